Context: an optimization exercise on an open-source flow, tuned for small area, a short achievable clock period and few clock cycles per item. The choices shown serve that exercise and are no tape-out recipe.
RTL that was checked went through simulation tests only; none was proved equivalent to the original.
Runs are listed by start time; runs that overlapped did not see each other's results, and the first one shown may already differ from the original design.
Some runs may be left out. An edit can pass the tests and still lose a function that they never use.
The RTL of runs 3 to 11, 17, 21 and 22 was laid out without a check of its function.

## flow/config.mk

```make
export PLATFORM = sky130hd
export DESIGN_NAME = vesc_fext
export DESIGN_NICKNAME = vesc_fext
export VERILOG_FILES = /design/flow/design.v
export SDC_FILE = /design/flow/constraint.sdc
export NUM_CORES = 4
export LEC_CHECK = 0
export CAP_MARGIN = 20
export CORE_MARGIN = 2
export CORE_UTILIZATION = 40
export SLEW_MARGIN = 20
```

## flow/constraint.sdc

```tcl
create_clock -name core_clock -period 10.0 [get_ports {clk}]
set_input_delay 2.0000 -clock core_clock [delete_from_list [all_inputs] [get_ports {clk}]]
set_output_delay 2.0000 -clock core_clock [all_outputs]
set_load 0.01 [all_outputs]
```

## flow/design.v

```verilog
module vesc_fext (
    input  wire       clk,
    input  wire       rst,
    input  wire       in_valid,
    input  wire [7:0] in_data,
    input  wire       in_last,
    output wire       in_ready,
    output wire       out_valid,
    output wire [7:0] out_data,
    output wire       out_last,
    output wire       out_found,
    output wire [6:0] out_len,
    input  wire       out_ready
);
    localparam DEPTH = 128;
    localparam S_LOAD  = 4'd0,
               S_SCAN  = 4'd1,
               S_LEN1  = 4'd2,
               S_LEN2  = 4'd3,
               S_BOUND = 4'd4,
               S_TERM  = 4'd5,
               S_CRC   = 4'd6,
               S_CMPHI = 4'd7,
               S_CMPLO = 4'd8,
               S_OUT   = 4'd9;
    function [15:0] crc_step;
        input [15:0] c;
        input [7:0]  b;
        reg   [15:0] t;
        begin
            t = {c[7:0], c[15:8]};
            t = t ^ {8'h00, b};
            t = t ^ {12'h000, t[7:4]};
            t = t ^ {t[3:0], 12'h000};
            t = t ^ {3'b000, t[7:0], 5'b00000};
            crc_step = t;
        end
    endfunction
    reg [7:0]  mem [0:DEPTH-1];
    reg [3:0]  state;
    reg [7:0]  n;           
    reg        overflow;    
    reg [6:0]  i;           
    reg [15:0] len;         
    reg [6:0]  ptr;         
    reg [15:0] cnt;         
    reg [15:0] crc;
    reg [7:0]  sum_hi;      
    reg        found;
    wire [16:0] e_end = {10'd0, i} + {1'b0, len} + 17'd6;
    wire tail_ok = ({1'b0, i} + 8'd7) <= n;
    reg  [6:0] rd_addr;
    always @(*) begin
        case (state)
            S_SCAN:  rd_addr = i;
            S_LEN1:  rd_addr = i + 7'd1;
            S_LEN2:  rd_addr = i + 7'd2;
            S_TERM:  rd_addr = e_end[6:0] - 7'd1;
            S_CMPHI: rd_addr = e_end[6:0] - 7'd3;
            S_CMPLO: rd_addr = e_end[6:0] - 7'd2;
            default: rd_addr = ptr;
        endcase
    end
    wire [7:0] rd_data = mem[rd_addr];
    assign in_ready  = (state == S_LOAD);
    assign out_valid = (state == S_OUT);
    assign out_found = found;
    assign out_len   = found ? len[6:0] : 7'd0;
    assign out_data  = (found && len != 16'd0) ? rd_data : 8'h00;
    assign out_last  = !found || len == 16'd0 || cnt == 16'd1;
    always @(posedge clk) begin
        if (state == S_LOAD && in_valid && !overflow && n != DEPTH)
            mem[n[6:0]] <= in_data;
    end
    always @(posedge clk) begin
        if (rst) begin
            state    <= S_LOAD;
            n        <= 8'd0;
            overflow <= 1'b0;
            i        <= 7'd0;
            len      <= 16'd0;
            ptr      <= 7'd0;
            cnt      <= 16'd0;
            crc      <= 16'd0;
            sum_hi   <= 8'd0;
            found    <= 1'b0;
        end else begin
            case (state)
                S_LOAD: begin
                    if (in_valid) begin
                        if (n == DEPTH)
                            overflow <= 1'b1;
                        else
                            n <= n + 8'd1;
                        if (in_last) begin
                            i     <= 7'd0;
                            state <= S_SCAN;
                        end
                    end
                end
                S_SCAN: begin
                    if (overflow || !tail_ok) begin
                        found <= 1'b0;
                        state <= S_OUT;
                    end else if (rd_data == 8'h03) begin
                        state <= S_LEN1;
                    end else begin
                        i <= i + 7'd1;
                    end
                end
                S_LEN1: begin
                    len[15:8] <= rd_data;
                    state     <= S_LEN2;
                end
                S_LEN2: begin
                    len[7:0] <= rd_data;
                    state    <= S_BOUND;
                end
                S_BOUND: begin
                    if (e_end <= {9'd0, n}) begin
                        state <= S_TERM;
                    end else begin
                        i     <= i + 7'd1;
                        state <= S_SCAN;
                    end
                end
                S_TERM: begin
                    if (rd_data == 8'h03) begin
                        crc   <= 16'd0;
                        ptr   <= i + 7'd3;
                        cnt   <= len;
                        state <= S_CRC;
                    end else begin
                        i     <= i + 7'd1;
                        state <= S_SCAN;
                    end
                end
                S_CRC: begin
                    if (cnt == 16'd0) begin
                        state <= S_CMPHI;
                    end else begin
                        crc <= crc_step(crc, rd_data);
                        ptr <= ptr + 7'd1;
                        cnt <= cnt - 16'd1;
                    end
                end
                S_CMPHI: begin
                    sum_hi <= rd_data;
                    state  <= S_CMPLO;
                end
                S_CMPLO: begin
                    if ({sum_hi, rd_data} == crc) begin
                        found <= 1'b1;
                        ptr   <= i + 7'd3;
                        cnt   <= len;
                        state <= S_OUT;
                    end else begin
                        i     <= i + 7'd1;
                        state <= S_SCAN;
                    end
                end
                S_OUT: begin
                    if (out_ready) begin
                        if (out_last) begin
                            n        <= 8'd0;
                            overflow <= 1'b0;
                            found    <= 1'b0;
                            state    <= S_LOAD;
                        end else begin
                            ptr <= ptr + 7'd1;
                            cnt <= cnt - 16'd1;
                        end
                    end
                end
                default: state <= S_LOAD;
            endcase
        end
    end
endmodule
```

## flow/run.sh

```bash
#!/bin/bash
# synth_recipe.tcl (not shown) runs the flow's synth.tcl, then flattens the netlist and writes it again
# the make line also repeats each setting of config.mk as NAME=value (left out here)
make -C /OpenROAD-flow-scripts/flow DESIGN_CONFIG=/design/flow/config.mk WORK_HOME=/design/flow/orfs CLKGATE_MAP_FILE= SYNTH_SCRIPT=/design/flow/synth_recipe.tcl finish
```

==> qor.txt, run 1 <==
largest net degree at the start of global routing - 105
Crit. End Element - output pin
DRC violations left - 0
Setup Skew - 68.29 ps
Die Wd - 347.3 um
Syn Nets - 3437
largest area contributor in the netlist - edfxtp_1
DIE AREA - 120600 um^2
clk sinks - 1108
GR Util All Layers - 23.19%
area fraction of the dominant cell type after synthesis - 65.24%
Synth area leaders - edfxtp_1 (65%), mux4_2 (4.4%), nand2_1 (3.8%)
htree depth - 3
layout cell share with drive strength beyond 1 - 11.39%
max-cap violation count - 0
root buf cell - clkbuf_16
cts bufs inserted - 111
synthesized flop and latch total - 1108
synthesized area - 47130 um^2
Routed WL per cell - 28.38 um
Synth Area per Inst - 13.95 um^2
HPWL Detailed - 90340 um
Final min period - 9314 ps
TNS Setup - 0 ps
placement-stage cell area - 49160 um^2
Resized cells post-CTS - 0
initial antenna violation count - 3
post-route ant nets - 0
CTS tree - done
post-route cell area - 52610 um^2
number of flops mapped to enable cells by yosys - 1024
Final Hold Fails - 0
Finished Core Util - 45.15%
Final Cycle Share - 93.14%
worst setup path class - reg2out
max-slew violation count - 0
post-CTS setup buffers - 0
deepest clock path buffer count - 3
CP max FO - 39
Clock Latency Late Sink - 730 ps
Detailed Routing Iterations Pass 1 - 6
unrepaired setup endpoints after global routing - false
Hold/Removal Path Class - reg2reg
Port Buffers - 31
outcome - complete, no violations
Placement Rows - 125
most frequent cells in the layout - edfxtp_1 (1024), nand2_1 (477), nor2_1 (271)
synth warn - 1
Initial Utilization - 40.45%
first-pass GRT wire length - 204400 um
asr flop ratio synth - 0%
Slew @ Worst Pin - 1116 ps
startpoint types - flip-flop
vias in the first global route - 28180
Iteration-0 DRC Markers - 3902
Final GP Congestion - 0.9435
Multi-input gate area - 13640 um^2
I/O pins - 32
Syn Inst Count - 3379
area taken by flip-flops and latches - 32430 um^2
Die Span Y - 347.3 um
fmax - 107.4 MHz
unique cell type count in the Yosys netlist - 93
via count - 30110
Filler cells - 10260
Critical Path AT - 7310 ps
most common cell after layout, fill and taps aside - edfxtp_1
area grow syn2layout - 11.62%
Via density - 5.987
Worst Path Required - 8000 ps
commonest register cell after synthesis - edfxtp_1
slew margin rel. - 25.62%
grt total ovfl - 0
cts hold-fix bufs - 0
final WL - 142700 um
endpoints failing setup - 0
sequential fraction of the synthesis area - 68.81%
register clock-pin slew on the reported worst setup and hold paths - 60 ps
NumNets Final - 3475
Core ar. - 116500 um^2
==> Yosys cell counts, types with 9 or more instances <==
library cell and count:
buf_1 11, a21oi_1 168, a311oi_1 19, a22oi_1 56, or4_1 9, nor4_1 11, nand4_1 20, mux2i_1 119
or3_1 17, o21ai_1 14, o31ai_1 16, o22ai_1 18, nor2b_1 15, nand2_1 483, xnor2_1 41, a21o_1 16
a31oi_1 47, and3_1 26, nor3_1 40, clkbuf_1 59, edfxtp_1 1024, o211ai_1 20, dfxtp_1 84, nor2_1 275
buf_2 86, o21a_1 14, a221o_1 9, buf_6 12, and2_1 13, o21ai_0 61, xor2_1 19, nand2b_1 12
or2_2 9, a221oi_1 15, a32oi_1 15, ha_1 43, inv_1 42, buf_4 28, mux4_2 93, a211oi_1 32
nand3_1 141
==> worst paths after layout <==
path | startpoint | end | slack, ps | cells past startpoint
setup / recovery | state[3]$_SDFFE_PP0P_ | out_data[0] | 690 | 18
hold / removal | cnt[11]$_SDFFE_PP0P_ | cnt[11]$_SDFFE_PP0P_ | 480 | 2
setup reg to reg | state[3]$_SDFFE_PP0P_ | i[0]$_SDFFE_PP0P_ | 2240 | 21
hold reg to reg | cnt[11]$_SDFFE_PP0P_ | cnt[11]$_SDFFE_PP0P_ | 480 | 2
==> routing by layer <==
layer,part of all wire (%),up-vias,global-route usage [%]
met1,41,15170,32.71
met4,3.6,4,7.817
met2,45,1590,35.38
met3,9.9,293,5.314
met5,0.020,-,0
li1,-,13050,-
==> area by class of cell <==
type	instances	share of cell area (%)
Sequential cell	1108	61.65
Multi-Input combinational cell	2033	25.93
Clock buffer	138	5.511
Tap cell	1524	3.625
Timing Repair Buffer	121	2.007
Clock inverter	60	0.9704
Inverter	42	0.2997
Antenna cell	3	0.01427
==> per-stage QoR <==
step                      cells  setup slack, ps  hold WS, ps
after global routing       5026            602.9        503.9
final                      5029            685.8        480.7
after floorplan            3379             3663        451.8
after global placement     4827             1679        476.9
after detailed placement   4827             1623        475.9
after CTS                  5025            858.6        484.4
==> state kept, by name (all words and copies together), names as in the netlist <==
signal,count
cnt,16
state,4
crc,16
found,1
sum_hi,8
mem,1024
i,7
len,16
overflow,1
n,8
ptr,7
==> logic make-up (layout without fill, tap and decap cells) <==
group,count (synthesis),after routing,share of synthesized area [%]
adder cells (fa/ha/maj),45,45,1.226
flip-flops,1108,1108,68.81
other,0,3,0
multiplexers,221,221,7.186
buffers and inverters,238,361,2.538
AO/OA/AOI/OAI,610,610,8.821
AND/OR/NAND/NOR,1095,1095,10.22
XOR/XNOR,62,62,1.200
==> critical path, stage by stage, from the launching register on <==
cell             delay, ps
dfxtp_1                300
buf_4                  230
nor2b_4                230
and2_1                 250
nand2_1                440
fa_1                   620
xor2_1                 160
a21oi_1                140
o22ai_1                140
o21a_4                 440
buf_12                 310
nor2_1                 700
a32oi_1                210
nand4_1                240
nand3_1                360
or4_1                  740
and2_1                 310
nor2b_1                180
clkdlybuf4s50_1        510
Testbench counts, summed over its fixed seeds: cycles 234,314, items 1,280.
Power of run 1 is not shown: the default activity estimate is doubtful for this run.
==> inputs of run 2 (changes only) <==
==> flow/design.v (replaced) <==
module vesc_fext (
    input  wire       clk,
    input  wire       rst,
    input  wire       in_valid,
    input  wire [7:0] in_data,
    input  wire       in_last,
    output wire       in_ready,
    output wire       out_valid,
    output wire [7:0] out_data,
    output wire       out_last,
    output wire       out_found,
    output wire [6:0] out_len,
    input  wire       out_ready
);
    localparam Q = 3'd4;    
    function [15:0] crc_step;
        input [15:0] c;
        input [7:0]  b;
        reg   [15:0] t;
        begin
            t = {c[7:0], c[15:8]};
            t = t ^ {8'h00, b};
            t = t ^ {12'h000, t[7:4]};
            t = t ^ {t[3:0], 12'h000};
            t = t ^ {3'b000, t[7:0], 5'b00000};
            crc_step = t;
        end
    endfunction
    reg  [1023:0] ring;
    reg  [6:0]    ph;
    wire [7:0]    tap_wb = ring[1023:1016];
    wire [7:0]    tap    = ring[1007:1000];
    wire [6:0]    tslot  = ph + 7'd2;
    reg        in_ready_r;
    reg        iv;           
    reg [7:0]  id;
    reg        il;
    reg        ist;          
    wire       wr = iv & ist;
    always @(posedge clk)
        ring <= {ring[1015:0], wr ? id : tap_wb};
    reg        inbuf;        
    reg [6:0]  nb;           
    reg        big_acc;      
    reg [6:0]  wnext;        
    reg [2:0]  owed;         
    reg        ovf;          
    reg        rs;           
    reg [3:0]  eF;           
    reg [6:0]  eL [0:3];
    reg [6:0]  ep [0:3];
    reg [3:0]  ef;
    reg [1:0]  hd, tl;
    reg [2:0]  fcnt;
    reg [6:0]  bc;           
    reg        ov;
    wire xfer = in_valid & in_ready_r;
    wire xst  = xfer & ~big_acc;
    wire [1:0] h1 = hd + 2'd1, h2 = hd + 2'd2, h3 = hd + 2'd3;
    wire       F0 = (fcnt != 3'd0) & eF[hd];
    wire       F1 = (fcnt >  3'd1) & eF[h1];
    wire       F2 = (fcnt >  3'd2) & eF[h2];
    wire       F3 = (fcnt >  3'd3) & eF[h3];
    wire       hval  = (fcnt != 3'd0);
    wire [6:0] hL    = eL[hd];
    wire [6:0] rd    = ep[hd] + bc;
    wire       avail = hval & (~F0 | (tslot == rd));
    wire [6:0] bc1   = bc + 7'd1;
    wire       lastb = ~F0 | (bc1 == hL);
    wire       ld    = ~ov | out_ready;
    wire       take  = ld & avail;
    wire       pop   = take & lastb;
    wire       cap   = take & F0;
    wire       Fpend = F0 | F1 | F2 | F3;
    wire [6:0] O     = (F0 ? ep[hd] : F1 ? ep[h1] : F2 ? ep[h2] : ep[h3]) + bc;
    wire       sfree = ~(Fpend & (O == tslot)) | cap;
    wire       inbuf_n  = xfer ? ~in_last : inbuf;
    wire       bigacc_n = xfer ? (~in_last & (big_acc | (nb == 7'd127))) : big_acc;
    wire [2:0] owed_n   = owed + {2'b00, xfer & ~inbuf} - {2'b00, pop};
    wire       aligned  = xst | (tslot == wnext);
    wire       rdy_n    = bigacc_n ? 1'b1 :
                          inbuf_n  ? (aligned & sfree) :
                          (~ovf & ~rs & ((owed_n == 3'd0) |
                                         ((owed_n < Q) & aligned & sfree)));
    always @(posedge clk) begin
        id <= in_data;
        il <= in_last;
        if (rst) begin
            in_ready_r <= 1'b0;
            iv      <= 1'b0;
            ist     <= 1'b0;
            inbuf   <= 1'b0;
            nb      <= 7'd0;
            big_acc <= 1'b0;
            wnext   <= 7'd0;
            owed    <= 3'd0;
        end else begin
            in_ready_r <= rdy_n;
            iv      <= xfer;
            ist     <= ~big_acc;
            inbuf   <= inbuf_n;
            big_acc <= bigacc_n;
            owed    <= owed_n;
            if (xfer)
                nb <= in_last ? 7'd0 : nb + {6'd0, ~big_acc};
            if (xst)
                wnext <= ph + 7'd2;
        end
    end
    reg [6:0]  pos;          
    reg        d1_03, d2_03, d1_00;
    reg        big;          
    reg        rsf;          
    reg [6:0]  blen;         
    reg [6:0]  ovf_pos, ovf_slot;
    reg        bz0, bz1;     
    reg [15:0] crc0, crc1;
    reg [6:0]  cnt0, cnt1;
    reg [6:0]  L0, L1;
    reg [6:0]  p0s, p1s;     
    reg        o;            
    reg        bf;           
    reg [6:0]  bL, bp;
    wire       rs_go = rs & ~rsf & (tslot == ovf_slot);
    wire       ev    = rs ? (rsf | rs_go) : wr;
    wire [7:0] eb    = rs ? tap : id;
    wire       elast = rs ? (pos == blen) : il;
    wire       eend  = rs ? (ev & elast) : (iv & il);
    wire [6:0] cslot = rs ? tslot : ph;
    wire       bign  = big | (iv & ~ist);
    wire t0 = bz0 & (cnt0 == 7'd0);
    wire t1 = bz1 & (cnt1 == 7'd0);
    wire is03 = (eb == 8'h03);
    wire pa0 = ev & t0 & is03 & (crc0 == 16'd0) & ((L0 != 7'd0) | ~elast);
    wire pa1 = ev & t1 & is03 & (crc1 == 16'd0) & ((L1 != 7'd0) | ~elast);
    wire w1  = pa1 & ~(pa0 & o);              
    wire [6:0] wL = w1 ? L1 : L0;
    wire [6:0] wp = w1 ? p1s : p0s;
    wire pany = pa0 | pa1;
    wire [8:0] lim  = {2'b00, pos} + {1'b0, eb};
    wire cand  = ev & d2_03 & d1_00 & (lim <= 9'd124);
    wire aok   = cand & ~bf & ~pany & ~ovf;
    wire fr0   = ~bz0 | t0;
    wire fr1   = ~bz1 | t1;
    wire al0   = aok & fr0;
    wire al1   = aok & ~fr0 & fr1;
    wire alx   = aok & ~fr0 & ~fr1;
    wire ffound = (bf | pany) & ~bign;
    wire [6:0] fL = pany ? wL : bL;
    wire [6:0] fp = pany ? wp : bp;
    wire rescan = eend & ovf & ~bf & ~pany & ~bign;
    wire push   = eend & ~rescan;
    always @(posedge clk) begin
        if (ev) begin
            if (bz0 & ~t0) begin crc0 <= crc_step(crc0, eb); cnt0 <= cnt0 - 7'd1; end
            if (bz1 & ~t1) begin crc1 <= crc_step(crc1, eb); cnt1 <= cnt1 - 7'd1; end
            if (al0) begin crc0 <= 16'd0; cnt0 <= eb[6:0] + 7'd2; L0 <= eb[6:0]; p0s <= cslot + 7'd1; end
            if (al1) begin crc1 <= 16'd0; cnt1 <= eb[6:0] + 7'd2; L1 <= eb[6:0]; p1s <= cslot + 7'd1; end
            if (pany) begin bL <= wL; bp <= wp; end
            if (alx) begin ovf_pos <= pos - 7'd2; ovf_slot <= cslot - 7'd2; end
        end
        if (rst) begin
            pos <= 7'd0; d1_03 <= 1'b0; d2_03 <= 1'b0; d1_00 <= 1'b0;
            big <= 1'b0; rs <= 1'b0; rsf <= 1'b0; ovf <= 1'b0;
            bz0 <= 1'b0; bz1 <= 1'b0; o <= 1'b0; bf <= 1'b0;
        end else if (eend) begin
            pos <= rescan ? ovf_pos : 7'd0;
            d1_03 <= 1'b0; d2_03 <= 1'b0; d1_00 <= 1'b0;
            big <= 1'b0; ovf <= 1'b0; bz0 <= 1'b0; bz1 <= 1'b0; bf <= 1'b0;
            rs <= rescan; rsf <= 1'b0;
            if (!rs) blen <= pos;
        end else begin
            if (iv & ~ist) big <= 1'b1;
            if (rs_go) rsf <= 1'b1;
            if (ev) begin
                pos   <= pos + 7'd1;
                d1_03 <= is03;
                d2_03 <= d1_03;
                d1_00 <= (eb == 8'h00);
                if (pany) bf <= 1'b1;
                if (alx) ovf <= 1'b1;
                if (al0) bz0 <= 1'b1;
                else if (t0 | (pa1 & ~pa0 & ~o)) bz0 <= 1'b0;
                if (al1) bz1 <= 1'b1;
                else if (t1 | (pa0 & ~pa1 & o)) bz1 <= 1'b0;
                if (al0) o <= 1'b0;
                if (al1) o <= 1'b1;
            end
        end
    end
    reg [7:0] od;
    reg       olast, ofound;
    reg [6:0] olen;
    always @(posedge clk) begin
        if (push) begin
            ef[tl] <= ffound;
            eF[tl] <= ffound & (fL != 7'd0);
            eL[tl] <= ffound ? fL : 7'd0;
            ep[tl] <= fp;
        end
        if (ld) begin
            od     <= F0 ? tap : 8'h00;
            olast  <= lastb;
            ofound <= ef[hd];
            olen   <= hL;
        end
        if (rst) begin
            hd <= 2'd0; tl <= 2'd0; fcnt <= 3'd0; bc <= 7'd0; ov <= 1'b0;
            ph <= 7'd0;
        end else begin
            ph <= ph + 7'd1;
            if (push) tl <= tl + 2'd1;
            if (pop)  hd <= hd + 2'd1;
            fcnt <= fcnt + {2'b00, push} - {2'b00, pop};
            if (ld) ov <= avail;
            if (take) bc <= lastb ? 7'd0 : bc1;
        end
    end
    assign in_ready  = in_ready_r;
    assign out_valid = ov;
    assign out_data  = od;
    assign out_last  = olast;
    assign out_found = ofound;
    assign out_len   = olen;
endmodule
==> run 2 against run 1 <==
Net effect:
- first-iteration DRC count is 80% lower
- global-route usage is 11 points lower
- critical path type is now reg2reg
- largest cell class unchanged
- synthesized area shrank 27%
==> qor.txt, run 2 <==
area share of fa/ha/maj cells after synthesis - 1.937%
xor/xnor share of the synthesized area - 3.962%
GR Util All Layers - 12.32%
Filler cells - 7225
Via density - 4.464
Most common cell on crit path - ha_1
Initial Utilization - 40.27%
Synth area leaders - dfxtp_1 (64%), edfxtp_1 (17%), xnor2_1 (2.7%)
worst setup path class - reg2reg
Worst path top cell family by delay - simple AND/OR/NAND/NOR gates
asr flop ratio synth - 0%
largest net degree at the start of global routing - 58
grt total ovfl - 0
Detailed Routing Iterations Pass 1 - 5
Die Wd - 296.5 um
unique cell type count in the Yosys netlist - 78
Clock Latency Late Sink - 670 ps
endpoints failing setup - 0
max-slew violation count - 0
CP max FO - 23
Critical Path Start - ph[1]$_SDFF_PP0_
HPWL Detailed - 33260 um
Final Hold Fails - 0
NumNets Final - 2397
worst path cell trace - ha_1 -> xor2_1 -> xor2_1 -> or4b_1 -> o21a_1 -> inv_2 -> o2111ai_2 -> and4b_1 -> nor2_2 -> inv_2 -> ha_1 -> inv_1 -> ha_1 -> inv_1 -> fa_1 -> xnor2_1 -> nor2_1
fmax - 160.9 MHz
Resized cells post-CTS - 0
R2R Setup Slk - 3790 ps
most common cell in the netlist - dfxtp_1
worst reg2reg startpoint - ph[1]$_SDFF_PP0_
Critical Path AT - 6720 ps
max-cap violation count - 0
WP depth - 17
Simple-Gate Fraction of Synth Area - 5.362%
I/O pins - 32
number of flops mapped to enable cells by yosys - 190
worst-path cell with the longest stage delay - dfxtp_1
Slew @ Worst Pin - 983.0 ps
path depth of the worst reg2reg path - 17
Synth Area per Inst - 15.41 um^2
synthesized flop and latch total - 1287
DRC violations left - 0
mux contribution to synthesized area - 2.891%
unrepaired setup endpoints after global routing - false
Setup Skew - 40.09 ps
synth warn - 1
via count - 15940
layout cell share with drive strength beyond 1 - 10.71%
Port Buffers - 31
Iteration-0 DRC Markers - 787
number of buffers and inverters on the critical path - 4
clk sinks - 1287
sequential fraction of the synthesis area - 80.82%
complex-gate fraction of the synthesized area - 3.944%
Die Span Y - 296.5 um
Syn Inst Count - 2222
Crit. End Element - flip-flop
TNS Setup - 0 ps
max FFs per register - 1024
Hold/Removal Path Class - reg2reg
Core ar. - 85010 um^2
startpoint types - flip-flop
most frequent cells in the layout - dfxtp_1 (1097), edfxtp_1 (190), clkbuf_16 (115)
RR Endpoint - fcnt[2]$_SDFF_PP0_
htree depth - 3
Largest stage delay, worst path - 610 ps
slew margin rel. - 34.31%
top flop regs - ring: 1024 flops, eL: 28 flops, ep: 28 flops
first-pass GRT wire length - 85910 um
final WL - 52790 um
area grow syn2layout - 16.44%
most common cell after layout, fill and taps aside - dfxtp_1
Syn Nets - 2285
deepest clock path buffer count - 3
synth cell count leaders - dfxtp_1 (1097), edfxtp_1 (190), nand2_1 (114)
Routed WL per cell - 14.78 um
root buf cell - clkbuf_16
outcome - complete, no violations
Worst setup endpoint - fcnt[2]$_SDFF_PP0_
largest family of logic cells by synthesized area - simple AND/OR/NAND/NOR gates
commonest register cell after synthesis - dfxtp_1
cts bufs inserted - 113
Final GP Congestion - 0.8148
post-route ant nets - 0
vias in the first global route - 16170
DIE AREA - 87940 um^2
area fraction of the dominant cell type after synthesis - 64.15%
Worst Path Required - 10500 ps
initial antenna violation count - 5
beginning of the worst hold path - ring[987]$_DFF_P_
synthesized area - 34230 um^2
post-CTS setup buffers - 0
Final min period - 6215 ps
Final Cycle Share - 62.15%
register clock-pin slew on the reported worst setup and hold paths - 60 ps
cts hold-fix bufs - 0
CTS tree - done
Placement Rows - 107
largest area contributor in the netlist - dfxtp_1
## run 2: changes by cell type after synthesis, moves of 71 or more
cell	previous run	this run
edfxtp_1	1024	190
nand3_1	141	26
buf_2	86	6
dfxtp_1	84	1097
mux2i_1	119	37
nand2_1	483	114
nor2_1	275	102
a21oi_1	168	58
mux4_2	93	22
## run 2: routing by layer
metal  vias up  share of wire [%]  routed length (um)  track usage (%)
met5         -                  0                   0                0
met4         0                2.9                1522            4.915
met3       106                6.3                3337            3.340
met2       367                 42               22050            17.66
met1      7720                 49               25880            17.66
li1       7751                  -                   -                -
## run 2: cells by family (layout without fill, tap and decap cells)
family	count (synthesis)	after routing
other cells	0	1
fa+ha+maj	50	50
mux	70	70
xor+xnor	150	150
buf+inv	96	301
compound gates	192	192
simple gates	377	377
flops	1287	1287
## run 2: area by class of cell
type	count	area [um^2]	share of cell area, %
Antenna cell	1	2.502	0.006278
Clock inverter	51	670.6	1.682
Tap cell	1144	1431	3.591
Multi-Input combinational cell	839	6227	15.62
Inverter	49	183.9	0.4614
Timing Repair Buffer	44	402.9	1.011
Clock buffer	157	3276	8.218
Sequential cell	1287	27670	69.41
## run 2: worst min-delay path by stage
stage                         endpoint  slack (ps)  depth (start not counted)
floorplan           ring[1000]$_DFF_P_         310                          0
global placement     ring[353]$_DFF_P_         310                          0
detailed placement   ring[161]$_DFF_P_         310                          0
CTS                  ring[995]$_DFF_P_         290                          0
global route         ring[995]$_DFF_P_         290                          0
finish               ring[995]$_DFF_P_         290                          0
## run 2: metrics by stage
| step | instance area, um^2 | utilization (%) | hold slack [ps] | setup WS [ps] | cells |
|---|---|---|---|---|---|
| final | 39860 | 46.89 | 292.0 | 3785 | 3572 |
| after global routing | 39860 | 46.89 | 290.6 | 3274 | 3571 |
| after CTS | 39840 | 46.87 | 292.3 | 3765 | 3570 |
| after detailed placement | 35900 | 42.23 | 312.1 | 3780 | 3362 |
| after global placement | 35890 | 42.22 | 310.1 | 4024 | 3362 |
| after floorplan | 34230 | - | 309.6 | 4611 | 2222 |
Testbench counts for the RTL of run 2, summed over its fixed seeds: cycles 95,114, items 1,280.
Power of run 2 is not shown: the default activity estimate is doubtful for this run.
==> inputs of run 3 (changes only) <==
==> flow/design.v (replaced) <==
module vesc_fext (
    input  wire       clk,
    input  wire       rst,
    input  wire       in_valid,
    input  wire [7:0] in_data,
    input  wire       in_last,
    output wire       in_ready,
    output wire       out_valid,
    output wire [7:0] out_data,
    output wire       out_last,
    output wire       out_found,
    output wire [6:0] out_len,
    input  wire       out_ready
);
    localparam Q = 3'd4;    
    function [15:0] crc_step;
        input [15:0] c;
        input [7:0]  b;
        reg   [15:0] t;
        begin
            t = {c[7:0], c[15:8]};
            t = t ^ {8'h00, b};
            t = t ^ {12'h000, t[7:4]};
            t = t ^ {t[3:0], 12'h000};
            t = t ^ {3'b000, t[7:0], 5'b00000};
            crc_step = t;
        end
    endfunction
    reg  [1023:0] ring;
    reg  [6:0]    T;
    wire [7:0]    r127 = ring[1023:1016];
    wire [7:0]    r126 = ring[1015:1008];
    wire [7:0]    tap  = ring[1007:1000];
    reg        iv;           
    reg        iw;           
    reg        ie;           
    reg        il;           
    reg [7:0]  id;
    always @(posedge clk)
        ring <= {ring[1015:0], iw ? id : r127};
    reg        in_ready_r;
    reg        inbuf;        
    reg [6:0]  nb;           
    reg        big_acc;      
    reg [6:0]  wnext;        
    reg [2:0]  owed;         
    reg        ovf;          
    reg        rs;           
    reg [3:0]  ef, eF;       
    reg [6:0]  eL [0:3];
    reg [6:0]  ep [0:3];
    reg [1:0]  hd, tl;
    reg [2:0]  fcnt;
    reg [6:0]  rdo;          
    reg [6:0]  left;         
    reg        ov;
    reg        dv;           
    reg        dbig, dovf;
    reg        bf;           
    reg [6:0]  bL, bp;
    wire       rescan = dv & dovf & ~bf & ~dbig;
    wire       push   = dv & ~rescan;
    wire       pfound = bf & ~dbig;
    wire       pF     = pfound & (bL != 7'd0);
    wire [1:0] h1 = hd + 2'd1, h2 = hd + 2'd2, h3 = hd + 2'd3;
    wire       hv    = (fcnt != 3'd0);
    wire       F0    = hv & eF[hd];
    wire       F1    = (fcnt > 3'd1) & eF[h1];
    wire       F2    = (fcnt > 3'd2) & eF[h2];
    wire       F3    = (fcnt > 3'd3) & eF[h3];
    wire       avail = hv & (~F0 | (T == rdo));
    wire       lastb = ~F0 | (left == 7'd0);
    wire       ld    = ~ov | out_ready;
    wire       take  = ld & avail;
    wire       pop   = take & lastb;
    wire       cap   = take & F0;
    wire [3:0] m;
    assign m[0] = (ep[0] == T);
    assign m[1] = (ep[1] == T);
    assign m[2] = (ep[2] == T);
    assign m[3] = (ep[3] == T);
    wire       busyT = F0 ? (rdo == T) : F1 ? m[h1] : F2 ? m[h2] : F3 & m[h3];
    wire       sfree = ~busyT | cap;
    wire xfer   = in_valid & in_ready_r;
    wire start  = xfer & ~inbuf;
    wire [2:0] owed_n = owed + {2'b00, start} - {2'b00, pop};
    wire al     = (T == wnext);
    wire newok  = ~ovf & ~rs & ((owed_n == 3'd0) | ((owed_n < Q) & sfree));
    wire rdy_x  = in_last ? (newok & (~big_acc | al | (owed_n == 3'd0)))
                          : (big_acc | (nb == 7'd127) | sfree);
    wire rdy_nx = big_acc ? 1'b1 :
                  inbuf   ? (al & sfree) :
                  (~ovf & ~rs & ((owed_n == 3'd0) | ((owed_n < Q) & al & sfree)));
    wire rdy_n  = xfer ? rdy_x : rdy_nx;
    reg        rsw;          
    reg        rsf;          
    reg [6:0]  rs_start;     
    reg [6:0]  rs_last;      
    wire       rs_go   = rsw & (T == rs_start);
    wire       feed    = rs_go | rsf;
    wire       feedend = (T == rs_last);
    always @(posedge clk) begin
        id <= rs ? r126 : in_data;
        il <= rs ? feedend : in_last;
        if (rst) begin
            in_ready_r <= 1'b0;
            iv      <= 1'b0;
            iw      <= 1'b0;
            ie      <= 1'b0;
            inbuf   <= 1'b0;
            nb      <= 7'd0;
            big_acc <= 1'b0;
            wnext   <= 7'd0;
            owed    <= 3'd0;
            rsf     <= 1'b0;
            rsw     <= 1'b0;
        end else begin
            in_ready_r <= rdy_n;
            iv      <= rs ? feed : (xfer & ~big_acc);
            iw      <= xfer & ~big_acc;
            ie      <= xfer & in_last;
            owed    <= owed_n;
            if (xfer) begin
                inbuf   <= ~in_last;
                big_acc <= ~in_last & (big_acc | (nb == 7'd127));
                nb      <= in_last ? 7'd0 : nb + {6'd0, ~big_acc};
            end
            if (xfer & ~big_acc)
                wnext <= T;
            rsf <= feed & ~feedend;
            rsw <= (rsw & ~rs_go) | rescan;
        end
    end
    reg [6:0]  pos;          
    reg [7:0]  rem;          
    reg        d1_03, d2_03, d1_00;
    reg [6:0]  ovf_pos;      
    reg [7:0]  ovf_rem;
    reg [6:0]  ovf_term;     
    reg        bz0, bz1;     
    reg [15:0] crc0, crc1;
    reg [6:0]  cnt0, cnt1;
    reg [6:0]  L0, L1;
    reg [6:0]  p0s, p1s;     
    reg        o;            
    wire       ev    = iv;
    wire [7:0] eb    = id;
    wire       eend  = rs ? (iv & il) : ie;
    wire       bign  = ie & ~iw;    
    wire t0 = bz0 & (cnt0 == 7'd0);
    wire t1 = bz1 & (cnt1 == 7'd0);
    wire is03 = (eb == 8'h03);
    wire pa0 = ev & t0 & is03 & (crc0 == 16'd0) & ((L0 != 7'd0) | ~il);
    wire pa1 = ev & t1 & is03 & (crc1 == 16'd0) & ((L1 != 7'd0) | ~il);
    wire w1  = pa1 & ~(pa0 & o);              
    wire pany = pa0 | pa1;
    wire cand  = ev & d2_03 & d1_00 & ~rem[7] & ({1'b0, eb} <= {1'b0, rem});
    wire aok   = cand & ~bf & ~ovf;
    wire fr0   = ~bz0 | t0;
    wire fr1   = ~bz1 | t1;
    wire al0   = aok & fr0;
    wire al1   = aok & ~fr0 & fr1;
    wire alx   = aok & ~fr0 & ~fr1;
    wire [6:0] Tm1 = T - 7'd1;
    always @(posedge clk) begin
        if (ev) begin
            if (bz0 & ~t0) begin crc0 <= crc_step(crc0, eb); cnt0 <= cnt0 - 7'd1; end
            if (bz1 & ~t1) begin crc1 <= crc_step(crc1, eb); cnt1 <= cnt1 - 7'd1; end
            if (al0) begin crc0 <= 16'd0; cnt0 <= eb[6:0] + 7'd2; L0 <= eb[6:0]; p0s <= Tm1; end
            if (al1) begin crc1 <= 16'd0; cnt1 <= eb[6:0] + 7'd2; L1 <= eb[6:0]; p1s <= Tm1; end
            if (pany) begin bL <= w1 ? L1 : L0; bp <= w1 ? p1s : p0s; end
            if (alx) begin
                ovf_pos  <= pos - 7'd2;
                ovf_rem  <= rem + 8'd2;
                ovf_term <= pos + 7'd3;
                rs_start <= T - 7'd3;
            end
        end
        if (eend & ~rs)
            rs_last <= Tm1;
        if (rst) begin
            pos <= 7'd0; rem <= 8'd124;
            d1_03 <= 1'b0; d2_03 <= 1'b0; d1_00 <= 1'b0;
            ovf <= 1'b0; rs <= 1'b0;
            bz0 <= 1'b0; bz1 <= 1'b0; o <= 1'b0; bf <= 1'b0;
            dv <= 1'b0; dbig <= 1'b0; dovf <= 1'b0;
        end else begin
            dv <= eend;
            if (eend) begin
                dbig <= bign;
                dovf <= ovf & (ovf_term <= pos);
            end
            if (eend) begin
                pos <= 7'd0; rem <= 8'd124;
                d1_03 <= 1'b0; d2_03 <= 1'b0; d1_00 <= 1'b0;
                bz0 <= 1'b0; bz1 <= 1'b0;
                if (pany) bf <= 1'b1;
            end else begin
                if (ev) begin
                    pos   <= pos + 7'd1;
                    rem   <= rem - 8'd1;
                    d1_03 <= is03;
                    d2_03 <= d1_03;
                    d1_00 <= (eb == 8'h00);
                    if (pany) bf <= 1'b1;
                    if (alx & ~pany) ovf <= 1'b1;
                    if (al0 & ~pany) bz0 <= 1'b1;
                    else if (t0 | (pa1 & ~o)) bz0 <= 1'b0;
                    if (al1 & ~pany) bz1 <= 1'b1;
                    else if (t1 | (pa0 & o)) bz1 <= 1'b0;
                    if (al0) o <= 1'b0;
                    if (al1) o <= 1'b1;
                end
            end
            if (dv) begin
                bf  <= 1'b0;
                ovf <= 1'b0;
                rs  <= rescan;
                if (rescan) begin
                    pos <= ovf_pos;
                    rem <= ovf_rem;
                end
            end
        end
    end
    reg [7:0] od;
    reg       olast, ofound;
    reg [6:0] olen;
    wire [6:0] pL = pfound ? bL : 7'd0;
    always @(posedge clk) begin
        if (push) begin
            ef[tl] <= pfound;
            eF[tl] <= pF;
            eL[tl] <= pL;
            ep[tl] <= bp;
        end
        if (ld) begin
            od     <= F0 ? tap : 8'h00;
            olast  <= lastb;
            ofound <= ef[hd];
            olen   <= eL[hd];
        end
        if (pop) begin
            if (fcnt > 3'd1) begin rdo <= ep[h1]; left <= eL[h1] - 7'd1; end
            else             begin rdo <= bp;     left <= pL - 7'd1;     end
        end else if (cap) begin
            rdo  <= rdo + 7'd1;
            left <= left - 7'd1;
        end else if (push & ~hv) begin
            rdo  <= bp;
            left <= pL - 7'd1;
        end
        if (rst) begin
            hd <= 2'd0; tl <= 2'd0; fcnt <= 3'd0; ov <= 1'b0;
            T <= 7'd0;
        end else begin
            T <= T + 7'd1;
            if (push) tl <= tl + 2'd1;
            if (pop)  hd <= hd + 2'd1;
            fcnt <= fcnt + {2'b00, push} - {2'b00, pop};
            if (ld) ov <= avail;
        end
    end
    assign in_ready  = in_ready_r;
    assign out_valid = ov;
    assign out_data  = od;
    assign out_last  = olast;
    assign out_found = ofound;
    assign out_len   = olen;
endmodule
==> run 3 against run 2 <==
Net effect:
- worst setup slack improved by 940 ps
- count of clock-buffer cells in the layout increased by 9
- global-route usage down 0.53 points
- synthesized area up 2.7%
- clock skew grew 9.4 ps
- routed wire length is 0.93% lower
- via count decreased by 1.2%
- core utilization increased by 0.14 points
- first-iteration DRC count is 17% higher
==> qor.txt, run 3 <==
CTS tree - done
unique cell type count in the Yosys netlist - 65
GR Util All Layers - 11.79%
Syn Inst Count - 2241
complex-gate fraction of the synthesized area - 2.406%
mux contribution to synthesized area - 3.224%
Hold/Removal Path Class - reg2reg
initial antenna violation count - 8
max-slew violation count - 0
Final Cycle Share - 52.71%
Setup WS post-layout - 4729 ps
vias in the first global route - 16230
largest net degree at the start of global routing - 57
deepest clock path buffer count - 3
area fraction of the dominant cell type after synthesis - 62.63%
I/O pins - 32
worst-path cell with the longest stage delay - nand2b_1
Die Wd - 300.5 um
Syn Nets - 2303
CP max FO - 19
synth warn - 1
Ant. Diodes - 0
synthesized flop and latch total - 1319
Final GP Congestion - 0.7974
area share of fa/ha/maj cells after synthesis - 1.786%
top flop regs - ring: 1024 flops, eL: 28 flops, ep: 28 flops
number of flops mapped to enable cells by yosys - 219
Placement Rows - 108
Simple-Gate Fraction of Synth Area - 5.284%
Detailed Routing Iterations Pass 1 - 5
Synth area leaders - dfxtp_1 (63%), edfxtp_1 (19%), xnor2_1 (2.8%)
endpoints failing setup - 0
Routed WL per cell - 14.51 um
asr flop ratio synth - 0%
commonest register cell after synthesis - dfxtp_1
Die Span Y - 300.5 um
Placement Setup Slack - 4067 ps
Finished Core Util - 47.02%
Clock Latency Late Sink - 690 ps
slew margin rel. - 37.21%
Resized cells post-CTS - 0
Critical Path AT - 5830 ps
DIE AREA - 90290 um^2
NumNets Final - 2409
Port Buffers - 31
cts hold-fix bufs - 0
Core ar. - 86890 um^2
worst path cell trace - clkdlybuf4s50_1 -> nand2b_1 -> and2_0 -> nand3_2 -> inv_1 -> ha_1 -> inv_1 -> ha_1 -> inv_1 -> fa_1 -> xor2_1 -> xnor2_1 -> nand2_1 -> o22ai_1 -> a211oi_1 -> a211oi_1
via count - 15750
post-route ant nets - 0
largest family of logic cells by synthesized area - simple AND/OR/NAND/NOR gates
Synth Area per Inst - 15.69 um^2
Slew @ Worst Pin - 940.6 ps
Filler cells - 7356
area grow syn2layout - 16.20%
HPWL Detailed - 31430 um
Most common cell on crit path - inv_1
cts bufs inserted - 117
root buf cell - clkbuf_16
Final min period - 5271 ps
Via density - 4.370
Crit. End Element - flip-flop
synthesized area - 35160 um^2
register clock-pin slew on the reported worst setup and hold paths - 70 ps
outcome - complete, no violations
startpoint types - primary input
max FFs per register - 1024
Final Hold Fails - 0
largest area contributor in the netlist - dfxtp_1
first-pass GRT wire length - 85680 um
TNS Setup - 0 ps
most common cell after layout, fill and taps aside - dfxtp_1
DRC violations left - 0
final WL - 52300 um
Initial Utilization - 40.47%
xor/xnor share of the synthesized area - 4.583%
most common cell in the netlist - dfxtp_1
grt total ovfl - 0
clk sinks - 1319
Largest stage delay, worst path - 600 ps
unrepaired setup endpoints after global routing - false
Worst Path Required - 10550 ps
fmax - 189.7 MHz
sequential fraction of the synthesis area - 81.33%
max-cap violation count - 0
post-CTS setup buffers - 0
most frequent cells in the layout - dfxtp_1 (1100), edfxtp_1 (219), clkbuf_16 (119)
synth cell count leaders - dfxtp_1 (1100), edfxtp_1 (219), xnor2_1 (111)
worst setup path class - in2reg
layout cell share with drive strength beyond 1 - 11.51%
Iteration-0 DRC Markers - 924
htree depth - 3
Setup Skew - 49.48 ps
run 3: cell types whose count changed after synthesis, sizes merged, moves of 11 or more:
cell | previous run | this run
mux2i | 37 | 15
xor2 | 41 | 73
buf | 14 | 27
inv | 48 | 61
a221oi | 15 | 1
nand2 | 114 | 76
nand2b | 7 | 18
o21ai | 35 | 23
a21oi | 58 | 43
edfxtp | 190 | 219
nor2b | 25 | 13
mux2 | 11 | 34
nor4 | 9 | 20
run 3: final cells by class:
cell class | instances | area [um^2] | share of cell area [%]
sequential | 1319 | 28600 | 69.99
multi-input combinational | 805 | 6105 | 14.94
inverter | 62 | 232.7 | 0.5696
timing repair buffer | 42 | 387.9 | 0.9493
clock inverter | 55 | 685.7 | 1.678
tap | 1155 | 1445 | 3.537
clock buffer | 166 | 3405 | 8.333
run 3: routing by layer:
metal  share of wire [%]  vias up  GRT usage, %
met5                   0        -             0
met4                 2.8        0         4.667
met3                 5.2      113         2.662
met2                  42      299         17.46
met1                  50     7596         16.78
li1                    -     7740             -
run 3: path summary, 6_finish.rpt:
check | startpoint | slack (ps) | to | cells past startpoint
worst min-delay path | ring[859]$_DFF_P_ | 280 | ring[867]$_DFF_P_ | 0
worst max-delay path | out_ready | 4730 | in_ready_r$_SDFF_PP0_ | 16
worst max register to register | T[3]$_SDFF_PP0_ | 5400 | in_ready_r$_SDFF_PP0_ | 16
worst min register to register | ring[859]$_DFF_P_ | 280 | ring[867]$_DFF_P_ | 0
run 3: logic make-up (layout without fill, tap and decap cells):
group	Yosys count	count (layout)
flops	1319	1319
simple gates	369	369
xor+xnor	184	184
compound gates	129	129
buf+inv	117	325
mux	74	74
fa+ha+maj	49	49
run 3: worst max-delay path, delay by kind of cell:
family | cells | cell delay [ps]
buffers and inverters | 4 | 870
adder cells (fa/ha/maj) | 3 | 760
XOR/XNOR | 2 | 360
AO/OA/AOI/OAI | 3 | 490
AND/OR/NAND/NOR | 4 | 1320
run 3: through the flow:
| stage | std cells | hold WS (ps) | instance area (um^2) |
|---|---|---|---|
| after CTS | 3604 | 275.4 | 40860 |
| after global placement | 3383 | 310.3 | 36760 |
| after floorplan | 2241 | 309.6 | 35160 |
| final | 3604 | 277.9 | 40860 |
| after detailed placement | 3383 | 312.1 | 36770 |
| after global routing | 3604 | 277.7 | 40860 |
Power of run 3 is not shown: the default activity estimate is doubtful for this run.
==> inputs of run 4 (changes only) <==
--- a/flow/config.mk
+++ b/flow/config.mk
@@ -7,5 +7,7 @@
 export LEC_CHECK = 0
 export CAP_MARGIN = 20
 export CORE_MARGIN = 2
-export CORE_UTILIZATION = 40
+export CORE_UTILIZATION = 65
+export CTS_BUF_LIST = sky130_fd_sc_hd__clkbuf_8 sky130_fd_sc_hd__clkbuf_4
+export CTS_CLUSTER_SIZE = 25
 export SLEW_MARGIN = 20
==> run 4 against run 3 <==
Net effect:
- final cell count decreased by 9.8%
- clock skew decreased by 18 ps
- final area decreased by 1.8%
- count of clock-buffer cells in the layout increased by 122
- register-to-register slack improved by 130 ps
- first-iteration DRC count decreased by 26%
- routed wire length increased by 0.53%
- fmax increased by 2.7%
- die area decreased by 38%
- worst setup slack improved by 140 ps
- critical path type unchanged
- highest routed layer unchanged
==> qor.txt, run 4 <==
Via density - 4.951
max-slew violation count - 0
Syn Inst Count - 2241
worst path cell trace - clkdlybuf4s50_1 -> nand2b_1 -> and2_0 -> nand3_2 -> inv_1 -> ha_1 -> inv_1 -> ha_1 -> inv_1 -> fa_1 -> xor2_1 -> xnor2_1 -> nand2_1 -> o22ai_1 -> a211oi_1 -> a211oi_1
Final min period - 5132 ps
slew margin rel. - 30.33%
synthesized flop and latch total - 1319
vias in the first global route - 16760
startpoint types - primary input
Placement Rows - 85
largest area contributor in the netlist - dfxtp_1
Synth area leaders - dfxtp_1 (63%), edfxtp_1 (19%), xnor2_1 (2.8%)
Slew @ Worst Pin - 1037 ps
endpoints failing setup - 0
largest net degree at the start of global routing - 57
number of buffers and inverters on the critical path - 4
CTS tree - done
area grow syn2layout - 14.09%
Initial Utilization - 65.60%
Detailed Routing Iterations Pass 1 - 5
Routed WL per cell - 16.18 um
clk sinks - 1319
Final Hold Fails - 0
Die Wd - 236.6 um
Port Buffers - 31
unique cell type count in the Yosys netlist - 65
fmax - 194.9 MHz
HPWL Detailed - 30580 um
most common cell in the netlist - dfxtp_1
final WL - 52570 um
DIE AREA - 55970 um^2
Hold/Removal Path Class - reg2reg
worst setup path class - in2reg
register clock-pin slew on the reported worst setup and hold paths - 60 ps
Hold WS - 306.8 ps
most common cell after layout, fill and taps aside - dfxtp_1
first-pass GRT wire length - 87160 um
Resized cells post-CTS - 0
synth warn - 1
deepest clock path buffer count - 3
Setup Skew - 31.78 ps
Worst Path Required - 10690 ps
commonest register cell after synthesis - dfxtp_1
initial antenna violation count - 1
asr flop ratio synth - 0%
Most common cell on crit path - inv_1
max-cap violation count - 0
TNS Setup - 0 ps
Clock Latency Late Sink - 800 ps
unrepaired setup endpoints after global routing - false
root buf cell - clkbuf_8
htree depth - 4
number of flops mapped to enable cells by yosys - 219
grt total ovfl - 0
GR Util All Layers - 19.80%
cts hold-fix bufs - 0
area fraction of the dominant cell type after synthesis - 62.63%
Syn Nets - 2303
post-CTS setup buffers - 0
via count - 16090
Core ar. - 53600 um^2
Crit. End Element - flip-flop
NumNets Final - 2477
top flop regs - ring: 1024 flops, eL: 28 flops, ep: 28 flops
worst-path cell with the longest stage delay - nand2b_1
Worst path top cell family by delay - simple AND/OR/NAND/NOR gates
Final GP Congestion - 0.8105
I/O pins - 32
most frequent cells in the layout - dfxtp_1 (1100), clkbuf_8 (224), edfxtp_1 (219)
cts bufs inserted - 183
Iteration-0 DRC Markers - 684
Critical Path AT - 5820 ps
CP max FO - 19
layout cell share with drive strength beyond 1 - 16.02%
synth cell count leaders - dfxtp_1 (1100), edfxtp_1 (219), xnor2_1 (111)
sequential fraction of the synthesis area - 81.33%
synthesized area - 35160 um^2
Final Cycle Share - 51.32%
Largest stage delay, worst path - 660 ps
max FFs per register - 1024
Die Span Y - 236.6 um
Synth Area per Inst - 15.69 um^2
DRC violations left - 0
outcome - complete, no violations
post-route ant nets - 0
==> run 4: cell counts after synthesis <==
Identical to the previous run, type by type.
==> run 4: layout make-up <==
cell class | instances | area (um^2)
flip-flops and latches | 1319 | 28600
fillers | 3300 | 13490
multi-input cells | 805 | 6101
clock buffers | 288 | 3563
well taps | 696 | 870.8
repair buffers | 44 | 402.9
clock inverters | 35 | 345.3
inverters | 62 | 232.7
diodes | 1 | 2.502
==> run 4: routing by layer <==
| layer | up-vias | global-route usage [%] | wire, um |
|---|---|---|---|
| met5 | - | 0 | 0 |
| li1 | 7902 | - | - |
| met3 | 106 | 5.526 | 2034 |
| met1 | 7816 | 27.27 | 25130 |
| met2 | 266 | 30.02 | 24130 |
| met4 | 0 | 7.998 | 1277 |
==> run 4: worst paths after layout <==
path                                   startpoint                     to  slack, ps  cells after the start
worst max-delay path                    out_ready  in_ready_r$_SDFF_PP0_       4870                     16
worst min-delay path            ring[724]$_DFF_P_      ring[732]$_DFF_P_        310                      0
worst max register to register    T[0]$_SDFF_PP0_  in_ready_r$_SDFF_PP0_       5530                     15
worst min register to register  ring[724]$_DFF_P_      ring[732]$_DFF_P_        310                      0
==> run 4: logic make-up after synthesis <==
family / after synthesis / synth area share [%]
xor+xnor: 184 / 4.583
simple gates: 369 / 5.284
buf+inv: 117 / 1.384
mux: 74 / 3.224
flops: 1319 / 81.33
compound gates: 129 / 2.406
fa+ha+maj: 49 / 1.786
==> run 4: through the flow <==
step | cell area, um^2 | instances | setup slack [ps] | utilization, %
2_1_floorplan | 35160 | 2241 | 5123 | -
3_3_place_gp | 36200 | 2926 | 4206 | 67.54
3_5_place_dp | 36200 | 2926 | 4021 | 67.54
4_1_cts | 40110 | 3249 | 4888 | 74.84
5_1_grt | 40120 | 3250 | 4542 | 74.84
6_report | 40120 | 3250 | 4868 | 74.84
Power of run 4 is not shown: the default activity estimate is doubtful for this run.
==> inputs of run 5 (changes only) <==
--- a/flow/design.v
+++ b/flow/design.v
@@ -53,6 +53,10 @@
     reg [2:0]  fcnt;
     reg [6:0]  rdo;          
     reg [6:0]  left;         
+    reg        hF;           
+    reg        lz;           
+    reg        mt;           
+    reg [3:0]  mr;           
     reg        ov;
     reg        dv;           
     reg        dbig, dovf;
@@ -64,33 +68,46 @@
     wire       pF     = pfound & (bL != 7'd0);
     wire [1:0] h1 = hd + 2'd1, h2 = hd + 2'd2, h3 = hd + 2'd3;
     wire       hv    = (fcnt != 3'd0);
-    wire       F0    = hv & eF[hd];
+    wire       F0    = hv & hF;
     wire       F1    = (fcnt > 3'd1) & eF[h1];
     wire       F2    = (fcnt > 3'd2) & eF[h2];
     wire       F3    = (fcnt > 3'd3) & eF[h3];
-    wire       avail = hv & (~F0 | (T == rdo));
-    wire       lastb = ~F0 | (left == 7'd0);
+    wire       avail = hv & (~hF | mt);
+    wire       lastb = ~hF | lz;
     wire       ld    = ~ov | out_ready;
     wire       take  = ld & avail;
     wire       pop   = take & lastb;
     wire       cap   = take & F0;
-    wire [3:0] m;
-    assign m[0] = (ep[0] == T);
-    assign m[1] = (ep[1] == T);
-    assign m[2] = (ep[2] == T);
-    assign m[3] = (ep[3] == T);
-    wire       busyT = F0 ? (rdo == T) : F1 ? m[h1] : F2 ? m[h2] : F3 & m[h3];
+    wire       busyT = F0 ? mt : F1 ? mr[h1] : F2 ? mr[h2] : F3 & mr[h3];
     wire       sfree = ~busyT | cap;
+    reg  [6:0] T1;
+    wire [3:0] cE;
+    assign cE[0] = (ep[0] == T1);
+    assign cE[1] = (ep[1] == T1);
+    assign cE[2] = (ep[2] == T1);
+    assign cE[3] = (ep[3] == T1);
+    wire       cB = (bp == T1);
+    wire       cR = (rdo == T1);
     wire xfer   = in_valid & in_ready_r;
     wire start  = xfer & ~inbuf;
     wire [2:0] owed_n = owed + {2'b00, start} - {2'b00, pop};
-    wire al     = (T == wnext);
-    wire newok  = ~ovf & ~rs & ((owed_n == 3'd0) | ((owed_n < Q) & sfree));
-    wire rdy_x  = in_last ? (newok & (~big_acc | al | (owed_n == 3'd0)))
+    wire o0 = (owed == 3'd0), o1 = (owed == 3'd1), o3 = (owed < 3'd3), o4 = ~owed[2];
+    wire z_ns  = pop ? o1 : o0;
+    wire lt_ns = pop | o4;
+    wire lt_s  = pop ? o4 : o3;
+    reg  [6:0] jd;           
+    wire al     = (jd == 7'd0);
+    wire [6:0] O  = F0 ? rdo : F1 ? ep[h1] : F2 ? ep[h2] : ep[h3];
+    wire [6:0] dX = jd;
+    wire [6:0] dO = O - wnext;
+    wire jok    = ~(F0 | F1 | F2 | F3) | (dX < dO);
+    wire z_x    = ~inbuf ? 1'b0 : z_ns;
+    wire lt_x   = ~inbuf ? lt_s : lt_ns;
+    wire rdy_x  = in_last ? (~ovf & ~rs & (z_x | (lt_x & sfree & (~big_acc | jok))))
                           : (big_acc | (nb == 7'd127) | sfree);
     wire rdy_nx = big_acc ? 1'b1 :
                   inbuf   ? (al & sfree) :
-                  (~ovf & ~rs & ((owed_n == 3'd0) | ((owed_n < Q) & al & sfree)));
+                  (~ovf & ~rs & (z_ns | (lt_ns & jok & sfree)));
     wire rdy_n  = xfer ? rdy_x : rdy_nx;
     reg        rsw;          
     reg        rsf;          
@@ -111,6 +128,7 @@
             nb      <= 7'd0;
             big_acc <= 1'b0;
             wnext   <= 7'd0;
+            jd      <= 7'd0;
             owed    <= 3'd0;
             rsf     <= 1'b0;
             rsw     <= 1'b0;
@@ -125,8 +143,11 @@
                 big_acc <= ~in_last & (big_acc | (nb == 7'd127));
                 nb      <= in_last ? 7'd0 : nb + {6'd0, ~big_acc};
             end
-            if (xfer & ~big_acc)
+            if (xfer & ~big_acc) begin
                 wnext <= T;
+                jd    <= 7'd1;
+            end else
+                jd    <= jd + 7'd1;
             rsf <= feed & ~feedend;
             rsw <= (rsw & ~rs_go) | rescan;
         end
@@ -241,20 +262,34 @@
             olen   <= eL[hd];
         end
         if (pop) begin
-            if (fcnt > 3'd1) begin rdo <= ep[h1]; left <= eL[h1] - 7'd1; end
-            else             begin rdo <= bp;     left <= pL - 7'd1;     end
+            if (fcnt > 3'd1) begin
+                rdo <= ep[h1]; left <= eL[h1] - 7'd1;
+                hF <= eF[h1]; lz <= (eL[h1] == 7'd1); mt <= cE[h1];
+            end else begin
+                rdo <= bp; left <= pL - 7'd1;
+                hF <= pF; lz <= (pL == 7'd1); mt <= cB;
+            end
         end else if (cap) begin
             rdo  <= rdo + 7'd1;
             left <= left - 7'd1;
+            lz   <= (left == 7'd1);
         end else if (push & ~hv) begin
             rdo  <= bp;
             left <= pL - 7'd1;
-        end
+            hF <= pF; lz <= (pL == 7'd1); mt <= cB;
+        end else
+            mt <= cR;
+        mr[0] <= (push & (tl == 2'd0)) ? cB : cE[0];
+        mr[1] <= (push & (tl == 2'd1)) ? cB : cE[1];
+        mr[2] <= (push & (tl == 2'd2)) ? cB : cE[2];
+        mr[3] <= (push & (tl == 2'd3)) ? cB : cE[3];
         if (rst) begin
             hd <= 2'd0; tl <= 2'd0; fcnt <= 3'd0; ov <= 1'b0;
             T <= 7'd0;
+            T1 <= 7'd1;
         end else begin
             T <= T + 7'd1;
+            T1 <= T1 + 7'd1;
             if (push) tl <= tl + 2'd1;
             if (pop)  hd <= hd + 2'd1;
             fcnt <= fcnt + {2'b00, push} - {2'b00, pop};
--- a/flow/config.mk
+++ b/flow/config.mk
@@ -7,7 +7,5 @@
 export LEC_CHECK = 0
 export CAP_MARGIN = 20
 export CORE_MARGIN = 2
-export CORE_UTILIZATION = 65
-export CTS_BUF_LIST = sky130_fd_sc_hd__clkbuf_8 sky130_fd_sc_hd__clkbuf_4
-export CTS_CLUSTER_SIZE = 25
+export CORE_UTILIZATION = 40
 export SLEW_MARGIN = 20
==> run 5 against run 4 <==
Net effect:
- sequential share of layout area shrank 3.0 points
- via count is 7.6% higher
- fmax shrank 13%
- final cell count increased by 18%
- still clean on timing, DRC and antenna
- synthesized cell count rose by 9.8%
- count of clock-buffer cells in the layout is 117 lower
==> qor.txt, run 5 <==
R2R Setup Slk - 4070 ps
Crit. End Element - flip-flop
endpoints failing setup - 0
Synth Area per Inst - 14.95 um^2
Port Buffers - 31
Final Hold Fails - 0
root buf cell - clkbuf_16
synthesized flop and latch total - 1340
Core ar. - 91390 um^2
register clock-pin slew on the reported worst setup and hold paths - 60 ps
Setup Skew - 46.85 ps
startpoint types - flip-flop
Initial Utilization - 40.26%
fmax - 168.7 MHz
Critical Path AT - 6470 ps
htree depth - 3
unique cell type count in the Yosys netlist - 71
CP max FO - 24
area grow syn2layout - 15.64%
initial antenna violation count - 6
Detailed Routing Iterations Pass 1 - 4
GR Util All Layers - 12.64%
outcome - complete, no violations
max-cap violation count - 0
cts bufs inserted - 119
Die Wd - 307.3 um
largest area contributor in the netlist - dfxtp_1
Resized cells post-CTS - 0
CTS tree - done
area fraction of the dominant cell type after synthesis - 60.84%
Iteration-0 DRC Markers - 1034
sequential fraction of the synthesis area - 78.96%
Slew @ Worst Pin - 1053 ps
largest net degree at the start of global routing - 53
unrepaired setup endpoints after global routing - false
NumNets Final - 2641
layout cell share with drive strength beyond 1 - 9.774%
Syn Inst Count - 2461
grt total ovfl - 0
TNS Setup - 0 ps
synthesized area - 36790 um^2
Routed WL per cell - 15.25 um
I/O pins - 32
Die Span Y - 307.3 um
Placement Rows - 111
clk sinks - 1340
top flop regs - ring: 1024 flops, eL: 28 flops, ep: 28 flops
asr flop ratio synth - 0%
most frequent cells in the layout - dfxtp_1 (1117), edfxtp_1 (222), nor2_1 (146)
post-CTS setup buffers - 0
max-slew violation count - 0
commonest register cell after synthesis - dfxtp_1
deepest clock path buffer count - 3
Syn Nets - 2543
Hold/Removal Path Class - reg2reg
max FFs per register - 1024
final WL - 58650 um
number of flops mapped to enable cells by yosys - 222
HPWL Detailed - 36900 um
vias in the first global route - 17720
first-pass GRT wire length - 96050 um
DRC violations left - 0
Final GP Congestion - 0.8195
DIE AREA - 94410 um^2
slew margin rel. - 29.68%
synth warn - 1
Via density - 4.502
Clock Latency Late Sink - 680 ps
synth cell count leaders - dfxtp_1 (1118), edfxtp_1 (222), nor2_1 (147)
worst setup path class - reg2reg
Final min period - 5927 ps
most common cell in the netlist - dfxtp_1
most common cell after layout, fill and taps aside - dfxtp_1
Ant. Diodes - 0
Synth area leaders - dfxtp_1 (61%), edfxtp_1 (18%), xnor2_1 (2.9%)
cts hold-fix bufs - 0
post-route ant nets - 0
via count - 17320
Final Cycle Share - 59.27%
Worst Path Required - 10540 ps
[run 5: cell types whose count changed after synthesis, sizes merged, moves of 12 or more]
cell / change
inv: +16
dfxtp: +18
o21ai: +27
ha: +19
nor2: +42
a221oi: +12
nand2: +23
clkbuf: +14
[run 5: area by class of cell]
type	count	area [um^2]
clock buffer	171	3354
inverter	78	292.8
multi-input combinational	979	7179
fill	7822	48840
clock inverter	51	804.5
sequential	1340	29050
timing repair buffer	41	380.4
tap	1186	1484
[run 5: worst max-delay path, stage by stage (launching register included)]
cell and delay (ps):
dfxtp_1 1010, mux4_2 410, nor3b_4 660, nor2_4 200
a221oi_1 320, o22ai_1 130, nor2_1 100, a21oi_1 80
ha_1 240, fa_1 400, nor2b_1 120, o21ai_0 90
nand2b_1 120, a21o_1 120, a21oi_1 70, xor2_1 160
xnor2_1 150, ha_1 310, o2111ai_1 100, a21oi_1 170
a211oi_1 100, a21o_1 190, a32o_1 260, a31oi_1 170
a31oi_1 90
[run 5: stage by stage]
| stage | hold WS (ps) | setup slack [ps] | area (um^2) | cells | utilization (%) |
|---|---|---|---|---|---|
| after floorplan | 309.6 | 5441 | 36790 | 2461 | - |
| after global placement | 310.1 | 4138 | 38380 | 3623 | 42.00 |
| after detailed placement | 312.1 | 4013 | 38380 | 3623 | 42.00 |
| after CTS | 310.3 | 3999 | 42540 | 3845 | 46.55 |
| after global routing | 305.9 | 3471 | 42540 | 3846 | 46.56 |
| final | 312.0 | 4073 | 42540 | 3846 | 46.56 |
[run 5: worst paths after layout]
path                       from                    end  depth (start not counted)
max          hd[1]$_SDFFE_PP0P_  in_ready_r$_SDFF_PP0_                         24
min reg2reg    ring[24]$_DFF_P_       ring[32]$_DFF_P_                          0
min            ring[24]$_DFF_P_       ring[32]$_DFF_P_                          0
max reg2reg  hd[1]$_SDFFE_PP0P_  in_ready_r$_SDFF_PP0_                         24
[run 5: logic make-up (layout without fill, tap and decap cells)]
group / count (synthesis) / count (layout) / synth area share (%)
compound gates: 186 / 186 / 3.262
xor+xnor: 199 / 199 / 4.738
fa+ha+maj: 69 / 69 / 2.408
buf+inv: 142 / 341 / 1.581
flops: 1340 / 1340 / 78.96
mux: 79 / 79 / 3.183
simple gates: 446 / 446 / 5.870
[run 5: metal layers]
layer	up-vias	GRT usage, %	share of wire, %
met3	125	2.663	5.0
li1	8507	-	-
met5	-	0	0.073
met4	6	4.969	3.1
met1	8324	18.43	50
met2	353	18.32	42
Power of run 5 is not shown: the default activity estimate is doubtful for this run.
==> inputs of run 6 (changes only) <==
--- a/flow/config.mk
+++ b/flow/config.mk
@@ -7,5 +7,5 @@
 export LEC_CHECK = 0
 export CAP_MARGIN = 20
 export CORE_MARGIN = 2
-export CORE_UTILIZATION = 40
+export CORE_UTILIZATION = 65
 export SLEW_MARGIN = 20
==> run 6 against run 5 <==
Net effect:
- routed wire length grew 16%
- die area shrank 38%
- sequential cell count unchanged
- core utilization up 28 points
- clock skew grew 10 ps
- count of clock-buffer cells in the layout decreased by 8
- via count up 2.9%
- register-to-register slack about the same
- first-iteration DRC count up 12%
- fmax hardly changed
- worst setup slack gained 2.8 ps
- synthesized cell count did not move
==> qor.txt, run 6 <==
R2R Setup Slk - 4080 ps
Slew @ Worst Pin - 1075 ps
Largest stage delay, worst path - 770 ps
Synth Area per Inst - 14.95 um^2
Worst Path Required - 10490 ps
Resized cells post-CTS - 0
unrepaired setup endpoints after global routing - false
Final min period - 5924 ps
Placement Setup Slack - 4168 ps
Worst path top cell family by delay - compound AO/OA/AOI/OAI gates
Die Span Y - 241.9 um
largest area contributor in the netlist - dfxtp_1
number of buffers and inverters on the critical path - 1
number of flops mapped to enable cells by yosys - 222
Ant. Diodes - 0
xor/xnor share of the synthesized area - 4.738%
fmax - 168.8 MHz
NumNets Final - 2635
Iteration-0 DRC Markers - 1156
Finished Core Util - 74.60%
Crit. End Element - flip-flop
endpoints failing setup - 0
Port Buffers - 31
Synth area leaders - dfxtp_1 (61%), edfxtp_1 (18%), xnor2_1 (2.9%)
Die Wd - 241.9 um
largest net degree at the start of global routing - 53
Setup WS post-layout - 4076 ps
first-pass GRT wire length - 108700 um
Final GP Congestion - 0.8750
cts hold-fix bufs - 0
synthesized flop and latch total - 1340
Hold/Removal Path Class - reg2reg
Setup Skew - 57.25 ps
initial antenna violation count - 0
deepest clock path buffer count - 3
layout cell share with drive strength beyond 1 - 10.20%
Simple-Gate Fraction of Synth Area - 5.870%
I/O pins - 32
Clock Latency Late Sink - 690 ps
area grow syn2layout - 13.90%
most frequent cells in the layout - dfxtp_1 (1117), edfxtp_1 (222), nor2_1 (146)
register clock-pin slew on the reported worst setup and hold paths - 70 ps
Syn Nets - 2543
DRC violations left - 0
max-cap violation count - 0
post-route ant nets - 0
commonest register cell after synthesis - dfxtp_1
worst-path cell with the longest stage delay - nor3b_4
vias in the first global route - 18820
Core ar. - 56170 um^2
placement-stage cell area - 37840 um^2
synthesized area - 36790 um^2
Critical Path AT - 6420 ps
final WL - 67920 um
Via density - 5.236
clk sinks - 1340
most common cell in the netlist - dfxtp_1
slew margin rel. - 27.92%
cts bufs inserted - 114
top flop regs - ring: 1024 flops, eL: 28 flops, ep: 28 flops
TNS Setup - 0 ps
CP max FO - 45
outcome - complete, no violations
asr flop ratio synth - 0%
mux contribution to synthesized area - 3.183%
Initial Utilization - 65.50%
area fraction of the dominant cell type after synthesis - 60.84%
Syn Inst Count - 2461
worst setup path class - reg2reg
grt total ovfl - 0
Detailed Routing Iterations Pass 1 - 5
most common cell after layout, fill and taps aside - dfxtp_1
Placement Rows - 87
root buf cell - clkbuf_16
largest family of logic cells by synthesized area - simple AND/OR/NAND/NOR gates
Most common cell on crit path - a21oi_1
unique cell type count in the Yosys netlist - 71
Final Hold Fails - 0
complex-gate fraction of the synthesized area - 3.262%
HPWL Detailed - 35770 um
post-route cell area - 41900 um^2
synth warn - 1
synth cell count leaders - dfxtp_1 (1118), edfxtp_1 (222), nor2_1 (147)
Final Cycle Share - 59.24%
max-slew violation count - 0
DIE AREA - 58520 um^2
Routed WL per cell - 19.95 um
post-CTS setup buffers - 0
area share of fa/ha/maj cells after synthesis - 2.408%
htree depth - 3
max FFs per register - 1024
GR Util All Layers - 23.90%
sequential fraction of the synthesis area - 78.96%
CTS tree - done
startpoint types - flip-flop
via count - 17820
[run 6: through the flow]
stage | cells | hold slack (ps)
2_1_floorplan | 2461 | 309.6
3_3_place_gp | 3193 | 310.8
3_5_place_dp | 3193 | 312.1
4_1_cts | 3404 | 300.5
5_1_grt | 3404 | 302.3
6_report | 3404 | 300.1
[run 6: worst paths after layout]
| kind | endpoint | start | cells past startpoint |
|---|---|---|---|
| worst max-delay path | in_ready_r$_SDFF_PP0_ | hd[0]$_SDFFE_PP0P_ | 25 |
| worst max register to register | in_ready_r$_SDFF_PP0_ | hd[0]$_SDFFE_PP0P_ | 25 |
| worst min-delay path | ring[148]$_DFF_P_ | ring[140]$_DFF_P_ | 0 |
| worst min register to register | ring[148]$_DFF_P_ | ring[140]$_DFF_P_ | 0 |
[run 6: final cells by class]
type / instances / area [um^2]
Timing Repair Buffer: 40 / 372.9
Clock inverter: 48 / 655.6
Tap cell: 756 / 945.9
Fill cell: 3331 / 14270
Inverter: 78 / 292.8
Multi-Input combinational cell: 979 / 7188
Clock buffer: 163 / 3397
Sequential cell: 1340 / 29050
[run 6: cells by family after synthesis]
family / Yosys count
buf+inv: 142
xor+xnor: 199
fa+ha+maj: 69
mux: 79
flops: 1340
simple gates: 446
compound gates: 186
[run 6: layer usage]
layer | global-route usage (%) | up-vias | wire (um)
met4 | 6.373 | 0 | 1509
met3 | 4.453 | 118 | 3361
met2 | 39.28 | 478 | 32730
met1 | 33.05 | 8741 | 30320
met5 | 0 | - | 0
li1 | - | 8485 | -
Power of run 6 is not shown: the default activity estimate is doubtful for this run.
==> inputs of run 7 (changes only) <==
==> flow/design.v (replaced) <==
module vesc_fext (
    input  wire       clk,
    input  wire       rst,
    input  wire       in_valid,
    input  wire [7:0] in_data,
    input  wire       in_last,
    output wire       in_ready,
    output wire       out_valid,
    output wire [7:0] out_data,
    output wire       out_last,
    output wire       out_found,
    output wire [6:0] out_len,
    input  wire       out_ready
);
    function [15:0] crc_step;
        input [15:0] c;
        input [7:0]  b;
        reg   [15:0] t;
        begin
            t = {c[7:0], c[15:8]};
            t = t ^ {8'h00, b};
            t = t ^ {12'h000, t[7:4]};
            t = t ^ {t[3:0], 12'h000};
            t = t ^ {3'b000, t[7:0], 5'b00000};
            crc_step = t;
        end
    endfunction
    reg  [1023:0] ring;
    reg  [6:0]    T, T1;     
    wire [7:0]    r127 = ring[1023:1016];
    wire [7:0]    r126 = ring[1015:1008];
    wire [7:0]    tap  = ring[1007:1000];
    reg        iv;           
    reg        iw;           
    reg        ie;           
    reg        il;           
    reg [7:0]  id;
    always @(posedge clk)
        ring <= {ring[1015:0], iw ? id : r127};
    reg        dv;           
    reg        dbig, dovf;
    reg        bf;           
    reg [6:0]  bL, bp;
    wire       rescan = dv & dovf & ~bf & ~dbig;
    wire       push   = dv & ~rescan;
    wire       pfound = bf & ~dbig;
    wire [6:0] pL     = pfound ? bL : 7'd0;
    wire       pF     = pfound & (bL != 7'd0);
    reg [3:0]  v;            
    reg [3:0]  qf, qF;       
    reg [6:0]  qL0, qL1, qL2, qL3;
    reg [6:0]  qp0, qp1, qp2, qp3;
    reg [3:0]  mr;           
    reg [6:0]  left;         
    reg        lz;           
    reg        ov;
    wire       F0 = v[0] & qF[0];
    wire       F1 = v[1] & qF[1];
    wire       F2 = v[2] & qF[2];
    wire       F3 = v[3] & qF[3];
    wire       avail = v[0] & (~qF[0] | mr[0]);
    wire       lastb = ~qF[0] | lz;
    wire       ld    = ~ov | out_ready;
    wire       take  = ld & avail;
    wire       pop   = take & lastb;
    wire       cap   = take & F0;
    wire       busyT = F0 ? mr[0] : F1 ? mr[1] : F2 ? mr[2] : F3 & mr[3];
    wire       sfree = ~busyT | cap;
    reg        in_ready_r;
    reg        inbuf;        
    reg [6:0]  nb;           
    reg        big_acc;      
    reg [6:0]  jd;           
    reg        jbad;         
    reg [2:0]  owed;         
    reg        ovf;          
    reg        rs;           
    wire xfer   = in_valid & in_ready_r;
    wire start  = xfer & ~inbuf;
    wire [2:0] owed_n = owed + {2'b00, start} - {2'b00, pop};
    wire o0 = (owed == 3'd0), o1 = (owed == 3'd1), o3 = (owed < 3'd3), o4 = ~owed[2];
    wire z_ns  = pop ? o1 : o0;
    wire lt_ns = pop | o4;
    wire lt_s  = pop ? o4 : o3;
    wire al    = (jd == 7'd0);
    wire jok   = al | ~jbad;
    wire z_x   = inbuf & z_ns;
    wire lt_x  = inbuf ? lt_ns : lt_s;
    wire rdy_x  = in_last ? (~ovf & ~rs & (z_x | (lt_x & sfree & (~big_acc | jok))))
                          : (big_acc | (nb == 7'd127) | sfree);
    wire rdy_nx = big_acc ? 1'b1 :
                  inbuf   ? (al & sfree) :
                  (~ovf & ~rs & (z_ns | (lt_ns & jok & sfree)));
    wire rdy_n  = xfer ? rdy_x : rdy_nx;
    reg        rsw;          
    reg        rsf;          
    reg [6:0]  rs_start;     
    reg [6:0]  rs_last;      
    wire       rs_go   = rsw & (T == rs_start);
    wire       feed    = rs_go | rsf;
    wire       feedend = (T == rs_last);
    always @(posedge clk) begin
        id <= rs ? r126 : in_data;
        il <= rs ? feedend : in_last;
        if (rst) begin
            in_ready_r <= 1'b0;
            iv      <= 1'b0;
            iw      <= 1'b0;
            ie      <= 1'b0;
            inbuf   <= 1'b0;
            nb      <= 7'd0;
            big_acc <= 1'b0;
            jd      <= 7'd0;
            jbad    <= 1'b0;
            owed    <= 3'd0;
            rsf     <= 1'b0;
            rsw     <= 1'b0;
        end else begin
            in_ready_r <= rdy_n;
            iv      <= rs ? feed : (xfer & ~big_acc);
            iw      <= xfer & ~big_acc;
            ie      <= xfer & in_last;
            owed    <= owed_n;
            if (xfer) begin
                inbuf   <= ~in_last;
                big_acc <= ~in_last & (big_acc | (nb == 7'd127));
                nb      <= in_last ? 7'd0 : nb + {6'd0, ~big_acc};
            end
            if (xfer & ~big_acc) begin
                jd   <= 7'd1;
                jbad <= ~sfree;
            end else begin
                jd   <= jd + 7'd1;
                if (jd == 7'd127)
                    jbad <= 1'b0;
                else if (~sfree | (push & rs))
                    jbad <= 1'b1;
            end
            rsf <= feed & ~feedend;
            rsw <= (rsw & ~rs_go) | rescan;
        end
    end
    reg [7:0]  rem;          
    reg        d1_03, d2_03, d1_00;
    reg [7:0]  ovf_rem;      
    reg        bz0, bz1;     
    reg [15:0] crc0, crc1;
    reg [6:0]  cnt0, cnt1;
    reg [6:0]  L0, L1;
    reg [6:0]  p0s, p1s;     
    reg        o;            
    wire       ev    = iv;
    wire [7:0] eb    = id;
    wire       eend  = rs ? (iv & il) : ie;
    wire       bign  = ie & ~iw;    
    wire t0 = bz0 & (cnt0 == 7'd0);
    wire t1 = bz1 & (cnt1 == 7'd0);
    wire is03 = (eb == 8'h03);
    wire pa0 = ev & t0 & is03 & (crc0 == 16'd0) & ((L0 != 7'd0) | ~il);
    wire pa1 = ev & t1 & is03 & (crc1 == 16'd0) & ((L1 != 7'd0) | ~il);
    wire w1  = pa1 & ~(pa0 & o);              
    wire pany = pa0 | pa1;
    wire cand  = ev & d2_03 & d1_00 & ~rem[7] & (eb <= rem);
    wire aok   = cand & ~bf & ~ovf;
    wire fr0   = ~bz0 | t0;
    wire fr1   = ~bz1 | t1;
    wire al0   = aok & fr0;
    wire al1   = aok & ~fr0 & fr1;
    wire alx   = aok & ~fr0 & ~fr1;
    wire [6:0] Tm1 = T - 7'd1;
    wire [7:0] rem5 = rem + 8'd5;
    always @(posedge clk) begin
        if (ev) begin
            if (bz0 & ~t0) begin crc0 <= crc_step(crc0, eb); cnt0 <= cnt0 - 7'd1; end
            if (bz1 & ~t1) begin crc1 <= crc_step(crc1, eb); cnt1 <= cnt1 - 7'd1; end
            if (al0) begin crc0 <= 16'd0; cnt0 <= eb[6:0] + 7'd2; L0 <= eb[6:0]; p0s <= Tm1; end
            if (al1) begin crc1 <= 16'd0; cnt1 <= eb[6:0] + 7'd2; L1 <= eb[6:0]; p1s <= Tm1; end
            if (pany) begin bL <= w1 ? L1 : L0; bp <= w1 ? p1s : p0s; end
            if (alx) begin
                ovf_rem  <= rem + 8'd2;
                rs_start <= T - 7'd3;
            end
        end
        if (eend & ~rs)
            rs_last <= Tm1;
        if (rst) begin
            rem <= 8'd124;
            d1_03 <= 1'b0; d2_03 <= 1'b0; d1_00 <= 1'b0;
            ovf <= 1'b0; rs <= 1'b0;
            bz0 <= 1'b0; bz1 <= 1'b0; o <= 1'b0; bf <= 1'b0;
            dv <= 1'b0; dbig <= 1'b0; dovf <= 1'b0;
        end else begin
            dv <= eend;
            if (eend) begin
                dbig <= bign;
                dovf <= ovf & ($signed(rem5) <= $signed(ovf_rem));
            end
            if (eend) begin
                rem <= 8'd124;
                d1_03 <= 1'b0; d2_03 <= 1'b0; d1_00 <= 1'b0;
                bz0 <= 1'b0; bz1 <= 1'b0;
                if (pany) bf <= 1'b1;
            end else if (ev) begin
                rem   <= rem - 8'd1;
                d1_03 <= is03;
                d2_03 <= d1_03;
                d1_00 <= (eb == 8'h00);
                if (pany) bf <= 1'b1;
                if (alx & ~pany) ovf <= 1'b1;
                if (al0 & ~pany) bz0 <= 1'b1;
                else if (t0 | (pa1 & ~o)) bz0 <= 1'b0;
                if (al1 & ~pany) bz1 <= 1'b1;
                else if (t1 | (pa0 & o)) bz1 <= 1'b0;
                if (al0) o <= 1'b0;
                if (al1) o <= 1'b1;
            end
            if (dv) begin
                bf  <= 1'b0;
                ovf <= 1'b0;
                rs  <= rescan;
                if (rescan)
                    rem <= ovf_rem;
            end
        end
    end
    reg [7:0] od;
    reg       olast, ofound;
    reg [6:0] olen;
    wire [3:0] vn = pop ? {1'b0, v[3:1]} : v;
    wire [3:0] pk = push ? (vn ^ {vn[2:0], 1'b1}) : 4'd0;
    wire cB  = (bp  == T1);
    wire c0  = (qp0 == T1), c1 = (qp1 == T1), c2 = (qp2 == T1), c3 = (qp3 == T1);
    always @(posedge clk) begin
        if (pop) begin
            qf[2:0] <= qf[3:1]; qF[2:0] <= qF[3:1];
            qL0 <= qL1; qL1 <= qL2; qL2 <= qL3;
            qp0 <= qp1; qp1 <= qp2; qp2 <= qp3;
            mr[0] <= c1; mr[1] <= c2; mr[2] <= c3;
        end else begin
            if (cap) begin qp0 <= qp0 + 7'd1; mr[0] <= 1'b1; end
            else mr[0] <= c0;
            mr[1] <= c1; mr[2] <= c2; mr[3] <= c3;
        end
        if (pk[0]) begin qf[0] <= pfound; qF[0] <= pF; qL0 <= pL; qp0 <= bp; mr[0] <= cB; end
        if (pk[1]) begin qf[1] <= pfound; qF[1] <= pF; qL1 <= pL; qp1 <= bp; mr[1] <= cB; end
        if (pk[2]) begin qf[2] <= pfound; qF[2] <= pF; qL2 <= pL; qp2 <= bp; mr[2] <= cB; end
        if (pk[3]) begin qf[3] <= pfound; qF[3] <= pF; qL3 <= pL; qp3 <= bp; mr[3] <= cB; end
        if (pop) begin
            left <= pk[0] ? pL - 7'd1 : qL1 - 7'd1;
            lz   <= pk[0] ? (pL == 7'd1) : (qL1 == 7'd1);
        end else if (cap) begin
            left <= left - 7'd1;
            lz   <= (left == 7'd1);
        end else if (pk[0]) begin
            left <= pL - 7'd1;
            lz   <= (pL == 7'd1);
        end
        if (ld) begin
            od     <= F0 ? tap : 8'h00;
            olast  <= lastb;
            ofound <= qf[0];
            olen   <= qL0;
        end
        if (rst) begin
            v <= 4'd0; ov <= 1'b0;
            T <= 7'd0; T1 <= 7'd1;
        end else begin
            T  <= T + 7'd1;
            T1 <= T1 + 7'd1;
            v  <= vn | pk;
            if (ld) ov <= avail;
        end
    end
    assign in_ready  = in_ready_r;
    assign out_valid = ov;
    assign out_data  = od;
    assign out_last  = olast;
    assign out_found = ofound;
    assign out_len   = olen;
endmodule
--- a/flow/config.mk
+++ b/flow/config.mk
@@ -7,5 +7,5 @@
 export LEC_CHECK = 0
 export CAP_MARGIN = 20
 export CORE_MARGIN = 2
-export CORE_UTILIZATION = 65
+export CORE_UTILIZATION = 40
 export SLEW_MARGIN = 20
==> run 7 against run 6 <==
Net effect:
- fmax grew 15%
- sequential cell count shrank 39
- worst setup slack improved by 760 ps
- first-iteration DRC count is 29% lower
- global-route usage decreased by 12 points
- die area grew 50%
- non-clock buffer count fell by 2
- register-to-register slack improved by 2200 ps
- routed wire length is 27% lower
==> qor.txt, run 7 <==
outcome - complete, no violations
startpoint types - primary input
WP depth - 9
deepest clock path buffer count - 3
Slew @ Worst Pin - 1052 ps
NumNets Final - 2369
grt total ovfl - 0
most frequent cells in the layout - dfxtp_1 (1101), edfxtp_1 (200), clkbuf_16 (119)
first-pass GRT wire length - 81850 um
worst setup path class - in2reg
synth warn - 1
path depth of the worst reg2reg path - 8
xor/xnor share of the synthesized area - 4.639%
Crit. End Element - flip-flop
Multi-input gate area - 5736 um^2
Critical Path AT - 5490 ps
area share of fa/ha/maj cells after synthesis - 1.669%
largest area contributor in the netlist - dfxtp_1
DIE AREA - 87790 um^2
Largest stage delay, worst path - 720 ps
fmax - 193.6 MHz
complex-gate fraction of the synthesized area - 2.409%
I/O pins - 32
via count - 15390
synthesized flop and latch total - 1301
Port Buffers - 31
htree depth - 3
Worst setup endpoint - qf[2]$_DFFE_PP_
worst reg2reg startpoint - ov$_SDFFE_PP0P_
synthesized area - 34180 um^2
worst-path cell with the longest stage delay - a21oi_2
Resized cells post-CTS - 0
worst path cell trace - clkdlybuf4s50_1 -> nor2b_1 -> inv_1 -> nand3b_2 -> clkinv_1 -> nand2_1 -> nand3_1 -> a21oi_2 -> or2_2
Final Cycle Share - 51.67%
post-route cell area - 39690 um^2
initial antenna violation count - 2
grt met3 use - 3.078%
met1 global-route usage - 16.34%
number of flops mapped to enable cells by yosys - 200
Via density - 4.328
number of buffers and inverters on the critical path - 3
Syn Nets - 2269
cts bufs inserted - 115
GR Util All Layers - 11.53%
clk sinks - 1301
cts hold-fix bufs - 0
Routed WL per cell - 13.90 um
Synth area leaders - dfxtp_1 (64%), edfxtp_1 (18%), xnor2_1 (2.7%)
Final min period - 5167 ps
max-slew violation count - 0
commonest register cell after synthesis - dfxtp_1
RR Endpoint - qf[2]$_DFFE_PP_
Finished Core Util - 46.76%
Simple-Gate Fraction of Synth Area - 5.327%
endpoints failing setup - 0
area fraction of the dominant cell type after synthesis - 64.49%
area grow syn2layout - 16.14%
Setup Skew - 15.61 ps
Placement Rows - 107
Final GP Congestion - 0.8135
Synth Area per Inst - 15.46 um^2
asr flop ratio synth - 0%
placed insts - 3338
sequential fraction of the synthesis area - 82.07%
Initial Utilization - 40.26%
max FFs per register - 1024
placement-stage cell area - 35750 um^2
gr busiest metal - met2
Worst Path Required - 10320 ps
Die Wd - 296.3 um
vias in the first global route - 15510
final WL - 49440 um
root buf cell - clkbuf_16
synth cell count leaders - dfxtp_1 (1101), edfxtp_1 (200), nor2_1 (106)
top flop regs - ring: 1024 flops, crc0: 16 flops, crc1: 16 flops
R2R Setup Slk - 6240 ps
slew margin rel. - 29.89%
HPWL Detailed - 29270 um
post-route ant nets - 0
Worst path top cell family by delay - simple AND/OR/NAND/NOR gates
Filler cells - 7326
Iteration-0 DRC Markers - 826
register clock-pin slew on the reported worst setup and hold paths - 70 ps
mux contribution to synthesized area - 2.665%
Final Hold Fails - 0
Critical Path Start - out_ready
CP max FO - 27
Final Non-Filler Cells - 3556
met2 GRT Util - 16.61%
post-CTS setup buffers - 0
DRC violations left - 0
largest family of logic cells by synthesized area - simple AND/OR/NAND/NOR gates
CTS tree - done
Hold/Removal Path Class - reg2reg
Core ar. - 84880 um^2
TNS Setup - 0 ps
largest net degree at the start of global routing - 52
most common cell in the netlist - dfxtp_1
unique cell type count in the Yosys netlist - 66
area taken by flip-flops and latches - 28050 um^2
max-cap violation count - 0
Syn Inst Count - 2211
Die Span Y - 296.3 um
Clock Latency Late Sink - 670 ps
Ant. Diodes - 0
unrepaired setup endpoints after global routing - false
layout cell share with drive strength beyond 1 - 11.86%
Detailed Routing Iterations Pass 1 - 5
most common cell after layout, fill and taps aside - dfxtp_1
-- run 7: changes by cell type after synthesis, moves of 16 or more --
cell,previous run,this run
edfxtp_1,222,200
nor2_1,147,106
ha_1,66,44
xnor2_1,120,104
dfxtp_1,1118,1101
mux2_2,20,56
mux4_2,27,0
nand2_1,98,79
inv_1,74,46
-- run 7: worst min path at each step --
stage / start / end / cells past startpoint
2_1_floorplan: ring[992]$_DFF_P_ / ring[1000]$_DFF_P_ / 0
3_3_place_gp: ring[843]$_DFF_P_ / ring[851]$_DFF_P_ / 0
3_5_place_dp: ring[230]$_DFF_P_ / ring[238]$_DFF_P_ / 0
4_1_cts: ring[947]$_DFF_P_ / ring[955]$_DFF_P_ / 0
5_1_grt: ring[46]$_DFF_P_ / ring[54]$_DFF_P_ / 0
6_report: ring[46]$_DFF_P_ / ring[54]$_DFF_P_ / 0
-- run 7: per-layer routing --
layer | vias up | part of all wire, % | routed length [um]
met3 | 119 | 5.6 | 2746
met1 | 7358 | 50 | 24760
met2 | 319 | 41 | 20450
li1 | 7593 | - | -
met4 | 2 | 3.0 | 1471
met5 | - | 0.022 | 11
-- run 7: logic make-up (layout without fill, tap and decap cells) --
group | count (synthesis) | after routing
compound gates | 137 | 137
xor+xnor | 181 | 181
fa+ha+maj | 45 | 45
buf+inv | 102 | 303
flops | 1301 | 1301
mux | 79 | 79
simple gates | 366 | 366
-- run 7: area by class of cell --
class	count	share of cell area [%]
repair buffers	38	0.9016
clock inverters	50	1.264
well taps	1144	3.606
multi-input cells	808	14.45
clock buffers	168	8.672
inverters	47	0.4445
flip-flops and latches	1301	70.66
-- run 7: metrics by stage --
stage | setup WS [ps] | hold WS [ps]
5_1_grt | 4557 | 320.0
4_1_cts | 4854 | 304.2
3_5_place_dp | 4127 | 312.1
6_report | 4833 | 311.4
2_1_floorplan | 5591 | 309.6
3_3_place_gp | 4379 | 310.8
Power of run 7 is not shown: the default activity estimate is doubtful for this run.
==> inputs of run 8 (changes only) <==
--- a/flow/config.mk
+++ b/flow/config.mk
@@ -7,5 +7,7 @@
 export LEC_CHECK = 0
 export CAP_MARGIN = 20
 export CORE_MARGIN = 2
-export CORE_UTILIZATION = 40
+export CORE_UTILIZATION = 65
+export CTS_CLUSTER_DIAMETER = 60
+export CTS_CLUSTER_SIZE = 32
 export SLEW_MARGIN = 20
==> run 8 against run 7 <==
Net effect:
- register-to-register slack worse by 800 ps
- synthesized cell count stayed put
- final area fell by 7.0%
==> qor.txt, run 8 <==
outcome - complete, no violations
Critical Path AT - 6260 ps
cts hold-fix bufs - 0
synthesized area - 34180 um^2
htree depth - 2
complex-gate fraction of the synthesized area - 2.409%
Detailed Routing Iterations Pass 1 - 5
Syn Nets - 2269
Simple-Gate Fraction of Synth Area - 5.327%
Worst Path Required - 10300 ps
Final GP Congestion - 0.8169
endpoints failing setup - 0
area fraction of the dominant cell type after synthesis - 64.49%
most common cell after layout, fill and taps aside - dfxtp_1
Final Cycle Share - 59.59%
Setup Skew - 25.39 ps
Initial Utilization - 65.43%
mux contribution to synthesized area - 2.665%
Syn Inst Count - 2211
clk sinks - 1301
Die Wd - 233.3 um
Iteration-0 DRC Markers - 859
Via density - 4.997
unrepaired setup endpoints after global routing - false
TNS Setup - 0 ps
HPWL Detailed - 30550 um
xor/xnor share of the synthesized area - 4.639%
post-route ant nets - 0
max-cap violation count - 0
Hold WS - 325.2 ps
final WL - 48740 um
Slew @ Worst Pin - 929.2 ps
DRC violations left - 0
Final Non-Filler Cells - 2965
CTS tree - done
asr flop ratio synth - 0%
DIE AREA - 54430 um^2
cts bufs inserted - 53
area grow syn2layout - 7.977%
Core ar. - 52240 um^2
first-pass GRT wire length - 77150 um
initial antenna violation count - 3
CP max FO - 27
deepest clock path buffer count - 3
fmax - 167.8 MHz
Die Span Y - 233.3 um
synth warn - 1
NumNets Final - 2308
max-slew violation count - 0
Hold/Removal Path Class - reg2reg
Placement Setup Slack - 3436 ps
most common cell in the netlist - dfxtp_1
Final min period - 5959 ps
Placement Rows - 84
GR Util All Layers - 18.03%
synthesized flop and latch total - 1301
largest area contributor in the netlist - dfxtp_1
synth cell count leaders - dfxtp_1 (1101), edfxtp_1 (200), nor2_1 (106)
post-CTS setup buffers - 0
Synth Area per Inst - 15.46 um^2
Port Buffers - 31
Resized cells post-CTS - 0
largest net degree at the start of global routing - 52
Ant. Diodes - 0
area share of fa/ha/maj cells after synthesis - 1.669%
placed insts - 2883
most frequent cells in the layout - dfxtp_1 (1101), edfxtp_1 (200), nor2_1 (106)
Clock Latency Late Sink - 650 ps
root buf cell - clkbuf_16
number of flops mapped to enable cells by yosys - 200
worst setup path class - in2reg
top flop regs - ring: 1024 flops, crc0: 16 flops, crc1: 16 flops
Crit. End Element - flip-flop
commonest register cell after synthesis - dfxtp_1
startpoint types - primary input
register clock-pin slew on the reported worst setup and hold paths - 100 ps
Routed WL per cell - 16.44 um
vias in the first global route - 14510
I/O pins - 32
max FFs per register - 1024
largest family of logic cells by synthesized area - simple AND/OR/NAND/NOR gates
grt total ovfl - 0
Setup WS post-layout - 4041 ps
sequential fraction of the synthesis area - 82.07%
via count - 14820
Synth area leaders - dfxtp_1 (64%), edfxtp_1 (18%), xnor2_1 (2.7%)
unique cell type count in the Yosys netlist - 66
layout cell share with drive strength beyond 1 - 7.378%
Final Hold Fails - 0
slew margin rel. - 38.05%
-- run 8: cell counts after synthesis --
No cell type changed its count.
-- run 8: metrics by stage --
stage,utilization (%),cell area [um^2]
after detailed placement,67.35,35180
after global routing,70.65,36900
final,70.65,36900
after floorplan,-,34180
after CTS,70.63,36890
after global placement,67.35,35180
-- run 8: layer usage --
| layer | wire, um | part of all wire (%) | vias to the layer above | GRT usage, % |
|---|---|---|---|---|
| li1 | - | - | 7395 | - |
| met1 | 23870 | 49 | 7140 | 26.17 |
| met2 | 22160 | 45 | 223 | 28.66 |
| met3 | 1865 | 3.8 | 55 | 2.612 |
| met4 | 838 | 1.7 | 2 | 4.817 |
| met5 | 7 | 0.014 | - | 0 |
-- run 8: critical path, cell delays in order --
cell and delay [ps]:
clkdlybuf4s50_1 410, nor2b_1 340, inv_1 470, nand3b_2 210, buf_4 320, clkinv_1 750
nand2_1 390, nand3_1 130, a21oi_2 730, or2_2 490
-- run 8: area by class of cell --
type | count | area, um^2
Tap cell | 688 | 860.8
Sequential cell | 1301 | 28050
Multi-Input combinational cell | 808 | 5742
Clock inverter | 22 | 317.8
Timing Repair Buffer | 39 | 365.4
Inverter | 47 | 176.4
Fill cell | 3426 | 15330
Clock buffer | 60 | 1393
-- run 8: worst paths after layout --
path                                         from                 end  slack [ps]  cells after the start
worst max-delay path                    out_ready     qf[2]$_DFFE_PP_        4040                     10
worst min-delay path            ring[994]$_DFF_P_  ring[1002]$_DFF_P_         330                      0
worst max register to register    ov$_SDFFE_PP0P_     qf[2]$_DFFE_PP_        5440                      9
worst min register to register  ring[994]$_DFF_P_  ring[1002]$_DFF_P_         330                      0
-- run 8: cells by family after synthesis --
| family | count (synthesis) |
|---|---|
| AO/OA/AOI/OAI | 137 |
| multiplexers | 79 |
| buffers and inverters | 102 |
| XOR/XNOR | 181 |
| adder cells (fa/ha/maj) | 45 |
| flip-flops | 1301 |
| AND/OR/NAND/NOR | 366 |
Power of run 8 is not shown: the default activity estimate is doubtful for this run.
==> inputs of run 9 (changes only) <==
--- a/flow/config.mk
+++ b/flow/config.mk
@@ -5,9 +5,9 @@
 export SDC_FILE = /design/flow/constraint.sdc
 export NUM_CORES = 4
 export LEC_CHECK = 0
+export ABC_CLOCK_PERIOD_IN_PS = 4000
 export CAP_MARGIN = 20
 export CORE_MARGIN = 2
 export CORE_UTILIZATION = 65
-export CTS_CLUSTER_DIAMETER = 60
-export CTS_CLUSTER_SIZE = 32
+export SETUP_SLACK_MARGIN = 5
 export SLEW_MARGIN = 20
==> run 9 against run 8 <==
Net effect:
- first-iteration DRC count down 6.2%
- synthesized cell count unchanged
- hold slack worse by 9.3 ps
- largest cell class unchanged
- still clean
- global-route usage up 2.3 points
- final area up 6.0%
- worst setup slack better by 1300 ps
- core utilization up 4.3 points
- non-clock buffer count up 3
- sequential share of layout area down 4.3 points
- critical endpoint is now qL1[5]$_DFFE_PP_
- highest routed layer unchanged
- clock skew up 12 ps
- final cell count up 4.3%
==> qor.txt, run 9 <==
Port Buffers - 31
Initial Utilization - 65.43%
Critical Path AT - 4920 ps
max-slew violation count - 0
worst-path cell with the longest stage delay - nand2_1
outcome - complete, no violations
NumNets Final - 2369
TNS Setup - 0 ps
Final Hold Fails - 0
largest area contributor in the netlist - dfxtp_1
placement-stage cell area - 35180 um^2
Syn Inst Count - 2211
Final GP Congestion - 0.8169
post-route cell area - 39130 um^2
worst path cell trace - clkdlybuf4s50_1 -> nor2b_2 -> clkinvlp_4 -> nand3b_2 -> buf_4 -> o21ai_0 -> xnor2_1 -> nand2_1 -> nand2_1
number of buffers and inverters on the critical path - 3
endpoints failing setup - 0
cts bufs inserted - 110
first-pass GRT wire length - 85440 um
max FFs per register - 1024
GR Util All Layers - 20.30%
worst setup path class - in2reg
Clock Latency Late Sink - 660 ps
Worst Path Required - 10270 ps
synthesized flop and latch total - 1301
Worst path top cell family by delay - simple AND/OR/NAND/NOR gates
root buf cell - clkbuf_16
via count - 15390
most common cell after layout, fill and taps aside - dfxtp_1
grt total ovfl - 0
top flop regs - ring: 1024 flops, crc0: 16 flops, crc1: 16 flops
deepest clock path buffer count - 3
Slew @ Worst Pin - 900.7 ps
commonest register cell after synthesis - dfxtp_1
Synth Area per Inst - 15.46 um^2
Routed WL per cell - 17.39 um
Final Cycle Share - 46.52%
Hold WS - 315.9 ps
Hold/Removal Path Class - reg2reg
vias in the first global route - 15770
post-route ant nets - 0
Die Wd - 233.3 um
area grow syn2layout - 14.49%
unrepaired setup endpoints after global routing - false
Ant. Diodes - 0
Crit. End Element - flip-flop
Synth area leaders - dfxtp_1 (64%), edfxtp_1 (18%), xnor2_1 (2.7%)
Placement Rows - 84
most common cell in the netlist - dfxtp_1
cts hold-fix bufs - 0
Final min period - 4652 ps
Syn Nets - 2269
Setup Skew - 37.50 ps
layout cell share with drive strength beyond 1 - 11.60%
initial antenna violation count - 3
register clock-pin slew on the reported worst setup and hold paths - 60 ps
sequential fraction of the synthesis area - 82.07%
I/O pins - 32
synth cell count leaders - dfxtp_1 (1101), edfxtp_1 (200), nor2_1 (106)
Filler cells - 3083
slew margin rel. - 39.68%
CP max FO - 27
Die Span Y - 233.3 um
area fraction of the dominant cell type after synthesis - 64.49%
startpoint types - primary input
DIE AREA - 54430 um^2
Via density - 4.975
Core ar. - 52240 um^2
HPWL Detailed - 30550 um
htree depth - 3
largest net degree at the start of global routing - 52
asr flop ratio synth - 0%
Most common cell on crit path - nand2_1
Iteration-0 DRC Markers - 806
final WL - 53800 um
CTS tree - done
synth warn - 1
unique cell type count in the Yosys netlist - 66
clk sinks - 1301
Largest stage delay, worst path - 590 ps
synthesized area - 34180 um^2
max-cap violation count - 0
DRC violations left - 0
number of flops mapped to enable cells by yosys - 200
fmax - 215.0 MHz
most frequent cells in the layout - dfxtp_1 (1101), edfxtp_1 (200), clkbuf_16 (116)
Detailed Routing Iterations Pass 1 - 5
-- run 9: path summary, 6_finish.rpt --
| path | cells after the start | start | to | slack, ps |
|---|---|---|---|---|
| setup / recovery | 9 | out_ready | qL1[5]$_DFFE_PP_ | 5350 |
| hold / removal | 0 | ring[934]$_DFF_P_ | ring[942]$_DFF_P_ | 320 |
| setup reg to reg | 9 | id[0]$_DFF_P_ | cnt1[2]$_DFFE_PP_ | 6270 |
| hold reg to reg | 0 | ring[934]$_DFF_P_ | ring[942]$_DFF_P_ | 320 |
-- run 9: layer usage --
layer	track usage [%]	wire length (um)	vias to the layer above
li1	-	-	7580
met1	27.22	24520	7438
met2	33.69	26020	282
met3	3.625	2194	85
met4	6.588	1056	2
met5	0	7	-
-- run 9: cells by family after synthesis --
group / Yosys count / synth area share, %
buf+inv: 102 / 1.223
xor+xnor: 181 / 4.639
compound gates: 137 / 2.409
flops: 1301 / 82.07
fa+ha+maj: 45 / 1.669
simple gates: 366 / 5.327
mux: 79 / 2.665
-- run 9: through the flow --
| stage | setup WS (ps) | instances | util (%) |
|---|---|---|---|
| 2_1_floorplan | 5591 | 2211 | - |
| 3_3_place_gp | 3680 | 2883 | 67.35 |
| 3_5_place_dp | 3436 | 2883 | 67.35 |
| 4_1_cts | 5161 | 3093 | 74.89 |
| 5_1_grt | 5159 | 3093 | 74.91 |
| 6_report | 5348 | 3093 | 74.91 |
-- run 9: layout make-up --
| class | count | area [um^2] | area share [%] |
|---|---|---|---|
| Sequential cell | 1301 | 28050 | 71.68 |
| Multi-Input combinational cell | 808 | 5752 | 14.70 |
| Clock buffer | 153 | 3232 | 8.260 |
| Tap cell | 688 | 860.8 | 2.200 |
| Clock inverter | 53 | 648.1 | 1.656 |
| Timing Repair Buffer | 42 | 400.4 | 1.023 |
| Inverter | 47 | 182.7 | 0.4669 |
| Timing Repair inverter | 1 | 5.005 | 0.01279 |
-- run 9: repair_timing --
item / in CTS / in global routing
pin swaps: 1 / 0
setup buffers: 3 / 0
gates resized for setup: 4 / 1
setup endpoints to repair: 35 / 33
cloned: 1 / 0
Power of run 9 is not shown: the default activity estimate is doubtful for this run.
==> inputs of run 10 (changes only) <==
--- a/flow/config.mk
+++ b/flow/config.mk
@@ -5,7 +5,6 @@
 export SDC_FILE = /design/flow/constraint.sdc
 export NUM_CORES = 4
 export LEC_CHECK = 0
-export ABC_CLOCK_PERIOD_IN_PS = 4000
 export CAP_MARGIN = 20
 export CORE_MARGIN = 2
 export CORE_UTILIZATION = 65
==> run 10 against run 9 <==
Net effect:
- fmax unchanged
- synthesized area unchanged
- critical path type unchanged
- synthesized cell count unchanged
- critical path depth unchanged
- non-clock buffer count unchanged
==> qor.txt, run 10 <==
Routed WL per cell - 17.39 um
worst-path cell with the longest stage delay - nand2_1
Synth area leaders - dfxtp_1 (64%), edfxtp_1 (18%), xnor2_1 (2.7%)
unrepaired setup endpoints after global routing - false
synthesized area - 34180 um^2
Ant. Diodes - 0
Worst Path Required - 10270 ps
via count - 15390
Final min period - 4652 ps
startpoint types - primary input
asr flop ratio synth - 0%
Syn Inst Count - 2211
grt total ovfl - 0
area fraction of the dominant cell type after synthesis - 64.49%
cts bufs inserted - 110
max-cap violation count - 0
Iteration-0 DRC Markers - 806
Synth Area per Inst - 15.46 um^2
HPWL Detailed - 30550 um
TNS Setup - 0 ps
max-slew violation count - 0
number of flops mapped to enable cells by yosys - 200
Syn Nets - 2269
area taken by flip-flops and latches - 28050 um^2
area grow syn2layout - 14.49%
Final Hold Fails - 0
Port Buffers - 31
top flop regs - ring: 1024 flops, crc0: 16 flops, crc1: 16 flops
synth warn - 1
GR Util All Layers - 20.30%
Crit. End Element - flip-flop
worst setup path class - in2reg
Worst path top cell family by delay - simple AND/OR/NAND/NOR gates
synth cell count leaders - dfxtp_1 (1101), edfxtp_1 (200), nor2_1 (106)
post-route ant nets - 0
register clock-pin slew on the reported worst setup and hold paths - 60 ps
commonest register cell after synthesis - dfxtp_1
DIE AREA - 54430 um^2
clk sinks - 1301
max FFs per register - 1024
outcome - complete, no violations
Initial Utilization - 65.43%
CTS tree - done
fmax - 215.0 MHz
Clock Latency Late Sink - 660 ps
Placement Rows - 84
sequential fraction of the synthesis area - 82.07%
largest area contributor in the netlist - dfxtp_1
synthesized flop and latch total - 1301
R2R Setup Slk - 6270 ps
Critical Path AT - 4920 ps
number of buffers and inverters on the critical path - 3
Setup Skew - 37.50 ps
Detailed Routing Iterations Pass 1 - 5
htree depth - 3
first-pass GRT wire length - 85440 um
Most common cell on crit path - nand2_1
vias in the first global route - 15770
most common cell after layout, fill and taps aside - dfxtp_1
most common cell in the netlist - dfxtp_1
Die Span Y - 233.3 um
CP max FO - 27
layout cell share with drive strength beyond 1 - 11.60%
Largest stage delay, worst path - 590 ps
DRC violations left - 0
Final GP Congestion - 0.8169
unique cell type count in the Yosys netlist - 66
worst path cell trace - clkdlybuf4s50_1 -> nor2b_2 -> clkinvlp_4 -> nand3b_2 -> buf_4 -> o21ai_0 -> xnor2_1 -> nand2_1 -> nand2_1
Hold/Removal Path Class - reg2reg
Multi-input gate area - 5752 um^2
Core ar. - 52240 um^2
Slew @ Worst Pin - 900.7 ps
most frequent cells in the layout - dfxtp_1 (1101), edfxtp_1 (200), clkbuf_16 (116)
root buf cell - clkbuf_16
Via density - 4.975
I/O pins - 32
Die Wd - 233.3 um
Final Cycle Share - 46.52%
largest net degree at the start of global routing - 52
initial antenna violation count - 3
NumNets Final - 2369
slew margin rel. - 39.68%
final WL - 53800 um
endpoints failing setup - 0
deepest clock path buffer count - 3
Filler cells - 3083
## run 10: cell counts after synthesis
Identical to the previous run, type by type.
## run 10: timing repair
action                     4_1_cts  5_1_grt
setup endpoints to repair       35       33
gates resized for setup          4        1
setup buffers                    3        0
hold buffers                     0        0
cloned                           1        0
pin swaps                        1        0
## run 10: cell type report
cell class	instances	area share, %
Clock buffer	153	8.260
Clock inverter	53	1.656
Inverter	47	0.4669
Multi-Input combinational cell	808	14.70
Sequential cell	1301	71.68
Tap cell	688	2.200
Timing Repair Buffer	42	1.023
Timing Repair inverter	1	0.01279
## run 10: stage by stage
stage / util, % / cell area (um^2) / setup WS [ps] / std cells / hold slack [ps]
global placement: 67.35 / 35180 / 3680 / 2883 / 309.5
global route: 74.91 / 39130 / 5159 / 3093 / 322.1
CTS: 74.89 / 39120 / 5161 / 3093 / 318.2
detailed placement: 67.35 / 35180 / 3436 / 2883 / 312.1
floorplan: - / 34180 / 5591 / 2211 / 309.6
finish: 74.91 / 39130 / 5348 / 3093 / 315.9
## run 10: worst paths after layout
kind / cells after the start / to / startpoint
min: 0 / ring[942]$_DFF_P_ / ring[934]$_DFF_P_
min reg2reg: 0 / ring[942]$_DFF_P_ / ring[934]$_DFF_P_
max reg2reg: 9 / cnt1[2]$_DFFE_PP_ / id[0]$_DFF_P_
max: 9 / qL1[5]$_DFFE_PP_ / out_ready
## run 10: worst register-to-register path, cell delays in order (launching register included)
cell,delay [ps]
dfxtp_1,600
inv_1,220
ha_1,330
nand4_1,80
nor2_1,140
a21oi_1,110
or3_1,480
nor3_2,630
buf_4,480
mux2_2,410
## run 10: cell families (layout without fill, tap and decap cells)
| family | count (synthesis) | after routing | share of synthesized area (%) |
|---|---|---|---|
| adders and majority gates | 45 | 45 | 1.669 |
| buffers and inverters | 102 | 296 | 1.223 |
| muxes | 79 | 79 | 2.665 |
| xor gates and xnor gates | 181 | 181 | 4.639 |
| DFF | 1301 | 1301 | 82.07 |
| and+or+nand+nor | 366 | 366 | 5.327 |
| AOI/OAI and AO/OA | 137 | 137 | 2.409 |
## run 10: routing by layer
layer / share of wire [%] / vias up / GRT usage, %
li1: - / 7580 / -
met5: 0.013 / - / 0
met4: 2.0 / 2 / 6.588
met1: 46 / 7438 / 27.22
met3: 4.1 / 85 / 3.625
met2: 48 / 282 / 33.69
Power of run 10 is not shown: the default activity estimate is doubtful for this run.
==> inputs of run 11 (changes only) <==
--- a/flow/design.v
+++ b/flow/design.v
@@ -53,15 +53,15 @@
     reg [3:0]  mr;           
     reg [6:0]  left;         
     reg        lz;           
-    reg        ov;
+    reg        ov;           
+    reg        sv;           
     wire       F0 = v[0] & qF[0];
     wire       F1 = v[1] & qF[1];
     wire       F2 = v[2] & qF[2];
     wire       F3 = v[3] & qF[3];
     wire       avail = v[0] & (~qF[0] | mr[0]);
     wire       lastb = ~qF[0] | lz;
-    wire       ld    = ~ov | out_ready;
-    wire       take  = ld & avail;
+    wire       take  = ~sv & avail;
     wire       pop   = take & lastb;
     wire       cap   = take & F0;
     wire       busyT = F0 ? mr[0] : F1 ? mr[1] : F2 ? mr[2] : F3 & mr[3];
@@ -223,9 +223,11 @@
             end
         end
     end
-    reg [7:0] od;
-    reg       olast, ofound;
-    reg [6:0] olen;
+    reg [7:0] od, sd;
+    reg       olast, ofound, slast, sfound;
+    reg [6:0] olen, slen;
+    wire [7:0] bd = F0 ? tap : 8'h00;
+    wire       ald = ~ov | out_ready;
     wire [3:0] vn = pop ? {1'b0, v[3:1]} : v;
     wire [3:0] pk = push ? (vn ^ {vn[2:0], 1'b1}) : 4'd0;
     wire cB  = (bp  == T1);
@@ -255,20 +257,27 @@
             left <= pL - 7'd1;
             lz   <= (pL == 7'd1);
         end
-        if (ld) begin
-            od     <= F0 ? tap : 8'h00;
-            olast  <= lastb;
-            ofound <= qf[0];
-            olen   <= qL0;
+        if (ald) begin
+            od     <= sv ? sd     : bd;
+            olast  <= sv ? slast  : lastb;
+            ofound <= sv ? sfound : qf[0];
+            olen   <= sv ? slen   : qL0;
+        end
+        if (~sv) begin
+            sd     <= bd;
+            slast  <= lastb;
+            sfound <= qf[0];
+            slen   <= qL0;
         end
         if (rst) begin
-            v <= 4'd0; ov <= 1'b0;
+            v <= 4'd0; ov <= 1'b0; sv <= 1'b0;
             T <= 7'd0; T1 <= 7'd1;
         end else begin
             T  <= T + 7'd1;
             T1 <= T1 + 7'd1;
             v  <= vn | pk;
-            if (ld) ov <= avail;
+            if (ald) ov <= sv | take;
+            sv <= sv ? ~out_ready : (take & ov & ~out_ready);
         end
     end
     assign in_ready  = in_ready_r;
--- a/flow/config.mk
+++ b/flow/config.mk
@@ -7,6 +7,8 @@
 export LEC_CHECK = 0
 export CAP_MARGIN = 20
 export CORE_MARGIN = 2
-export CORE_UTILIZATION = 65
+export CORE_UTILIZATION = 40
+export CTS_CLUSTER_DIAMETER = 60
+export CTS_CLUSTER_SIZE = 32
 export SETUP_SLACK_MARGIN = 5
 export SLEW_MARGIN = 20
==> run 11 against run 10 <==
Net effect:
- still clean on timing, DRC and antenna
- routed wire length down 8.5%
- final cell count increased by 13%
- non-clock buffer count increased by 1
- via count shrank 1.1%
- sequential cell count is 18 higher
- fmax rose by 31%
- synthesized cell count grew 1.7%
- critical endpoint is now owed[2]$_SDFF_PP0_
- largest cell class unchanged
==> qor.txt, run 11 <==
max-slew violation count - 0
startpoint types - primary input
Routed WL per cell - 14.02 um
Slew @ Worst Pin - 1047 ps
htree depth - 3
Largest stage delay, worst path - 470 ps
cts bufs inserted - 71
sequential fraction of the synthesis area - 81.88%
slew margin rel. - 30.21%
I/O pins - 32
outcome - complete, no violations
via count - 15220
Detailed Routing Iterations Pass 1 - 5
DR top layer - met5
layout cell share with drive strength beyond 1 - 9.218%
Synth Area per Inst - 15.43 um^2
max FFs per register - 1024
beginning of the worst hold path - ring[376]$_DFF_P_
placed insts - 3389
Hold/Removal Path Class - reg2reg
Worst Path Required - 10490 ps
hold-critical path endpoint - ring[384]$_DFF_P_
M1 WL - 25030 um
largest area contributor in the netlist - dfxtp_1
first-pass GRT wire length - 81280 um
endpoints failing setup - 0
number of flops mapped to enable cells by yosys - 200
DR WL met3 - 2532 um
worst hold stages - 0
grt total ovfl - 0
Setup Skew - 54.37 ps
commonest register cell after synthesis - dfxtp_1
CP max FO - 11
Final GP Congestion - 0.8119
Resized cells post-CTS - 0
post-route ant nets - 0
CTS tree - done
Ant. Diodes - 0
most frequent cells in the layout - dfxtp_1 (1119), edfxtp_1 (200), nor2_1 (115)
Placement Rows - 108
worst-path cell with the longest stage delay - clkdlybuf4s50_1
worst path cell trace - clkdlybuf4s50_1 -> and2_1 -> nand2b_1 -> ha_1 -> inv_1 -> ha_1 -> inv_1 -> fa_1 -> xor2_1 -> nor2_1
path depth of the worst reg2reg path - 8
asr flop ratio synth - 0%
Final min period - 3557 ps
register clock-pin slew on the reported worst setup and hold paths - 110 ps
Synth area leaders - dfxtp_1 (65%), edfxtp_1 (17%), xnor2_1 (2.6%)
area grow syn2layout - 12.07%
Clock Latency Late Sink - 650 ps
DIE AREA - 89110 um^2
Crit. End Element - flip-flop
Die Span Y - 298.5 um
synth cell count leaders - dfxtp_1 (1119), edfxtp_1 (200), nor2_1 (115)
unrepaired setup endpoints after global routing - false
most common cell after layout, fill and taps aside - dfxtp_1
R2R Setup Slk - 6460 ps
Critical Path AT - 4040 ps
largest net degree at the start of global routing - 54
Syn Inst Count - 2249
max-cap violation count - 0
cts hold-fix bufs - 0
root buf cell - clkbuf_16
deepest clock path buffer count - 3
synthesized area - 34700 um^2
fmax - 281.2 MHz
vias in the first global route - 15430
Via density - 4.338
Syn Nets - 2307
final WL - 49210 um
WL met2 - 20320 um
NumNets Final - 2365
area fraction of the dominant cell type after synthesis - 64.57%
number of buffers and inverters on the critical path - 3
Die Wd - 298.5 um
GR Util All Layers - 11.13%
clk sinks - 1319
synth warn - 1
most common cell in the netlist - dfxtp_1
post-CTS setup buffers - 0
initial antenna violation count - 1
worst setup path class - in2reg
Core ar. - 86350 um^2
RR Endpoint - qL2[1]$_DFFE_PP_
HPWL Detailed - 29850 um
Worst path top cell family by delay - adder cells
top flop regs - ring: 1024 flops, crc0: 16 flops, crc1: 16 flops
Iteration-0 DRC Markers - 802
Initial Utilization - 40.18%
synthesized flop and latch total - 1319
Final Hold Fails - 0
worst reg2reg startpoint - sv$_SDFF_PP0_
DRC violations left - 0
TNS Setup - 0 ps
Port Buffers - 31
unique cell type count in the Yosys netlist - 61
Final Non-Filler Cells - 3509
Final Cycle Share - 35.57%
[run 11: worst max path at each step]
stage	from	end	slack, ps	depth (start not counted)
2_1_floorplan	in_valid	owed[2]$_SDFF_PP0_	6400	10
3_3_place_gp	in_valid	owed[2]$_SDFF_PP0_	5810	10
3_5_place_dp	in_valid	owed[2]$_SDFF_PP0_	5830	10
4_1_cts	od[2]$_DFFE_PP_	out_data[2]	6410	1
5_1_grt	sv$_SDFF_PP0_	qL2[1]$_DFFE_PP_	6170	8
6_report	in_valid	owed[2]$_SDFF_PP0_	6440	10
[run 11: metal layers]
layer  global-route usage, %  vias to the layer above
met5                       0                        -
met4                   4.223                        2
met3                   2.712                       86
met2                   16.19                      242
met1                   16.05                     7291
li1                        -                     7602
[run 11: cell type report]
class	instances	area, um^2
flip-flops and latches	1319	28410
multi-input cells	821	5888
repair buffers	43	400.4
clock inverters	45	738.2
well taps	1155	1445
fillers	7422	47470
inverters	51	191.4
clock buffers	75	1812
[run 11: logic make-up (layout without fill, tap and decap cells)]
| group | Yosys count | count (layout) | synth area share, % |
|---|---|---|---|
| flops | 1319 | 1319 | 81.88 |
| simple gates | 361 | 361 | 5.179 |
| xor+xnor | 179 | 179 | 4.519 |
| compound gates | 148 | 148 | 2.633 |
| buf+inv | 109 | 214 | 1.233 |
| mux | 88 | 88 | 2.917 |
| fa+ha+maj | 45 | 45 | 1.644 |
[run 11: per-stage QoR]
stage	instance area (um^2)	worst slack, ps	hold WS (ps)	utilization (%)
2_1_floorplan	34700	6399	309.6	-
3_3_place_gp	36320	5806	310.4	42.06
3_5_place_dp	36330	5827	312.1	42.08
4_1_cts	38880	6407	304.4	45.03
5_1_grt	38880	6170	306.9	45.03
6_report	38880	6443	303.5	45.03
[run 11: worst reg2reg max path, stage by stage, from the launching register on]
cell	delay [ps]
dfxtp_1	830
inv_1	190
nand3b_1	140
buf_4	360
inv_1	110
nand2_1	130
nand3_1	100
a21oi_2	810
or2_2	530
Power of run 11 is not shown: the default activity estimate is doubtful for this run.
==> inputs of run 12 (changes only) <==
--- a/flow/design.v
+++ b/flow/design.v
@@ -193,7 +193,7 @@
             dv <= eend;
             if (eend) begin
                 dbig <= bign;
-                dovf <= ovf & ($signed(rem5) <= $signed(ovf_rem));
+                dovf <= ovf & ({~rem5[7], rem5[6:0]} <= {~ovf_rem[7], ovf_rem[6:0]});
             end
             if (eend) begin
                 rem <= 8'd124;
==> run 12 against run 11 <==
Net effect:
- largest cell class unchanged
- fmax increased by 0.25%
- register-to-register slack improved by 160 ps
- clock skew decreased by 18 ps
- worst setup slack improved by 8.9 ps
- sequential cell count unchanged
- highest routed layer is now met4
- routed wire length increased by 2.8%
- synthesized area increased by 0.26%
- hold slack improved by 3.5 ps
- first-iteration DRC count decreased by 12%
- count of clock-buffer cells in the layout increased by 15
==> qor.txt, run 12 <==
worst hold stages - 0
hold-critical path endpoint - ring[70]$_DFF_P_
largest area contributor in the netlist - dfxtp_1
endpoints failing setup - 0
Synth area leaders - dfxtp_1 (64%), edfxtp_1 (17%), xnor2_1 (2.6%)
fmax - 281.9 MHz
NumNets Final - 2393
Simple-Gate Fraction of Synth Area - 5.374%
vias in the first global route - 15680
via count - 15520
Slew @ Worst Pin - 1030 ps
GR Util All Layers - 11.56%
Crit. End Element - output pin
worst path cell trace - clkdlybuf4s50_1
grt total ovfl - 0
Final Non-Filler Cells - 3551
path depth of the worst reg2reg path - 7
Iteration-0 DRC Markers - 709
area share of fa/ha/maj cells after synthesis - 1.640%
synth warn - 1
RR Endpoint - qp2[0]$_DFFE_PP_
post-CTS setup buffers - 0
I/O pins - 32
clk sinks - 1319
M1 WL - 25320 um
R2R Setup Slk - 6620 ps
synthesized area - 34790 um^2
TNS Setup - 0 ps
deepest clock path buffer count - 3
Final Hold Fails - 0
post-route ant nets - 0
Placement Rows - 108
asr flop ratio synth - 0%
number of flops mapped to enable cells by yosys - 200
mux contribution to synthesized area - 2.849%
Via density - 4.369
cts bufs inserted - 73
initial antenna violation count - 0
most common cell after layout, fill and taps aside - dfxtp_1
Die Span Y - 298.9 um
max FFs per register - 1024
layout cell share with drive strength beyond 1 - 8.848%
first-pass GRT wire length - 84410 um
max-cap violation count - 0
Worst path top cell family by delay - buffers and inverters
worst setup path class - reg2out
most frequent cells in the layout - dfxtp_1 (1119), edfxtp_1 (200), nor2_1 (112)
root buf cell - clkbuf_16
startpoint types - flip-flop
Port Buffers - 31
DIE AREA - 89340 um^2
Hold/Removal Path Class - reg2reg
beginning of the worst hold path - ring[62]$_DFF_P_
Ant. Diodes - 0
htree depth - 3
Filler cells - 7552
CP max FO - 3
most common cell in the netlist - dfxtp_1
register clock-pin slew on the reported worst setup and hold paths - 100 ps
DR WL met3 - 1741 um
HPWL Detailed - 30420 um
Routed WL per cell - 14.24 um
unrepaired setup endpoints after global routing - false
unique cell type count in the Yosys netlist - 63
Die Wd - 298.9 um
number of buffers and inverters on the critical path - 1
Detailed Routing Iterations Pass 1 - 7
slew margin rel. - 31.00%
Resized cells post-CTS - 0
sequential fraction of the synthesis area - 81.66%
area fraction of the dominant cell type after synthesis - 64.40%
CTS tree - done
placed insts - 3415
worst-path cell with the longest stage delay - clkdlybuf4s50_1
area grow syn2layout - 12.60%
outcome - complete, no violations
Worst Path Required - 8000 ps
cts hold-fix bufs - 0
Critical Path AT - 1550 ps
Syn Nets - 2340
largest net degree at the start of global routing - 58
xor/xnor share of the synthesized area - 4.381%
top flop regs - ring: 1024 flops, crc0: 16 flops, crc1: 16 flops
final WL - 50570 um
synthesized flop and latch total - 1319
Clock Latency Late Sink - 640 ps
area taken by flip-flops and latches - 28410 um^2
complex-gate fraction of the synthesized area - 2.806%
Setup Skew - 36.50 ps
DR top layer - met4
Final min period - 3548 ps
Final Cycle Share - 35.48%
Synth Area per Inst - 15.24 um^2
Core ar. - 86480 um^2
worst reg2reg startpoint - sv$_SDFF_PP0_
Multi-input gate area - 5948 um^2
Syn Inst Count - 2282
max-slew violation count - 0
DRC violations left - 0
largest family of logic cells by synthesized area - simple AND/OR/NAND/NOR gates
Final GP Congestion - 0.7973
WL met2 - 22040 um
commonest register cell after synthesis - dfxtp_1
Largest stage delay, worst path - 550 ps
Initial Utilization - 40.22%
synth cell count leaders - dfxtp_1 (1119), edfxtp_1 (200), nor2_1 (112)
## run 12: layout make-up
class	count	share of cell area (%)
well taps	1155	3.690
clock buffers	90	5.255
inverters	52	0.4983
repair buffers	42	0.9903
multi-input cells	847	15.19
flip-flops and latches	1319	72.53
clock inverters	46	1.856
## run 12: how the worst max path moves through the flow
stage / start / to / slack, ps / depth (start not counted)
CTS: ov$_SDFFE_PP0P_ / out_valid / 6390 / 1
global route: ov$_SDFFE_PP0P_ / out_valid / 6380 / 1
detailed placement: in_valid / owed[2]$_SDFF_PP0_ / 5860 / 10
global placement: in_valid / owed[2]$_SDFF_PP0_ / 5810 / 10
finish: ov$_SDFFE_PP0P_ / out_valid / 6450 / 1
floorplan: in_valid / owed[2]$_SDFF_PP0_ / 6430 / 10
## run 12: per-layer routing
layer	up-vias	GRT usage, %
met5	-	0
met4	0	4.071
met3	95	2.239
met2	211	17.57
met1	7505	16.51
li1	7705	-
## run 12: logic make-up after synthesis
family | count (synthesis)
flip-flops | 1319
AND/OR/NAND/NOR | 378
XOR/XNOR | 174
AO/OA/AOI/OAI | 164
buffers and inverters | 116
multiplexers | 86
adder cells (fa/ha/maj) | 45
## run 12: per-stage QoR
stage	setup WS [ps]	util (%)	instance area, um^2	hold slack [ps]
global placement	5814	42.07	36380	309.9
global route	6379	45.29	39170	308.9
finish	6452	45.29	39170	307.0
detailed placement	5861	42.07	36380	312.1
CTS	6390	45.29	39170	308.4
floorplan	6430	-	34790	309.6
Testbench counts for the RTL of run 12, summed over its fixed seeds: cycles 93,964, items 1,280.
Power of run 12 is not shown: the default activity estimate is doubtful for this run.
==> inputs of run 13 (changes only) <==
==> flow/flow/run.sh (new file) <==
#!/bin/bash
# Standard layout (standard.sh: the standard flow's synthesis and ORFS flow, unchanged),
# with two repair settings of ORFS passed through the environment:
#  - port buffers use buf_4 instead of the default pick, and
#  - repair_timing aims for a setup slack margin of 6.5 ns.
# The full make output goes to standard.log here; ORFS's per-step logs are
# under orfs/logs/.
set -euo pipefail
export BUFFER_PORTS_ARGS="-buffer_cell sky130_fd_sc_hd__buf_4"
export SETUP_SLACK_MARGIN=6.5
bash standard.sh > standard.log 2>&1
==> flow/standard.sh (new file) <==
#!/bin/bash
# synth_recipe.tcl (not shown) runs the flow's synth.tcl, then flattens the netlist and writes it again
# the make line also repeats each setting of config.mk as NAME=value (left out here)
make -C /OpenROAD-flow-scripts/flow DESIGN_CONFIG=/design/flow/config.mk WORK_HOME=/design/flow/orfs CLKGATE_MAP_FILE= SYNTH_SCRIPT=/design/flow/synth_recipe.tcl "${@:-finish}"
--- a/flow/config.mk
+++ b/flow/config.mk
@@ -10,5 +10,4 @@
 export CORE_UTILIZATION = 40
 export CTS_CLUSTER_DIAMETER = 60
 export CTS_CLUSTER_SIZE = 32
-export SETUP_SLACK_MARGIN = 5
 export SLEW_MARGIN = 20
removed: flow/run.sh
==> run 13 against run 12 <==
Net effect:
- still clean on timing, DRC and antenna
- via count up 0.10%
- sequential cell count unchanged
- global-route usage about the same
- final area down 0.66%
- synthesized cell count unchanged
- clock skew about the same
- sequential share of layout area up 0.49 points
- critical path depth up 6
- count of clock-buffer cells in the layout down 15
==> qor.txt, run 13 <==
outcome - complete, no violations
largest net degree at the start of global routing - 58
Worst Path Required - 10360 ps
sequential fraction of the synthesis area - 81.66%
Finished Core Util - 44.99%
final WL - 50960 um
Final GP Congestion - 0.7984
post-route ant nets - 0
Final min period - 3245 ps
clk sinks - 1319
post-route cell area - 38910 um^2
Die Span Y - 298.9 um
I/O pins - 32
synthesized area - 34790 um^2
Placement Rows - 108
Setup Skew - 36.29 ps
fmax - 308.1 MHz
unrepaired setup endpoints after global routing - false
Clock Latency Late Sink - 650 ps
endpoints failing setup - 0
deepest clock path buffer count - 3
Synth Area per Inst - 15.24 um^2
unique cell type count in the Yosys netlist - 63
worst path cell trace - buf_4 -> or3_2 -> clkinv_2 -> mux2i_1 -> xor2_1 -> nor2_4 -> mux2_2
Slew @ Worst Pin - 931.1 ps
Routed WL per cell - 14.38 um
slew margin rel. - 37.64%
htree depth - 3
Synth area leaders - dfxtp_1 (64%), edfxtp_1 (17%), xnor2_1 (2.6%)
most common cell after layout, fill and taps aside - dfxtp_1
cts hold-fix bufs - 0
Initial Utilization - 40.22%
Crit. End Element - flip-flop
largest area contributor in the netlist - dfxtp_1
max-cap violation count - 0
DIE AREA - 89340 um^2
Port Buffers - 31
Via density - 4.384
DRC violations left - 0
Critical Path AT - 3610 ps
worst setup path class - reg2reg
Syn Inst Count - 2282
Resized cells post-CTS - 0
post-CTS setup buffers - 0
startpoint types - flip-flop
NumNets Final - 2390
worst-path cell with the longest stage delay - or3_2
synth cell count leaders - dfxtp_1 (1119), edfxtp_1 (200), nor2_1 (112)
layout cell share with drive strength beyond 1 - 10.01%
HPWL Detailed - 31160 um
TNS Setup - 0 ps
grt total ovfl - 0
CP max FO - 32
Filler cells - 7602
first-pass GRT wire length - 84310 um
cts bufs inserted - 71
synth warn - 1
Iteration-0 DRC Markers - 974
max-slew violation count - 0
Final Hold Fails - 0
most frequent cells in the layout - dfxtp_1 (1119), edfxtp_1 (200), nor2_1 (112)
placement-stage cell area - 36300 um^2
Core ar. - 86480 um^2
vias in the first global route - 15670
Largest stage delay, worst path - 730 ps
commonest register cell after synthesis - dfxtp_1
GR Util All Layers - 11.60%
Detailed Routing Iterations Pass 1 - 5
synthesized flop and latch total - 1319
Syn Nets - 2340
number of flops mapped to enable cells by yosys - 200
initial antenna violation count - 0
top flop regs - ring: 1024 flops, crc0: 16 flops, crc1: 16 flops
Final Cycle Share - 32.45%
max FFs per register - 1024
Hold/Removal Path Class - reg2reg
most common cell in the netlist - dfxtp_1
via count - 15530
CTS tree - done
area grow syn2layout - 11.85%
asr flop ratio synth - 0%
area fraction of the dominant cell type after synthesis - 64.40%
root buf cell - clkbuf_16
Die Wd - 298.9 um
Ant. Diodes - 0
register clock-pin slew on the reported worst setup and hold paths - 100 ps
-- run 13: cell counts after synthesis --
Identical to the previous run, type by type.
-- run 13: cell families after synthesis --
kind of cell	Yosys count	share of synthesized area, %
buf+inv	116	1.288
fa+ha+maj	45	1.640
mux	86	2.849
simple gates	378	5.374
flops	1319	81.66
xor+xnor	174	4.381
compound gates	164	2.806
-- run 13: final timing paths --
| path | slack (ps) | from | cells past startpoint | to |
|---|---|---|---|---|
| worst max-delay path | 6750 | sv$_SDFF_PP0_ | 7 | qp2[0]$_DFFE_PP_ |
| worst min-delay path | 300 | ring[440]$_DFF_P_ | 0 | ring[448]$_DFF_P_ |
| worst max register to register | 6750 | sv$_SDFF_PP0_ | 7 | qp2[0]$_DFFE_PP_ |
| worst min register to register | 300 | ring[440]$_DFF_P_ | 0 | ring[448]$_DFF_P_ |
-- run 13: per-stage QoR --
stage               hold slack (ps)  instances  setup WS [ps]
finish                        302.5       3543           6755
global route                  301.0       3543           6512
CTS                           301.5       3543           6602
detailed placement            312.1       3414           6249
global placement              310.2       3414           6231
floorplan                     309.6       2282           6530
-- run 13: metal layers --
metal | share of wire (%) | global-route usage [%]
met5 | 0 | 0
met4 | 2.9 | 3.988
met3 | 4.2 | 2.515
met2 | 43 | 17.45
met1 | 50 | 16.58
-- run 13: cell type report --
cell class	count	area (um^2)	area share [%]
clock inverter	54	778.2	2.000
timing repair buffer	41	307.8	0.7911
tap	1155	1445	3.714
inverter	52	196.4	0.5049
clock buffer	75	1813	4.660
sequential	1319	28410	73.01
multi-input combinational	847	5961	15.32
-- run 13: worst max-delay path, delay by kind of cell (launching register included) --
kind                      cells  cell delay (ps)
and+or+nand+nor               2             1200
muxes                         2              670
buffers and inverters         2              650
DFF                           1              310
xor gates and xnor gates      1              150
Power of run 13 is not shown: the default activity estimate is doubtful for this run.
==> inputs of run 14 (changes only) <==
--- a/flow/design.v
+++ b/flow/design.v
@@ -40,7 +40,8 @@
     reg        dv;           
     reg        dbig, dovf;
     reg        bf;           
-    reg [6:0]  bL, bp;
+    reg        bsel;         
+    wire [6:0] bL, bp;
     wire       rescan = dv & dovf & ~bf & ~dbig;
     wire       push   = dv & ~rescan;
     wire       pfound = bf & ~dbig;
@@ -153,6 +154,8 @@
     wire [7:0] eb    = id;
     wire       eend  = rs ? (iv & il) : ie;
     wire       bign  = ie & ~iw;    
+    assign bL = bsel ? L1 : L0;
+    assign bp = bsel ? p1s : p0s;
     wire t0 = bz0 & (cnt0 == 7'd0);
     wire t1 = bz1 & (cnt1 == 7'd0);
     wire is03 = (eb == 8'h03);
@@ -173,9 +176,11 @@
         if (ev) begin
             if (bz0 & ~t0) begin crc0 <= crc_step(crc0, eb); cnt0 <= cnt0 - 7'd1; end
             if (bz1 & ~t1) begin crc1 <= crc_step(crc1, eb); cnt1 <= cnt1 - 7'd1; end
-            if (al0) begin crc0 <= 16'd0; cnt0 <= eb[6:0] + 7'd2; L0 <= eb[6:0]; p0s <= Tm1; end
-            if (al1) begin crc1 <= 16'd0; cnt1 <= eb[6:0] + 7'd2; L1 <= eb[6:0]; p1s <= Tm1; end
-            if (pany) begin bL <= w1 ? L1 : L0; bp <= w1 ? p1s : p0s; end
+            if (al0) begin crc0 <= 16'd0; cnt0 <= eb[6:0] + 7'd2; end
+            if (al1) begin crc1 <= 16'd0; cnt1 <= eb[6:0] + 7'd2; end
+            if (al0 & ~pa0) begin L0 <= eb[6:0]; p0s <= Tm1; end
+            if (al1 & ~pa1) begin L1 <= eb[6:0]; p1s <= Tm1; end
+            if (pany) bsel <= w1;
             if (alx) begin
                 ovf_rem  <= rem + 8'd2;
                 rs_start <= T - 7'd3;
==> run 14 against run 13 <==
Net effect:
- sequential share of layout area is essentially flat
- critical path depth shrank 6
- highest routed layer unchanged
- global-route usage shrank 0.39 points
- routed wire length shrank 3.7%
- non-clock buffer count shrank 1
- hold slack lost 1.9 ps
- critical path type is now reg2out
- first-iteration DRC count shrank 25%
- critical endpoint is now out_data[1]
- synthesized cell count shrank 1.4%
- via count shrank 2.1%
==> qor.txt, run 14 <==
outcome - complete, no violations
mux contribution to synthesized area - 2.805%
max-cap violation count - 0
vias in the first global route - 15280
largest family of logic cells by synthesized area - simple AND/OR/NAND/NOR gates
worst path cell trace - buf_4
largest net degree at the start of global routing - 50
most common cell after layout, fill and taps aside - dfxtp_1
synth cell count leaders - dfxtp_1 (1119), edfxtp_1 (187), nor2_1 (114)
Die Span Y - 297.0 um
max-slew violation count - 0
DRC violations left - 0
layout cell share with drive strength beyond 1 - 9.783%
Slew @ Worst Pin - 933.7 ps
Syn Inst Count - 2251
Core ar. - 85150 um^2
Iteration-0 DRC Markers - 726
htree depth - 3
Crit. End Element - output pin
synthesized area - 34350 um^2
endpoints failing setup - 0
Hold/Removal Path Class - reg2reg
deepest clock path buffer count - 3
Port Buffers - 31
I/O pins - 32
area grow syn2layout - 11.73%
clk sinks - 1306
Initial Utilization - 40.34%
largest area contributor in the netlist - dfxtp_1
Final Hold Fails - 0
fmax - 311.3 MHz
Setup Skew - 33.13 ps
Simple-Gate Fraction of Synth Area - 5.246%
Routed WL per cell - 14.05 um
root buf cell - clkbuf_16
TNS Setup - 0 ps
area fraction of the dominant cell type after synthesis - 65.22%
Synth area leaders - dfxtp_1 (65%), edfxtp_1 (16%), xnor2_1 (2.6%)
asr flop ratio synth - 0%
synthesized flop and latch total - 1306
post-route ant nets - 0
Final min period - 3212 ps
unique cell type count in the Yosys netlist - 73
DIE AREA - 88230 um^2
R2R Setup Slk - 6830 ps
register clock-pin slew on the reported worst setup and hold paths - 110 ps
Die Wd - 297.0 um
unrepaired setup endpoints after global routing - false
CTS tree - done
cts hold-fix bufs - 0
Worst path top cell family by delay - flip-flops
Final Cycle Share - 32.12%
cts bufs inserted - 70
Placement Rows - 107
slew margin rel. - 37.76%
Syn Nets - 2309
max FFs per register - 1024
via count - 15210
synth warn - 1
Largest stage delay, worst path - 410 ps
NumNets Final - 2359
Worst Path Required - 8000 ps
number of flops mapped to enable cells by yosys - 187
startpoint types - flip-flop
sequential fraction of the synthesis area - 81.57%
number of buffers and inverters on the critical path - 1
Final GP Congestion - 0.7862
CP max FO - 1
GR Util All Layers - 11.21%
area share of fa/ha/maj cells after synthesis - 1.661%
final WL - 49100 um
hold-critical path endpoint - ring[456]$_DFF_P_
commonest register cell after synthesis - dfxtp_1
initial antenna violation count - 2
worst reg2reg startpoint - id[1]$_DFF_P_
xor/xnor share of the synthesized area - 4.663%
beginning of the worst hold path - ring[448]$_DFF_P_
grt total ovfl - 0
top flop regs - ring: 1024 flops, crc0: 16 flops, crc1: 16 flops
Clock Latency Late Sink - 640 ps
HPWL Detailed - 29890 um
complex-gate fraction of the synthesized area - 2.768%
path depth of the worst reg2reg path - 7
first-pass GRT wire length - 81140 um
Synth Area per Inst - 15.26 um^2
post-CTS setup buffers - 0
Critical Path AT - 1210 ps
most frequent cells in the layout - dfxtp_1 (1118), edfxtp_1 (187), nor2_1 (114)
most common cell in the netlist - dfxtp_1
Ant. Diodes - 0
worst setup path class - reg2out
Via density - 4.352
worst hold stages - 0
Detailed Routing Iterations Pass 1 - 6
worst-path cell with the longest stage delay - edfxtp_1
RR Endpoint - p1s[6]$_DFFE_PP_
==> run 14: cell type report <==
class / instances / area, um^2
well taps: 1144 / 1431
clock buffers: 82 / 1868
inverters: 47 / 176.4
fillers: 7421 / 46770
repair buffers: 40 / 300.3
flip-flops and latches: 1306 / 28020
clock inverters: 40 / 679.4
multi-input cells: 836 / 5904
==> run 14: cells by family after synthesis <==
| group | Yosys count |
|---|---|
| buffers and inverters | 109 |
| and+or+nand+nor | 364 |
| muxes | 86 |
| adders and majority gates | 45 |
| DFF | 1306 |
| xor gates and xnor gates | 182 |
| AOI/OAI and AO/OA | 159 |
==> run 14: worst max-delay path by stage <==
stage	slack, ps	depth (start not counted)	endpoint	from
after floorplan	6510	10	owed[2]$_SDFF_PP0_	in_valid
after global placement	5820	7	qL2[2]$_DFFE_PP_	sv$_SDFF_PP0_
after detailed placement	5710	7	qL2[2]$_DFFE_PP_	sv$_SDFF_PP0_
after CTS	6600	7	cnt1[4]$_DFFE_PP_	id[1]$_DFF_P_
after global routing	6540	7	qp2[1]$_DFFE_PP_	sv$_SDFF_PP0_
final	6790	1	out_data[1]	od[1]$_DFFE_PP_
==> run 14: through the flow <==
| stage | instances | instance area (um^2) | hold WS [ps] | setup WS, ps | utilization [%] |
|---|---|---|---|---|---|
| after detailed placement | 3373 | 35820 | 312.1 | 5709 | 42.07 |
| after global placement | 3373 | 35820 | 310.1 | 5823 | 42.07 |
| after CTS | 3495 | 38380 | 307.2 | 6597 | 45.07 |
| final | 3495 | 38380 | 300.6 | 6788 | 45.07 |
| after floorplan | 2251 | 34360 | 309.6 | 6511 | - |
| after global routing | 3495 | 38380 | 303.1 | 6539 | 45.07 |
==> run 14: metal layers <==
metal  share of wire (%)  vias to the layer above  track usage (%)  routed length (um)
met2                  42                      245            16.77               20770
met1                  50                     7310            16.09               24760
met5                   0                        -                0                   0
met4                 2.5                        0            4.305                1228
met3                 4.8                       86            2.155                2342
li1                    -                     7568                -                   -
==> run 14: timing repair <==
item / in CTS / in global routing
resized for setup: 3 / 2
endpoints found under the hold margin: 0 / 0
setup endpoints to repair: 48 / 39
gates cloned: 0 / 0
Testbench counts for the RTL of run 14, summed over its fixed seeds: cycles 93,964, items 1,280.
Power of run 14 is not shown: the default activity estimate is doubtful for this run.
==> inputs of run 15 (changes only) <==
==> flow/flow/run.sh (replaced) <==
#!/bin/bash
# Standard layout (standard.sh: the standard flow's synthesis and ORFS flow, unchanged),
# with two repair settings of ORFS passed through the environment:
#  - port buffers use buf_4 instead of the default pick, and
#  - repair_timing aims for a setup slack margin of 7 ns.
# The full make output goes to standard.log here; ORFS's per-step logs are
# under orfs/logs/.
set -euo pipefail
export BUFFER_PORTS_ARGS="-buffer_cell sky130_fd_sc_hd__buf_4"
export SETUP_SLACK_MARGIN=7
bash standard.sh > standard.log 2>&1
==> run 15 against run 14 <==
Net effect:
- still clean on timing, DRC and antenna
- routed wire length down 0.48%
- final cell count up 0.11%
- register-to-register slack better by 340 ps
- hold slack better by 12 ps
- critical endpoint unchanged
==> qor.txt, run 15 <==
DIE AREA - 88230 um^2
Syn Inst Count - 2251
Slew @ Worst Pin - 918.7 ps
DRC violations left - 0
most common cell in the netlist - dfxtp_1
Ant. Diodes - 0
area fraction of the dominant cell type after synthesis - 65.22%
Largest stage delay, worst path - 420 ps
Iteration-0 DRC Markers - 821
commonest register cell after synthesis - dfxtp_1
max-slew violation count - 0
TNS Setup - 0 ps
Worst path top cell family by delay - flip-flops
Routed WL per cell - 13.97 um
unrepaired setup endpoints after global routing - true
Final min period - 3204 ps
CTS tree - done
vias in the first global route - 15330
max-cap violation count - 0
register clock-pin slew on the reported worst setup and hold paths - 110 ps
largest net degree at the start of global routing - 50
Detailed Routing Iterations Pass 1 - 5
worst-path cell with the longest stage delay - edfxtp_1
Synth area leaders - dfxtp_1 (65%), edfxtp_1 (16%), xnor2_1 (2.6%)
outcome - complete, no violations
layout cell share with drive strength beyond 1 - 10.45%
synthesized area - 34350 um^2
most frequent cells in the layout - dfxtp_1 (1112), edfxtp_1 (187), nor2_1 (113)
Via density - 4.357
cts hold-fix bufs - 0
top flop regs - ring: 1024 flops, crc0: 16 flops, crc1: 16 flops
synthesized flop and latch total - 1306
synth cell count leaders - dfxtp_1 (1119), edfxtp_1 (187), nor2_1 (114)
NumNets Final - 2366
Hold/Removal Path Class - reg2reg
Final GP Congestion - 0.8151
Die Span Y - 297.0 um
fmax - 312.1 MHz
Worst Path Required - 8000 ps
slew margin rel. - 38.76%
most common cell after layout, fill and taps aside - dfxtp_1
root buf cell - clkbuf_16
Initial Utilization - 40.34%
Port Buffers - 31
area grow syn2layout - 11.93%
htree depth - 3
Clock Latency Late Sink - 640 ps
Final Cycle Share - 32.04%
Placement Rows - 107
worst setup path class - reg2out
cts bufs inserted - 67
sequential fraction of the synthesis area - 81.57%
largest area contributor in the netlist - dfxtp_1
unique cell type count in the Yosys netlist - 73
via count - 15240
worst hold stages - 0
grt total ovfl - 0
endpoints failing setup - 0
number of flops mapped to enable cells by yosys - 187
Syn Nets - 2309
synth warn - 1
Setup Skew - 32.82 ps
clk sinks - 1306
deepest clock path buffer count - 3
Synth Area per Inst - 15.26 um^2
I/O pins - 32
startpoint types - flip-flop
path depth of the worst reg2reg path - 7
initial antenna violation count - 0
WP depth - 1
max FFs per register - 1024
final WL - 48860 um
Critical Path AT - 1200 ps
Core ar. - 85150 um^2
HPWL Detailed - 29980 um
GR Util All Layers - 11.14%
first-pass GRT wire length - 80650 um
post-route ant nets - 0
asr flop ratio synth - 0%
Final Hold Fails - 0
number of buffers and inverters on the critical path - 1
worst path cell trace - buf_6
CP max FO - 1
Crit. End Element - output pin
Die Wd - 297.0 um
[run 15: what timing repair did]
item	in CTS	in global routing
pin swaps	1	2
setup buffers	1	9
gates resized for setup	24	11
endpoints found under the setup margin	218	118
cloned	1	1
[run 15: cells by family (layout without fill, tap and decap cells)]
| kind of cell | Yosys count | count (layout) | share of synthesized area, % |
|---|---|---|---|
| adder cells (fa/ha/maj) | 45 | 45 | 1.661 |
| AND/OR/NAND/NOR | 364 | 365 | 5.246 |
| AO/OA/AOI/OAI | 159 | 160 | 2.769 |
| flip-flops | 1306 | 1306 | 81.57 |
| XOR/XNOR | 182 | 182 | 4.663 |
| buffers and inverters | 109 | 211 | 1.290 |
| multiplexers | 86 | 86 | 2.805 |
[run 15: layer usage]
metal  vias to the layer above  track usage, %  routed length (um)  part of all wire (%)
met5                         -               0                   0                     0
met2                       263           16.59               20560                    42
met1                      7307           16.06               24870                    51
met4                         0           3.968                1291                   2.6
met3                        88           2.308                2141                   4.4
li1                       7586               -                   -                     -
[run 15: stage by stage]
stage          cells  area (um^2)  util (%)  setup slack (ps)  hold slack [ps]
2_1_floorplan   2251        34370         -              6545            309.6
3_3_place_gp    3371        35810     42.06              5814            311.3
3_5_place_dp    3371        35830     42.08              5618            312.1
4_1_cts         3489        38330     45.02              6746            313.3
5_1_grt         3499        38450     45.15              6727            309.9
6_report        3499        38450     45.15              6796            312.3
[run 15: worst register-to-register path, delay by kind of cell, from the launching register on]
| kind | cells | cell delay (ps) |
|---|---|---|
| AO/OA/AOI/OAI | 2 | 340 |
| flip-flops | 1 | 700 |
| AND/OR/NAND/NOR | 3 | 790 |
| buffers and inverters | 1 | 280 |
| adder cells (fa/ha/maj) | 1 | 380 |
[run 15: layout make-up]
cell class / instances / area, um^2
clock inverter: 44 / 726.9
clock buffer: 72 / 1695
tap: 1144 / 1431
timing repair buffer: 48 / 412.9
fill: 7430 / 46700
multi-input combinational: 838 / 5967
sequential: 1306 / 28030
inverter: 47 / 182.7
[run 15: worst paths after layout]
check / end / slack [ps] / startpoint
hold reg to reg: ring[233]$_DFF_P_ / 310 / ring[225]$_DFF_P_
setup reg to reg: rs_start[0]$_DFFE_PP_ / 7170 / id[3]$_DFF_P_
hold / removal: ring[233]$_DFF_P_ / 310 / ring[225]$_DFF_P_
setup / recovery: out_data[1] / 6800 / od[1]$_DFFE_PP_
Power of run 15 is not shown: the default activity estimate is doubtful for this run.
==> inputs of run 16 (changes only) <==
--- a/flow/config.mk
+++ b/flow/config.mk
@@ -8,6 +8,6 @@
 export CAP_MARGIN = 20
 export CORE_MARGIN = 2
 export CORE_UTILIZATION = 40
-export CTS_CLUSTER_DIAMETER = 60
-export CTS_CLUSTER_SIZE = 32
+export CTS_CLUSTER_DIAMETER = 64
+export CTS_CLUSTER_SIZE = 36
 export SLEW_MARGIN = 20
==> run 16 against run 15 <==
Net effect:
- still clean on timing, DRC and antenna
- die area did not move
- non-clock buffer count did not move
- worst setup slack worse by 39 ps
- critical path depth unchanged
- first-iteration DRC count down 4.8%
- hold slack worse by 10 ps
- via count fell by 1.0%
==> qor.txt, run 16 <==
Worst path top cell family by delay - flip-flops
Clock Latency Late Sink - 670 ps
via count - 15090
max-slew violation count - 0
final WL - 48780 um
Setup Skew - 73.21 ps
worst path cell trace - buf_6
Final Cycle Share - 32.43%
Port Buffers - 31
top flop regs - ring: 1024 flops, crc0: 16 flops, crc1: 16 flops
synth warn - 1
vias in the first global route - 15160
max-cap violation count - 0
DRC violations left - 0
TNS Setup - 0 ps
layout cell share with drive strength beyond 1 - 9.648%
first-pass GRT wire length - 80180 um
CTS tree - done
Placement Rows - 107
Slew @ Worst Pin - 916.1 ps
Synth area leaders - dfxtp_1 (65%), edfxtp_1 (16%), xnor2_1 (2.6%)
number of flops mapped to enable cells by yosys - 187
CP max FO - 1
number of buffers and inverters on the critical path - 1
Syn Inst Count - 2251
placed insts - 3371
Crit. End Element - output pin
clk sinks - 1306
asr flop ratio synth - 0%
startpoint types - flip-flop
I/O pins - 32
outcome - complete, no violations
commonest register cell after synthesis - dfxtp_1
synth cell count leaders - dfxtp_1 (1119), edfxtp_1 (187), nor2_1 (114)
sequential fraction of the synthesis area - 81.57%
HPWL Detailed - 29980 um
cts bufs inserted - 56
worst-path cell with the longest stage delay - edfxtp_1
endpoints failing setup - 0
Synth Area per Inst - 15.26 um^2
Syn Nets - 2309
Core ar. - 85150 um^2
most common cell after layout, fill and taps aside - dfxtp_1
NumNets Final - 2355
fmax - 308.4 MHz
worst reg2reg startpoint - id[3]$_DFF_P_
Final Hold Fails - 0
synthesized area - 34350 um^2
beginning of the worst hold path - ring[9]$_DFF_P_
Critical Path AT - 1240 ps
Filler cells - 7471
Final Non-Filler Cells - 3476
root buf cell - clkbuf_16
Largest stage delay, worst path - 430 ps
largest net degree at the start of global routing - 50
register clock-pin slew on the reported worst setup and hold paths - 120 ps
Detailed Routing Iterations Pass 1 - 5
initial antenna violation count - 0
most common cell in the netlist - dfxtp_1
htree depth - 2
grt total ovfl - 0
GR Util All Layers - 11.00%
most frequent cells in the layout - dfxtp_1 (1112), edfxtp_1 (187), nor2_1 (113)
area grow syn2layout - 10.90%
Initial Utilization - 40.34%
Final GP Congestion - 0.8151
Final min period - 3243 ps
Ant. Diodes - 0
Die Wd - 297.0 um
deepest clock path buffer count - 3
synthesized flop and latch total - 1306
DIE AREA - 88230 um^2
Die Span Y - 297.0 um
Critical Path Start - od[1]$_DFFE_PP_
unique cell type count in the Yosys netlist - 73
Routed WL per cell - 14.03 um
Finished Core Util - 44.73%
largest area contributor in the netlist - dfxtp_1
Via density - 4.341
Worst Path Required - 8000 ps
area fraction of the dominant cell type after synthesis - 65.22%
post-route ant nets - 0
slew margin rel. - 38.93%
worst setup path class - reg2out
Hold/Removal Path Class - reg2reg
Iteration-0 DRC Markers - 782
max FFs per register - 1024
unrepaired setup endpoints after global routing - true
## run 16: area by class of cell
cell class / instances / area, um^2 / share of cell area (%)
clock buffer: 62 / 1444 / 3.791
clock inverter: 31 / 619.3 / 1.626
inverter: 47 / 182.7 / 0.4796
multi-input combinational: 838 / 5969 / 15.67
sequential: 1306 / 28030 / 73.59
tap: 1144 / 1431 / 3.758
timing repair buffer: 48 / 412.9 / 1.084
## run 16: final timing paths
kind                       end  slack [ps]  cells past startpoint
min           ring[17]$_DFF_P_         300                      0
max reg2reg  cnt0[2]$_DFFE_PP_        7160                      7
max                out_data[1]        6760                      1
min reg2reg   ring[17]$_DFF_P_         300                      0
## run 16: kinds of logic (layout without fill, tap and decap cells)
logic type	after synthesis	in the layout	synth area share (%)
AOI/OAI and AO/OA	159	160	2.769
xor gates and xnor gates	182	182	4.663
adders and majority gates	45	45	1.661
buffers and inverters	109	188	1.290
DFF	1306	1306	81.57
muxes	86	86	2.805
and+or+nand+nor	364	365	5.246
## run 16: layer usage
layer | track usage, % | wire length, um | vias up
met2 | 16.55 | 20670 | 238
met3 | 1.840 | 1898 | 76
met1 | 16.20 | 25090 | 7240
met5 | 0 | 0 | -
li1 | - | - | 7536
met4 | 3.451 | 1116 | 0
## run 16: what timing repair did
item,4_1_cts,5_1_grt
hold buffers,0,0
pin swaps,1,2
cloned,1,1
endpoints found under the setup margin,218,119
setup buffers,1,9
resized for setup,24,12
## run 16: stage by stage
| stage | cell area, um^2 | setup slack [ps] | hold WS [ps] |
|---|---|---|---|
| 5_1_grt | 38090 | 6683 | 299.1 |
| 2_1_floorplan | 34370 | 6545 | 309.6 |
| 3_5_place_dp | 35830 | 5618 | 312.1 |
| 4_1_cts | 37970 | 6694 | 293.0 |
| 3_3_place_gp | 35810 | 5814 | 311.3 |
| 6_report | 38090 | 6757 | 302.2 |
Power of run 16 is not shown: the default activity estimate is doubtful for this run.
==> inputs of run 17 (changes only) <==
--- a/flow/design.v
+++ b/flow/design.v
@@ -55,14 +55,14 @@
     reg [6:0]  left;         
     reg        lz;           
     reg        ov;           
-    reg        sv;           
     wire       F0 = v[0] & qF[0];
     wire       F1 = v[1] & qF[1];
     wire       F2 = v[2] & qF[2];
     wire       F3 = v[3] & qF[3];
     wire       avail = v[0] & (~qF[0] | mr[0]);
     wire       lastb = ~qF[0] | lz;
-    wire       take  = ~sv & avail;
+    wire       ld    = ~ov | out_ready;
+    wire       take  = ld & avail;
     wire       pop   = take & lastb;
     wire       cap   = take & F0;
     wire       busyT = F0 ? mr[0] : F1 ? mr[1] : F2 ? mr[2] : F3 & mr[3];
@@ -228,11 +228,9 @@
             end
         end
     end
-    reg [7:0] od, sd;
-    reg       olast, ofound, slast, sfound;
-    reg [6:0] olen, slen;
-    wire [7:0] bd = F0 ? tap : 8'h00;
-    wire       ald = ~ov | out_ready;
+    reg [7:0] od;
+    reg       olast, ofound;
+    reg [6:0] olen;
     wire [3:0] vn = pop ? {1'b0, v[3:1]} : v;
     wire [3:0] pk = push ? (vn ^ {vn[2:0], 1'b1}) : 4'd0;
     wire cB  = (bp  == T1);
@@ -262,27 +260,20 @@
             left <= pL - 7'd1;
             lz   <= (pL == 7'd1);
         end
-        if (ald) begin
-            od     <= sv ? sd     : bd;
-            olast  <= sv ? slast  : lastb;
-            ofound <= sv ? sfound : qf[0];
-            olen   <= sv ? slen   : qL0;
-        end
-        if (~sv) begin
-            sd     <= bd;
-            slast  <= lastb;
-            sfound <= qf[0];
-            slen   <= qL0;
+        if (ld) begin
+            od     <= F0 ? tap : 8'h00;
+            olast  <= lastb;
+            ofound <= qf[0];
+            olen   <= qL0;
         end
         if (rst) begin
-            v <= 4'd0; ov <= 1'b0; sv <= 1'b0;
+            v <= 4'd0; ov <= 1'b0;
             T <= 7'd0; T1 <= 7'd1;
         end else begin
             T  <= T + 7'd1;
             T1 <= T1 + 7'd1;
             v  <= vn | pk;
-            if (ald) ov <= sv | take;
-            sv <= sv ? ~out_ready : (take & ov & ~out_ready);
+            if (ld) ov <= avail;
         end
     end
     assign in_ready  = in_ready_r;
--- a/flow/config.mk
+++ b/flow/config.mk
@@ -8,6 +8,6 @@
 export CAP_MARGIN = 20
 export CORE_MARGIN = 2
 export CORE_UTILIZATION = 40
-export CTS_CLUSTER_DIAMETER = 64
-export CTS_CLUSTER_SIZE = 36
+export CTS_CLUSTER_DIAMETER = 60
+export CTS_CLUSTER_SIZE = 32
 export SLEW_MARGIN = 20
==> run 17 against run 16 <==
Net effect:
- routed wire length rose by 6.6%
- clock skew fell by 34 ps
- die area fell by 1.3%
- worst setup slack improved by 61 ps
- via count rose by 2.4%
- first-iteration DRC count rose by 29%
- sequential cell count fell by 18
- global-route usage rose by 1.1 points
- fmax rose by 1.9%
- count of clock-buffer cells in the layout rose by 13
- hold slack improved by 4.3 ps
==> qor.txt, run 17 <==
outcome - complete, no violations
grt met3 use - 2.586%
Syn Inst Count - 2235
unrepaired setup endpoints after global routing - true
Die Wd - 295.2 um
synth warn - 1
Setup Skew - 39.13 ps
top flop regs - ring: 1024 flops, crc0: 16 flops, crc1: 16 flops
area grow syn2layout - 14.37%
GR Util All Layers - 12.12%
Final Hold Fails - 0
Multi-input gate area - 6085 um^2
Critical Path AT - 1180 ps
Filler cells - 7287
Ant. Diodes - 0
synth cell count leaders - dfxtp_1 (1101), edfxtp_1 (187), nor2_1 (109)
grt total ovfl - 0
Via density - 4.384
Initial Utilization - 40.46%
Core ar. - 83820 um^2
Final Cycle Share - 31.82%
synthesized area - 33910 um^2
max-cap violation count - 0
most common cell after layout, fill and taps aside - dfxtp_1
HPWL Detailed - 30920 um
Port Buffers - 31
Hold WS - 306.5 ps
Syn Nets - 2293
endpoints failing setup - 0
via count - 15450
cts bufs inserted - 68
Die Span Y - 295.2 um
htree depth - 3
vias in the first global route - 15580
fmax - 314.3 MHz
max-slew violation count - 0
worst-path cell with the longest stage delay - edfxtp_1
Hold/Removal Path Class - reg2reg
Synth area leaders - dfxtp_1 (65%), edfxtp_1 (17%), xnor2_1 (2.6%)
largest net degree at the start of global routing - 43
Routed WL per cell - 14.76 um
root buf cell - clkbuf_16
Crit. End Element - output pin
CP max FO - 1
R2R Setup Slk - 7210 ps
I/O pins - 32
Synth Area per Inst - 15.17 um^2
clk sinks - 1288
number of flops mapped to enable cells by yosys - 187
Final min period - 3182 ps
placement-stage cell area - 35460 um^2
Worst path top cell family by delay - flip-flops
register clock-pin slew on the reported worst setup and hold paths - 100 ps
slew margin rel. - 36.33%
area fraction of the dominant cell type after synthesis - 64.99%
most common cell in the netlist - dfxtp_1
met1 global-route usage - 18.14%
TNS Setup - 0 ps
sequential fraction of the synthesis area - 81.55%
initial antenna violation count - 10
post-route cell area - 38780 um^2
area taken by flip-flops and latches - 27660 um^2
post-route ant nets - 0
Iteration-0 DRC Markers - 1007
final WL - 52010 um
Slew @ Worst Pin - 953.7 ps
worst setup path class - reg2out
DRC violations left - 0
commonest register cell after synthesis - dfxtp_1
NumNets Final - 2398
Final GP Congestion - 0.8247
asr flop ratio synth - 0%
Largest stage delay, worst path - 410 ps
gr busiest metal - met1
layout cell share with drive strength beyond 1 - 13.02%
CTS tree - done
unique cell type count in the Yosys netlist - 74
number of buffers and inverters on the critical path - 1
synthesized flop and latch total - 1288
met2 GRT Util - 17.32%
most frequent cells in the layout - dfxtp_1 (1095), edfxtp_1 (187), nor2_1 (107)
max FFs per register - 1024
Detailed Routing Iterations Pass 1 - 5
largest area contributor in the netlist - dfxtp_1
first-pass GRT wire length - 84080 um
cts hold-fix bufs - 0
deepest clock path buffer count - 3
worst path cell trace - buf_6
startpoint types - flip-flop
Clock Latency Late Sink - 650 ps
Placement Rows - 106
DIE AREA - 87130 um^2
Worst Path Required - 8000 ps
run 17: area by class of cell:
| class | instances | share of cell area [%] |
|---|---|---|
| Timing Repair Buffer | 91 | 2.532 |
| Sequential cell | 1288 | 71.33 |
| Tap cell | 1134 | 3.658 |
| Timing Repair inverter | 1 | 0.01613 |
| Clock inverter | 44 | 1.710 |
| Clock buffer | 75 | 4.536 |
| Inverter | 50 | 0.5323 |
| Multi-Input combinational cell | 840 | 15.69 |
run 17: routing by layer:
metal	part of all wire, %	wire length [um]	up-vias
met4	2.5	1284	0
met1	51	26610	7377
met3	5.5	2866	95
met5	0	0	-
li1	-	-	7641
met2	41	21250	333
run 17: final timing paths:
kind,start,to,cells after the start
setup / recovery,od[5]$_SDFFCE_PN0P_,out_data[5],1
hold reg to reg,ring[627]$_DFF_P_,ring[635]$_DFF_P_,0
hold / removal,ring[627]$_DFF_P_,ring[635]$_DFF_P_,0
setup reg to reg,rem[1]$_SDFF_PP0_,crc1[14]$_SDFFCE_PP0P_,9
run 17: what timing repair did:
| action | in CTS | in global routing |
|---|---|---|
| setup endpoints to repair | 127 | 131 |
| resized for setup | 49 | 40 |
| cloned | 8 | 2 |
| pin swaps | 9 | 13 |
| setup buffers | 19 | 23 |
| hold endpoints to repair | 0 | 0 |
run 17: logic make-up (layout without fill, tap and decap cells):
family	count (synthesis)	after routing	synth area share, %
DFF	1288	1288	81.55
muxes	64	64	2.044
xor gates and xnor gates	176	176	4.545
and+or+nand+nor	383	386	5.634
AOI/OAI and AO/OA	169	169	3.036
buffers and inverters	110	261	1.505
adders and majority gates	45	45	1.682
run 17: per-stage QoR:
stage	utilization [%]	instances	setup slack (ps)
finish	46.27	3523	6818
global route	46.27	3523	6742
CTS	45.80	3498	6769
detailed placement	42.31	3352	5431
global placement	42.31	3352	5454
floorplan	-	2235	6354
Power of run 17 is not shown: the default activity estimate is doubtful for this run.
==> inputs of run 18 (changes only) <==
--- a/flow/design.v
+++ b/flow/design.v
@@ -69,7 +69,7 @@
     wire       sfree = ~busyT | cap;
     reg        in_ready_r;
     reg        inbuf;        
-    reg [6:0]  nb;           
+    reg [7:0]  rem;          
     reg        big_acc;      
     reg [6:0]  jd;           
     reg        jbad;         
@@ -77,6 +77,7 @@
     reg        ovf;          
     reg        rs;           
     wire xfer   = in_valid & in_ready_r;
+    wire nb127  = inbuf & (iv ? (rem == 8'hFE) : (rem == 8'hFD));
     wire start  = xfer & ~inbuf;
     wire [2:0] owed_n = owed + {2'b00, start} - {2'b00, pop};
     wire o0 = (owed == 3'd0), o1 = (owed == 3'd1), o3 = (owed < 3'd3), o4 = ~owed[2];
@@ -88,7 +89,7 @@
     wire z_x   = inbuf & z_ns;
     wire lt_x  = inbuf ? lt_ns : lt_s;
     wire rdy_x  = in_last ? (~ovf & ~rs & (z_x | (lt_x & sfree & (~big_acc | jok))))
-                          : (big_acc | (nb == 7'd127) | sfree);
+                          : (big_acc | nb127 | sfree);
     wire rdy_nx = big_acc ? 1'b1 :
                   inbuf   ? (al & sfree) :
                   (~ovf & ~rs & (z_ns | (lt_ns & jok & sfree)));
@@ -109,7 +110,6 @@
             iw      <= 1'b0;
             ie      <= 1'b0;
             inbuf   <= 1'b0;
-            nb      <= 7'd0;
             big_acc <= 1'b0;
             jd      <= 7'd0;
             jbad    <= 1'b0;
@@ -124,8 +124,7 @@
             owed    <= owed_n;
             if (xfer) begin
                 inbuf   <= ~in_last;
-                big_acc <= ~in_last & (big_acc | (nb == 7'd127));
-                nb      <= in_last ? 7'd0 : nb + {6'd0, ~big_acc};
+                big_acc <= ~in_last & (big_acc | nb127);
             end
             if (xfer & ~big_acc) begin
                 jd   <= 7'd1;
@@ -141,7 +140,6 @@
             rsw <= (rsw & ~rs_go) | rescan;
         end
     end
-    reg [7:0]  rem;          
     reg        d1_03, d2_03, d1_00;
     reg [7:0]  ovf_rem;      
     reg        bz0, bz1;     
==> flow/flow/run.sh (replaced) <==
#!/bin/bash
# Standard layout (standard.sh: the standard flow's synthesis and ORFS flow, unchanged),
# with two repair settings of ORFS passed through the environment:
#  - port buffers use buf_4 instead of the default pick, and
#  - repair_timing aims for a setup slack margin of 6.8 ns.
# The full make output goes to standard.log here; ORFS's per-step logs are
# under orfs/logs/.
set -euo pipefail
export BUFFER_PORTS_ARGS="-buffer_cell sky130_fd_sc_hd__buf_4"
export SETUP_SLACK_MARGIN=6.8
bash standard.sh > standard.log 2>&1
==> run 18 against run 17 <==
Net effect:
- still clean
- final cell count fell by 5.2%
- core utilization shrank 1.7 points
- non-clock buffer count is 33 lower
- sequential cell count fell by 7
- register-to-register slack worse by 240 ps
- final area down 4.3%
- hold slack better by 5.5 ps
- clock skew decreased by 8.5 ps
- sequential share of layout area up 2.8 points
- via count decreased by 5.3%
- count of clock-buffer cells in the layout shrank 13
- critical path depth grew 10
- critical path type is now in2reg
- critical endpoint is now owed[1]$_SDFF_PP0_
- highest routed layer unchanged
==> qor.txt, run 18 <==
RR Endpoint - cnt1[2]$_DFFE_PP_
worst reg2reg startpoint - rem[1]$_SDFF_PP0_
Final GP Congestion - 0.8073
DIE AREA - 86140 um^2
deepest clock path buffer count - 3
Setup Skew - 30.67 ps
clk sinks - 1281
outcome - complete, no violations
max-slew violation count - 0
Placement Rows - 106
grt total ovfl - 0
initial antenna violation count - 0
asr flop ratio synth - 0%
sequential fraction of the synthesis area - 82.08%
register clock-pin slew on the reported worst setup and hold paths - 110 ps
area fraction of the dominant cell type after synthesis - 65.33%
most common cell after layout, fill and taps aside - dfxtp_1
synth cell count leaders - dfxtp_1 (1094), edfxtp_1 (187), nor2_1 (105)
hold-critical path endpoint - ring[385]$_DFF_P_
HPWL Detailed - 28230 um
placement-stage cell area - 34960 um^2
GR Util All Layers - 11.02%
path depth of the worst reg2reg path - 8
Port Buffers - 31
Final Cycle Share - 32.09%
fmax - 311.6 MHz
Die Wd - 293.5 um
R2R Setup Slk - 6970 ps
Final min period - 3209 ps
Final Hold Fails - 0
TNS Setup - 0 ps
largest net degree at the start of global routing - 44
most frequent cells in the layout - dfxtp_1 (1091), edfxtp_1 (187), nor2_1 (105)
vias in the first global route - 14690
htree depth - 2
Iteration-0 DRC Markers - 742
max FFs per register - 1024
Synth Area per Inst - 15.45 um^2
CP max FO - 5
startpoint types - primary input
top flop regs - ring: 1024 flops, crc0: 16 flops, crc1: 16 flops
unrepaired setup endpoints after global routing - true
synthesized flop and latch total - 1281
Routed WL per cell - 14.12 um
slew margin rel. - 39.46%
NumNets Final - 2290
Slew @ Worst Pin - 903.9 ps
Via density - 4.382
layout cell share with drive strength beyond 1 - 10.05%
synthesized area - 33520 um^2
DRC violations left - 0
Critical Path AT - 3750 ps
worst setup path class - in2reg
first-pass GRT wire length - 78000 um
Initial Utilization - 40.25%
endpoints failing setup - 0
post-route cell area - 37140 um^2
beginning of the worst hold path - ring[377]$_DFF_P_
commonest register cell after synthesis - dfxtp_1
unique cell type count in the Yosys netlist - 72
via count - 14630
Clock Latency Late Sink - 660 ps
max-cap violation count - 0
root buf cell - clkbuf_16
final WL - 47150 um
worst hold stages - 0
Core ar. - 83290 um^2
cts hold-fix bufs - 0
Synth area leaders - dfxtp_1 (65%), edfxtp_1 (17%), xnor2_1 (2.6%)
number of flops mapped to enable cells by yosys - 187
most common cell in the netlist - dfxtp_1
Syn Inst Count - 2170
I/O pins - 32
Syn Nets - 2226
Hold/Removal Path Class - reg2reg
synth warn - 1
cts bufs inserted - 55
Crit. End Element - flip-flop
largest area contributor in the netlist - dfxtp_1
Die Span Y - 293.5 um
CTS tree - done
Ant. Diodes - 0
post-route ant nets - 0
Detailed Routing Iterations Pass 1 - 5
Worst Path Required - 10540 ps
area grow syn2layout - 10.77%
[run 18: timing repair]
item / CTS / global route
gates resized for setup: 15 / 16
endpoints found under the setup margin: 98 / 93
endpoints found under the hold margin: 0 / 0
pin swaps: 5 / 2
setup buffers: 10 / 9
gates cloned: 6 / 0
[run 18: critical path, stage by stage]
cell and delay [ps]:
buf_4 120, nor2b_4 220, inv_8 40, nand4_4 160, clkinvlp_4 130, ha_1 300, inv_1 50, ha_1 120
inv_1 50, fa_2 510, nor2_1 40
[run 18: kinds of logic after synthesis]
group	Yosys count	share of synthesized area [%]
muxes	76	2.497
AOI/OAI and AO/OA	150	2.721
xor gates and xnor gates	176	4.620
adders and majority gates	43	1.627
buffers and inverters	106	1.306
and+or+nand+nor	338	5.150
DFF	1281	82.08
[run 18: layout make-up]
class | instances | area (um^2)
Inverter | 49 | 198.9
Clock inverter | 20 | 382.9
Clock buffer | 62 | 1476
Sequential cell | 1281 | 27520
Fill cell | 7284 | 46150
Tap cell | 1080 | 1351
Timing Repair Buffer | 58 | 511.7
Multi-Input combinational cell | 788 | 5685
Timing Repair inverter | 1 | 6.256
[run 18: stage by stage]
stage                     std cells  utilization, %  hold slack [ps]  setup WS, ps
after global placement         3232           41.97            310.7          5316
after detailed placement       3232           41.98            312.1          5303
final                          3339           44.59            312.0          6791
after floorplan                2170               -            309.6          6172
after global routing           3339           44.59            309.6          6731
after CTS                      3330           44.41            301.0          6756
[run 18: worst max path at each step]
stage / start / endpoint / slack [ps] / cells after the start
finish: out_ready / owed[1]$_SDFF_PP0_ / 6790 / 11
global route: od[7]$_SDFFCE_PN0P_ / out_data[7] / 6730 / 1
CTS: od[7]$_SDFFCE_PN0P_ / out_data[7] / 6760 / 1
detailed placement: out_ready / owed[2]$_SDFF_PP0_ / 5300 / 12
global placement: out_ready / owed[2]$_SDFF_PP0_ / 5320 / 12
floorplan: out_ready / owed[2]$_SDFF_PP0_ / 6170 / 12
[run 18: layer usage]
metal,part of all wire [%],up-vias,wire [um],GRT usage [%]
met2,43,192,20090,16.53
li1,-,7311,-,-
met1,51,7059,24280,16.22
met3,3.8,70,1807,2.012
met5,0,-,0,0
met4,2.1,0,970,3.248
Testbench counts for the RTL of run 18, summed over its fixed seeds: cycles 93,964, items 1,280.
Power of run 18 is not shown: the default activity estimate is doubtful for this run.
==> inputs of run 19 (changes only) <==
==> flow/flow/run.sh (replaced) <==
#!/bin/bash
# Standard layout (standard.sh: the standard flow's synthesis and ORFS flow, unchanged),
# with two repair settings of ORFS passed through the environment:
#  - port buffers use buf_4 instead of the default pick, and
#  - repair_timing aims for a setup slack margin of 7 ns.
# The full make output goes to standard.log here; ORFS's per-step logs are
# under orfs/logs/.
set -euo pipefail
export BUFFER_PORTS_ARGS="-buffer_cell sky130_fd_sc_hd__buf_4"
export SETUP_SLACK_MARGIN=7
bash standard.sh > standard.log 2>&1
==> run 19 against run 18 <==
Net effect:
- routed wire length is 0.35% higher
- sequential share of layout area is 0.57 points lower
- worst setup slack better by 11 ps
- synthesized area stayed put
- core utilization is 0.36 points higher
- register-to-register slack better by 210 ps
- via count is 0.34% higher
- hold slack worse by 17 ps
- first-iteration DRC count is 3.9% lower
- largest cell class unchanged
==> qor.txt, run 19 <==
outcome - complete, no violations
layout cell share with drive strength beyond 1 - 11.36%
post-route ant nets - 0
fmax - 312.7 MHz
Via density - 4.381
area grow syn2layout - 11.66%
Crit. End Element - output pin
deepest clock path buffer count - 3
Die Wd - 293.5 um
Placement Rows - 106
top flop regs - ring: 1024 flops, crc0: 16 flops, crc1: 16 flops
path depth of the worst reg2reg path - 10
synthesized area - 33520 um^2
root buf cell - clkbuf_16
area share of fa/ha/maj cells after synthesis - 1.627%
number of flops mapped to enable cells by yosys - 187
cts hold-fix bufs - 0
complex-gate fraction of the synthesized area - 2.721%
Core ar. - 83290 um^2
sequential fraction of the synthesis area - 82.08%
slew margin rel. - 42.77%
Setup Skew - 59.40 ps
I/O pins - 32
Port Buffers - 31
cts bufs inserted - 56
GR Util All Layers - 11.13%
Detailed Routing Iterations Pass 1 - 4
largest family of logic cells by synthesized area - simple AND/OR/NAND/NOR gates
max-cap violation count - 0
largest net degree at the start of global routing - 44
most common cell after layout, fill and taps aside - dfxtp_1
beginning of the worst hold path - ring[482]$_DFF_P_
unrepaired setup endpoints after global routing - true
Synth Area per Inst - 15.45 um^2
CTS tree - done
asr flop ratio synth - 0%
xor/xnor share of the synthesized area - 4.620%
final WL - 47310 um
worst-path cell with the longest stage delay - edfxtp_1
mux contribution to synthesized area - 2.497%
WP depth - 1
htree depth - 2
Die Span Y - 293.5 um
Final GP Congestion - 0.7936
R2R Setup Slk - 7180 ps
first-pass GRT wire length - 78820 um
Worst Path Required - 8000 ps
Filler cells - 7244
initial antenna violation count - 0
most frequent cells in the layout - dfxtp_1 (1084), edfxtp_1 (187), nor2_1 (103)
clk sinks - 1281
max FFs per register - 1024
Hold/Removal Path Class - reg2reg
Routed WL per cell - 14.12 um
worst hold stages - 0
HPWL Detailed - 28300 um
Largest stage delay, worst path - 400 ps
Syn Inst Count - 2170
NumNets Final - 2297
DIE AREA - 86140 um^2
Slew @ Worst Pin - 853.3 ps
most common cell in the netlist - dfxtp_1
worst reg2reg startpoint - rem[1]$_SDFF_PP0_
worst path cell trace - buf_6
Synth area leaders - dfxtp_1 (65%), edfxtp_1 (17%), xnor2_1 (2.6%)
CP max FO - 1
via count - 14680
Final Cycle Share - 31.98%
register clock-pin slew on the reported worst setup and hold paths - 110 ps
worst setup path class - reg2out
max-slew violation count - 0
Critical Path AT - 1200 ps
number of buffers and inverters on the critical path - 1
Clock Latency Late Sink - 670 ps
Ant. Diodes - 0
area fraction of the dominant cell type after synthesis - 65.33%
Initial Utilization - 40.25%
unique cell type count in the Yosys netlist - 72
Worst path top cell family by delay - flip-flops
Final min period - 3198 ps
endpoints failing setup - 0
vias in the first global route - 14910
hold-critical path endpoint - ring[490]$_DFF_P_
Syn Nets - 2226
RR Endpoint - L1[6]$_DFFE_PP_
startpoint types - flip-flop
Final Hold Fails - 0
commonest register cell after synthesis - dfxtp_1
Simple-Gate Fraction of Synth Area - 5.150%
synth cell count leaders - dfxtp_1 (1094), edfxtp_1 (187), nor2_1 (105)
TNS Setup - 0 ps
grt total ovfl - 0
synth warn - 1
Iteration-0 DRC Markers - 713
largest area contributor in the netlist - dfxtp_1
DRC violations left - 0
synthesized flop and latch total - 1281
-- run 19: cell counts after synthesis --
No cell type changed its count.
-- run 19: layout make-up --
cell class / instances / area, um^2 / area share, %
sequential: 1281 / 27530 / 73.54
multi-input combinational: 787 / 5801 / 15.50
clock buffer: 63 / 1501 / 4.011
tap: 1080 / 1351 / 3.610
timing repair buffer: 65 / 631.9 / 1.688
clock inverter: 25 / 406.6 / 1.086
inverter: 49 / 205.2 / 0.5482
timing repair inverter: 1 / 6.256 / 0.01671
-- run 19: per-stage QoR --
stage | cells | utilization [%] | worst slack, ps | hold slack, ps | area [um^2]
3_3_place_gp | 3233 | 41.98 | 5245 | 311.3 | 34960
6_report | 3351 | 44.94 | 6802 | 295.3 | 37430
3_5_place_dp | 3233 | 41.98 | 5280 | 312.1 | 34960
5_1_grt | 3351 | 44.94 | 6711 | 297.3 | 37430
2_1_floorplan | 2170 | - | 6173 | 309.6 | 33610
4_1_cts | 3343 | 44.72 | 6737 | 289.0 | 37250
-- run 19: repair_timing --
| action | 4_1_cts | 5_1_grt |
|---|---|---|
| pin swaps | 11 | 6 |
| gates resized for setup | 53 | 23 |
| setup buffers | 17 | 8 |
| setup endpoints to repair | 152 | 143 |
| gates cloned | 5 | 0 |
| endpoints found under the hold margin | 0 | 0 |
-- run 19: layer usage --
metal	up-vias	track usage, %	wire length (um)
li1	7334	-	-
met1	7079	16.25	24230
met2	192	16.69	20190
met3	77	2.065	1762
met4	0	3.571	1126
met5	-	0	0
-- run 19: kinds of logic after synthesis --
kind of cell,after synthesis
buffers and inverters,106
XOR/XNOR,176
multiplexers,76
AO/OA/AOI/OAI,150
adder cells (fa/ha/maj),43
AND/OR/NAND/NOR,338
flip-flops,1281
-- run 19: how the worst max path moves through the flow --
| stage | from | slack (ps) | endpoint |
|---|---|---|---|
| floorplan | out_ready | 6170 | owed[2]$_SDFF_PP0_ |
| global placement | out_ready | 5240 | owed[2]$_SDFF_PP0_ |
| detailed placement | out_ready | 5280 | owed[2]$_SDFF_PP0_ |
| CTS | od[5]$_SDFFCE_PN0P_ | 6740 | out_data[5] |
| global route | od[5]$_SDFFCE_PN0P_ | 6710 | out_data[5] |
| finish | od[3]$_SDFFCE_PN0P_ | 6800 | out_data[3] |
Power of run 19 is not shown: the default activity estimate is doubtful for this run.
==> inputs of run 20 (changes only) <==
--- a/flow/config.mk
+++ b/flow/config.mk
@@ -8,6 +8,6 @@
 export CAP_MARGIN = 20
 export CORE_MARGIN = 2
 export CORE_UTILIZATION = 40
-export CTS_CLUSTER_DIAMETER = 60
-export CTS_CLUSTER_SIZE = 32
+export CTS_CLUSTER_DIAMETER = 64
+export CTS_CLUSTER_SIZE = 36
 export SLEW_MARGIN = 20
==> run 20 against run 19 <==
Net effect:
- still clean on timing, DRC and antenna
- synthesized area did not move
- first-iteration DRC count down 2.9%
- final cell count decreased by 0.36%
- via count fell by 0.37%
- sequential share of layout area is 0.39 points higher
- fmax is essentially flat
- largest cell class unchanged
- highest routed layer unchanged
==> qor.txt, run 20 <==
most common cell after layout, fill and taps aside - dfxtp_1
Multi-input gate area - 5806 um^2
Final Cycle Share - 32.01%
unique cell type count in the Yosys netlist - 72
Finished Core Util - 44.70%
Final GP Congestion - 0.7936
area taken by flip-flops and latches - 27530 um^2
cts bufs inserted - 51
layout cell share with drive strength beyond 1 - 10.71%
Synth Area per Inst - 15.45 um^2
Worst path top cell family by delay - simple AND/OR/NAND/NOR gates
Final Non-Filler Cells - 3339
worst path cell trace - buf_6 -> nor2b_4 -> buf_12 -> inv_8 -> nand4_4 -> mux2i_2 -> xnor2_2 -> and2_4 -> mux2_4
fmax - 312.4 MHz
Setup Skew - 50.92 ps
path depth of the worst reg2reg path - 9
Slew @ Worst Pin - 910.7 ps
Worst Path Required - 10390 ps
max-slew violation count - 0
register clock-pin slew on the reported worst setup and hold paths - 120 ps
sequential fraction of the synthesis area - 82.08%
gr busiest metal - met2
max-cap violation count - 0
Port Buffers - 31
met1 global-route usage - 16.30%
largest area contributor in the netlist - dfxtp_1
synth cell count leaders - dfxtp_1 (1094), edfxtp_1 (187), nor2_1 (105)
Die Wd - 293.5 um
worst-path cell with the longest stage delay - mux2_4
cts hold-fix bufs - 0
synthesized flop and latch total - 1281
Synth area leaders - dfxtp_1 (65%), edfxtp_1 (17%), xnor2_1 (2.6%)
first-pass GRT wire length - 78370 um
CTS tree - done
deepest clock path buffer count - 3
Placement Rows - 106
vias in the first global route - 14820
area fraction of the dominant cell type after synthesis - 65.33%
Critical Path AT - 3590 ps
HPWL Detailed - 28300 um
grt total ovfl - 0
endpoints failing setup - 0
Syn Nets - 2226
synthesized area - 33520 um^2
Final Hold Fails - 0
Initial Utilization - 40.25%
unrepaired setup endpoints after global routing - true
Setup WS post-layout - 6799 ps
grt met3 use - 2.005%
met2 GRT Util - 16.62%
Die Span Y - 293.5 um
max FFs per register - 1024
initial antenna violation count - 0
worst setup path class - in2reg
area grow syn2layout - 11.07%
final WL - 47190 um
root buf cell - clkbuf_16
Filler cells - 7255
Ant. Diodes - 0
worst hold stages - 0
DRC violations left - 0
top flop regs - ring: 1024 flops, crc0: 16 flops, crc1: 16 flops
Via density - 4.381
htree depth - 2
placed insts - 3233
largest net degree at the start of global routing - 44
Iteration-0 DRC Markers - 692
CP max FO - 8
GR Util All Layers - 11.07%
synth warn - 1
clk sinks - 1281
I/O pins - 32
Hold/Removal Path Class - reg2reg
number of flops mapped to enable cells by yosys - 187
via count - 14630
outcome - complete, no violations
Detailed Routing Iterations Pass 1 - 5
commonest register cell after synthesis - dfxtp_1
startpoint types - primary input
Syn Inst Count - 2170
slew margin rel. - 38.92%
WP depth - 9
post-route ant nets - 0
Routed WL per cell - 14.13 um
Final min period - 3201 ps
Largest stage delay, worst path - 310 ps
NumNets Final - 2287
R2R Setup Slk - 7160 ps
Core ar. - 83290 um^2
TNS Setup - 0 ps
number of buffers and inverters on the critical path - 3
Crit. End Element - flip-flop
DIE AREA - 86140 um^2
Clock Latency Late Sink - 650 ps
most common cell in the netlist - dfxtp_1
Placement Setup Slack - 5280 ps
asr flop ratio synth - 0%
most frequent cells in the layout - dfxtp_1 (1084), edfxtp_1 (187), nor2_1 (103)
==> run 20: timing repair <==
action                     4_1_cts  5_1_grt
cloned                           5        0
resized for setup               52       26
setup endpoints to repair      152      170
pin swaps                       11        7
hold endpoints to repair         0        0
setup buffers                   17        3
==> run 20: cell type report <==
type	instances	share of cell area, %
Sequential cell	1281	73.93
Multi-Input combinational cell	787	15.59
Tap cell	1080	3.629
Clock buffer	58	3.555
Timing Repair Buffer	60	1.583
Clock inverter	23	1.149
Inverter	49	0.5410
Timing Repair inverter	1	0.01680
==> run 20: per-layer routing <==
layer  up-vias  wire length [um]  share of wire, %
met5         -                 0                 0
met4         0               871               1.8
met3        65              1812               3.8
met2       200             20150                43
met1      7051             24360                52
li1       7311                 -                 -
==> run 20: logic make-up after synthesis <==
| group | synth area share [%] |
|---|---|
| DFF | 82.08 |
| and+or+nand+nor | 5.150 |
| xor gates and xnor gates | 4.620 |
| AOI/OAI and AO/OA | 2.721 |
| buffers and inverters | 1.306 |
| muxes | 2.497 |
| adders and majority gates | 1.627 |
==> run 20: final timing paths <==
path                      from                end
max reg2reg  rem[1]$_SDFF_PP0_   p1s[2]$_DFFE_PP_
min          ring[482]$_DFF_P_  ring[490]$_DFF_P_
max                  out_ready   qp2[1]$_DFFE_PP_
min reg2reg  ring[482]$_DFF_P_  ring[490]$_DFF_P_
==> run 20: stage by stage <==
| step | hold slack [ps] | instance area, um^2 |
|---|---|---|
| 3_3_place_gp | 311.3 | 34960 |
| 4_1_cts | 296.7 | 37090 |
| 3_5_place_dp | 312.1 | 34960 |
| 6_report | 304.7 | 37230 |
| 2_1_floorplan | 309.6 | 33610 |
| 5_1_grt | 298.5 | 37230 |
Power of run 20 is not shown: the default activity estimate is doubtful for this run.
==> inputs of run 21 (changes only) <==
--- a/flow/design.v
+++ b/flow/design.v
@@ -26,7 +26,7 @@
         end
     endfunction
     reg  [1023:0] ring;
-    reg  [6:0]    T, T1;     
+    reg  [6:0]    T;
     wire [7:0]    r127 = ring[1023:1016];
     wire [7:0]    r126 = ring[1015:1008];
     wire [7:0]    tap  = ring[1007:1000];
@@ -51,7 +51,6 @@
     reg [3:0]  qf, qF;       
     reg [6:0]  qL0, qL1, qL2, qL3;
     reg [6:0]  qp0, qp1, qp2, qp3;
-    reg [3:0]  mr;           
     reg [6:0]  left;         
     reg        lz;           
     reg        ov;           
@@ -59,6 +58,11 @@
     wire       F1 = v[1] & qF[1];
     wire       F2 = v[2] & qF[2];
     wire       F3 = v[3] & qF[3];
+    wire [3:0] mr;           
+    assign mr[0] = (qp0 == T);
+    assign mr[1] = (qp1 == T);
+    assign mr[2] = (qp2 == T);
+    assign mr[3] = (qp3 == T);
     wire       avail = v[0] & (~qF[0] | mr[0]);
     wire       lastb = ~qF[0] | lz;
     wire       ld    = ~ov | out_ready;
@@ -231,23 +235,18 @@
     reg [6:0] olen;
     wire [3:0] vn = pop ? {1'b0, v[3:1]} : v;
     wire [3:0] pk = push ? (vn ^ {vn[2:0], 1'b1}) : 4'd0;
-    wire cB  = (bp  == T1);
-    wire c0  = (qp0 == T1), c1 = (qp1 == T1), c2 = (qp2 == T1), c3 = (qp3 == T1);
     always @(posedge clk) begin
         if (pop) begin
             qf[2:0] <= qf[3:1]; qF[2:0] <= qF[3:1];
             qL0 <= qL1; qL1 <= qL2; qL2 <= qL3;
             qp0 <= qp1; qp1 <= qp2; qp2 <= qp3;
-            mr[0] <= c1; mr[1] <= c2; mr[2] <= c3;
-        end else begin
-            if (cap) begin qp0 <= qp0 + 7'd1; mr[0] <= 1'b1; end
-            else mr[0] <= c0;
-            mr[1] <= c1; mr[2] <= c2; mr[3] <= c3;
-        end
-        if (pk[0]) begin qf[0] <= pfound; qF[0] <= pF; qL0 <= pL; qp0 <= bp; mr[0] <= cB; end
-        if (pk[1]) begin qf[1] <= pfound; qF[1] <= pF; qL1 <= pL; qp1 <= bp; mr[1] <= cB; end
-        if (pk[2]) begin qf[2] <= pfound; qF[2] <= pF; qL2 <= pL; qp2 <= bp; mr[2] <= cB; end
-        if (pk[3]) begin qf[3] <= pfound; qF[3] <= pF; qL3 <= pL; qp3 <= bp; mr[3] <= cB; end
+        end else begin
+            if (cap) qp0 <= qp0 + 7'd1;
+        end
+        if (pk[0]) begin qf[0] <= pfound; qF[0] <= pF; qL0 <= pL; qp0 <= bp; end
+        if (pk[1]) begin qf[1] <= pfound; qF[1] <= pF; qL1 <= pL; qp1 <= bp; end
+        if (pk[2]) begin qf[2] <= pfound; qF[2] <= pF; qL2 <= pL; qp2 <= bp; end
+        if (pk[3]) begin qf[3] <= pfound; qF[3] <= pF; qL3 <= pL; qp3 <= bp; end
         if (pop) begin
             left <= pk[0] ? pL - 7'd1 : qL1 - 7'd1;
             lz   <= pk[0] ? (pL == 7'd1) : (qL1 == 7'd1);
@@ -266,10 +265,9 @@
         end
         if (rst) begin
             v <= 4'd0; ov <= 1'b0;
-            T <= 7'd0; T1 <= 7'd1;
+            T <= 7'd0;
         end else begin
             T  <= T + 7'd1;
-            T1 <= T1 + 7'd1;
             v  <= vn | pk;
             if (ld) ov <= avail;
         end
--- a/flow/config.mk
+++ b/flow/config.mk
@@ -8,6 +8,6 @@
 export CAP_MARGIN = 20
 export CORE_MARGIN = 2
 export CORE_UTILIZATION = 40
-export CTS_CLUSTER_DIAMETER = 64
-export CTS_CLUSTER_SIZE = 36
+export CTS_CLUSTER_DIAMETER = 60
+export CTS_CLUSTER_SIZE = 32
 export SLEW_MARGIN = 20
==> run 21 against run 20 <==
Net effect:
- sequential cell count down 11
- final cell count up 1.3%
- clock skew down 4.4 ps
- critical path type unchanged
- largest cell class unchanged
- routed wire length up 6.3%
- final area up 3.2%
- core utilization up 2.1 points
==> qor.txt, run 21 <==
grt met3 use - 2.679%
Die Span Y - 291.8 um
Final GP Congestion - 0.7979
register clock-pin slew on the reported worst setup and hold paths - 110 ps
Final Cycle Share - 35.32%
gr busiest metal - met1
startpoint types - primary input
layout cell share with drive strength beyond 1 - 15.90%
Detailed Routing Iterations Pass 1 - 5
worst setup path class - in2reg
htree depth - 3
cts hold-fix bufs - 0
Largest stage delay, worst path - 320 ps
area taken by flip-flops and latches - 27300 um^2
Worst Path Required - 10380 ps
largest net degree at the start of global routing - 36
Core ar. - 82110 um^2
CP max FO - 7
outcome - complete, no violations
Placement Rows - 105
Setup Skew - 46.52 ps
Crit. End Element - flip-flop
synthesized area - 33140 um^2
CTS tree - done
Via density - 4.398
fmax - 283.1 MHz
endpoints failing setup - 0
max-slew violation count - 0
I/O pins - 32
via count - 14880
met1 global-route usage - 17.14%
grt total ovfl - 0
HPWL Detailed - 29060 um
deepest clock path buffer count - 3
Placement Setup Slack - 4621 ps
Final min period - 3532 ps
final WL - 50140 um
Syn Inst Count - 2129
number of flops mapped to enable cells by yosys - 186
most common cell in the netlist - dfxtp_1
area grow syn2layout - 15.99%
Port Buffers - 31
Worst path top cell family by delay - simple AND/OR/NAND/NOR gates
post-route ant nets - 0
initial antenna violation count - 5
most common cell after layout, fill and taps aside - dfxtp_1
clk sinks - 1270
top flop regs - ring: 1024 flops, crc0: 16 flops, crc1: 16 flops
max FFs per register - 1024
unrepaired setup endpoints after global routing - true
cts bufs inserted - 72
Final Hold Fails - 0
unique cell type count in the Yosys netlist - 68
asr flop ratio synth - 0%
synth warn - 1
max-cap violation count - 0
DRC violations left - 0
TNS Setup - 0 ps
Ant. Diodes - 0
number of buffers and inverters on the critical path - 4
Initial Utilization - 40.36%
synth cell count leaders - dfxtp_1 (1084), edfxtp_1 (186), nor2_1 (103)
synthesized flop and latch total - 1270
slew margin rel. - 39.02%
met2 GRT Util - 16.63%
Filler cells - 7005
worst-path cell with the longest stage delay - mux2i_4
root buf cell - clkbuf_16
Critical Path AT - 3910 ps
sequential fraction of the synthesis area - 82.34%
GR Util All Layers - 11.67%
Clock Latency Late Sink - 650 ps
Syn Nets - 2184
DIE AREA - 85160 um^2
NumNets Final - 2315
Multi-input gate area - 5904 um^2
first-pass GRT wire length - 80470 um
worst path cell trace - buf_6 -> nand2b_4 -> and3_4 -> and4_4 -> nor2_4 -> buf_6 -> a21boi_4 -> mux2i_4 -> buf_12 -> buf_12 -> mux2_4
area fraction of the dominant cell type after synthesis - 65.49%
Synth area leaders - dfxtp_1 (65%), edfxtp_1 (17%), xnor2_1 (2.2%)
Die Wd - 291.8 um
Slew @ Worst Pin - 891.7 ps
most frequent cells in the layout - dfxtp_1 (1073), edfxtp_1 (186), nor2_1 (98)
commonest register cell after synthesis - dfxtp_1
Hold/Removal Path Class - reg2reg
Routed WL per cell - 14.82 um
Setup WS post-layout - 6468 ps
Iteration-0 DRC Markers - 714
Synth Area per Inst - 15.57 um^2
largest area contributor in the netlist - dfxtp_1
vias in the first global route - 14840
==> run 21: cell types whose count changed after synthesis, sizes merged, moves of 4 or more <==
cell and change:
dfxtp -10, mux2 +10, o211ai -6, a21oi -17, mux2i +8, clkbuf -7, nand2 +22, nor2b -4
xor2 +6, xnor2 -19, nor3 +5, o21ai -12, and3 -4
==> run 21: path summary, 6_finish.rpt <==
kind / slack (ps) / depth (start not counted) / endpoint / start
worst min register to register: 300 / 0 / ring[879]$_DFF_P_ / ring[871]$_DFF_P_
worst min-delay path: 300 / 0 / ring[879]$_DFF_P_ / ring[871]$_DFF_P_
worst max register to register: 6640 / 7 / left[4]$_DFFE_PP_ / bf$_SDFFE_PP0P_
worst max-delay path: 6470 / 11 / qf[2]$_DFFE_PP_ / out_ready
==> run 21: area by class of cell <==
class / instances / area share [%]
multi-input combinational: 770 / 15.36
clock inverter: 54 / 1.966
inverter: 47 / 0.5111
tap: 1070 / 3.483
clock buffer: 74 / 4.788
sequential: 1270 / 71.03
timing repair buffer: 99 / 2.858
==> run 21: timing repair <==
item,in CTS,in global routing
gates cloned,8,5
resized for setup,55,61
pin swaps,7,15
setup buffers,29,23
endpoints found under the setup margin,239,223
endpoints found under the hold margin,0,0
==> run 21: metal layers <==
layer | share of wire, % | wire length (um) | up-vias
li1 | - | - | 7341
met1 | 50 | 25270 | 7128
met2 | 41 | 20760 | 321
met3 | 5.6 | 2825 | 86
met4 | 2.5 | 1242 | 6
met5 | 0.082 | 41 | -
==> run 21: cells by family (layout without fill, tap and decap cells) <==
kind of cell | after synthesis | after routing | share of synthesized area (%)
adder cells (fa/ha/maj) | 42 | 42 | 1.608
buffers and inverters | 97 | 274 | 1.204
XOR/XNOR | 163 | 163 | 4.308
AO/OA/AOI/OAI | 113 | 119 | 2.198
multiplexers | 94 | 94 | 3.191
flip-flops | 1270 | 1270 | 82.34
AND/OR/NAND/NOR | 350 | 352 | 5.150
==> run 21: metrics by stage <==
step | utilization (%) | hold slack [ps] | std cells | instance area, um^2
2_1_floorplan | - | 309.6 | 2129 | 33310
3_3_place_gp | 42.26 | 309.6 | 3191 | 34700
3_5_place_dp | 42.27 | 312.1 | 3191 | 34710
4_1_cts | 46.19 | 299.4 | 3356 | 37930
5_1_grt | 46.81 | 305.0 | 3384 | 38440
6_report | 46.81 | 305.0 | 3384 | 38440
Power of run 21 is not shown: the default activity estimate is doubtful for this run.
==> inputs of run 22 (changes only) <==
--- a/flow/design.v
+++ b/flow/design.v
@@ -26,7 +26,7 @@
         end
     endfunction
     reg  [1023:0] ring;
-    reg  [6:0]    T;
+    reg  [6:0]    T, T1;     
     wire [7:0]    r127 = ring[1023:1016];
     wire [7:0]    r126 = ring[1015:1008];
     wire [7:0]    tap  = ring[1007:1000];
@@ -51,6 +51,7 @@
     reg [3:0]  qf, qF;       
     reg [6:0]  qL0, qL1, qL2, qL3;
     reg [6:0]  qp0, qp1, qp2, qp3;
+    reg [3:0]  mr;           
     reg [6:0]  left;         
     reg        lz;           
     reg        ov;           
@@ -58,11 +59,6 @@
     wire       F1 = v[1] & qF[1];
     wire       F2 = v[2] & qF[2];
     wire       F3 = v[3] & qF[3];
-    wire [3:0] mr;           
-    assign mr[0] = (qp0 == T);
-    assign mr[1] = (qp1 == T);
-    assign mr[2] = (qp2 == T);
-    assign mr[3] = (qp3 == T);
     wire       avail = v[0] & (~qF[0] | mr[0]);
     wire       lastb = ~qF[0] | lz;
     wire       ld    = ~ov | out_ready;
@@ -235,18 +231,23 @@
     reg [6:0] olen;
     wire [3:0] vn = pop ? {1'b0, v[3:1]} : v;
     wire [3:0] pk = push ? (vn ^ {vn[2:0], 1'b1}) : 4'd0;
+    wire cB  = (bp  == T1);
+    wire c0  = (qp0 == T1), c1 = (qp1 == T1), c2 = (qp2 == T1), c3 = (qp3 == T1);
     always @(posedge clk) begin
         if (pop) begin
             qf[2:0] <= qf[3:1]; qF[2:0] <= qF[3:1];
             qL0 <= qL1; qL1 <= qL2; qL2 <= qL3;
             qp0 <= qp1; qp1 <= qp2; qp2 <= qp3;
-        end else begin
-            if (cap) qp0 <= qp0 + 7'd1;
-        end
-        if (pk[0]) begin qf[0] <= pfound; qF[0] <= pF; qL0 <= pL; qp0 <= bp; end
-        if (pk[1]) begin qf[1] <= pfound; qF[1] <= pF; qL1 <= pL; qp1 <= bp; end
-        if (pk[2]) begin qf[2] <= pfound; qF[2] <= pF; qL2 <= pL; qp2 <= bp; end
-        if (pk[3]) begin qf[3] <= pfound; qF[3] <= pF; qL3 <= pL; qp3 <= bp; end
+            mr[0] <= c1; mr[1] <= c2; mr[2] <= c3;
+        end else begin
+            if (cap) begin qp0 <= qp0 + 7'd1; mr[0] <= 1'b1; end
+            else mr[0] <= c0;
+            mr[1] <= c1; mr[2] <= c2; mr[3] <= c3;
+        end
+        if (pk[0]) begin qf[0] <= pfound; qF[0] <= pF; qL0 <= pL; qp0 <= bp; mr[0] <= cB; end
+        if (pk[1]) begin qf[1] <= pfound; qF[1] <= pF; qL1 <= pL; qp1 <= bp; mr[1] <= cB; end
+        if (pk[2]) begin qf[2] <= pfound; qF[2] <= pF; qL2 <= pL; qp2 <= bp; mr[2] <= cB; end
+        if (pk[3]) begin qf[3] <= pfound; qF[3] <= pF; qL3 <= pL; qp3 <= bp; mr[3] <= cB; end
         if (pop) begin
             left <= pk[0] ? pL - 7'd1 : qL1 - 7'd1;
             lz   <= pk[0] ? (pL == 7'd1) : (qL1 == 7'd1);
@@ -257,19 +258,18 @@
             left <= pL - 7'd1;
             lz   <= (pL == 7'd1);
         end
-        if (ld) begin
-            od     <= F0 ? tap : 8'h00;
-            olast  <= lastb;
-            ofound <= qf[0];
-            olen   <= qL0;
-        end
+        od     <= ({8{ld & F0}} & tap)   | ({8{~ld}} & od);
+        olast  <= (ld & lastb)           | (~ld & olast);
+        ofound <= (ld & qf[0])           | (~ld & ofound);
+        olen   <= ({7{ld}} & qL0)        | ({7{~ld}} & olen);
         if (rst) begin
             v <= 4'd0; ov <= 1'b0;
-            T <= 7'd0;
+            T <= 7'd0; T1 <= 7'd1;
         end else begin
             T  <= T + 7'd1;
+            T1 <= T1 + 7'd1;
             v  <= vn | pk;
-            if (ld) ov <= avail;
+            ov <= (ld & avail) | (~ld & ov);
         end
     end
     assign in_ready  = in_ready_r;
==> run 22 against run 21 <==
Net effect:
- sequential share of layout area is 0.15 points higher
- critical path depth stayed put
- non-clock buffer count is 12 lower
- hold slack better by 5.2 ps
- routed wire length is 1.7% higher
- via count is 3.0% higher
- synthesized area is 1.0% higher
- final area is 0.42% higher
- still clean on timing, DRC and antenna
==> qor.txt, run 22 <==
outcome - complete, no violations
Slew @ Worst Pin - 1215 ps
I/O pins - 32
worst reg2reg startpoint - id[4]$_DFF_P_
slew margin rel. - 18.81%
Syn Inst Count - 2197
Worst setup endpoint - qp2[2]$_DFFE_PP_
Synth Area per Inst - 15.24 um^2
Critical Path AT - 3600 ps
number of flops mapped to enable cells by yosys - 179
RR Endpoint - rs_start[4]$_DFFE_PP_
unique cell type count in the Yosys netlist - 69
Iteration-0 DRC Markers - 908
largest area contributor in the netlist - dfxtp_1
max FFs per register - 1024
sequential fraction of the synthesis area - 81.94%
Port Buffers - 31
cts hold-fix bufs - 0
deepest clock path buffer count - 3
Via density - 4.458
Critical Path Start - out_ready
fmax - 309.3 MHz
DIE AREA - 86040 um^2
most common cell after layout, fill and taps aside - dfxtp_1
layout cell share with drive strength beyond 1 - 14.31%
TNS Setup - 0 ps
top flop regs - ring: 1024 flops, crc0: 16 flops, crc1: 16 flops
Final Hold Fails - 0
CTS tree - done
startpoint types - primary input
largest net degree at the start of global routing - 49
area fraction of the dominant cell type after synthesis - 65.89%
asr flop ratio synth - 0%
Routed WL per cell - 14.84 um
Crit. End Element - flip-flop
most common cell in the netlist - dfxtp_1
worst hold stages - 0
most frequent cells in the layout - dfxtp_1 (1080), edfxtp_1 (179), xnor2_1 (107)
HPWL Detailed - 29600 um
DR WL met3 - 3297 um
max-slew violation count - 0
Detailed Routing Iterations Pass 1 - 5
vias in the first global route - 15240
Synth area leaders - dfxtp_1 (66%), edfxtp_1 (16%), xnor2_1 (2.8%)
path depth of the worst reg2reg path - 9
Filler cells - 7106
register clock-pin slew on the reported worst setup and hold paths - 100 ps
cts bufs inserted - 70
Placement Rows - 106
Placement Setup Slack - 5074 ps
Die Span Y - 293.3 um
Syn Nets - 2253
synth warn - 1
initial antenna violation count - 6
Setup Skew - 52.43 ps
first-pass GRT wire length - 82030 um
post-route ant nets - 0
synth cell count leaders - dfxtp_1 (1102), edfxtp_1 (179), nor2_1 (109)
root buf cell - clkbuf_16
grt total ovfl - 0
clk sinks - 1281
area grow syn2layout - 15.27%
final WL - 51000 um
Hold/Removal Path Class - reg2reg
DRC violations left - 0
NumNets Final - 2360
synthesized flop and latch total - 1281
Worst Path Required - 10370 ps
Clock Latency Late Sink - 650 ps
Initial Utilization - 40.20%
Core ar. - 83290 um^2
CP max FO - 8
Final min period - 3233 ps
unrepaired setup endpoints after global routing - true
Final GP Congestion - 0.8302
worst setup path class - in2reg
Final Cycle Share - 32.33%
synthesized area - 33480 um^2
endpoints failing setup - 0
DR top layer - met5
GR Util All Layers - 11.81%
beginning of the worst hold path - ring[11]$_DFF_P_
WL met2 - 21240 um
R2R Setup Slk - 7130 ps
M1 WL - 25290 um
Die Wd - 293.3 um
via count - 15320
max-cap violation count - 0
Setup WS post-layout - 6767 ps
commonest register cell after synthesis - dfxtp_1
htree depth - 3
run 22: cell count changes after synthesis, moves of 16 or more:
cell,change
a21oi_1,+16
dfxtp_1,+18
mux2_2,-17
o21ai_0,+22
xnor2_1,+26
xor2_1,-16
run 22: worst min-delay path by stage:
stage / slack (ps) / endpoint
after floorplan: 310 / ring[1000]$_DFF_P_
after global placement: 310 / ring[950]$_DFF_P_
after detailed placement: 310 / ring[140]$_DFF_P_
after CTS: 310 / ring[19]$_DFF_P_
after global routing: 320 / ring[666]$_DFF_P_
final: 310 / ring[19]$_DFF_P_
run 22: cells by family after synthesis:
group                      count (synthesis)  synth area share [%]
muxes                                     64                 2.175
adders and majority gates                 43                 1.629
xor gates and xnor gates                 173                 4.525
AOI/OAI and AO/OA                        160                 2.930
buffers and inverters                    108                 1.297
and+or+nand+nor                          368                 5.504
DFF                                     1281                 81.94
run 22: what timing repair did:
action                                  4_1_cts  5_1_grt
endpoints found under the setup margin      251      193
resized for setup                            67       74
setup buffers                                35       13
pin swaps                                    10       10
cloned                                        4        5
run 22: routing by layer:
metal  track usage (%)  vias up
li1                  -     7515
met1             17.22     7401
met2             17.07      307
met3             2.890       95
met4             4.107        4
met5                 0        -
run 22: worst max-delay path, stage by stage:
cell and delay [ps]:
buf_6 90, nor2b_4 150, clkinv_4 70, nand4_4 100, inv_8 50, mux2i_4 200
xor2_4 200, nor2_4 130, buf_6 140, buf_12 130, mux2_2 330
run 22: final cells by class:
cell class | count | area, um^2 | area share, %
Sequential cell | 1281 | 27470 | 71.18
Antenna cell | 2 | 5.005 | 0.01297
Clock inverter | 47 | 752.0 | 1.948
Tap cell | 1080 | 1351 | 3.501
Inverter | 49 | 211.5 | 0.5478
Timing Repair Buffer | 87 | 949.7 | 2.460
Clock buffer | 76 | 1774 | 4.597
Multi-Input combinational cell | 815 | 6080 | 15.75
run 22: stage by stage:
step / instances / hold slack (ps) / instance area [um^2] / utilization (%)
floorplan: 2197 / 309.6 / 33600 / -
global placement: 3255 / 310.8 / 34970 / 41.99
detailed placement: 3255 / 312.1 / 34980 / 42.00
CTS: 3417 / 313.0 / 38170 / 45.83
global route: 3435 / 319.7 / 38590 / 46.33
finish: 3437 / 310.2 / 38600 / 46.34
Power of run 22 is not shown: the default activity estimate is doubtful for this run.
==> inputs of run 23 (changes only) <==
--- a/flow/design.v
+++ b/flow/design.v
@@ -229,34 +229,39 @@
     reg [7:0] od;
     reg       olast, ofound;
     reg [6:0] olen;
-    wire [3:0] vn = pop ? {1'b0, v[3:1]} : v;
-    wire [3:0] pk = push ? (vn ^ {vn[2:0], 1'b1}) : 4'd0;
+    wire [3:0] pa = {4{push}} & ~v & {v[2:0], 1'b1};
+    wire [3:0] pb = {4{push}} & v & ~{1'b0, v[3:1]};
     wire cB  = (bp  == T1);
     wire c0  = (qp0 == T1), c1 = (qp1 == T1), c2 = (qp2 == T1), c3 = (qp3 == T1);
     always @(posedge clk) begin
         if (pop) begin
-            qf[2:0] <= qf[3:1]; qF[2:0] <= qF[3:1];
-            qL0 <= qL1; qL1 <= qL2; qL2 <= qL3;
-            qp0 <= qp1; qp1 <= qp2; qp2 <= qp3;
-            mr[0] <= c1; mr[1] <= c2; mr[2] <= c3;
-        end else begin
-            if (cap) begin qp0 <= qp0 + 7'd1; mr[0] <= 1'b1; end
+            if (pb[0]) begin qf[0] <= pfound; qF[0] <= pF; qL0 <= pL; qp0 <= bp; mr[0] <= cB; end
+            else       begin qf[0] <= qf[1];  qF[0] <= qF[1]; qL0 <= qL1; qp0 <= qp1; mr[0] <= c1; end
+            if (pb[1]) begin qf[1] <= pfound; qF[1] <= pF; qL1 <= pL; qp1 <= bp; mr[1] <= cB; end
+            else       begin qf[1] <= qf[2];  qF[1] <= qF[2]; qL1 <= qL2; qp1 <= qp2; mr[1] <= c2; end
+            if (pb[2]) begin qf[2] <= pfound; qF[2] <= pF; qL2 <= pL; qp2 <= bp; mr[2] <= cB; end
+            else       begin qf[2] <= qf[3];  qF[2] <= qF[3]; qL2 <= qL3; qp2 <= qp3; mr[2] <= c3; end
+            if (pb[3]) begin qf[3] <= pfound; qF[3] <= pF; qL3 <= pL; qp3 <= bp; mr[3] <= cB; end
+            else mr[3] <= c3;
+            left <= pb[0] ? pL - 7'd1 : qL1 - 7'd1;
+            lz   <= pb[0] ? (pL == 7'd1) : (qL1 == 7'd1);
+        end else begin
+            if (pa[0]) begin qf[0] <= pfound; qF[0] <= pF; qL0 <= pL; qp0 <= bp; mr[0] <= cB; end
+            else if (cap) begin qp0 <= qp0 + 7'd1; mr[0] <= 1'b1; end
             else mr[0] <= c0;
-            mr[1] <= c1; mr[2] <= c2; mr[3] <= c3;
-        end
-        if (pk[0]) begin qf[0] <= pfound; qF[0] <= pF; qL0 <= pL; qp0 <= bp; mr[0] <= cB; end
-        if (pk[1]) begin qf[1] <= pfound; qF[1] <= pF; qL1 <= pL; qp1 <= bp; mr[1] <= cB; end
-        if (pk[2]) begin qf[2] <= pfound; qF[2] <= pF; qL2 <= pL; qp2 <= bp; mr[2] <= cB; end
-        if (pk[3]) begin qf[3] <= pfound; qF[3] <= pF; qL3 <= pL; qp3 <= bp; mr[3] <= cB; end
-        if (pop) begin
-            left <= pk[0] ? pL - 7'd1 : qL1 - 7'd1;
-            lz   <= pk[0] ? (pL == 7'd1) : (qL1 == 7'd1);
-        end else if (cap) begin
-            left <= left - 7'd1;
-            lz   <= (left == 7'd1);
-        end else if (pk[0]) begin
-            left <= pL - 7'd1;
-            lz   <= (pL == 7'd1);
+            if (pa[1]) begin qf[1] <= pfound; qF[1] <= pF; qL1 <= pL; qp1 <= bp; mr[1] <= cB; end
+            else mr[1] <= c1;
+            if (pa[2]) begin qf[2] <= pfound; qF[2] <= pF; qL2 <= pL; qp2 <= bp; mr[2] <= cB; end
+            else mr[2] <= c2;
+            if (pa[3]) begin qf[3] <= pfound; qF[3] <= pF; qL3 <= pL; qp3 <= bp; mr[3] <= cB; end
+            else mr[3] <= c3;
+            if (pa[0]) begin
+                left <= pL - 7'd1;
+                lz   <= (pL == 7'd1);
+            end else if (cap) begin
+                left <= left - 7'd1;
+                lz   <= (left == 7'd1);
+            end
         end
         od     <= ({8{ld & F0}} & tap)   | ({8{~ld}} & od);
         olast  <= (ld & lastb)           | (~ld & olast);
@@ -268,7 +273,7 @@
         end else begin
             T  <= T + 7'd1;
             T1 <= T1 + 7'd1;
-            v  <= vn | pk;
+            v  <= pop ? ({1'b0, v[3:1]} | pb) : (v | pa);
             ov <= (ld & avail) | (~ld & ov);
         end
     end
==> run 23 against run 22 <==
Net effect:
- still clean
- final area fell by 3.2%
- synthesized cell count rose by 0.36%
- sequential cell count is the same
- fmax fell by 0.88%
- non-clock buffer count is 23 lower
- die area decreased by 0.11%
- critical path depth down 10
- critical path type is now reg2out
==> qor.txt, run 23 <==
Synth Area per Inst - 15.17 um^2
R2R Setup Slk - 7130 ps
Iteration-0 DRC Markers - 692
Port Buffers - 31
startpoint types - flip-flop
TNS Setup - 0 ps
Routed WL per cell - 14.22 um
clk sinks - 1281
number of flops mapped to enable cells by yosys - 178
vias in the first global route - 14960
Hold/Removal Path Class - reg2reg
final WL - 48210 um
area grow syn2layout - 11.72%
register clock-pin slew on the reported worst setup and hold paths - 110 ps
unique cell type count in the Yosys netlist - 70
CP max FO - 1
sequential fraction of the synthesis area - 82.00%
Syn Inst Count - 2205
synthesized area - 33450 um^2
Final GP Congestion - 0.8073
root buf cell - clkbuf_16
Worst path top cell family by delay - flip-flops
initial antenna violation count - 1
DIE AREA - 85940 um^2
CTS tree - done
number of buffers and inverters on the critical path - 1
Worst setup endpoint - out_len[3]
Syn Nets - 2261
deepest clock path buffer count - 3
NumNets Final - 2332
grt total ovfl - 0
slew margin rel. - 26.45%
worst-path cell with the longest stage delay - edfxtp_1
largest area contributor in the netlist - dfxtp_1
outcome - complete, no violations
synthesized flop and latch total - 1281
Synth area leaders - dfxtp_1 (66%), edfxtp_1 (16%), xnor2_1 (2.4%)
worst setup path class - reg2out
largest net degree at the start of global routing - 39
Detailed Routing Iterations Pass 1 - 5
max-cap violation count - 0
synth cell count leaders - dfxtp_1 (1103), edfxtp_1 (178), nor2_1 (105)
Core ar. - 83160 um^2
Clock Latency Late Sink - 650 ps
via count - 14980
Slew @ Worst Pin - 1103 ps
endpoints failing setup - 0
path depth of the worst reg2reg path - 7
commonest register cell after synthesis - dfxtp_1
max FFs per register - 1024
RR Endpoint - left[4]$_DFFE_PP_
Critical Path AT - 1260 ps
most frequent cells in the layout - dfxtp_1 (1089), edfxtp_1 (178), nor2_1 (104)
Ant. Diodes - 0
first-pass GRT wire length - 79390 um
DRC violations left - 0
cts bufs inserted - 58
Setup Skew - 38.46 ps
area fraction of the dominant cell type after synthesis - 66.02%
asr flop ratio synth - 0%
Final Hold Fails - 0
Placement Rows - 106
Die Span Y - 293.2 um
Filler cells - 7227
Final min period - 3262 ps
Final Cycle Share - 32.62%
most common cell in the netlist - dfxtp_1
unrepaired setup endpoints after global routing - true
most common cell after layout, fill and taps aside - dfxtp_1
Largest stage delay, worst path - 450 ps
worst reg2reg startpoint - bsel$_DFFE_PP_
HPWL Detailed - 29090 um
top flop regs - ring: 1024 flops, crc0: 16 flops, crc1: 16 flops
I/O pins - 32
WP depth - 1
htree depth - 2
Via density - 4.418
Die Wd - 293.2 um
Crit. End Element - output pin
worst path cell trace - buf_6
layout cell share with drive strength beyond 1 - 10.78%
Worst Path Required - 8000 ps
worst hold stages - 0
GR Util All Layers - 11.27%
fmax - 306.6 MHz
Initial Utilization - 40.22%
max-slew violation count - 0
synth warn - 1
post-route ant nets - 0
## run 23: worst min path at each step
stage | slack, ps | endpoint | startpoint
3_3_place_gp | 310 | ring[485]$_DFF_P_ | ring[477]$_DFF_P_
4_1_cts | 320 | ring[16]$_DFF_P_ | ring[8]$_DFF_P_
6_report | 320 | ring[289]$_DFF_P_ | ring[281]$_DFF_P_
2_1_floorplan | 310 | ring[1000]$_DFF_P_ | ring[992]$_DFF_P_
5_1_grt | 320 | ring[572]$_DFF_P_ | ring[564]$_DFF_P_
3_5_place_dp | 310 | ring[114]$_DFF_P_ | ring[106]$_DFF_P_
## run 23: cells by family after synthesis
logic type | count (synthesis) | synth area share [%]
buf+inv | 111 | 1.403
flops | 1281 | 82.00
compound gates | 170 | 3.214
mux | 48 | 1.676
simple gates | 382 | 5.623
fa+ha+maj | 43 | 1.631
xor+xnor | 170 | 4.452
## run 23: per-stage QoR
step | setup slack, ps | hold slack [ps] | util, % | instance area (um^2) | cells
floorplan | 6269 | 309.6 | - | 33580 | 2205
global placement | 5421 | 310.3 | 41.99 | 34920 | 3266
detailed placement | 5293 | 312.1 | 42.01 | 34930 | 3266
CTS | 6691 | 318.5 | 44.76 | 37220 | 3376
global route | 6681 | 315.1 | 44.93 | 37370 | 3390
finish | 6738 | 318.3 | 44.93 | 37370 | 3390
## run 23: layout make-up
cell class                 instances  area, um^2  area share, %
clock buffer                      64        1516          4.058
clock inverter                    30       511.7          1.370
inverter                          56       230.2         0.6161
multi-input combinational        815        5744          15.37
sequential                      1281       27450          73.45
tap                             1080        1351          3.616
timing repair buffer              64       565.5          1.514
## run 23: timing repair
action	4_1_cts	5_1_grt
endpoints found under the setup margin	241	153
hold buffers	0	0
pin swaps	4	4
cloned	2	0
gates resized for setup	39	12
setup buffers	14	14
## run 23: per-layer routing
| metal | routed length [um] | part of all wire (%) | track usage, % |
|---|---|---|---|
| met5 | 0 | 0 | 0 |
| met1 | 24720 | 51 | 16.37 |
| met3 | 1856 | 3.8 | 2.065 |
| met2 | 20530 | 43 | 17.18 |
| met4 | 1109 | 2.3 | 3.302 |
Testbench counts for the RTL of run 23, summed over its fixed seeds: cycles 93,964, items 1,280.
Power of run 23 is not shown: the default activity estimate is doubtful for this run.
==> inputs of run 24 (changes only) <==
==> flow/flow/run.sh (replaced) <==
#!/bin/bash
# Standard layout (standard.sh: the standard flow's synthesis and ORFS flow, unchanged),
# with two repair settings of ORFS passed through the environment:
#  - port buffers use buf_4 instead of the default pick, and
#  - repair_timing aims for a setup slack margin of 6.8 ns.
# The full make output goes to standard.log here; ORFS's per-step logs are
# under orfs/logs/.
set -euo pipefail
export BUFFER_PORTS_ARGS="-buffer_cell sky130_fd_sc_hd__buf_4"
export SETUP_SLACK_MARGIN=6.8
bash standard.sh > standard.log 2>&1
==> run 24 against run 23 <==
Net effect:
- fmax rose by 2.4%
- final cell count barely moved
- worst setup slack improved by 77 ps
- routed wire length fell by 0.15%
- non-clock buffer count fell by 24
==> qor.txt, run 24 <==
outcome - complete, no violations
area grow syn2layout - 12.18%
Worst Path Required - 8000 ps
Synth Area per Inst - 15.17 um^2
Die Span Y - 293.2 um
unique cell type count in the Yosys netlist - 70
Syn Inst Count - 2205
layout cell share with drive strength beyond 1 - 10.18%
unrepaired setup endpoints after global routing - true
Placement Rows - 106
cts hold-fix bufs - 0
TNS Setup - 0 ps
Finished Core Util - 45.12%
DRC violations left - 0
most common cell after layout, fill and taps aside - dfxtp_1
Hold/Removal Path Class - reg2reg
Core ar. - 83160 um^2
max-cap violation count - 0
Final min period - 3185 ps
largest net degree at the start of global routing - 39
clk sinks - 1281
Syn Nets - 2261
synth cell count leaders - dfxtp_1 (1103), edfxtp_1 (178), nor2_1 (105)
Die Wd - 293.2 um
synthesized flop and latch total - 1281
Iteration-0 DRC Markers - 810
max FFs per register - 1024
register clock-pin slew on the reported worst setup and hold paths - 110 ps
slew margin rel. - 27.62%
Slew @ Worst Pin - 1086 ps
Largest stage delay, worst path - 400 ps
initial antenna violation count - 2
Critical Path AT - 1190 ps
Setup Skew - 41.42 ps
Multi-input gate area - 5672 um^2
startpoint types - flip-flop
worst-path cell with the longest stage delay - edfxtp_1
most frequent cells in the layout - dfxtp_1 (1100), edfxtp_1 (178), nor2_1 (105)
synth warn - 1
Final Cycle Share - 31.85%
asr flop ratio synth - 0%
sequential fraction of the synthesis area - 82.00%
synthesized area - 33450 um^2
final WL - 48140 um
number of buffers and inverters on the critical path - 1
via count - 14910
post-route ant nets - 0
Port Buffers - 31
worst path cell trace - buf_6
NumNets Final - 2318
fmax - 313.9 MHz
CTS tree - done
Clock Latency Late Sink - 650 ps
Filler cells - 7202
deepest clock path buffer count - 3
Initial Utilization - 40.22%
CP max FO - 1
cts bufs inserted - 69
vias in the first global route - 14980
Worst path top cell family by delay - flip-flops
endpoints failing setup - 0
Detailed Routing Iterations Pass 1 - 5
most common cell in the netlist - dfxtp_1
Final GP Congestion - 0.7786
first-pass GRT wire length - 79250 um
Crit. End Element - output pin
Final Hold Fails - 0
largest area contributor in the netlist - dfxtp_1
HPWL Detailed - 29180 um
root buf cell - clkbuf_16
top flop regs - ring: 1024 flops, crc0: 16 flops, crc1: 16 flops
htree depth - 3
Ant. Diodes - 0
worst setup path class - reg2out
grt total ovfl - 0
GR Util All Layers - 11.41%
Routed WL per cell - 14.20 um
commonest register cell after synthesis - dfxtp_1
DIE AREA - 85940 um^2
max-slew violation count - 0
I/O pins - 32
Via density - 4.399
area fraction of the dominant cell type after synthesis - 66.02%
area taken by flip-flops and latches - 27430 um^2
number of flops mapped to enable cells by yosys - 178
Synth area leaders - dfxtp_1 (66%), edfxtp_1 (16%), xnor2_1 (2.4%)
run 24: through the flow:
step	cells	instance area, um^2	setup WS, ps	hold slack, ps
2_1_floorplan	2205	33550	6268	309.6
3_3_place_gp	3266	34890	5445	310.3
3_5_place_dp	3266	34900	5354	312.1
4_1_cts	3389	37490	6753	308.9
5_1_grt	3389	37520	6742	311.1
6_report	3389	37520	6815	307.4
run 24: per-layer routing:
metal  GRT usage (%)  routed length [um]
met3           2.148                2361
met4           4.640                1290
met5               0                   0
met1           16.53               24260
met2           16.81               20230
run 24: timing repair:
action                                  4_1_cts  5_1_grt
endpoints found under the hold margin         0        0
gates cloned                                  1        0
endpoints found under the setup margin      207       92
setup buffers                                 4        0
pin swaps                                     2        0
gates resized for setup                      13        7
run 24: layout make-up:
class	count	share of cell area, %
clock buffer	74	4.735
clock inverter	44	1.947
inverter	56	0.5969
multi-input combinational	814	15.12
sequential	1281	73.11
tap	1080	3.601
timing repair buffer	40	0.8904
run 24: worst paths after layout:
path | to | cells past startpoint | slack [ps] | startpoint
max | out_len[6] | 1 | 6810 | flip-flop
min | ring[728]$_DFF_P_ | 0 | 310 | ring[720]$_DFF_P_
max reg2reg | crc0[13]$_SDFFCE_PN0P_ | 8 | 7060 | rem[2]$_SDFF_PP1_
min reg2reg | ring[728]$_DFF_P_ | 0 | 310 | ring[720]$_DFF_P_
run 24: kinds of logic (layout without fill, tap and decap cells):
family          count (synthesis)  after routing  share of synthesized area (%)
xor+xnor                      170            170                          4.452
buf+inv                       111            214                          1.403
fa+ha+maj                      43             43                          1.631
compound gates                170            171                          3.214
flops                        1281           1281                          82.00
mux                            48             48                          1.676
simple gates                  382            382                          5.623
Power of run 24 is not shown: the default activity estimate is doubtful for this run.

[re-timing with driven ports]
The flow's constraints put no driver on any port. The routed layouts listed below were extracted and timed again, unchanged, in two steps.
Step 1, drivers: a clkbuf_16 drives clk and a buf_2 each remaining input, both assumed.
Step 2 adds t to the input delays and takes it off the output delays; t is the mean of the earliest and latest rising clock arrival at the registers after step 1. Input paths then give back, and output paths get back, about the clock's delay inside the block.
Three values: ideal ports, drivers, drivers and shift; two values: the first two.
| run | shift t [ns] | setup WS [ns] | worst setup path at the end | worst data-port slew with drivers (ns) | pins driven straight from the clock port |
|---|---|---|---|---|---|
| run 1 | 0.764 | 0.686 / 0.618 / 1.381 | register to output | 0.04 | 1 |
| run 2 | 0.713 | 3.785 / 3.785 / 3.785 | register to register | 0.04 | 1 |
| run 3 | 0.732 | 4.729 / 4.766 / 4.033 | input to register | 0.05 | 1 |
| run 4 | 0.840 | 4.868 / 4.898 / 4.058 | input to register | 0.06 | 1 |
| run 5 | 0.726 | 4.073 / 4.073 / 4.073 | register to register | 0.10 | 1 |
| run 6 | 0.726 | 4.076 / 4.076 / 4.076 | register to register | 0.06 | 1 |
| run 7 | 0.717 | 4.833 / 4.865 / 4.148 | input to register | 0.10 | 1 |
| run 8 | 0.690 | 4.041 / 4.064 / 3.374 | input to register | 0.11 | 1 |
| run 9 | 0.704 | 5.348 / 5.376 / 4.673 | input to register | 0.12 | 1 |
| run 10 | 0.704 | 5.348 / 5.376 / 4.673 | input to register | 0.12 | 1 |
| run 11 | 0.682 | 6.443 / 6.407 / 5.794 | input to register | 0.12 | 1 |
| run 12 | 0.693 | 6.452 / 6.386 / 5.835 | input to register | 0.04 | 1 |
| run 13 | 0.692 | 6.755 / 6.708 / 6.209 | input to register | 0.04 | 1 |
| run 14 | 0.686 | 6.788 / 6.724 / 6.186 | input to register | 0.04 | 1 |
| run 15 | 0.691 | 6.796 / 6.733 / 6.419 | input to register | 0.04 | 1 |
| run 16 | 0.701 | 6.757 / 6.696 / 6.434 | input to register | 0.04 | 1 |
| run 17 | 0.688 | 6.818 / 6.756 / 6.203 | input to register | 0.05 | 1 |
| run 18 | 0.708 | 6.791 / 6.751 / 6.120 | input to register | 0.04 | 1 |
| run 19 | 0.703 | 6.802 / 6.740 / 6.162 | input to register | 0.05 | 1 |
| run 20 | 0.686 | 6.799 / 6.752 / 6.139 | input to register | 0.05 | 1 |
| run 21 | 0.692 | 6.468 / 6.489 / 5.797 | input to register | 0.08 | 1 |
| run 22 | 0.681 | 6.767 / 6.741 / 6.113 | input to register | 0.10 | 1 |
| run 23 | 0.699 | 6.738 / 6.675 / 6.343 | input to register | 0.08 | 1 |
| run 24 | 0.685 | 6.815 / 6.756 / 6.261 | input to register | 0.07 | 1 |
After both steps every run listed still meets setup and hold. The setup slack of run 4, which loses most, moves by +0.030 ns with the drivers and by -0.810 ns with both steps.
